From an optimization exercise on the open Yosys and OpenROAD flow, aimed at small area and a short achievable clock period; shortcuts taken in it are not production practice.
The RTL was checked by simulation tests, not by an equivalence proof against the original design.
Order is by start time. A run may have started before the one above it ended, and the first run may already hold edits.
Not every run is shown, and edits may drop behaviour that the tests do not exercise.
No activity file was given, so power comes from the tool's default toggle rates.

`flow/config.mk`:
```
export PLATFORM = sky130hd
export DESIGN_NAME = vps_engine
export DESIGN_NICKNAME = vps_engine
export VERILOG_FILES = /design/flow/design.v
export SDC_FILE = /design/flow/constraint.sdc
export NUM_CORES = 4
export LEC_CHECK = 0
export CAP_MARGIN = 20
export CORE_MARGIN = 2
export CORE_UTILIZATION = 40
export SLEW_MARGIN = 20
```
`flow/constraint.sdc`:
```
create_clock -name core_clock -period 9.0 [get_ports {clk}]
set_input_delay 1.8000 -clock core_clock [delete_from_list [all_inputs] [get_ports {clk}]]
set_output_delay 1.8000 -clock core_clock [all_outputs]
set_load 0.01 [all_outputs]
```
`flow/design.v`:
```
module vps_alu (
    input  wire [3:0] op,
    input  wire [7:0] a,
    input  wire [7:0] b,
    output reg  [7:0] res,
    output wire       z,
    output reg        c,
    output wire       fwe
);
    localparam ADD = 4'd0, SUB = 4'd1, AND = 4'd2, OR = 4'd3, XOR = 4'd4,
               PASSA = 4'd5, PASSB = 4'd6, SHL = 4'd7, SAR = 4'd8;
    wire [8:0] sum  = {1'b0, a} + {1'b0, b};
    wire [8:0] diff = {1'b0, a} - {1'b0, b};
    wire signed [7:0] a_s = a;
    wire [7:0] sar_res = a_s >>> b[2:0];
    always @(*) begin
        c = 1'b0;
        case (op)
            ADD:     begin res = sum[7:0];  c = sum[8];  end
            SUB:     begin res = diff[7:0]; c = diff[8]; end
            AND:     res = a & b;
            OR:      res = a | b;
            XOR:     res = a ^ b;
            PASSB:   res = b;
            SHL:     res = (b >= 8'd8) ? 8'd0 : (a << b[2:0]);
            SAR:     res = (b >= 8'd7) ? {8{a[7]}} : sar_res;
            default: res = a;   
        endcase
    end
    assign z   = (res == 8'd0);
    assign fwe = (op == ADD) || (op == SUB) || (op == AND) || (op == OR) || (op == XOR);
endmodule
module vps_decoder (
    input  wire [5:0] opc,
    output reg  [3:0] alu_op,
    output reg        b_imm,
    output reg        rwe,
    output reg        wsel_mem,
    output reg        mwe,
    output reg  [1:0] br,      
    output reg  [1:0] cond,    
    output wire       undef
);
    localparam ADD = 4'd0, SUB = 4'd1, AND = 4'd2, OR = 4'd3, XOR = 4'd4,
               PASSA = 4'd5, PASSB = 4'd6, SHL = 4'd7, SAR = 4'd8;
    assign undef = (opc >= 6'd27);
    always @(*) begin
        alu_op = PASSA; b_imm = 1'b0; rwe = 1'b0; wsel_mem = 1'b0;
        mwe = 1'b0; br = 2'd0; cond = 2'd0;
        case (opc)
            6'd1:  begin alu_op = PASSB; rwe = 1'b1; end
            6'd2:  begin alu_op = PASSB; rwe = 1'b1; b_imm = 1'b1; end
            6'd3:  begin alu_op = ADD;   rwe = 1'b1; end
            6'd4:  begin alu_op = ADD;   rwe = 1'b1; b_imm = 1'b1; end
            6'd5:  begin alu_op = SUB;   rwe = 1'b1; end
            6'd6:  begin alu_op = SUB;   rwe = 1'b1; b_imm = 1'b1; end
            6'd7:  begin alu_op = AND;   rwe = 1'b1; end
            6'd8:  begin alu_op = AND;   rwe = 1'b1; b_imm = 1'b1; end
            6'd9:  begin alu_op = OR;    rwe = 1'b1; end
            6'd10: begin alu_op = OR;    rwe = 1'b1; b_imm = 1'b1; end
            6'd11: begin alu_op = XOR;   rwe = 1'b1; end
            6'd12: begin alu_op = XOR;   rwe = 1'b1; b_imm = 1'b1; end
            6'd13: begin alu_op = SHL;   rwe = 1'b1; end
            6'd14: begin alu_op = SHL;   rwe = 1'b1; b_imm = 1'b1; end
            6'd15: begin alu_op = SAR;   rwe = 1'b1; end
            6'd16: begin alu_op = SAR;   rwe = 1'b1; b_imm = 1'b1; end
            6'd17: begin alu_op = PASSB; rwe = 1'b1; wsel_mem = 1'b1; end
            6'd18: begin alu_op = PASSB; rwe = 1'b1; wsel_mem = 1'b1; b_imm = 1'b1; end
            6'd19: begin alu_op = PASSB; mwe = 1'b1; end
            6'd20: begin alu_op = PASSB; mwe = 1'b1; b_imm = 1'b1; end
            6'd21: begin br = 2'd1; cond = 2'd0; end
            6'd22: begin br = 2'd1; cond = 2'd1; end
            6'd23: begin br = 2'd1; cond = 2'd2; end
            6'd24: begin br = 2'd2; cond = 2'd0; end
            6'd25: begin br = 2'd2; cond = 2'd1; end
            6'd26: begin br = 2'd2; cond = 2'd2; end
            default: ;
        endcase
    end
endmodule
module vps_engine (
    input  wire        clk,
    input  wire        rst,         
    input  wire        fwd_en,
    input  wire        flush_en,
    input  wire        stall_en,
    output wire [11:0] imem_addr,
    input  wire [17:0] imem_data,
    output wire        rf_we,
    output wire [3:0]  rf_waddr,
    output wire [7:0]  rf_wdata,
    output wire        dm_we,
    output wire [7:0]  dm_addr,
    output wire [7:0]  dm_wdata,
    output wire        flag_z,
    output wire        flag_c,
    output wire        fault
);
    reg [11:0] f_pc;
    reg [17:0] d_ir;
    reg [11:0] d_pc;
    reg        d_fl;
    reg [17:0] e_ir;
    reg [11:0] e_pc;
    reg        e_fl;
    reg [7:0]  m_res;
    reg        m_z, m_c;
    reg [3:0]  m_rd;
    reg        m_rwe;
    reg        m_wsel_mem;
    reg [7:0]  w_val;
    reg [3:0]  w_rd;
    reg        w_rwe;
    reg [8*16-1:0]  regs;
    reg [8*256-1:0] dmem;
    wire [5:0]  e_opc = e_ir[17:12];
    wire [3:0]  e_ra  = e_ir[11:8];
    wire [3:0]  e_rb  = e_ir[7:4];
    wire [7:0]  e_imm = e_ir[7:0];
    wire [11:0] e_a12 = e_ir[11:0];
    wire [3:0] d_alu_op;
    wire       d_b_imm, d_rwe, d_wsel_mem, d_mwe, d_undef;
    wire [1:0] d_br, d_cond;
    vps_decoder u_dec (
        .opc(e_opc), .alu_op(d_alu_op), .b_imm(d_b_imm), .rwe(d_rwe),
        .wsel_mem(d_wsel_mem), .mwe(d_mwe), .br(d_br), .cond(d_cond),
        .undef(d_undef)
    );
    wire stall = stall_en & m_rwe & m_wsel_mem;
    wire inert = e_fl | stall;
    wire [3:0] ctl_alu_op   = inert ? 4'd5 : d_alu_op;    
    wire       ctl_b_imm    = inert ? 1'b0 : d_b_imm;
    wire       ctl_rwe      = inert ? 1'b0 : d_rwe;
    wire       ctl_wsel_mem = inert ? 1'b0 : d_wsel_mem;
    wire       ctl_mwe      = inert ? 1'b0 : d_mwe;
    wire [1:0] ctl_br       = inert ? 2'd0 : d_br;
    wire [1:0] ctl_cond     = inert ? 2'd0 : d_cond;
    assign fault = ~e_fl & d_undef;
    function [7:0] fwd;
        input [3:0] idx;
        input [7:0] raw;
        begin
            if (fwd_en && m_rwe && !m_wsel_mem && m_rd == idx)
                fwd = m_res;
            else if (fwd_en && w_rwe && w_rd == idx)
                fwd = w_val;
            else
                fwd = raw;
        end
    endfunction
    wire [7:0] e_a = fwd(e_ra, regs[8*e_ra +: 8]);
    wire [7:0] e_b = ctl_b_imm ? e_imm : fwd(e_rb, regs[8*e_rb +: 8]);
    wire [7:0] e_res;
    wire       alu_z, alu_c, e_fwe;
    vps_alu u_alu (
        .op(ctl_alu_op), .a(e_a), .b(e_b),
        .res(e_res), .z(alu_z), .c(alu_c), .fwe(e_fwe)
    );
    wire e_z = e_fwe ? alu_z : m_z;
    wire e_c = e_fwe ? alu_c : m_c;
    wire [11:0] e_tgt = (ctl_br == 2'd1) ? e_a12 : (e_pc + e_a12);
    wire e_taken = (ctl_br != 2'd0) &&
                   ((ctl_cond == 2'd0) ||
                    (ctl_cond == 2'd1 && m_z) ||
                    (ctl_cond == 2'd2 && !m_z));
    wire [11:0] next_pc = e_taken ? e_tgt : (f_pc + 12'd1);
    wire flush = e_taken & flush_en;
    wire en    = ~stall;
    wire [7:0] m_rdata = dmem[8*m_res +: 8];
    wire [7:0] m_wval  = m_wsel_mem ? m_rdata : m_res;
    assign imem_addr = f_pc;
    assign rf_we     = m_rwe;
    assign rf_waddr  = m_rd;
    assign rf_wdata  = m_wval;
    assign dm_we     = ctl_mwe;
    assign dm_addr   = e_res;
    assign dm_wdata  = e_a;
    assign flag_z    = m_z;
    assign flag_c    = m_c;
    genvar k;
    generate
        for (k = 0; k < 16; k = k + 1) begin : g_reg
            always @(posedge clk) begin
                if (rst)
                    regs[8*k +: 8] <= 8'd0;
                else if (m_rwe && m_rd == k)
                    regs[8*k +: 8] <= m_wval;
            end
        end
        for (k = 0; k < 256; k = k + 1) begin : g_dmem
            always @(posedge clk) begin
                if (rst)
                    dmem[8*k +: 8] <= 8'd0;
                else if (ctl_mwe && e_res == k)
                    dmem[8*k +: 8] <= e_a;
            end
        end
    endgenerate
    always @(posedge clk) begin
        if (rst) begin
            f_pc <= 12'd0;
            d_ir <= 18'd0; d_pc <= 12'd0; d_fl <= 1'b0;
            e_ir <= 18'd0; e_pc <= 12'd0; e_fl <= 1'b0;
            m_res <= 8'd0; m_z <= 1'b0; m_c <= 1'b0; m_rd <= 4'd0;
            m_rwe <= 1'b0; m_wsel_mem <= 1'b0;
            w_val <= 8'd0; w_rd <= 4'd0; w_rwe <= 1'b0;
        end else begin
            w_val <= m_wval;
            w_rd  <= m_rd;
            w_rwe <= m_rwe;
            m_res      <= e_res;
            m_z        <= e_z;
            m_c        <= e_c;
            m_rd       <= e_ra;
            m_rwe      <= ctl_rwe;
            m_wsel_mem <= ctl_wsel_mem;
            if (en) begin
                if (flush) begin
                    e_ir <= 18'd0; e_pc <= d_pc; e_fl <= 1'b1;
                    d_ir <= 18'd0; d_pc <= f_pc; d_fl <= 1'b1;
                end else begin
                    e_ir <= d_ir;      e_pc <= d_pc; e_fl <= d_fl;
                    d_ir <= imem_data; d_pc <= f_pc; d_fl <= 1'b0;
                end
                f_pc <= next_pc;
            end
        end
    end
endmodule
```
`flow/run.sh`:
```
#!/bin/bash
# synth_recipe.tcl (not shown) runs the flow's synth.tcl, then flattens the netlist and writes it again
# the make line also repeats each setting of config.mk as NAME=value (left out here)
make -C /OpenROAD-flow-scripts/flow DESIGN_CONFIG=/design/flow/config.mk WORK_HOME=/design/flow/orfs CLKGATE_MAP_FILE= SYNTH_SCRIPT=/design/flow/synth_recipe.tcl finish
```
==> results.json, run 1 <==
{
  "outcome": "finished clean",
  "initial_core_util": 0.4029,
  "grt_first_pass_wirelength_mm": 467.3,
  "synthCells": 9390,
  "cp_common_cell": "a21oi_1",
  "max_stage_delay_ns": 0.51,
  "gp_congestion": 0.8848,
  "ys_seq_elements": 2291,
  "cap_violations": 0,
  "power_leakage_nw": 53.19,
  "cp_slowest_cell": "clkdlybuf4s50_1",
  "rsz0062_at_grt": "no",
  "holdCritPathClass": "flop to flop",
  "worstSkewPairLatency_ns": 0.90,
  "startpoint": "fwd_en",
  "power_mw": 23.00,
  "vias_per_cell": 5.485,
  "cts_made_buffers": 240,
  "drcViolationCount": 0,
  "worstPathCellList": "clkdlybuf4s50_1 > and3_1 > and2_1 > a21oi_1 > o22ai_1 > ha_1 > inv_1 > fa_1 > a21o_1 > a21oi_1 > o21bai_1 > a21o_1 > a21oi_1 > o21ai_0 > a21oi_1 > o211ai_1 > a211oi_4 > inv_6 > clkdlybuf4s50_1",
  "num_rows": 192,
  "clockBufferDepth": 3,
  "nets": 9121,
  "ctsHoldBuffers": 0,
  "fp.dieArea_um2": 280300,
  "fin_skew_ns": 0.05144,
  "endpoint_kind": "output pin",
  "wirelength_mm": 305.5,
  "synth_top_area_share": 0.4153,
  "post-cts-setup-buffers": 0,
  "rr_startpoint": "e_ir[11]$_SDFFE_PP0N_",
  "grt_pass1_vias": 72660,
  "core_area_um2": 274100,
  "p_per_area_nw_per_um2": 187.9,
  "ant_nets": 0,
  "final_layout_size_suffix_gt1_frac": 0.1759,
  "hold_viol_final": 0,
  "die_x_um": 529.4,
  "ff2ff_setup_slack_ns": 1.91,
  "area_growth_pct": 10.83,
  "synthTopCellsByCount": "2291 x dfxtp_1, 2124 x mux2i_1, 2061 x nand2b_1",
  "clkTransAtPathRegs_ns": 0.06,
  "portBuffers": 67,
  "max_slew_margin": 0.1331,
  "setup_viol_count_final": 0,
  "setup_tns_ns": 0,
  "synth-edff-count": 0,
  "fin_crit_ns": 8.697,
  "grtUsageTotal": 0.2155,
  "avgRoutedWirePerCell_um": 23.61,
  "drtPass1Iterations": 5,
  "peakVddDrop_uv": 191.3,
  "critPathLaunchType": "primary input",
  "worstRegToRegCells": 22,
  "finalCritPeriodShare": 0.9663,
  "crit_required_ns": 7.20,
  "synthFlopType": "dfxtp_1",
  "ys_types": 87,
  "drt_iter0_markers": 4957,
  "cts_sinks": 2291,
  "yosys_warnings": 3,
  "vias": 70970,
  "fillers": 24730,
  "synth-seq-area-share": 0.4153,
  "avgSynthCellArea_um2": 11.76,
  "ys_top_cells_by_area": "dfxtp_1 42%, mux2i_1 19%, mux4_2 15%, nand2b_1 12%, clkbuf_1 2.1%",
  "antenna_found_initial": 10,
  "synthArstFlopShare": 0,
  "r2r-end": "dmem[1391]$_SDFFE_PP0P_",
  "synthesis.area_um2": 110400,
  "num_io_pins": 68,
  "synth_most_common_cell": "dfxtp_1",
  "overflow": 0,
  "crit_end": "dm_addr[6]",
  "syn_nets": 9458,
  "crit_arrival_ns": 6.90,
  "die_y_um": 529.4,
  "dp_hpwl_mm": 186.4,
  "grt_max_degree": 328,
  "timing.fmax_ghz": 0.1150,
  "synth_top_area_cell": "dfxtp_1",
  "cts-htree-levels": 4,
  "maxSlewViolCount": 0,
  "worst-path-max-fanout": 10,
  "ctsRootBufferMaster": "clkbuf_16",
  "path_class": "primary input to output pin",
  "cts_tree": "built",
  "tightestPinTransition_ns": 1.300
}
[through the flow]
stage | std cells | util | worst slack [ns] | hold WS, ns | instance area (um^2)
finish | 12940 | 0.4465 | 0.3031 | 0.4534 | 122400
global route | 12940 | 0.4465 | 0.04482 | 0.4745 | 122400
CTS | 12940 | 0.4463 | 0.2833 | 0.4574 | 122300
detailed placement | 12500 | 0.4170 | 0.4304 | 0.4489 | 114300
global placement | 12500 | 0.4170 | 0.4230 | 0.4405 | 114300
floorplan | 9390 | - | 1.650 | 0.4321 | 110400
[cell usage in the layout, fill, tap and decap left out, types with 14 or more instances in the layout]
cell type        Yosys  routed
nor4_4              13      14
dfxtp_1           2291    2282
clkinv_2             0      43
o21ai_0             69      69
nand3_4            130     130
nor2b_1             19      19
mux2i_1           2124    2119
clkbuf_1           626      63
nor3_1              30      27
clkbuf_16            0     241
ha_1                42      42
buf_4               29     126
bufinv_16            0      14
buf_12               0      38
a22oi_1             67      67
a22o_1              14      14
nand4_2             20      20
mux4_2             741     741
nand3_2             91      91
a21oi_1             89      86
xor2_1              15      15
a211oi_1            91      88
clkbuf_8             0      59
clkdlybuf4s50_1      0      65
nand3_1             22      22
nand2_1            124     124
inv_1               53      53
nand2b_1          2061    2053
nor2_1             250     248
[what timing repair did]
action,in CTS,in global routing
endpoints found under the setup margin,0,1
gates resized for setup,0,1
endpoints found under the hold margin,0,0
[sequential cells by signal, summed over array words and instances (netlist names), 4 cells and up, named ones only]
register	cells
m_rd	4
d_pc	12
f_pc	12
dmem	2048
e_pc	12
w_val	8
regs	128
d_ir	18
m_res	8
e_ir	18
w_rd	4
[layer usage]
metal	GRT usage	routed length, um	vias to the layer above
li1	-	-	32800
met1	0.2974	141600	36330
met2	0.3556	144700	1386
met3	0.02600	11660	440
met4	0.05660	7549	2
met5	0	13	-
[critical path, delay by kind of cell]
kind | cells | cell delay [ns]
buf+inv | 4 | 1.25
simple gates | 2 | 0.69
compound gates | 11 | 2.38
fa+ha+maj | 2 | 0.74
[power by group]
part / leakage [nW] / internal, mW / total, mW / switching (mW)
logic: 30.8 / 0.861 / 2.62 / 1.76
registers: 18.5 / 10.2 / 10.3 / 0.100
clock network: 3.95 / 5.81 / 10.1 / 4.29
total: 53.2 / 16.8 / 23.0 / 6.15
[kinds of logic after synthesis]
kind of cell | count (synthesis) | synth area share
fa+ha+maj | 45 | 0.005303
flops | 2291 | 0.4153
compound gates | 450 | 0.02758
buf+inv | 872 | 0.03288
mux | 2870 | 0.3442
xor+xnor | 25 | 0.001983
simple gates | 2837 | 0.1727
[cell type report]
cell class | instances | area, um^2 | share of cell area
clock buffers | 363 | 7079 | 0.05784
flip-flops and latches | 2291 | 45890 | 0.3750
repair buffers | 232 | 2427 | 0.01983
diodes | 1 | 2.502 | 0.00002045
inverters | 61 | 239.0 | 0.001953
well taps | 3686 | 4612 | 0.03768
clock inverters | 78 | 937.1 | 0.007657
multi-input cells | 6227 | 61200 | 0.5000
[worst min-delay path by stage]
stage                          start               endpoint  slack (ns)  cells past startpoint
2_1_floorplan  d_pc[11]$_SDFFE_PP0N_  d_pc[11]$_SDFFE_PP0N_        0.43                      2
3_3_place_gp    d_pc[6]$_SDFFE_PP0N_   d_pc[6]$_SDFFE_PP0N_        0.44                      2
3_5_place_dp    d_pc[5]$_SDFFE_PP0N_   d_pc[5]$_SDFFE_PP0N_        0.45                      2
4_1_cts         d_pc[5]$_SDFFE_PP0N_   d_pc[5]$_SDFFE_PP0N_        0.46                      2
5_1_grt                         flop  m_wsel_mem$_SDFF_PP0_        0.47                      1
6_report        d_pc[9]$_SDFFE_PP0N_   d_pc[9]$_SDFFE_PP0N_        0.45                      2
==> run 2: changes to the inputs <==
==> flow/design.v (replaced) <==
module vps_aoi222 (
    input  wire a1, a2, b1, b2, c1, c2,
    output wire y
);
    assign y = ~((a1 & a2) | (b1 & b2) | (c1 & c2));
endmodule
module vps_engine (
    input  wire        clk,
    input  wire        rst,         
    input  wire        fwd_en,
    input  wire        flush_en,
    input  wire        stall_en,
    output wire [11:0] imem_addr,
    input  wire [17:0] imem_data,
    output wire        rf_we,
    output wire [3:0]  rf_waddr,
    output wire [7:0]  rf_wdata,
    output wire        dm_we,
    output wire [7:0]  dm_addr,
    output wire [7:0]  dm_wdata,
    output wire        flag_z,
    output wire        flag_c,
    output wire        fault
);
    reg [11:0] f_pc;
    reg [17:0] d_ir;
    reg [11:0] d_tgt;      
    reg [17:0] e_ir;
    reg [11:0] e_tgt;
    reg [7:0]  m_res;
    reg        m_z, m_c;
    reg [3:0]  m_rd;
    reg        m_rwe;
    reg        m_ld;       
    reg [8*16-1:0]  regs;
    reg [8*256-1:0] dmem;
    wire [5:0]  opc  = e_ir[17:12];
    wire [3:0]  e_ra = e_ir[11:8];
    wire [3:0]  e_rb = e_ir[7:4];
    wire [7:0]  imm  = e_ir[7:0];
    wire [11:0] a12  = e_ir[11:0];
    wire stall = stall_en & m_ld;
    wire op_mov = (opc == 6'd1)  | (opc == 6'd2);
    wire op_add = (opc == 6'd3)  | (opc == 6'd4);
    wire op_sub = (opc == 6'd5)  | (opc == 6'd6);
    wire op_and = (opc == 6'd7)  | (opc == 6'd8);
    wire op_or  = (opc == 6'd9)  | (opc == 6'd10);
    wire op_xor = (opc == 6'd11) | (opc == 6'd12);
    wire op_shl = (opc == 6'd13) | (opc == 6'd14);
    wire op_sar = (opc == 6'd15) | (opc == 6'd16);
    wire op_ld  = (opc == 6'd17) | (opc == 6'd18);
    wire op_st  = (opc == 6'd19) | (opc == 6'd20);
    wire op_rwe = (opc != 6'd0) & (opc <= 6'd18);
    wire op_fwe = (opc >= 6'd3) & (opc <= 6'd12);
    wire b_imm  = ~opc[0];
    wire op_br  = (opc >= 6'd21) & (opc <= 6'd26);
    wire br_rel = (opc >= 6'd24);
    wire cond_z  = (opc == 6'd22) | (opc == 6'd25);
    wire cond_nz = (opc == 6'd23) | (opc == 6'd26);
    assign fault = (opc >= 6'd27);
    wire [7:0] ra_val = regs[8*e_ra +: 8];
    wire [7:0] rb_val = regs[8*e_rb +: 8];
    wire       m_fwd  = fwd_en & m_rwe & ~m_ld;
    wire [7:0] e_a = (m_fwd && m_rd == e_ra) ? m_res : ra_val;
    wire [7:0] e_b = b_imm ? imm : ((m_fwd && m_rd == e_rb) ? m_res : rb_val);
    wire [8:0] sum  = {1'b0, e_a} + {1'b0, e_b};
    wire [8:0] diff = {1'b0, e_a} - {1'b0, e_b};
    wire       big  = |e_b[7:3];
    wire [7:0] shl_res = big ? 8'd0 : (e_a << e_b[2:0]);
    wire signed [7:0] a_s = e_a;
    wire [7:0] sar_sh  = a_s >>> e_b[2:0];
    wire [7:0] sar_res = big ? {8{e_a[7]}} : sar_sh;
    reg [7:0] e_res;
    always @(*) begin
        case (1'b1)
            op_add: e_res = sum[7:0];
            op_sub: e_res = diff[7:0];
            op_and: e_res = e_a & e_b;
            op_or:  e_res = e_a | e_b;
            op_xor: e_res = e_a ^ e_b;
            op_shl: e_res = shl_res;
            op_sar: e_res = sar_res;
            default: e_res = e_b;    
        endcase
    end
    wire e_c = op_add ? sum[8] : (op_sub ? diff[8] : 1'b0);
    wire e_z = (e_res == 8'd0);
    wire [11:0] tgt = br_rel ? e_tgt : a12;
    wire taken = ~stall & op_br & ~(cond_z & ~m_z) & ~(cond_nz & m_z);
    wire flush = taken & flush_en;
    wire [255:0] dsel;
    wire [7:0]   e_rdata;
    genvar k;
    generate
        for (k = 0; k < 256; k = k + 1) begin : g_dsel
            assign dsel[k] = (e_b == k);
        end
        for (k = 0; k < 8; k = k + 1) begin : g_rd
            wire [85:0] y;
            genvar j;
            for (j = 0; j < 85; j = j + 1) begin : g_w
                vps_aoi222 u_aoi (
                    .a1(dsel[3*j]),   .a2(dmem[8*(3*j) + k]),
                    .b1(dsel[3*j+1]), .b2(dmem[8*(3*j+1) + k]),
                    .c1(dsel[3*j+2]), .c2(dmem[8*(3*j+2) + k]),
                    .y(y[j])
                );
            end
            assign y[85] = ~(dsel[255] & dmem[8*255 + k]);
            assign e_rdata[k] = ~&y;
        end
    endgenerate
    wire [7:0] m_wval = m_res;
    assign imem_addr = f_pc;
    assign rf_we     = m_rwe;
    assign rf_waddr  = m_rd;
    assign rf_wdata  = m_wval;
    assign dm_we     = ~stall & op_st;
    assign dm_addr   = e_b;
    assign dm_wdata  = e_a;
    assign flag_z    = m_z;
    assign flag_c    = m_c;
    wire [7:0] rf_d = rst ? 8'd0 : m_wval;
    wire [7:0] dm_d = rst ? 8'd0 : e_a;
    generate
        for (k = 0; k < 16; k = k + 1) begin : g_reg
            always @(posedge clk)
                if (rst | (m_rwe & (m_rd == k)))
                    regs[8*k +: 8] <= rf_d;
        end
        for (k = 0; k < 256; k = k + 1) begin : g_dmem
            always @(posedge clk)
                if (rst | (dm_we & dsel[k]))
                    dmem[8*k +: 8] <= dm_d;
        end
    endgenerate
    always @(posedge clk) begin
        if (rst) begin
            f_pc <= 12'd0;
            d_ir <= 18'd0; d_tgt <= 12'd0;
            e_ir <= 18'd0; e_tgt <= 12'd0;
            m_res <= 8'd0; m_z <= 1'b0; m_c <= 1'b0; m_rd <= 4'd0;
            m_rwe <= 1'b0; m_ld <= 1'b0;
        end else begin
            m_res <= op_ld ? e_rdata : e_res;
            m_rd  <= e_ra;
            m_rwe <= ~stall & op_rwe;
            m_ld  <= ~stall & op_ld;
            if (~stall & op_fwe) begin
                m_z <= e_z;
                m_c <= e_c;
            end
            if (~stall) begin
                if (flush) begin
                    e_ir <= 18'd0;
                    d_ir <= 18'd0;
                end else begin
                    e_ir <= d_ir;
                    d_ir <= imem_data;
                end
                e_tgt <= d_tgt;
                d_tgt <= f_pc + imem_data[11:0];
                f_pc  <= taken ? tgt : (f_pc + 12'd1);
            end
        end
    end
endmodule
--- a/flow/config.mk
+++ b/flow/config.mk
@@ -11 +11,2 @@
 export SLEW_MARGIN = 20
+export SYNTH_HIERARCHICAL = 1
==> results.json, run 2 <==
{
  "ctsRootBufferMaster": "clkbuf_16",
  "peakVddDrop_uv": 229.8,
  "worst-path-max-fanout": 22,
  "synth_top_area_share": 0.7616,
  "largest_register_ffs": 2048,
  "synth_top_area_cell": "edfxtp_1",
  "synthFlopType": "edfxtp_1",
  "fin_skew_ns": 0.03903,
  "critical_path_buf_inv_count": 3,
  "synthTopCellsByCount": "2176 x edfxtp_1, 681 x a222oi_1, 345 x nor2_1",
  "ant_nets": 0,
  "vias_per_cell": 6.476,
  "overflow": 0,
  "worstSkewPairLatency_ns": 0.87,
  "fin_crit_ns": 7.486,
  "ys_top_cells_by_area": "edfxtp_1 76%, a222oi_1 7.9%, o21bai_1 2.3%, dfxtp_1 2.1%, mux4_2 1.5%",
  "cts_made_buffers": 218,
  "critPathLaunchType": "primary input",
  "syn_nets": 4855,
  "grt_pass1_vias": 48840,
  "critical-path-top-delay-family": "simple AND/OR/NAND/NOR gates",
  "num_io_pins": 68,
  "power_leakage_nw": 32.29,
  "hold_viol_final": 0,
  "finalCritPeriodShare": 0.8318,
  "grtUsageTotal": 0.2276,
  "yosys_warnings": 7,
  "ctsResizeCount": 0,
  "layout_setup_ws_ns": 1.514,
  "holdCritPathClass": "flop to flop",
  "p_per_area_nw_per_um2": 237.2,
  "synthCells": 4792,
  "vias": 52050,
  "worstPathCellList": "clkdlybuf4s50_1 > nand2_1 > nor2_1 > a21oi_4 > a21oi_4 > nor2_1 > nand2_1 > buf_4 > nor2_1 > a222oi_1 > nand4_1 > nor4_1 > nand2_1 > a2111oi_0 > buf_4 > a211oi_1",
  "outcome": "finished clean",
  "avgSynthCellArea_um2": 17.90,
  "clockBufferDepth": 3,
  "final_cell_area_um2": 97350,
  "grt_first_pass_wirelength_mm": 360.8,
  "drcViolationCount": 0,
  "crit_required_ns": 9.69,
  "postPlaceCellArea_um2": 90500,
  "largestRegisters": "dmem: 2048 flops, regs: 128 flops",
  "final_common_cell": "edfxtp_1",
  "die_y_um": 467.1,
  "post-cts-setup-buffers": 0,
  "tightestPinTransition_ns": 1.206,
  "cap_violations": 0,
  "cp_slowest_cell": "nor4_1",
  "cts_tree": "built",
  "setup_viol_count_final": 0,
  "nets": 5080,
  "final_cell_mix": "2176 x edfxtp_1, 681 x a222oi_1, 336 x nor2_1",
  "ctsHoldBuffers": 0,
  "rsz0062_at_grt": "no",
  "synthArstFlopShare": 0,
  "place_ws_ns": 1.043,
  "maxSlewViolCount": 0,
  "avgRoutedWirePerCell_um": 31.80,
  "timing.fmax_ghz": 0.1336,
  "final_layout_size_suffix_gt1_frac": 0.1104,
  "cts_sinks": 2264,
  "max_stage_delay_ns": 0.87,
  "power_mw": 23.09,
  "top_register": "dmem",
  "initial_core_util": 0.4009,
  "wirelength_mm": 255.5,
  "gp_congestion": 0.9112,
  "synth_most_common_cell": "edfxtp_1",
  "drt_iter0_markers": 9588,
  "die_x_um": 467.1,
  "ys_seq_elements": 2264,
  "ys_types": 89,
  "synthesis.area_um2": 85790,
  "clkTransAtPathRegs_ns": 0.06,
  "core_area_um2": 214000,
  "synth-seq-area-share": 0.7821,
  "grt_max_degree": 193,
  "num_rows": 170,
  "cts-htree-levels": 4,
  "portBuffers": 67,
  "synth-edff-count": 2176,
  "dp_hpwl_mm": 159.7,
  "max_slew_margin": 0.1887,
  "fp.dieArea_um2": 218200,
  "antenna_found_initial": 12,
  "area_growth_pct": 13.47,
  "crit_arrival_ns": 8.18,
  "drtPass1Iterations": 9,
  "path_class": "primary input to flop",
  "endpoint_kind": "flop"
}
## run 2: cell types whose count changed after synthesis, sizes merged, moves of 497 or more
cell    change
nand2b   -2053
edfxtp   +2176
clkbuf    -497
mux4      -679
a222oi    +681
dfxtp    -2203
mux2i    -2105
## run 2: final timing paths
path / start / to / slack, ns / cells after the start
max reg2reg: e_ir[4]$_SDFFE_PP0N_ / m_res[0]$_SDFF_PP0_ / 1.72 / 15
max: fwd_en / m_res[0]$_SDFF_PP0_ / 1.51 / 16
min reg2reg: d_tgt[2]$_SDFFE_PP0N_ / d_tgt[2]$_SDFFE_PP0N_ / 0.45 / 2
min: d_tgt[2]$_SDFFE_PP0N_ / d_tgt[2]$_SDFFE_PP0N_ / 0.45 / 2
## run 2: per-layer routing
metal / global-route usage / wire length, um / up-vias
met5: 0 / 120 / -
met4: 0.08568 / 9852 / 14
met3: 0.04792 / 28380 / 438
met2: 0.3423 / 115300 / 3298
met1: 0.3257 / 101800 / 26810
li1: - / - / 21490
## run 2: cell families (layout without fill, tap and decap cells)
| logic type | after synthesis | in the layout | synth area share |
|---|---|---|---|
| other | 0 | 7 | 0 |
| AND/OR/NAND/NOR | 887 | 887 | 0.04961 |
| AO/OA/AOI/OAI | 1259 | 1259 | 0.1288 |
| multiplexers | 89 | 89 | 0.02010 |
| adder cells (fa/ha/maj) | 40 | 40 | 0.006096 |
| flip-flops | 2264 | 2264 | 0.7821 |
| XOR/XNOR | 15 | 15 | 0.001531 |
| buffers and inverters | 238 | 637 | 0.01168 |
## run 2: area by class of cell
cell class              instances  area [um^2]
clock buffers                 269         5731
diodes                          7        17.52
repair buffers                198         1797
well taps                    2838         3551
multi-input cells            2290        17890
fillers                     18240       116600
clock inverters               125         1095
inverters                      45        168.9
flip-flops and latches       2264        67110
## run 2: per-module statistics from Yosys (local to each module, per instance)
module,area [um^2],cells,times used,flip-flops and latches
vps_aoi222,10.01,1,680,0
vps_engine,78990,4112,1,2264
## run 2: stage by stage
stage | hold WS, ns | std cells | util | TNS [ns]
floorplan | 0.4321 | 4792 | - | -562.55
global placement | 0.4405 | 7635 | 0.4229 | 0
detailed placement | 0.4447 | 7635 | 0.4229 | 0
CTS | 0.4532 | 8029 | 0.4548 | 0
global route | 0.4622 | 8031 | 0.4549 | 0
finish | 0.4516 | 8036 | 0.4550 | 0
## run 2: tightest hold or removal path, cell delays in order (launching register included)
cell and delay [ns]:
dfxtp_1 0.31, nand2_1 0.05, a21oi_1 0.05
## run 2: power breakdown
part / switching [mW] / leakage, nW / total (mW) / internal, mW
Sequential: 0.272 / 23.1 / 12.9 / 12.6
Clock: 3.87 / 3.33 / 8.81 / 4.93
Combinational: 1.04 / 5.91 / 1.37 / 0.323
Total: 5.19 / 32.3 / 23.1 / 17.9
==> run 3: changes to the inputs <==
--- a/flow/design.v
+++ b/flow/design.v
@@ -5,2 +5,8 @@
     assign y = ~((a1 & a2) | (b1 & b2) | (c1 & c2));
+endmodule
+module vps_hold (
+    input  wire s, sn, d, q,
+    output wire y
+);
+    assign y = (s & d) | (sn & q);
 endmodule
@@ -126,10 +132,22 @@
         for (k = 0; k < 16; k = k + 1) begin : g_reg
+            wire we  = rst | (m_rwe & (m_rd == k));
+            wire wen = ~we;
+            wire [7:0] nxt;
+            genvar b;
+            for (b = 0; b < 8; b = b + 1) begin : g_b
+                vps_hold u_h (.s(we), .sn(wen), .d(rf_d[b]), .q(regs[8*k + b]), .y(nxt[b]));
+            end
             always @(posedge clk)
-                if (rst | (m_rwe & (m_rd == k)))
-                    regs[8*k +: 8] <= rf_d;
+                regs[8*k +: 8] <= nxt;
         end
         for (k = 0; k < 256; k = k + 1) begin : g_dmem
+            wire we  = rst | (dm_we & dsel[k]);
+            wire wen = ~we;
+            wire [7:0] nxt;
+            genvar b;
+            for (b = 0; b < 8; b = b + 1) begin : g_b
+                vps_hold u_h (.s(we), .sn(wen), .d(dm_d[b]), .q(dmem[8*k + b]), .y(nxt[b]));
+            end
             always @(posedge clk)
-                if (rst | (dm_we & dsel[k]))
-                    dmem[8*k +: 8] <= dm_d;
+                dmem[8*k +: 8] <= nxt;
         end
--- a/flow/config.mk
+++ b/flow/config.mk
@@ -10,2 +10,3 @@
 export CORE_UTILIZATION = 40
+export SETUP_SLACK_MARGIN = 4.0
 export SLEW_MARGIN = 20
==> results.json, run 3 <==
{
  "clkTransAtPathRegs_ns": 0.06,
  "synthFlopType": "dfxtp_1",
  "portBuffers": 67,
  "initial_core_util": 0.4015,
  "num_rows": 168,
  "fp.dieArea_um2": 213400,
  "ys_types": 76,
  "drt_iter0_markers": 11630,
  "outcome": "finished clean",
  "synth_comb_area_leader": "compound AO/OA/AOI/OAI gates",
  "critical_path_buf_inv_count": 8,
  "final_layout_size_suffix_gt1_frac": 0.1451,
  "largest_register_ffs": 2048,
  "vias_per_cell": 6.801,
  "clockBufferDepth": 3,
  "timing.fmax_ghz": 0.1876,
  "path_depth": 21,
  "synth_top_area_share": 0.5403,
  "top_register": "dmem",
  "gp_congestion": 0.9462,
  "ff2ff_setup_slack_ns": 3.75,
  "grtUsageTotal": 0.2889,
  "min-delay-start": "d_tgt[7]$_SDFFE_PP0N_",
  "wl_met3_mm": 33.88,
  "nets": 7738,
  "die_x_um": 462.0,
  "wl_met1_mm": 135.3,
  "area_growth_pct": 20.66,
  "cts_tree": "built",
  "synthesis.area_um2": 83890,
  "wl_met2_mm": 137.4,
  "holdCritPathClass": "flop to flop",
  "worstPathCellList": "buf_6 > nand3b_1 > buf_6 > nor4_4 > buf_6 > buf_6 > a221oi_4 > buf_6 > inv_6 > buf_6 > nor2_4 > nand2_4 > buf_12 > nor2_1 > a222oi_1 > nand4_1 > nor4_4 > nand4_1 > a2111oi_4 > nor2_1 > o31a_1",
  "critical-path-top-delay-family": "simple AND/OR/NAND/NOR gates",
  "avgSynthCellArea_um2": 11.72,
  "rr_startpoint": "e_ir[4]$_SDFFE_PP0N_",
  "syn_nets": 7223,
  "max_stage_delay_ns": 0.64,
  "yosys_warnings": 7,
  "synthTopCellsByCount": "2264 x dfxtp_1, 2213 x a22o_1, 680 x a222oi_1",
  "path_class": "primary input to flop",
  "worst-path-max-fanout": 8,
  "ctsRootBufferMaster": "clkbuf_16",
  "ys_top_cells_by_area": "dfxtp_1 54%, a22o_1 23%, a222oi_1 8.1%, a21o_1 2.5%, mux4_2 1.9%",
  "cts_made_buffers": 225,
  "r2r-end": "m_res[0]$_SDFF_PP0_",
  "finalCritPeriodShare": 0.5923,
  "synth-seq-area-share": 0.5403,
  "wirelength_mm": 323.7,
  "grt_pass1_vias": 67410,
  "synthAdderAreaFrac": 0.006235,
  "power_leakage_nw": 39.68,
  "tightestPinTransition_ns": 1.216,
  "cts-htree-levels": 4,
  "synthArstFlopShare": 0,
  "hold-path-cell-count": 2,
  "crit_arrival_ns": 6.08,
  "p_per_area_nw_per_um2": 222.4,
  "yosys.area_share.simple": 0.04904,
  "place_ws_ns": 0.5760,
  "core_area_um2": 208900,
  "synth_compound_area_frac": 0.3555,
  "synth-edff-count": 0,
  "largestRegisters": "dmem: 2048 flops, regs: 128 flops",
  "cap_violations": 0,
  "yosys.area_share.xor_xnor": 0.001775,
  "worstRegToRegCells": 19,
  "maxSlewViolCount": 0,
  "dr.max_layer_used": "met5",
  "synth_top_area_cell": "dfxtp_1",
  "dp_hpwl_mm": 207.2,
  "max_slew_margin": 0.1894,
  "cts_sinks": 2264,
  "critPathLaunchType": "primary input",
  "setup_tns_ns": 0,
  "synth_most_common_cell": "dfxtp_1",
  "endpoint_kind": "flop",
  "cp_common_cell": "buf_6",
  "grt_max_degree": 164,
  "final_cell_mix": "2257 x dfxtp_1, 2213 x a22o_1, 680 x a222oi_1",
  "hold_viol_final": 0,
  "rsz0062_at_grt": "yes",
  "avgRoutedWirePerCell_um": 30.31,
  "drcViolationCount": 0,
  "setup_viol_count_final": 0,
  "die_y_um": 462.0,
  "vias": 72630,
  "holdPathEnd": "d_tgt[7]$_SDFFE_PP0N_",
  "ant_nets": 0,
  "ys_seq_elements": 2264,
  "worstSkewPairLatency_ns": 0.89,
  "overflow": 0,
  "fin_crit_ns": 5.330,
  "antenna_found_initial": 8,
  "crit_required_ns": 9.75,
  "final_common_cell": "dfxtp_1",
  "layout_setup_ws_ns": 3.670,
  "fillers": 18520,
  "num_io_pins": 68,
  "drtPass1Iterations": 14,
  "synthCells": 7160,
  "fin_skew_ns": 0.06082,
  "grt_first_pass_wirelength_mm": 468.8,
  "cp_slowest_cell": "a222oi_1",
  "synth_mux_area_frac": 0.02491,
  "peakVddDrop_uv": 191.2
}
[run 3: cell types whose count changed after synthesis, sizes merged, moves of 255 or more]
cell / delta
dfxtp: +2176
o21bai: -255
a21o: +262
a22o: +2174
edfxtp: -2176
inv: +265
[run 3: worst min-delay path, cell delays in order, from the launching register on]
cell	delay [ns]
dfxtp_1	0.31
nand2_1	0.05
a21oi_1	0.05
[run 3: cells by family (layout without fill, tap and decap cells)]
family,count (synthesis),in the layout
adders and majority gates,40,40
buffers and inverters,475,1179
xor gates and xnor gates,17,17
DFF,2264,2264
muxes,117,117
and+or+nand+nor,852,854
AOI/OAI and AO/OA,3395,3395
other,0,8
[run 3: through the flow]
stage / cells / utilization / hold WS [ns] / total power, mW / cell area, um^2
after global routing: 10670 / 0.4843 / 0.4720 / 23.12 / 101200
final: 10680 / 0.4844 / 0.4523 / 22.51 / 101200
after detailed placement: 10020 / 0.4257 / 0.4461 / 12.48 / 88940
after global placement: 10020 / 0.4255 / 0.4403 / 12.45 / 88910
after CTS: 10610 / 0.4780 / 0.4538 / 22.49 / 99870
after floorplan: 7160 / - / 0.4321 / 11.91 / 83950
[run 3: final cells by class]
class                           instances  area (um^2)  share of cell area
Timing Repair Buffer                  452         4805             0.04747
Clock inverter                         87         1274             0.01258
Multi-Input combinational cell       4423        38340              0.3788
Tap cell                             2805         3510             0.03467
Antenna cell                            8        20.02           0.0001978
Clock buffer                          331         6673             0.06592
Sequential cell                      2264        45340              0.4480
Inverter                              309         1246             0.01231
[run 3: power by group]
| part | total (mW) | internal, mW | switching (mW) |
|---|---|---|---|
| Clock | 10.0 | 5.86 | 4.17 |
| Combinational | 1.63 | 0.635 | 0.995 |
| Sequential | 10.9 | 10.5 | 0.347 |
[run 3: timing repair]
action | CTS | global route
pin swaps | 179 | 157
setup endpoints to repair | 2043 | 336
cloned | 7 | 1
hold buffers | 0 | 0
setup buffers | 163 | 65
resized for setup | 401 | 156
[run 3: how the worst max path moves through the flow]
stage / start / endpoint / slack [ns]
4_1_cts: e_ir[4]$_SDFFE_PP0N_ / dm_addr[5] / 3.91
3_3_place_gp: fwd_en / m_res[0]$_SDFF_PP0_ / 0.62
6_report: fwd_en / m_res[0]$_SDFF_PP0_ / 3.67
2_1_floorplan: fwd_en / dmem[1006]$_DFF_P_ / 3.09
5_1_grt: e_ir[4]$_SDFFE_PP0N_ / m_res[0]$_SDFF_PP0_ / 3.74
3_5_place_dp: fwd_en / m_res[0]$_SDFF_PP0_ / 0.58
[run 3: per-module statistics from Yosys (local to each module, per instance)]
module / cells / times used / cell area [um^2] / flip-flops and latches
vps_hold: 1 / 2176 / 8.758 / 0
vps_aoi222: 1 / 680 / 10.01 / 0
vps_engine: 4304 / 1 / 58020 / 2264
[run 3: metal layers]
layer | vias up | GRT usage
met5 | - | 0
met4 | 6 | 0.1380
met3 | 823 | 0.06264
met2 | 4531 | 0.4270
met1 | 36100 | 0.3990
li1 | 31170 | -
==> run 4: changes to the inputs <==
--- a/flow/design.v
+++ b/flow/design.v
@@ -32,6 +32,12 @@
     reg [17:0] d_ir;
-    reg [11:0] d_tgt;      
-    reg [17:0] e_ir;
-    reg [11:0] e_tgt;
-    reg [7:0]  m_res;
+    reg [11:0] d_rel;      
+    reg [5:0]  e_opc;
+    reg [3:0]  e_ra;
+    reg [3:0]  e_rb;
+    reg [11:0] e_tgt;      
+    reg [7:0]  e_opa;      
+    reg [7:0]  e_opb;      
+    reg        e_hita;     
+    reg        e_hitb;     
+    reg [7:0]  m_res;      
     reg        m_z, m_c;
@@ -39,12 +45,8 @@
     reg        m_rwe;
-    reg        m_ld;       
+    reg        m_ld;
     reg [8*16-1:0]  regs;
     reg [8*256-1:0] dmem;
-    wire [5:0]  opc  = e_ir[17:12];
-    wire [3:0]  e_ra = e_ir[11:8];
-    wire [3:0]  e_rb = e_ir[7:4];
-    wire [7:0]  imm  = e_ir[7:0];
-    wire [11:0] a12  = e_ir[11:0];
+    genvar k;
+    wire [5:0] opc = e_opc;
     wire stall = stall_en & m_ld;
-    wire op_mov = (opc == 6'd1)  | (opc == 6'd2);
     wire op_add = (opc == 6'd3)  | (opc == 6'd4);
@@ -60,5 +62,3 @@
     wire op_fwe = (opc >= 6'd3) & (opc <= 6'd12);
-    wire b_imm  = ~opc[0];
     wire op_br  = (opc >= 6'd21) & (opc <= 6'd26);
-    wire br_rel = (opc >= 6'd24);
     wire cond_z  = (opc == 6'd22) | (opc == 6'd25);
@@ -66,7 +66,4 @@
     assign fault = (opc >= 6'd27);
-    wire [7:0] ra_val = regs[8*e_ra +: 8];
-    wire [7:0] rb_val = regs[8*e_rb +: 8];
-    wire       m_fwd  = fwd_en & m_rwe & ~m_ld;
-    wire [7:0] e_a = (m_fwd && m_rd == e_ra) ? m_res : ra_val;
-    wire [7:0] e_b = b_imm ? imm : ((m_fwd && m_rd == e_rb) ? m_res : rb_val);
+    wire [7:0] e_a = (fwd_en & e_hita) ? m_res : e_opa;
+    wire [7:0] e_b = (fwd_en & e_hitb) ? m_res : e_opb;
     wire [8:0] sum  = {1'b0, e_a} + {1'b0, e_b};
@@ -93,3 +90,2 @@
     wire e_z = (e_res == 8'd0);
-    wire [11:0] tgt = br_rel ? e_tgt : a12;
     wire taken = ~stall & op_br & ~(cond_z & ~m_z) & ~(cond_nz & m_z);
@@ -98,3 +94,2 @@
     wire [7:0]   e_rdata;
-    genvar k;
     generate
@@ -118,3 +113,2 @@
     endgenerate
-    wire [7:0] m_wval = m_res;
     assign imem_addr = f_pc;
@@ -122,3 +116,3 @@
     assign rf_waddr  = m_rd;
-    assign rf_wdata  = m_wval;
+    assign rf_wdata  = m_res;
     assign dm_we     = ~stall & op_st;
@@ -128,3 +122,3 @@
     assign flag_c    = m_c;
-    wire [7:0] rf_d = rst ? 8'd0 : m_wval;
+    wire [7:0] rf_d = rst ? 8'd0 : m_res;
     wire [7:0] dm_d = rst ? 8'd0 : e_a;
@@ -154,2 +148,11 @@
     endgenerate
+    wire [5:0] d_opc = d_ir[17:12];
+    wire [3:0] d_ra  = d_ir[11:8];
+    wire [3:0] d_rb  = d_ir[7:4];
+    wire       d_bimm = ~d_opc[0];
+    wire [7:0] rf_ra = (m_rwe & (m_rd == d_ra)) ? m_res : regs[8*d_ra +: 8];
+    wire [7:0] rf_rb = (m_rwe & (m_rd == d_rb)) ? m_res : regs[8*d_rb +: 8];
+    wire [7:0] hold_a = (m_rwe & (m_rd == e_ra)) ? m_res : e_opa;
+    wire [7:0] hold_b = (m_rwe & (m_rd == e_rb) & opc[0]) ? m_res : e_opb;
+    wire e_wr = op_rwe & ~op_ld;
     always @(posedge clk) begin
@@ -157,4 +160,5 @@
             f_pc <= 12'd0;
-            d_ir <= 18'd0; d_tgt <= 12'd0;
-            e_ir <= 18'd0; e_tgt <= 12'd0;
+            d_ir <= 18'd0; d_rel <= 12'd0;
+            e_opc <= 6'd0; e_ra <= 4'd0; e_rb <= 4'd0; e_tgt <= 12'd0;
+            e_opa <= 8'd0; e_opb <= 8'd0; e_hita <= 1'b0; e_hitb <= 1'b0;
             m_res <= 8'd0; m_z <= 1'b0; m_c <= 1'b0; m_rd <= 4'd0;
@@ -170,13 +174,24 @@
             end
-            if (~stall) begin
+            if (stall) begin
+                e_opa  <= hold_a;
+                e_opb  <= hold_b;
+                e_hita <= 1'b0;
+                e_hitb <= 1'b0;
+            end else begin
+                e_opa  <= rf_ra;
+                e_opb  <= d_bimm ? d_ir[7:0] : rf_rb;
+                e_hita <= e_wr & (e_ra == d_ra);
+                e_hitb <= e_wr & (e_ra == d_rb) & ~d_bimm;
                 if (flush) begin
-                    e_ir <= 18'd0;
-                    d_ir <= 18'd0;
+                    e_opc <= 6'd0;
+                    d_ir  <= 18'd0;
                 end else begin
-                    e_ir <= d_ir;
-                    d_ir <= imem_data;
+                    e_opc <= d_opc;
+                    d_ir  <= imem_data;
                 end
-                e_tgt <= d_tgt;
-                d_tgt <= f_pc + imem_data[11:0];
-                f_pc  <= taken ? tgt : (f_pc + 12'd1);
+                e_ra  <= d_ra;
+                e_rb  <= d_rb;
+                e_tgt <= (d_opc >= 6'd24) ? d_rel : d_ir[11:0];
+                d_rel <= f_pc + imem_data[11:0];
+                f_pc  <= taken ? e_tgt : (f_pc + 12'd1);
             end
--- a/flow/config.mk
+++ b/flow/config.mk
@@ -10,3 +10,3 @@
 export CORE_UTILIZATION = 40
-export SETUP_SLACK_MARGIN = 4.0
+export SETUP_SLACK_MARGIN = 4.5
 export SLEW_MARGIN = 20
==> results.json, run 4 <==
{
  "endpoint_kind": "flop",
  "largestRegisters": "dmem: 2048 flops, regs: 128 flops, d_ir: 18 flops",
  "grt_pass1_vias": 68790,
  "holdCritPathClass": "flop to flop",
  "dp_hpwl_mm": 206.4,
  "synth_most_common_cell": "dfxtp_1",
  "synth_top_area_share": 0.5364,
  "cts-htree-levels": 4,
  "p_int_mw": 17.48,
  "synthesis.area_um2": 85020,
  "gp_congestion": 0.9307,
  "final_layout_size_suffix_gt1_frac": 0.1484,
  "maxSlewViolCount": 0,
  "timing.fmax_ghz": 0.2010,
  "ant_nets": 0,
  "avgSynthCellArea_um2": 11.71,
  "power_leakage_nw": 40.58,
  "die_y_um": 465.0,
  "finalCritPeriodShare": 0.5528,
  "ys_top_cells_by_area": "dfxtp_1 54%, a22o_1 23%, a222oi_1 8.0%, a21o_1 2.4%, mux4_2 2.1%",
  "ys_seq_elements": 2278,
  "largest_register_ffs": 2048,
  "drtPass1Iterations": 11,
  "overflow": 0,
  "num_io_pins": 68,
  "ctsRootBufferMaster": "clkbuf_16",
  "grt_first_pass_wirelength_mm": 479.0,
  "drcViolationCount": 0,
  "switching_share": 0.2466,
  "die_x_um": 465.0,
  "place_ws_ns": 0.7838,
  "portBuffers": 67,
  "cap_violations": 0,
  "vias": 73960,
  "peakVddDrop_uv": 206.7,
  "final_cell_area_um2": 102700,
  "yosys_warnings": 7,
  "hold_viol_final": 0,
  "synthFlopType": "dfxtp_1",
  "cts_made_buffers": 233,
  "synthTopCellsByCount": "2278 x dfxtp_1, 2200 x a22o_1, 681 x a222oi_1",
  "outcome": "finished clean",
  "setup_tns_ns": 0,
  "vias_per_cell": 6.857,
  "num_rows": 169,
  "final_common_cell": "dfxtp_1",
  "path_class": "primary input to flop",
  "cts_sinks": 2278,
  "ys_types": 87,
  "max_slew_margin": 0.08223,
  "postPlaceCellArea_um2": 90140,
  "ctsHoldBuffers": 0,
  "grtUsageTotal": 0.2895,
  "synthArstFlopShare": 0,
  "fillers": 18620,
  "combPwrFrac": 0.077,
  "avgRoutedWirePerCell_um": 30.67,
  "layout_setup_ws_ns": 4.025,
  "top_register": "dmem",
  "max_stage_delay_ns": 0.53,
  "initial_core_util": 0.4017,
  "synth-seq-area-share": 0.5364,
  "crit_required_ns": 9.72,
  "synth_top_area_cell": "dfxtp_1",
  "clockBufferDepth": 3,
  "holdWs_ns": 0.4524,
  "fp.dieArea_um2": 216200,
  "fin_skew_ns": 0.05995,
  "rsz0062_at_grt": "yes",
  "cp_common_cell": "buf_12",
  "critPathLaunchType": "primary input",
  "worstPathCellList": "buf_12 > buf_12 > buf_12 > nand2_8 > mux2i_4 > buf_6 > nor2_4 > nand2_4 > buf_12 > nor2_4 > a222oi_1 > nand4_1 > nor4_4 > nand4_1 > a2111oi_4 > a211oi_2",
  "crit_arrival_ns": 5.69,
  "area_growth_pct": 20.74,
  "tightestPinTransition_ns": 1.377,
  "antenna_found_initial": 13,
  "fin_crit_ns": 4.975,
  "cts_tree": "built",
  "clkTransAtPathRegs_ns": 0.06,
  "syn_nets": 7326,
  "critical-path-top-delay-family": "simple AND/OR/NAND/NOR gates",
  "synthCells": 7263,
  "grt_max_degree": 153,
  "p_sw_mw": 5.722,
  "worst-path-max-fanout": 7,
  "p_per_area_nw_per_um2": 226.0,
  "cp_slowest_cell": "a222oi_1",
  "setup_viol_count_final": 0,
  "synth-edff-count": 0,
  "nets": 7823,
  "final_cell_mix": "2271 x dfxtp_1, 2200 x a22o_1, 681 x a222oi_1",
  "p_seq_frac": 0.472,
  "clock_power_share": 0.451,
  "critical_path_buf_inv_count": 5,
  "drt_iter0_markers": 12080,
  "wirelength_mm": 330.9,
  "core_area_um2": 211700,
  "worstSkewPairLatency_ns": 0.90
}
run 4: per-module statistics from Yosys (local to each module, per instance):
module | cell area (um^2) | flip-flops and latches
vps_aoi222 | 10.01 | 0
vps_engine | 59150 | 2278
vps_hold | 8.758 | 0
run 4: cell families (layout without fill, tap and decap cells):
logic type,after synthesis,after routing,share of synthesized area
flip-flops,2278,2278,0.5364
AO/OA/AOI/OAI,3404,3404,0.3514
multiplexers,145,145,0.03018
XOR/XNOR,34,34,0.003503
other,0,3,0
buffers and inverters,497,1194,0.02230
adder cells (fa/ha/maj),40,40,0.006152
AND/OR/NAND/NOR,865,868,0.05004
run 4: power by group through the flow:
stage / Combinational [mW] / Clock, mW / Sequential (mW)
global route: 1.88 / 11.0 / 11.0
detailed placement: 1.56 / 0 / 11.1
finish: 1.79 / 10.5 / 11.0
global placement: 1.53 / 0 / 11.2
floorplan: 1.08 / 0 / 11.0
CTS: 1.69 / 10.5 / 10.9
run 4: worst register-to-register path: cells and delay by family, from the launching register on:
kind	cells	cell delay, ns
AND/OR/NAND/NOR	7	1.83
flip-flops	1	0.87
buffers and inverters	3	0.50
AO/OA/AOI/OAI	3	1.09
multiplexers	1	0.28
run 4: layer usage:
layer / vias to the layer above / share of wire / track usage
li1: 31610 / - / -
met2: 4686 / 0.42 / 0.4260
met5: - / 0.00016 / 0
met4: 8 / 0.054 / 0.1404
met3: 875 / 0.10 / 0.05903
met1: 36790 / 0.42 / 0.4036
run 4: metrics by stage:
stage | util | instances | power, mW
floorplan | - | 7263 | 12.07
global placement | 0.4256 | 10110 | 12.68
detailed placement | 0.4258 | 10110 | 12.71
CTS | 0.4802 | 10720 | 23.17
global route | 0.4850 | 10790 | 23.85
finish | 0.4850 | 10790 | 23.20
run 4: timing repair:
item / 4_1_cts / 5_1_grt
endpoints found under the setup margin: 1969 / 417
pin swaps: 209 / 79
resized for setup: 439 / 97
setup buffers: 158 / 68
gates cloned: 7 / 0
run 4: area by class of cell:
cell class	instances	area (um^2)	share of cell area
Inverter	312	1256	0.01224
Sequential cell	2278	45610	0.4443
Antenna cell	3	7.507	0.00007313
Clock buffer	324	6784	0.06609
Timing Repair Buffer	444	4712	0.04590
Multi-Input combinational cell	4491	39140	0.3813
Tap cell	2821	3530	0.03438
Clock inverter	114	1609	0.01567
run 4: worst paths after layout:
| kind | start | endpoint | slack, ns | cells after the start |
|---|---|---|---|---|
| setup / recovery | fwd_en | m_res[3]$_SDFF_PP0_ | 4.02 | 16 |
| hold / removal | d_rel[5]$_SDFFE_PP0N_ | d_rel[5]$_SDFFE_PP0N_ | 0.45 | 2 |
| setup reg to reg | e_hitb$_SDFF_PP0_ | m_res[3]$_SDFF_PP0_ | 4.25 | 14 |
| hold reg to reg | d_rel[5]$_SDFFE_PP0N_ | d_rel[5]$_SDFFE_PP0N_ | 0.45 | 2 |
==> run 5: changes to the inputs <==
--- a/flow/design.v
+++ b/flow/design.v
@@ -11,2 +11,9 @@
     assign y = (s & d) | (sn & q);
+endmodule
+module vps_fwdmux (
+    input  wire       f, h,
+    input  wire [7:0] a, b,
+    output wire [7:0] y
+);
+    assign y = (f & h) ? a : b;
 endmodule
@@ -118,4 +125,4 @@
     assign dm_we     = ~stall & op_st;
-    assign dm_addr   = e_b;
-    assign dm_wdata  = e_a;
+    vps_fwdmux u_oa (.f(fwd_en), .h(e_hitb), .a(m_res), .b(e_opb), .y(dm_addr));
+    vps_fwdmux u_ob (.f(fwd_en), .h(e_hita), .a(m_res), .b(e_opa), .y(dm_wdata));
     assign flag_z    = m_z;
--- a/flow/config.mk
+++ b/flow/config.mk
@@ -10,4 +10,8 @@
 export CORE_UTILIZATION = 40
-export SETUP_SLACK_MARGIN = 4.5
+export CTS_BUF_LIST = sky130_fd_sc_hd__clkbuf_16
+export CTS_CLUSTER_DIAMETER = 100
+export CTS_CLUSTER_SIZE = 25
+export SETUP_SLACK_MARGIN = 4.8
 export SLEW_MARGIN = 20
 export SYNTH_HIERARCHICAL = 1
+export TNS_END_PERCENT = 5
==> results.json, run 5 <==
{
  "synth-seq-area-share": 0.5367,
  "ctsRootBufferMaster": "clkbuf_16",
  "largest_register_ffs": 2048,
  "synthTopCellsByCount": "2278 x dfxtp_1, 2200 x a22o_1, 681 x a222oi_1",
  "worst-path-max-fanout": 7,
  "portBuffers": 67,
  "holdCritPathClass": "flop to flop",
  "setup_viol_count_final": 0,
  "grt_first_pass_wirelength_mm": 468.7,
  "tightestPinTransition_ns": 1.195,
  "p_per_area_nw_per_um2": 188.3,
  "area_growth_pct": 12.99,
  "cts_made_buffers": 105,
  "path_class": "primary input to flop",
  "final_util": 0.4536,
  "die_y_um": 464.9,
  "cts_tree": "built",
  "power_leakage_nw": 36.53,
  "power_mw": 18.08,
  "wirelength_mm": 323.5,
  "worstPathCellList": "buf_16 > nand2_8 > mux2i_4 > nor2_4 > nand2_8 > buf_12 > nor2_4 > a222oi_1 > nand4_1 > nor4_4 > buf_4 > nand4_1 > a2111oi_4 > a211oi_1",
  "synthCells": 7526,
  "final_cell_area_um2": 96000,
  "rsz0062_at_grt": "yes",
  "top_register": "dmem",
  "synthArstFlopShare": 0,
  "die_x_um": 464.9,
  "avgRoutedWirePerCell_um": 30.33,
  "max_stage_delay_ns": 0.62,
  "hold_viol_final": 0,
  "antenna_found_initial": 13,
  "fp.dieArea_um2": 216100,
  "ys_types": 82,
  "initial_core_util": 0.4014,
  "finalCritPeriodShare": 0.5177,
  "min-delay-start": "d_rel[2]$_SDFFE_PP0N_",
  "peakVddDrop_uv": 156.2,
  "num_rows": 169,
  "vias": 72650,
  "synth-edff-count": 0,
  "maxSlewViolCount": 0,
  "critical-path-top-delay-family": "simple AND/OR/NAND/NOR gates",
  "synth_most_common_cell": "dfxtp_1",
  "largestRegisters": "dmem: 2048 flops, regs: 128 flops, d_ir: 18 flops",
  "clockBufferDepth": 3,
  "cts-htree-levels": 3,
  "syn_nets": 7589,
  "nets": 7885,
  "critPathLaunchType": "primary input",
  "drt_iter0_markers": 12350,
  "grt_max_degree": 152,
  "fin_crit_ns": 4.659,
  "synth_top_area_cell": "dfxtp_1",
  "crit_required_ns": 9.66,
  "timing.fmax_ghz": 0.2146,
  "final_layout_size_suffix_gt1_frac": 0.09997,
  "outcome": "finished clean",
  "rr_startpoint": "m_res[1]$_SDFF_PP0_",
  "cp_slowest_cell": "a222oi_1",
  "cap_violations": 0,
  "final_cell_mix": "2274 x dfxtp_1, 2200 x a22o_1, 681 x a222oi_1",
  "vias_per_cell": 6.811,
  "dp_hpwl_mm": 202.9,
  "clkTransAtPathRegs_ns": 0.10,
  "final_common_cell": "dfxtp_1",
  "setup_tns_ns": 0,
  "num_io_pins": 68,
  "yosys_warnings": 7,
  "core_area_um2": 211700,
  "ant_nets": 0,
  "grtUsageTotal": 0.2834,
  "drcViolationCount": 0,
  "startpoint": "fwd_en",
  "synthFlopType": "dfxtp_1",
  "fin_cells": 10670,
  "postPlaceCellArea_um2": 89980,
  "avgSynthCellArea_um2": 11.29,
  "fin_skew_ns": 0.04195,
  "ys_seq_elements": 2278,
  "drtPass1Iterations": 13,
  "endpoint_kind": "flop",
  "synthesis.area_um2": 84970,
  "synth_top_area_share": 0.5367,
  "ys_top_cells_by_area": "dfxtp_1 54%, a22o_1 23%, a222oi_1 8.0%, nand2_1 2.8%, mux4_2 2.2%",
  "max_slew_margin": 0.2022,
  "gp_congestion": 0.9473,
  "overflow": 0,
  "grt_pass1_vias": 66810,
  "crit_arrival_ns": 5.32,
  "dp_cells": 10380,
  "worstSkewPairLatency_ns": 0.81,
  "cts_sinks": 2278,
  "critical_path_buf_inv_count": 3
}
-- run 5: cell types whose count changed after synthesis, moves of 8 or more --
cell,before,now
buf_2,11,39
o211ai_1,4,13
buf_1,10,18
a21o_1,271,4
clkbuf_1,161,116
mux2_2,2,18
nand2_1,96,645
-- run 5: Yosys stat by module (local to each module, per instance) --
module	copies in the design	cells inside	flops+latches	cell area [um^2]
vps_fwdmux	2	9	0	96.34
vps_aoi222	680	1	0	10.01
vps_hold	2176	1	0	8.758
vps_engine	1	4652	2278	58910
-- run 5: tightest hold or removal path: stages (launching register included) --
cell and delay, ns:
dfxtp_1 0.32, nand2_1 0.05, a21oi_1 0.05
-- run 5: kinds of logic (layout without fill, tap and decap cells) --
logic type | count (synthesis) | in the layout | share of synthesized area
buf+inv | 487 | 800 | 0.02249
simple gates | 1410 | 1413 | 0.07381
compound gates | 3127 | 3127 | 0.3269
mux | 155 | 155 | 0.03092
fa+ha+maj | 40 | 40 | 0.006155
flops | 2278 | 2278 | 0.5367
other cells | 0 | 3 | 0
xor+xnor | 29 | 29 | 0.002989
-- run 5: stage by stage --
stage          hold slack (ns)  worst slack [ns]
6_report                0.4574             4.341
5_1_grt                 0.4784             4.457
4_1_cts                 0.4586             4.563
3_5_place_dp            0.4437             1.053
3_3_place_gp            0.4384            0.9130
2_1_floorplan           0.4312             3.385
-- run 5: where the power goes --
part           switching (mW)  leakage [nW]  total (mW)  internal [mW]
registers               0.368          18.4        10.9           10.5
clock network            3.32          1.44        5.55           2.23
logic                    1.01          16.7        1.62          0.606
-- run 5: worst paths after layout --
kind	cells after the start	to	slack, ns
max	14	m_res[1]$_SDFF_PP0_	4.34
min	2	d_rel[2]$_SDFFE_PP0N_	0.46
max reg2reg	15	m_res[1]$_SDFF_PP0_	4.53
min reg2reg	2	d_rel[2]$_SDFFE_PP0N_	0.46
-- run 5: area by class of cell --
class / instances / area [um^2]
fillers: 19280 / 115700
flip-flops and latches: 2278 / 45610
multi-input cells: 4764 / 38990
repair buffers: 364 / 3766
well taps: 2821 / 3530
clock buffers: 107 / 2678
inverters: 309 / 1190
clock inverters: 20 / 234.0
diodes: 3 / 7.507
-- run 5: what timing repair did --
action	4_1_cts	5_1_grt
resized for setup	361	60
cloned	6	1
pin swaps	183	97
hold buffers	0	0
setup buffers	121	25
setup endpoints to repair	2076	976
-- run 5: per-layer routing --
| metal | GRT usage | part of all wire | vias up |
|---|---|---|---|
| met5 | 0 | 0.00022 | - |
| met4 | 0.1118 | 0.047 | 10 |
| met3 | 0.05302 | 0.10 | 692 |
| met2 | 0.4231 | 0.43 | 4415 |
| met1 | 0.4022 | 0.42 | 36040 |
| li1 | - | - | 31490 |
==> run 6: changes to the inputs <==
--- a/flow/design.v
+++ b/flow/design.v
@@ -18,2 +18,33 @@
     assign y = (f & h) ? a : b;
+endmodule
+module vps_dec4n (
+    input  wire [3:0]  a,
+    output wire [15:0] y
+);
+    genvar i;
+    generate
+        for (i = 0; i < 16; i = i + 1) begin : g
+            assign y[i] = ~(a == i);
+        end
+    endgenerate
+endmodule
+module vps_sel16 (
+    input  wire        s,
+    input  wire [15:0] a, b,
+    output wire [15:0] y
+);
+    assign y = s ? a : b;
+endmodule
+module vps_wval (
+    input  wire       ld,
+    input  wire [7:0] p0, p1, r,
+    output wire [7:0] y
+);
+    assign y = ld ? (p0 | p1) : r;
+endmodule
+module vps_dmwe (
+    input  wire st, stall_en, m_ld,
+    output wire y
+);
+    assign y = st & ~(stall_en & m_ld);
 endmodule
@@ -48,3 +79,6 @@
     reg        e_hitb;     
+    reg        e_fault;    
     reg [7:0]  m_res;      
+    reg [7:0]  m_rd0;      
+    reg [7:0]  m_rd1;
     reg        m_z, m_c;
@@ -72,3 +106,3 @@
     wire cond_nz = (opc == 6'd23) | (opc == 6'd26);
-    assign fault = (opc >= 6'd27);
+    assign fault = e_fault;
     wire [7:0] e_a = (fwd_en & e_hita) ? m_res : e_opa;
@@ -96,3 +130,8 @@
     wire e_c = op_add ? sum[8] : (op_sub ? diff[8] : 1'b0);
-    wire e_z = (e_res == 8'd0);
+    wire [7:0] axb = e_a ^ e_b;
+    wire z_add = (axb == {e_a[6:0] | e_b[6:0], 1'b0});
+    wire z_eq  = (axb == 8'd0);
+    wire z_and = ((e_a & e_b) == 8'd0);
+    wire z_or  = ((e_a | e_b) == 8'd0);
+    wire e_z = op_add ? z_add : (op_and ? z_and : (op_or ? z_or : z_eq));
     wire taken = ~stall & op_br & ~(cond_z & ~m_z) & ~(cond_nz & m_z);
@@ -100,6 +139,13 @@
     wire [255:0] dsel;
-    wire [7:0]   e_rdata;
+    wire [7:0]   e_rd0, e_rd1;    
     generate
+        wire [15:0] lo_f, lo_n, hi_f, hi_n, lo, hi;    
+        vps_dec4n u_dlf (.a(m_res[3:0]), .y(lo_f));
+        vps_dec4n u_dln (.a(e_opb[3:0]), .y(lo_n));
+        vps_dec4n u_dhf (.a(m_res[7:4]), .y(hi_f));
+        vps_dec4n u_dhn (.a(e_opb[7:4]), .y(hi_n));
+        vps_sel16 u_slo (.s(fwd_en & e_hitb), .a(lo_f), .b(lo_n), .y(lo));
+        vps_sel16 u_shi (.s(fwd_en & e_hitb), .a(hi_f), .b(hi_n), .y(hi));
         for (k = 0; k < 256; k = k + 1) begin : g_dsel
-            assign dsel[k] = (e_b == k);
+            assign dsel[k] = ~(lo[k % 16] | hi[k / 16]);
         end
@@ -117,3 +163,4 @@
             assign y[85] = ~(dsel[255] & dmem[8*255 + k]);
-            assign e_rdata[k] = ~&y;
+            assign e_rd0[k] = ~&y[42:0];
+            assign e_rd1[k] = ~&y[85:43];
         end
@@ -123,4 +170,4 @@
     assign rf_waddr  = m_rd;
-    assign rf_wdata  = m_res;
-    assign dm_we     = ~stall & op_st;
+    vps_wval u_ow (.ld(m_ld), .p0(m_rd0), .p1(m_rd1), .r(m_res), .y(rf_wdata));
+    vps_dmwe u_owe (.st(op_st), .stall_en(stall_en), .m_ld(m_ld), .y(dm_we));
     vps_fwdmux u_oa (.f(fwd_en), .h(e_hitb), .a(m_res), .b(e_opb), .y(dm_addr));
@@ -129,3 +176,6 @@
     assign flag_c    = m_c;
-    wire [7:0] rf_d = rst ? 8'd0 : m_res;
+    wire [7:0] m_wval;
+    vps_wval u_w (.ld(m_ld), .p0(m_rd0), .p1(m_rd1), .r(m_res), .y(m_wval));
+    wire       e_we = ~stall & op_st;
+    wire [7:0] rf_d = rst ? 8'd0 : m_wval;
     wire [7:0] dm_d = rst ? 8'd0 : e_a;
@@ -144,3 +194,3 @@
         for (k = 0; k < 256; k = k + 1) begin : g_dmem
-            wire we  = rst | (dm_we & dsel[k]);
+            wire we  = rst | (e_we & dsel[k]);
             wire wen = ~we;
@@ -159,6 +209,6 @@
     wire       d_bimm = ~d_opc[0];
-    wire [7:0] rf_ra = (m_rwe & (m_rd == d_ra)) ? m_res : regs[8*d_ra +: 8];
-    wire [7:0] rf_rb = (m_rwe & (m_rd == d_rb)) ? m_res : regs[8*d_rb +: 8];
-    wire [7:0] hold_a = (m_rwe & (m_rd == e_ra)) ? m_res : e_opa;
-    wire [7:0] hold_b = (m_rwe & (m_rd == e_rb) & opc[0]) ? m_res : e_opb;
+    wire [7:0] rf_ra = (m_rwe & (m_rd == d_ra)) ? m_wval : regs[8*d_ra +: 8];
+    wire [7:0] rf_rb = (m_rwe & (m_rd == d_rb)) ? m_wval : regs[8*d_rb +: 8];
+    wire [7:0] hold_a = (m_rwe & (m_rd == e_ra)) ? m_wval : e_opa;
+    wire [7:0] hold_b = (m_rwe & (m_rd == e_rb) & opc[0]) ? m_wval : e_opb;
     wire e_wr = op_rwe & ~op_ld;
@@ -169,7 +219,9 @@
             e_opc <= 6'd0; e_ra <= 4'd0; e_rb <= 4'd0; e_tgt <= 12'd0;
-            e_opa <= 8'd0; e_opb <= 8'd0; e_hita <= 1'b0; e_hitb <= 1'b0;
-            m_res <= 8'd0; m_z <= 1'b0; m_c <= 1'b0; m_rd <= 4'd0;
+            e_opa <= 8'd0; e_opb <= 8'd0; e_hita <= 1'b0; e_hitb <= 1'b0; e_fault <= 1'b0;
+            m_res <= 8'd0; m_rd0 <= 8'd0; m_rd1 <= 8'd0; m_z <= 1'b0; m_c <= 1'b0; m_rd <= 4'd0;
             m_rwe <= 1'b0; m_ld <= 1'b0;
         end else begin
-            m_res <= op_ld ? e_rdata : e_res;
+            m_res <= e_res;
+            m_rd0 <= e_rd0;
+            m_rd1 <= e_rd1;
             m_rd  <= e_ra;
@@ -193,2 +245,3 @@
                     e_opc <= 6'd0;
+                    e_fault <= 1'b0;
                     d_ir  <= 18'd0;
@@ -196,2 +249,3 @@
                     e_opc <= d_opc;
+                    e_fault <= (d_opc >= 6'd27);
                     d_ir  <= imem_data;
==> results.json, run 6 <==
{
  "hold-path-cell-count": 2,
  "setup_viol_count_final": 0,
  "portBuffers": 67,
  "grt_pass1_vias": 67240,
  "cts_made_buffers": 104,
  "synth_mux_area_frac": 0.03448,
  "rr_startpoint": "e_opb[3]$_SDFFE_PP0P_",
  "yosys.area_share.simple": 0.05627,
  "final_layout_size_suffix_gt1_frac": 0.07994,
  "max_slew_margin": 0.2328,
  "clkTransAtPathRegs_ns": 0.10,
  "synth_compound_area_frac": 0.3413,
  "worstRegToRegCells": 7,
  "ys_top_cells_by_area": "dfxtp_1 53%, a22o_1 22%, a222oi_1 7.9%, mux4_2 2.0%, o21ai_0 1.6%",
  "outcome": "finished clean",
  "endpoint_kind": "output pin",
  "avgSynthCellArea_um2": 11.55,
  "synthFlopType": "dfxtp_1",
  "grt_max_degree": 149,
  "finalCritPeriodShare": 0.4964,
  "grtUsageTotal": 0.2703,
  "synth_top_area_share": 0.5320,
  "cts_sinks": 2295,
  "synthCells": 7480,
  "holdPathEnd": "d_rel[9]$_SDFFE_PP0N_",
  "core_area_um2": 214600,
  "grt_first_pass_wirelength_mm": 456.0,
  "hold_viol_final": 0,
  "drt_iter0_markers": 11100,
  "power_leakage_nw": 36.20,
  "wirelength_mm": 310.9,
  "timing.fmax_ghz": 0.2238,
  "num_io_pins": 68,
  "ys_types": 89,
  "critPathLaunchType": "flop",
  "nets": 7615,
  "ys_seq_elements": 2295,
  "die_y_um": 468.7,
  "holdCritPathClass": "flop to flop",
  "tightestPinTransition_ns": 1.151,
  "synthesis.area_um2": 86370,
  "cts_tree": "built",
  "clockBufferDepth": 3,
  "antenna_found_initial": 17,
  "setup_tns_ns": 0,
  "peakVddDrop_uv": 176.8,
  "ant_nets": 0,
  "synthTopCellsByCount": "2295 x dfxtp_1, 2200 x a22o_1, 681 x a222oi_1",
  "worstSkewPairLatency_ns": 0.81,
  "maxSlewViolCount": 0,
  "area_growth_pct": 9.732,
  "crit_arrival_ns": 2.67,
  "largestRegisters": "dmem: 2048 flops, regs: 128 flops, d_ir: 18 flops",
  "drtPass1Iterations": 13,
  "avgRoutedWirePerCell_um": 29.87,
  "num_rows": 170,
  "final_cell_area_um2": 94770,
  "ff2ff_setup_slack_ns": 4.79,
  "rsz0062_at_grt": "yes",
  "overflow": 0,
  "path_class": "flop to output pin",
  "fp.dieArea_um2": 219700,
  "syn_nets": 7543,
  "synth_comb_area_leader": "compound AO/OA/AOI/OAI gates",
  "yosys_warnings": 7,
  "final_cell_mix": "2281 x dfxtp_1, 2200 x a22o_1, 681 x a222oi_1",
  "synth_most_common_cell": "dfxtp_1",
  "synthAdderAreaFrac": 0.006055,
  "synth-edff-count": 0,
  "p_per_area_nw_per_um2": 192.2,
  "synth-seq-area-share": 0.5320,
  "ctsRootBufferMaster": "clkbuf_16",
  "top_register": "dmem",
  "cap_violations": 0,
  "worst-path-max-fanout": 2,
  "vias": 71710,
  "largest_register_ffs": 2048,
  "vias_per_cell": 6.889,
  "final_common_cell": "dfxtp_1",
  "initial_core_util": 0.4024,
  "yosys.area_share.xor_xnor": 0.004360,
  "drcViolationCount": 0,
  "postPlaceCellArea_um2": 90830,
  "fillers": 19610,
  "fin_crit_ns": 4.468,
  "dp_hpwl_mm": 192.2,
  "cts-htree-levels": 3,
  "crit_required_ns": 7.20,
  "die_x_um": 468.7,
  "synth_top_area_cell": "dfxtp_1",
  "r2r-end": "dmem[1730]$_DFF_P_",
  "synthArstFlopShare": 0,
  "gp_congestion": 0.9448,
  "fin_skew_ns": 0.03941,
  "min-delay-start": "d_rel[9]$_SDFFE_PP0N_"
}
## run 6: changes by cell type in the layout (fill, tap and decap cells not counted), sizes merged, moves of 23 or more
cell	previous run	this run
o21ai	41	291
nor2	402	370
nand2	653	121
nand4bb	1	24
buf	312	148
mux2	18	53
## run 6: report_power, final
part	leakage, nW	internal (mW)	switching (mW)
combinational	16.2	0.630	1.01
clock	1.41	2.20	3.31
sequential	18.6	10.7	0.396
total	36.2	13.5	4.71
## run 6: through the flow
stage	hold WS (ns)	power [mW]	util	cells	worst slack (ns)
floorplan	0.4312	12.24	-	7480	3.542
global placement	0.4431	12.81	0.4223	10250	0.9194
detailed placement	0.4426	12.85	0.4232	10260	1.840
CTS	0.4564	18.23	0.4406	10400	4.425
global route	0.4818	18.80	0.4416	10410	4.506
finish	0.4573	18.22	0.4416	10410	4.532
## run 6: worst max-delay path, stage by stage, from the launching register on
cell,delay (ns)
dfxtp_1,0.74
nor2_1,0.15
a21oi_2,0.36
clkdlybuf4s50_1,0.63
## run 6: Yosys stat by module, one instance, submodules excluded
module      times used  flip-flops and latches  cell area (um^2)  cells inside
vps_fwdmux           2                       0             96.34             9
vps_dmwe             1                       0             11.26             1
vps_engine           1                    2295             58770          4437
vps_aoi222         680                       0             10.01             1
vps_sel16            2                       0             249.0            18
vps_hold          2176                       0             8.758             1
vps_wval             2                       0             143.9            26
vps_dec4n            4                       0             186.4            20
## run 6: timing repair
item / 4_1_cts / 5_1_grt
pin swaps: 23 / 1
hold buffers: 0 / 0
setup endpoints to repair: 2099 / 1812
gates resized for setup: 318 / 118
setup buffers: 13 / 5
cloned: 2 / 0
## run 6: cells by family (layout without fill, tap and decap cells)
family                     Yosys count  count (layout)
AOI/OAI and AO/OA                 3439            3439
xor gates and xnor gates            43              43
adders and majority gates           40              40
buffers and inverters              547             633
DFF                               2295            2295
muxes                              182             184
other                                0               3
and+or+nand+nor                    934             934
## run 6: per-layer routing
layer  track usage  up-vias  routed length (um)
met5             0        -                 107
met4        0.1105       18               13660
met3       0.05651      672               32010
met2        0.4066     4067              133400
met1        0.3762    35690              131800
li1              -    31270                   -
## run 6: worst max path at each step
stage / from / end / slack (ns) / cells past startpoint
final: m_rd1[6]$_SDFF_PP0_ / rf_wdata[6] / 4.53 / 3
after global routing: e_opc[2]$_SDFFE_PP0N_ / dm_we / 4.51 / 5
after CTS: stall_en / dmem[788]$_DFF_P_ / 4.42 / 8
after detailed placement: fwd_en / m_rd1[5]$_SDFF_PP0_ / 1.84 / 9
after global placement: fwd_en / m_rd0[7]$_SDFF_PP0_ / 0.92 / 10
after floorplan: fwd_en / dmem[1003]$_DFF_P_ / 3.54 / 5
## run 6: cell type report
type,instances,area (um^2),area share
clock inverters,14,160.2,0.001690
flip-flops and latches,2295,45960,0.4850
multi-input cells,4640,39390,0.4156
diodes,3,7.507,0.00007921
well taps,2838,3551,0.03747
clock buffers,108,2703,0.02852
repair buffers,205,1827,0.01927
inverters,306,1174,0.01238
==> run 7: changes to the inputs <==
--- a/flow/design.v
+++ b/flow/design.v
@@ -12,4 +12,4 @@
 endmodule
-module vps_fwdmux (
-    input  wire       f, h,
+module vps_mux8 (
+    input  wire       s,
     input  wire [7:0] a, b,
@@ -17,3 +17,3 @@
 );
-    assign y = (f & h) ? a : b;
+    assign y = s ? a : b;
 endmodule
@@ -38,7 +38,14 @@
 module vps_wval (
-    input  wire       ld,
-    input  wire [7:0] p0, p1, r,
+    input  wire       ld, byp,
+    input  wire [7:0] p0, p1, wd, r,
     output wire [7:0] y
 );
-    assign y = ld ? (p0 | p1) : r;
+    assign y = ld ? (byp ? wd : (p0 | p1)) : r;
+endmodule
+module vps_wen (
+    input  wire lo, hi, lo_n, hi_n,
+    output wire we, wen
+);
+    assign we  = ~(lo_n | hi_n);
+    assign wen = ~(lo & hi);
 endmodule
@@ -83,2 +90,6 @@
     reg [7:0]  m_rd1;
+    reg        m_byp;      
+    reg        w_val;      
+    reg [7:0]  w_addr;
+    reg [7:0]  w_data;
     reg        m_z, m_c;
@@ -142,8 +153,9 @@
         wire [15:0] lo_f, lo_n, hi_f, hi_n, lo, hi;    
-        vps_dec4n u_dlf (.a(m_res[3:0]), .y(lo_f));
+        wire [7:0]  bf = e_hitb ? m_res : e_opb;       
+        vps_dec4n u_dlf (.a(bf[3:0]), .y(lo_f));
         vps_dec4n u_dln (.a(e_opb[3:0]), .y(lo_n));
-        vps_dec4n u_dhf (.a(m_res[7:4]), .y(hi_f));
+        vps_dec4n u_dhf (.a(bf[7:4]), .y(hi_f));
         vps_dec4n u_dhn (.a(e_opb[7:4]), .y(hi_n));
-        vps_sel16 u_slo (.s(fwd_en & e_hitb), .a(lo_f), .b(lo_n), .y(lo));
-        vps_sel16 u_shi (.s(fwd_en & e_hitb), .a(hi_f), .b(hi_n), .y(hi));
+        vps_sel16 u_slo (.s(fwd_en), .a(lo_f), .b(lo_n), .y(lo));
+        vps_sel16 u_shi (.s(fwd_en), .a(hi_f), .b(hi_n), .y(hi));
         for (k = 0; k < 256; k = k + 1) begin : g_dsel
@@ -170,6 +182,9 @@
     assign rf_waddr  = m_rd;
-    vps_wval u_ow (.ld(m_ld), .p0(m_rd0), .p1(m_rd1), .r(m_res), .y(rf_wdata));
+    vps_wval u_ow (.ld(m_ld), .byp(m_byp), .p0(m_rd0), .p1(m_rd1), .wd(w_data), .r(m_res), .y(rf_wdata));
     vps_dmwe u_owe (.st(op_st), .stall_en(stall_en), .m_ld(m_ld), .y(dm_we));
-    vps_fwdmux u_oa (.f(fwd_en), .h(e_hitb), .a(m_res), .b(e_opb), .y(dm_addr));
-    vps_fwdmux u_ob (.f(fwd_en), .h(e_hita), .a(m_res), .b(e_opa), .y(dm_wdata));
+    wire [7:0] oa_f, ob_f;
+    vps_mux8 u_oa1 (.s(e_hitb), .a(m_res), .b(e_opb), .y(oa_f));
+    vps_mux8 u_oa2 (.s(fwd_en), .a(oa_f),  .b(e_opb), .y(dm_addr));
+    vps_mux8 u_ob1 (.s(e_hita), .a(m_res), .b(e_opa), .y(ob_f));
+    vps_mux8 u_ob2 (.s(fwd_en), .a(ob_f),  .b(e_opa), .y(dm_wdata));
     assign flag_z    = m_z;
@@ -177,6 +192,13 @@
     wire [7:0] m_wval;
-    vps_wval u_w (.ld(m_ld), .p0(m_rd0), .p1(m_rd1), .r(m_res), .y(m_wval));
+    vps_wval u_w (.ld(m_ld), .byp(m_byp), .p0(m_rd0), .p1(m_rd1), .wd(w_data), .r(m_res), .y(m_wval));
     wire       e_we = ~stall & op_st;
     wire [7:0] rf_d = rst ? 8'd0 : m_wval;
-    wire [7:0] dm_d = rst ? 8'd0 : e_a;
+    wire [7:0] dm_d = rst ? 8'd0 : w_data;
+    wire [15:0] wlo, whi;
+    generate
+        for (k = 0; k < 16; k = k + 1) begin : g_wpre
+            assign wlo[k] = rst | (w_val & (w_addr[3:0] == k));
+            assign whi[k] = rst | (w_addr[7:4] == k);
+        end
+    endgenerate
     generate
@@ -194,4 +216,6 @@
         for (k = 0; k < 256; k = k + 1) begin : g_dmem
-            wire we  = rst | (e_we & dsel[k]);
-            wire wen = ~we;
+            wire we, wen;
+            vps_wen u_we (.lo(wlo[k % 16]), .hi(whi[k / 16]),
+                          .lo_n(~wlo[k % 16]), .hi_n(~whi[k / 16]),
+                          .we(we), .wen(wen));
             wire [7:0] nxt;
@@ -209,4 +233,34 @@
     wire       d_bimm = ~d_opc[0];
-    wire [7:0] rf_ra = (m_rwe & (m_rd == d_ra)) ? m_wval : regs[8*d_ra +: 8];
-    wire [7:0] rf_rb = (m_rwe & (m_rd == d_rb)) ? m_wval : regs[8*d_rb +: 8];
+    wire [15:0] rsa, rsb;
+    wire [7:0]  rda, rdb;
+    generate
+        for (k = 0; k < 16; k = k + 1) begin : g_rsel
+            assign rsa[k] = (d_ra == k);
+            assign rsb[k] = (d_rb == k);
+        end
+        for (k = 0; k < 8; k = k + 1) begin : g_rrd
+            wire [5:0] ya, yb;
+            genvar j;
+            for (j = 0; j < 5; j = j + 1) begin : g_w
+                vps_aoi222 u_a (
+                    .a1(rsa[3*j]),   .a2(regs[8*(3*j) + k]),
+                    .b1(rsa[3*j+1]), .b2(regs[8*(3*j+1) + k]),
+                    .c1(rsa[3*j+2]), .c2(regs[8*(3*j+2) + k]),
+                    .y(ya[j])
+                );
+                vps_aoi222 u_b (
+                    .a1(rsb[3*j]),   .a2(regs[8*(3*j) + k]),
+                    .b1(rsb[3*j+1]), .b2(regs[8*(3*j+1) + k]),
+                    .c1(rsb[3*j+2]), .c2(regs[8*(3*j+2) + k]),
+                    .y(yb[j])
+                );
+            end
+            assign ya[5] = ~(rsa[15] & regs[8*15 + k]);
+            assign yb[5] = ~(rsb[15] & regs[8*15 + k]);
+            assign rda[k] = ~&ya;
+            assign rdb[k] = ~&yb;
+        end
+    endgenerate
+    wire [7:0] rf_ra = (m_rwe & (m_rd == d_ra)) ? m_wval : rda;
+    wire [7:0] rf_rb = (m_rwe & (m_rd == d_rb)) ? m_wval : rdb;
     wire [7:0] hold_a = (m_rwe & (m_rd == e_ra)) ? m_wval : e_opa;
@@ -220,3 +274,4 @@
             e_opa <= 8'd0; e_opb <= 8'd0; e_hita <= 1'b0; e_hitb <= 1'b0; e_fault <= 1'b0;
-            m_res <= 8'd0; m_rd0 <= 8'd0; m_rd1 <= 8'd0; m_z <= 1'b0; m_c <= 1'b0; m_rd <= 4'd0;
+            m_res <= 8'd0; m_rd0 <= 8'd0; m_rd1 <= 8'd0; m_byp <= 1'b0;
+            w_val <= 1'b0; w_addr <= 8'd0; w_data <= 8'd0; m_z <= 1'b0; m_c <= 1'b0; m_rd <= 4'd0;
             m_rwe <= 1'b0; m_ld <= 1'b0;
@@ -226,2 +281,8 @@
             m_rd1 <= e_rd1;
+            m_byp <= w_val & (w_addr == e_b);
+            w_val <= e_we;
+            if (e_we) begin
+                w_addr <= e_b;
+                w_data <= e_a;
+            end
             m_rd  <= e_ra;
--- a/flow/config.mk
+++ b/flow/config.mk
@@ -16,2 +16,2 @@
 export SYNTH_HIERARCHICAL = 1
-export TNS_END_PERCENT = 5
+export TNS_END_PERCENT = 10
==> results.json, run 7 <==
{
  "synthFlopType": "dfxtp_1",
  "finalCritPeriodShare": 0.5001,
  "synth-seq-area-share": 0.5335,
  "holdCritPathClass": "flop to flop",
  "top_register": "dmem",
  "avgRoutedWirePerCell_um": 33.04,
  "critPathLaunchType": "primary input",
  "ys_types": 94,
  "synth_most_common_cell": "dfxtp_1",
  "vias": 76810,
  "worstSkewPairLatency_ns": 0.81,
  "nets": 7915,
  "peakVddDrop_uv": 155.8,
  "die_y_um": 469.8,
  "grt_max_degree": 143,
  "fp.dieArea_um2": 220700,
  "tightestPinTransition_ns": 1.165,
  "die_x_um": 469.8,
  "grt_first_pass_wirelength_mm": 506.9,
  "max_slew_margin": 0.2165,
  "synthesis.area_um2": 86800,
  "postPlaceCellArea_um2": 91310,
  "endpoint_kind": "flop",
  "final_cell_area_um2": 95400,
  "crit_arrival_ns": 5.16,
  "min-delay-start": "d_rel[0]$_SDFFE_PP0N_",
  "p_per_area_nw_per_um2": 183.0,
  "cts-htree-levels": 3,
  "synth_top_area_cell": "dfxtp_1",
  "num_io_pins": 68,
  "power_mw": 17.46,
  "largest_register_ffs": 2048,
  "final_layout_size_suffix_gt1_frac": 0.06541,
  "ctsRootBufferMaster": "clkbuf_16",
  "drt_iter0_markers": 14290,
  "drtPass1Iterations": 13,
  "crit_required_ns": 9.66,
  "synthTopCellsByCount": "2313 x dfxtp_1, 2176 x a22o_1, 760 x a222oi_1",
  "overflow": 0,
  "hold_viol_final": 0,
  "grt.busiest_layer": "met2",
  "ant_nets": 0,
  "clockBufferDepth": 3,
  "drcViolationCount": 0,
  "yosys_warnings": 7,
  "synth-edff-count": 0,
  "wirelength_mm": 354.2,
  "clkTransAtPathRegs_ns": 0.10,
  "startpoint": "fwd_en",
  "grt_pass1_vias": 70760,
  "antenna_found_initial": 14,
  "final_cell_mix": "2305 x dfxtp_1, 2176 x a22o_1, 760 x a222oi_1",
  "timing.fmax_ghz": 0.2222,
  "dp_hpwl_mm": 222.7,
  "use_met3": 0.06402,
  "setup_tns_ns": 0,
  "use_met1": 0.4138,
  "fin_skew_ns": 0.03440,
  "largestRegisters": "dmem: 2048 flops, regs: 128 flops, d_ir: 18 flops",
  "setup_viol_count_final": 0,
  "path_class": "primary input to flop",
  "fin_crit_ns": 4.501,
  "ys_top_cells_by_area": "dfxtp_1 53%, a22o_1 22%, a222oi_1 8.8%, nor2_1 2.8%, nand2_1 1.8%",
  "num_rows": 170,
  "initial_core_util": 0.4032,
  "final_util": 0.4432,
  "vias_per_cell": 7.165,
  "core_area_um2": 215300,
  "power_leakage_nw": 35.38,
  "worst-path-max-fanout": 18,
  "synthCells": 7707,
  "synth_top_area_share": 0.5335,
  "final_common_cell": "dfxtp_1",
  "grtUsageTotal": 0.3021,
  "syn_nets": 7770,
  "synthArstFlopShare": 0,
  "maxSlewViolCount": 0,
  "avgSynthCellArea_um2": 11.26,
  "use_met2": 0.4503,
  "cts_made_buffers": 107,
  "rsz0062_at_grt": "yes",
  "outcome": "finished clean",
  "cap_violations": 0,
  "ys_seq_elements": 2313,
  "cts_sinks": 2313,
  "rr_startpoint": "m_res[4]$_SDFF_PP0_",
  "area_growth_pct": 9.906,
  "ctsHoldBuffers": 0,
  "gp_congestion": 0.9850,
  "portBuffers": 67,
  "cts_tree": "built"
}
run 7: Yosys stat by module (local to each module, per instance):
module      times used  cells inside
vps_engine           1          4038
vps_sel16            2            18
vps_wval             2            34
vps_dec4n            4            20
vps_mux8             4             9
vps_dmwe             1             1
vps_aoi222         760             1
vps_hold          2176             1
vps_wen            256             2
run 7: path summary, 6_finish.rpt:
| check | to | slack (ns) | cells past startpoint |
|---|---|---|---|
| worst min register to register | d_rel[0]$_SDFFE_PP0N_ | 0.46 | 2 |
| worst max-delay path | m_rd0[3]$_SDFF_PP0_ | 4.50 | 10 |
| worst min-delay path | d_rel[0]$_SDFFE_PP0N_ | 0.46 | 2 |
| worst max register to register | m_rd0[3]$_SDFF_PP0_ | 4.69 | 8 |
run 7: report_power, final:
part / total, mW / internal, mW / switching, mW
sequential: 10.5 / 10.4 / 0.142
clock: 5.62 / 2.21 / 3.41
combinational: 1.33 / 0.352 / 0.977
total: 17.5 / 12.9 / 4.53
run 7: logic make-up (layout without fill, tap and decap cells):
| logic type | after synthesis | after routing | synth area share |
|---|---|---|---|
| buf+inv | 268 | 434 | 0.01368 |
| flops | 2313 | 2313 | 0.5335 |
| other cells | 0 | 9 | 0 |
| simple gates | 1601 | 1601 | 0.08730 |
| compound gates | 3316 | 3316 | 0.3370 |
| fa+ha+maj | 40 | 40 | 0.006025 |
| xor+xnor | 48 | 48 | 0.004843 |
| mux | 121 | 121 | 0.01773 |
run 7: worst max-delay path, stage by stage:
cell,delay (ns)
buf_16,0.12
buf_12,0.13
buf_4,0.17
buf_16,0.18
mux2_2,0.61
nor2_1,0.26
a222oi_1,0.67
nand4_1,0.39
nor4_1,0.64
a31oi_1,0.14
run 7: final cells by class:
type / count / area (um^2)
Clock buffer: 107 / 2678
Sequential cell: 2313 / 46320
Inverter: 81 / 337.8
Fill cell: 19870 / 119900
Multi-Input combinational cell: 5126 / 39980
Antenna cell: 9 / 22.52
Tap cell: 2838 / 3551
Timing Repair Buffer: 223 / 2238
Clock inverter: 23 / 274.0
run 7: per-layer routing:
metal | routed length, um | share of wire
met5 | 91 | 0.00026
met4 | 20550 | 0.058
met3 | 40680 | 0.11
met2 | 149400 | 0.42
met1 | 143400 | 0.40
run 7: through the flow:
stage / hold WS [ns] / setup WS [ns] / std cells
finish: 0.4587 / 4.499 / 10720
CTS: 0.4594 / 4.489 / 10680
global placement: 0.4375 / 2.651 / 10530
global route: 0.4857 / 4.589 / 10710
detailed placement: 0.4449 / 2.645 / 10540
floorplan: 0.4312 / 3.878 / 7707
run 7: what timing repair did:
item	4_1_cts	5_1_grt
resized for setup	158	44
pin swaps	3	14
setup buffers	11	32
cloned	1	1
setup endpoints to repair	692	1170
endpoints found under the hold margin	0	0
==> run 8: changes to the inputs <==
--- a/flow/config.mk
+++ b/flow/config.mk
@@ -13,5 +13,5 @@
 export CTS_CLUSTER_SIZE = 25
-export SETUP_SLACK_MARGIN = 4.8
+export SETUP_SLACK_MARGIN = 5.0
 export SLEW_MARGIN = 20
 export SYNTH_HIERARCHICAL = 1
-export TNS_END_PERCENT = 10
+export TNS_END_PERCENT = 20
==> results.json, run 8 <==
{
  "endpoint_kind": "output pin",
  "portBuffers": 67,
  "synth_compound_area_frac": 0.3370,
  "num_io_pins": 68,
  "avgRoutedWirePerCell_um": 31.94,
  "rsz0062_at_grt": "yes",
  "synthFlopType": "dfxtp_1",
  "final_util": 0.4431,
  "dp_hpwl_mm": 213.9,
  "ys_seq_elements": 2313,
  "gp_congestion": 0.9687,
  "final_common_cell": "dfxtp_1",
  "grt_pass1_vias": 70510,
  "syn_nets": 7770,
  "area_growth_pct": 9.883,
  "crit_required_ns": 7.20,
  "timing.fmax_ghz": 0.2369,
  "yosys_warnings": 7,
  "ctsRootBufferMaster": "clkbuf_16",
  "tightestPinTransition_ns": 1.176,
  "grt_first_pass_wirelength_mm": 493.5,
  "setup_tns_ns": 0,
  "avgSynthCellArea_um2": 11.26,
  "synth_comb_area_leader": "compound AO/OA/AOI/OAI gates",
  "outcome": "finished clean",
  "top_register": "dmem",
  "synth_mux_area_frac": 0.01773,
  "synthCells": 7707,
  "final_layout_size_suffix_gt1_frac": 0.06748,
  "hold_viol_final": 0,
  "synth_most_common_cell": "dfxtp_1",
  "drt_iter0_markers": 13750,
  "max_slew_margin": 0.2151,
  "grt_max_degree": 158,
  "synth_top_area_cell": "dfxtp_1",
  "critPathLaunchType": "primary input",
  "worstSkewPairLatency_ns": 0.83,
  "nets": 7891,
  "largest_register_ffs": 2048,
  "ys_types": 94,
  "core_area_um2": 215300,
  "cts-htree-levels": 3,
  "cts_sinks": 2313,
  "clkTransAtPathRegs_ns": 0.10,
  "drtPass1Iterations": 14,
  "yosys.area_share.xor_xnor": 0.004843,
  "peakVddDrop_uv": 164.3,
  "p_per_area_nw_per_um2": 183.4,
  "antenna_found_initial": 11,
  "ys_top_cells_by_area": "dfxtp_1 53%, a22o_1 22%, a222oi_1 8.8%, nor2_1 2.8%, nand2_1 1.8%",
  "fp.dieArea_um2": 220700,
  "grtUsageTotal": 0.2920,
  "ctsHoldBuffers": 0,
  "holdWs_ns": 0.4544,
  "vias": 76000,
  "path_class": "primary input to output pin",
  "die_x_um": 469.8,
  "largestRegisters": "dmem: 2048 flops, regs: 128 flops, d_ir: 18 flops",
  "fin_crit_ns": 4.221,
  "cts_made_buffers": 106,
  "synthAdderAreaFrac": 0.006025,
  "holdCritPathClass": "flop to flop",
  "yosys.area_share.simple": 0.08730,
  "synthesis.area_um2": 86800,
  "power_leakage_nw": 35.35,
  "wirelength_mm": 341.7,
  "worst-path-max-fanout": 8,
  "cap_violations": 0,
  "num_rows": 170,
  "synthTopCellsByCount": "2313 x dfxtp_1, 2176 x a22o_1, 760 x a222oi_1",
  "drcViolationCount": 0,
  "die_y_um": 469.8,
  "overflow": 0,
  "maxSlewViolCount": 0,
  "cts_tree": "built",
  "synth-edff-count": 0,
  "clockBufferDepth": 3,
  "vias_per_cell": 7.103,
  "ant_nets": 0,
  "fin_skew_ns": 0.03448,
  "setup_viol_count_final": 0,
  "synth_top_area_share": 0.5335,
  "initial_core_util": 0.4032,
  "finalCritPeriodShare": 0.4690,
  "synthArstFlopShare": 0,
  "fillers": 19890,
  "synth-seq-area-share": 0.5335,
  "crit_arrival_ns": 2.42,
  "final_cell_mix": "2291 x dfxtp_1, 2176 x a22o_1, 760 x a222oi_1"
}
==> run 8: metrics by stage <==
step	cell area (um^2)	instances	worst slack (ns)	total power [mW]
floorplan	86880	7707	3.878	11.43
global placement	91170	10530	2.570	11.95
detailed placement	91280	10530	2.874	11.97
CTS	95000	10680	4.785	17.48
global route	95360	10690	4.782	17.97
finish	95380	10700	4.779	17.49
==> run 8: modules after synthesis, one instance, submodules excluded <==
module      copies in the design  area (um^2)  cells  flops+latches
vps_wen                      256        7.507      2              0
vps_mux8                       4        131.4      9              0
vps_dmwe                       1        11.26      1              0
vps_engine                     1        55950   4038           2313
vps_aoi222                   760        10.01      1              0
vps_sel16                      2        249.0     18              0
vps_dec4n                      4        186.4     20              0
vps_hold                    2176        8.758      1              0
vps_wval                       2        239.0     34              0
==> run 8: critical path, stage by stage <==
cell and delay (ns):
buf_16 0.13, mux2_4 0.35, buf_6 0.13
==> run 8: cell families after synthesis <==
group | after synthesis
AOI/OAI and AO/OA | 3316
DFF | 2313
and+or+nand+nor | 1601
buffers and inverters | 268
muxes | 121
xor gates and xnor gates | 48
adders and majority gates | 40
==> run 8: path summary, 6_finish.rpt <==
kind,startpoint,end,slack (ns),depth (start not counted)
worst min register to register,d_rel[5]$_SDFFE_PP0N_,d_rel[5]$_SDFFE_PP0N_,0.45,2
worst max-delay path,fwd_en,dm_wdata[3],4.78,3
worst min-delay path,d_rel[5]$_SDFFE_PP0N_,d_rel[5]$_SDFFE_PP0N_,0.45,2
worst max register to register,e_opb[3]$_SDFFE_PP0P_,m_rd0[5]$_SDFF_PP0_,4.98,10
==> run 8: what timing repair did <==
action | 4_1_cts | 5_1_grt
pin swaps | 5 | 8
cloned | 3 | 0
resized for setup | 232 | 42
setup endpoints to repair | 1365 | 772
setup buffers | 7 | 14
==> run 8: layout make-up <==
class	instances	area, um^2	area share
multi-input cells	5126	40120	0.4206
clock buffers	109	2728	0.02860
flip-flops and latches	2313	46340	0.4859
diodes	7	17.52	0.0001837
repair buffers	200	2001	0.02098
well taps	2838	3551	0.03723
inverters	81	346.6	0.003634
clock inverters	25	276.5	0.002899
==> run 8: metal layers <==
metal | track usage | share of wire | vias up
met1 | 0.4035 | 0.41 | 37600
li1 | - | - | 32370
met5 | 0 | 0.00028 | -
met3 | 0.06564 | 0.12 | 859
met4 | 0.1411 | 0.053 | 9
met2 | 0.4288 | 0.42 | 5162
==> run 8: power breakdown <==
part / internal (mW) / total [mW] / leakage [nW] / switching, mW
registers: 10.4 / 10.5 / 18.7 / 0.147
clock network: 2.26 / 5.66 / 1.48 / 3.40
logic: 0.351 / 1.31 / 15.2 / 0.962
total: 13.0 / 17.5 / 35.4 / 4.51
==> run 9: changes to the inputs <==
--- a/flow/design.v
+++ b/flow/design.v
@@ -12,2 +12,9 @@
 endmodule
+module vps_mux8i (
+    input  wire       s,
+    input  wire [7:0] a, b,
+    output wire [7:0] y
+);
+    assign y = ~(s ? a : b);
+endmodule
 module vps_mux8 (
@@ -186,5 +193,5 @@
     vps_mux8 u_oa1 (.s(e_hitb), .a(m_res), .b(e_opb), .y(oa_f));
-    vps_mux8 u_oa2 (.s(fwd_en), .a(oa_f),  .b(e_opb), .y(dm_addr));
+    vps_mux8i u_oa2 (.s(fwd_en), .a(~oa_f), .b(~e_opb), .y(dm_addr));
     vps_mux8 u_ob1 (.s(e_hita), .a(m_res), .b(e_opa), .y(ob_f));
-    vps_mux8 u_ob2 (.s(fwd_en), .a(ob_f),  .b(e_opa), .y(dm_wdata));
+    vps_mux8i u_ob2 (.s(fwd_en), .a(~ob_f), .b(~e_opa), .y(dm_wdata));
     assign flag_z    = m_z;
@@ -194,4 +201,6 @@
     wire       e_we = ~stall & op_st;
-    wire [7:0] rf_d = rst ? 8'd0 : m_wval;
-    wire [7:0] dm_d = rst ? 8'd0 : w_data;
+    reg        rst_q;
+    always @(posedge clk) rst_q <= rst;
+    wire [7:0] rf_d = m_wval;
+    wire [7:0] dm_d = w_data;
     wire [15:0] wlo, whi;
@@ -199,4 +208,4 @@
         for (k = 0; k < 16; k = k + 1) begin : g_wpre
-            assign wlo[k] = rst | (w_val & (w_addr[3:0] == k));
-            assign whi[k] = rst | (w_addr[7:4] == k);
+            assign wlo[k] = rst_q | (w_val & (w_addr[3:0] == k));
+            assign whi[k] = rst_q | (w_addr[7:4] == k);
         end
@@ -205,3 +214,3 @@
         for (k = 0; k < 16; k = k + 1) begin : g_reg
-            wire we  = rst | (m_rwe & (m_rd == k));
+            wire we  = rst_q | (m_rwe & (m_rd == k));
             wire wen = ~we;
==> results.json, run 9 <==
{
  "setup_viol_count_final": 0,
  "p_per_area_nw_per_um2": 186.4,
  "final_common_cell": "dfxtp_1",
  "p_sw_mw": 4.620,
  "synth_top_area_cell": "dfxtp_1",
  "endpoint_kind": "flop",
  "maxSlewViolCount": 0,
  "switching_share": 0.2605,
  "worstRegToRegCells": 10,
  "drcViolationCount": 0,
  "rsz0062_at_grt": "yes",
  "peakVddDrop_uv": 152.6,
  "cap_violations": 0,
  "worstSkewPairLatency_ns": 0.80,
  "num_rows": 170,
  "combPwrFrac": 0.084,
  "startpoint": "fwd_en",
  "top_register": "dmem",
  "holdCritPathClass": "flop to flop",
  "largest_register_ffs": 2048,
  "yosys_warnings": 7,
  "overflow": 0,
  "cts_made_buffers": 105,
  "vias_per_cell": 7.169,
  "fp.dieArea_um2": 220400,
  "synthArstFlopShare": 0,
  "grt_max_degree": 152,
  "ys_top_cells_by_area": "dfxtp_1 53%, a22o_1 22%, a222oi_1 8.8%, nor2_1 2.8%, nand2_1 1.6%",
  "cp_slowest_cell": "a222oi_1",
  "outcome": "finished clean",
  "grtUsageTotal": 0.3010,
  "wirelength_mm": 354.0,
  "timing.fmax_ghz": 0.2292,
  "largestRegisters": "dmem: 2048 flops, regs: 128 flops, d_ir: 18 flops",
  "max_slew_margin": 0.1634,
  "synthTopCellsByCount": "2314 x dfxtp_1, 2201 x a22o_1, 761 x a222oi_1",
  "final_layout_size_suffix_gt1_frac": 0.06388,
  "worst-path-max-fanout": 25,
  "worstPathCellList": "buf_16 > buf_8 > mux2_8 > nor2_1 > a222oi_1 > nand4_1 > nor4_4 > a31oi_1",
  "tightestPinTransition_ns": 1.255,
  "synth_most_common_cell": "dfxtp_1",
  "crit_arrival_ns": 5.01,
  "synthesis.area_um2": 86680,
  "ff2ff_setup_slack_ns": 4.83,
  "vias": 76650,
  "clkTransAtPathRegs_ns": 0.10,
  "fin_crit_ns": 4.363,
  "setup_tns_ns": 0,
  "nets": 7883,
  "ctsRootBufferMaster": "clkbuf_16",
  "power_leakage_nw": 35.27,
  "crit_end": "m_rd0[6]$_SDFF_PP0_",
  "grt_pass1_vias": 70570,
  "syn_nets": 7728,
  "clockBufferDepth": 3,
  "clock_power_share": 0.313,
  "postPlaceCellArea_um2": 91080,
  "r2r-end": "m_rd0[6]$_SDFF_PP0_",
  "rr_startpoint": "e_opb[1]$_SDFFE_PP0P_",
  "final_cell_mix": "2286 x dfxtp_1, 2201 x a22o_1, 761 x a222oi_1",
  "max_stage_delay_ns": 0.75,
  "gp_congestion": 0.9923,
  "portBuffers": 67,
  "crit_required_ns": 9.65,
  "path_class": "primary input to flop",
  "hold_viol_final": 0,
  "initial_core_util": 0.4031,
  "fin_skew_ns": 0.03561,
  "die_x_um": 469.5,
  "holdWs_ns": 0.4563,
  "synth-edff-count": 0,
  "synthCells": 7665,
  "p_seq_frac": 0.602,
  "critPathLaunchType": "primary input",
  "finalCritPeriodShare": 0.4848,
  "cts_tree": "built",
  "dp_hpwl_mm": 218.8,
  "synth-seq-area-share": 0.5344,
  "grt_first_pass_wirelength_mm": 503.8,
  "num_io_pins": 68,
  "synthFlopType": "dfxtp_1",
  "avgRoutedWirePerCell_um": 33.11,
  "ant_nets": 0,
  "ys_types": 88,
  "core_area_um2": 215000,
  "antenna_found_initial": 16,
  "die_y_um": 469.5,
  "p_int_mw": 13.12,
  "area_growth_pct": 9.781,
  "synth_top_area_share": 0.5344,
  "drt_iter0_markers": 13810,
  "cts-htree-levels": 3,
  "cts_sinks": 2314,
  "final_cell_area_um2": 95160,
  "ys_seq_elements": 2314,
  "avgSynthCellArea_um2": 11.31,
  "drtPass1Iterations": 11
}
-- run 9: cell types whose count changed after synthesis, sizes merged, moves of 24 or more --
cell / before / now
nand3: 69 / 37
nand2: 406 / 362
inv: 80 / 116
a21o: 10 / 37
a22o: 2176 / 2201
mux2i: 48 / 72
a22oi: 27 / 2
-- run 9: Yosys stat by module, one instance, submodules excluded --
module	flops+latches	cell area [um^2]	cells inside	times used
vps_wen	0	7.507	2	256
vps_aoi222	0	10.01	1	760
vps_hold	0	8.758	1	2176
vps_engine	2314	55910	3996	1
vps_mux8	0	131.4	9	2
vps_sel16	0	249.0	18	2
vps_dec4n	0	186.4	20	4
vps_dmwe	0	11.26	1	1
vps_wval	0	239.0	34	2
vps_mux8i	0	91.34	9	2
-- run 9: how the worst min path moves through the flow --
stage	start	end	slack [ns]	cells after the start
after detailed placement	d_rel[9]$_SDFFE_PP0N_	d_rel[9]$_SDFFE_PP0N_	0.44	2
after CTS	d_rel[9]$_SDFFE_PP0N_	d_rel[9]$_SDFFE_PP0N_	0.46	2
after global routing	d_rel[7]$_SDFFE_PP0N_	d_rel[7]$_SDFFE_PP0N_	0.47	2
final	d_rel[9]$_SDFFE_PP0N_	d_rel[9]$_SDFFE_PP0N_	0.46	2
after global placement	d_rel[7]$_SDFFE_PP0N_	d_rel[7]$_SDFFE_PP0N_	0.44	2
after floorplan	d_rel[0]$_SDFFE_PP0N_	d_rel[0]$_SDFFE_PP0N_	0.43	2
-- run 9: per-layer routing --
layer,GRT usage,vias to the layer above,share of wire
met1,0.4083,38020,0.41
met5,0,-,0.00022
li1,-,32350,-
met2,0.4435,5318,0.42
met3,0.06854,953,0.11
met4,0.1607,12,0.058
-- run 9: area by class of cell --
type	count	area [um^2]
Clock buffer	109	2728
Tap cell	2838	3551
Sequential cell	2314	46390
Clock inverter	21	166.4
Timing Repair Buffer	228	2155
Inverter	117	441.7
Antenna cell	11	27.53
Fill cell	19770	119900
Multi-Input combinational cell	5054	39690
-- run 9: metrics by stage --
stage | setup WS [ns] | util | std cells | total power, mW
finish | 4.637 | 0.4425 | 10690 | 17.74
floorplan | 4.735 | - | 7665 | 11.67
global route | 4.664 | 0.4424 | 10680 | 18.22
CTS | 4.673 | 0.4400 | 10650 | 17.70
global placement | 2.390 | 0.4233 | 10500 | 12.28
detailed placement | 2.587 | 0.4236 | 10510 | 12.31
-- run 9: kinds of logic (layout without fill, tap and decap cells) --
family,Yosys count,after routing,share of synthesized area
DFF,2314,2314,0.5344
buffers and inverters,298,475,0.01481
and+or+nand+nor,1513,1513,0.08306
muxes,123,124,0.01752
xor gates and xnor gates,47,47,0.004749
AOI/OAI and AO/OA,3330,3330,0.3394
adders and majority gates,40,40,0.006034
other,0,11,0
-- run 9: timing repair --
action	CTS	global route
setup buffers	16	27
gates resized for setup	137	60
cloned	2	1
setup endpoints to repair	52	53
hold endpoints to repair	0	0
hold buffers	0	0
pin swaps	6	10
-- run 9: critical path, delay by kind of cell --
family | cells | cell delay [ns]
buffers and inverters | 2 | 0.48
muxes | 1 | 0.53
and+or+nand+nor | 3 | 1.21
AOI/OAI and AO/OA | 2 | 0.91
-- run 9: power by group through the flow --
| stage | Sequential [mW] | Clock, mW | Combinational, mW |
|---|---|---|---|
| after floorplan | 10.8 | 0 | 0.841 |
| after global placement | 10.9 | 0 | 1.37 |
| after detailed placement | 10.9 | 0 | 1.40 |
| after CTS | 10.7 | 5.61 | 1.42 |
| after global routing | 10.7 | 5.96 | 1.55 |
| final | 10.7 | 5.56 | 1.49 |
==> run 10: changes to the inputs <==
--- a/flow/config.mk
+++ b/flow/config.mk
@@ -16,2 +16,2 @@
 export SYNTH_HIERARCHICAL = 1
-export TNS_END_PERCENT = 20
+export TNS_END_PERCENT = 50
==> results.json, run 10 <==
{
  "largestRegisters": "dmem: 2048 flops, regs: 128 flops, d_ir: 18 flops",
  "nets": 7892,
  "r2r-end": "m_rd1[7]$_SDFF_PP0_",
  "synth_comb_area_leader": "compound AO/OA/AOI/OAI gates",
  "ant_nets": 0,
  "dp_hpwl_mm": 218.8,
  "maxSlewViolCount": 0,
  "syn_nets": 7728,
  "grt_max_degree": 152,
  "setup_tns_ns": 0,
  "holdCritPathClass": "flop to flop",
  "cts-htree-levels": 3,
  "clkTransAtPathRegs_ns": 0.10,
  "synth_mux_area_frac": 0.01752,
  "final_util": 0.4435,
  "grt_first_pass_wirelength_mm": 504.0,
  "synthesis.area_um2": 86680,
  "postPlaceCellArea_um2": 91080,
  "fin_skew_ns": 0.03805,
  "overflow": 0,
  "cap_violations": 0,
  "power_leakage_nw": 35.49,
  "vias": 76920,
  "drcViolationCount": 0,
  "core_area_um2": 215000,
  "ctsHoldBuffers": 0,
  "gp_congestion": 0.9923,
  "synth_top_area_share": 0.5344,
  "synthArstFlopShare": 0,
  "timing.fmax_ghz": 0.2304,
  "worst-path-max-fanout": 8,
  "yosys.area_share.simple": 0.08306,
  "finalCritPeriodShare": 0.4823,
  "fin_crit_ns": 4.341,
  "final_cell_area_um2": 95360,
  "drt_iter0_markers": 13830,
  "setup_viol_count_final": 0,
  "drtPass1Iterations": 17,
  "worstSkewPairLatency_ns": 0.81,
  "worstRegToRegCells": 10,
  "critPathLaunchType": "primary input",
  "final_layout_size_suffix_gt1_frac": 0.06648,
  "clockBufferDepth": 3,
  "rsz0062_at_grt": "yes",
  "synthCells": 7665,
  "antenna_found_initial": 15,
  "num_io_pins": 68,
  "cts_tree": "built",
  "synthFlopType": "dfxtp_1",
  "holdPathEnd": "d_rel[9]$_SDFFE_PP0N_",
  "portBuffers": 67,
  "die_y_um": 469.5,
  "p_per_area_nw_per_um2": 186.0,
  "grtUsageTotal": 0.3011,
  "path_class": "primary input to output pin",
  "place_ws_ns": 2.587,
  "outcome": "finished clean",
  "synthTopCellsByCount": "2314 x dfxtp_1, 2201 x a22o_1, 761 x a222oi_1",
  "avgRoutedWirePerCell_um": 33.13,
  "initial_core_util": 0.4031,
  "cts_sinks": 2314,
  "area_growth_pct": 10.02,
  "avgSynthCellArea_um2": 11.31,
  "synth_top_area_cell": "dfxtp_1",
  "layout_setup_ws_ns": 4.659,
  "ys_types": 88,
  "peakVddDrop_uv": 151.5,
  "hold_viol_final": 0,
  "synthAdderAreaFrac": 0.006034,
  "min-delay-start": "d_rel[9]$_SDFFE_PP0N_",
  "hold-path-cell-count": 2,
  "synth-edff-count": 0,
  "crit_required_ns": 7.20,
  "rr_startpoint": "e_opb[0]$_SDFFE_PP0P_",
  "synth-seq-area-share": 0.5344,
  "ys_top_cells_by_area": "dfxtp_1 53%, a22o_1 22%, a222oi_1 8.8%, nor2_1 2.8%, nand2_1 1.6%",
  "final_cell_mix": "2279 x dfxtp_1, 2201 x a22o_1, 761 x a222oi_1",
  "largest_register_ffs": 2048,
  "synth_compound_area_frac": 0.3394,
  "num_rows": 170,
  "yosys_warnings": 7,
  "endpoint_kind": "output pin",
  "synth_most_common_cell": "dfxtp_1",
  "vias_per_cell": 7.188,
  "tightestPinTransition_ns": 1.244,
  "crit_arrival_ns": 2.54,
  "cts_made_buffers": 105,
  "grt_pass1_vias": 70610,
  "die_x_um": 469.5,
  "yosys.area_share.xor_xnor": 0.004749,
  "wirelength_mm": 354.5,
  "ys_seq_elements": 2314,
  "final_common_cell": "dfxtp_1",
  "max_slew_margin": 0.1707,
  "top_register": "dmem",
  "ff2ff_setup_slack_ns": 4.89,
  "ctsRootBufferMaster": "clkbuf_16",
  "holdWs_ns": 0.4554,
  "fp.dieArea_um2": 220400
}
## run 10: changes by cell type in the layout (fill, tap and decap cells not counted), sizes merged
cell / delta
buf: +15
clkdlybuf4s50: -8
dlymetal6s2s: +8
dlygate4sd2: -3
clkbuf: -2
mux2: -1
## run 10: power by group
part / internal, mW / total, mW / switching (mW)
Clock: 2.22 / 5.56 / 3.34
Combinational: 0.433 / 1.49 / 1.06
Sequential: 10.5 / 10.7 / 0.222
## run 10: kinds of logic after synthesis
| group | Yosys count |
|---|---|
| fa+ha+maj | 40 |
| flops | 2314 |
| simple gates | 1513 |
| xor+xnor | 47 |
| compound gates | 3330 |
| mux | 123 |
| buf+inv | 298 |
## run 10: final cells by class
class / instances / area, um^2
timing repair buffer: 238 / 2315
tap: 2838 / 3551
multi-input combinational: 5053 / 39730
inverter: 117 / 441.7
clock inverter: 21 / 166.4
clock buffer: 109 / 2728
antenna: 11 / 27.53
sequential: 2314 / 46410
fill: 19750 / 119700
## run 10: through the flow
stage               std cells  power (mW)
CTS                     10660       17.70
finish                  10700       17.73
detailed placement      10510       12.31
global route            10690       18.22
global placement        10500       12.28
floorplan                7665       11.67
## run 10: how the worst max path moves through the flow
stage	startpoint	end	depth (start not counted)
2_1_floorplan	fwd_en	m_res[5]$_SDFF_PP0_	12
3_3_place_gp	fwd_en	m_rd0[0]$_SDFF_PP0_	8
3_5_place_dp	fwd_en	m_rd0[6]$_SDFF_PP0_	8
4_1_cts	fwd_en	dm_addr[5]	3
5_1_grt	fwd_en	dm_addr[3]	3
6_report	fwd_en	dm_addr[4]	3
## run 10: per-layer routing
layer / track usage / part of all wire
met2: 0.4426 / 0.42
met5: 0 / 0.00035
met4: 0.1635 / 0.058
met1: 0.4078 / 0.41
met3: 0.06912 / 0.11
## run 10: Yosys stat by module (local to each module, per instance)
module,cells,copies in the design
vps_aoi222,1,760
vps_dec4n,20,4
vps_dmwe,1,1
vps_engine,3996,1
vps_hold,1,2176
vps_mux8,9,2
vps_mux8i,9,2
vps_sel16,18,2
vps_wen,2,256
vps_wval,34,2
## run 10: critical path: stages
cell	delay [ns]
buf_16	0.14
mux2i_4	0.41
buf_6	0.16
## run 10: repair_timing
action                                  CTS  global route
endpoints found under the setup margin   52            53
gates cloned                              2             0
resized for setup                       178            55
setup buffers                            18            35
pin swaps                                12            10
==> run 11: changes to the inputs <==
--- a/flow/config.mk
+++ b/flow/config.mk
@@ -9,3 +9,3 @@
 export CORE_MARGIN = 2
-export CORE_UTILIZATION = 40
+export CORE_UTILIZATION = 55
 export CTS_BUF_LIST = sky130_fd_sc_hd__clkbuf_16
@@ -16,2 +16,2 @@
 export SYNTH_HIERARCHICAL = 1
-export TNS_END_PERCENT = 50
+export TNS_END_PERCENT = 20
==> results.json, run 11 <==
{
  "cts_made_buffers": 103,
  "avgSynthCellArea_um2": 11.31,
  "ctsRootBufferMaster": "clkbuf_16",
  "vias": 76230,
  "cap_violations": 0,
  "finalCritPeriodShare": 0.4752,
  "synthCells": 7665,
  "synthesis.area_um2": 86680,
  "clkTransAtPathRegs_ns": 0.11,
  "synth-edff-count": 0,
  "gp_congestion": 1.039,
  "final_cell_mix": "2284 x dfxtp_1, 2201 x a22o_1, 761 x a222oi_1",
  "yosys.area_share.xor_xnor": 0.004749,
  "rr_startpoint": "e_opb[6]$_SDFFE_PP0P_",
  "endpoint_kind": "flop",
  "timing.fmax_ghz": 0.2338,
  "final_layout_size_suffix_gt1_frac": 0.06270,
  "min-delay-start": "e_rb[3]$_SDFFE_PP0N_",
  "synth_top_area_share": 0.5344,
  "setup_viol_count_final": 0,
  "fillers": 12940,
  "grt_first_pass_wirelength_mm": 492.3,
  "grt_pass1_vias": 69400,
  "synthTopCellsByCount": "2314 x dfxtp_1, 2201 x a22o_1, 761 x a222oi_1",
  "fp.dieArea_um2": 160800,
  "holdCritPathClass": "flop to flop",
  "drcViolationCount": 0,
  "drt_iter0_markers": 14470,
  "drtPass1Iterations": 13,
  "top_register": "dmem",
  "peakVddDrop_uv": 155.6,
  "crit_arrival_ns": 4.88,
  "cts_tree": "built",
  "ys_types": 88,
  "initial_core_util": 0.5543,
  "path_class": "primary input to flop",
  "synth_top_area_cell": "dfxtp_1",
  "final_util": 0.5999,
  "critPathLaunchType": "primary input",
  "synth_mux_area_frac": 0.01752,
  "grtUsageTotal": 0.4040,
  "antenna_found_initial": 17,
  "worst-path-max-fanout": 27,
  "power_mw": 17.59,
  "area_growth_pct": 8.240,
  "ys_seq_elements": 2314,
  "largestRegisters": "dmem: 2048 flops, regs: 128 flops, d_ir: 18 flops",
  "p_per_area_nw_per_um2": 187.5,
  "syn_nets": 7728,
  "fin_skew_ns": 0.04318,
  "nets": 7868,
  "setup_tns_ns": 0,
  "wirelength_mm": 343.6,
  "largest_register_ffs": 2048,
  "synthArstFlopShare": 0,
  "overflow": 0,
  "ant_nets": 0,
  "num_rows": 145,
  "worstSkewPairLatency_ns": 0.79,
  "fin_crit_ns": 4.277,
  "die_y_um": 401.0,
  "core_area_um2": 156400,
  "dp_hpwl_mm": 212.4,
  "worstPathCellList": "bufbuf_16 > mux2_2 > buf_4 > nor2_1 > a222oi_1 > nand4_1 > nor4_1 > a31oi_1",
  "yosys_warnings": 7,
  "cts_sinks": 2314,
  "ys_top_cells_by_area": "dfxtp_1 53%, a22o_1 22%, a222oi_1 8.8%, nor2_1 2.8%, nand2_1 1.6%",
  "max_stage_delay_ns": 0.72,
  "synth_most_common_cell": "dfxtp_1",
  "max_slew_margin": 0.1385,
  "clockBufferDepth": 3,
  "synthAdderAreaFrac": 0.006034,
  "maxSlewViolCount": 0,
  "synth-seq-area-share": 0.5344,
  "outcome": "finished clean",
  "vias_per_cell": 7.709,
  "power_leakage_nw": 35.07,
  "die_x_um": 401.0,
  "num_io_pins": 68,
  "synth_comb_area_leader": "compound AO/OA/AOI/OAI gates",
  "rsz0062_at_grt": "yes",
  "cp_slowest_cell": "nor4_1",
  "ctsHoldBuffers": 0,
  "tightestPinTransition_ns": 1.290,
  "portBuffers": 67,
  "yosys.area_share.simple": 0.08306,
  "final_common_cell": "dfxtp_1",
  "crit_required_ns": 9.61,
  "synth_compound_area_frac": 0.3394,
  "synthFlopType": "dfxtp_1",
  "hold_viol_final": 0,
  "grt_max_degree": 163,
  "cts-htree-levels": 3,
  "startpoint": "fwd_en",
  "avgRoutedWirePerCell_um": 34.75
}
==> run 11: cell counts after synthesis <==
No cell type changed its count.
==> run 11: critical path: cells and delay by family <==
family,cells,cell delay [ns]
buf+inv,2,0.76
compound gates,2,0.68
simple gates,3,1.36
mux,1,0.24
==> run 11: cells by family (layout without fill, tap and decap cells) <==
group | after synthesis | in the layout
flops | 2314 | 2314
xor+xnor | 47 | 47
simple gates | 1513 | 1513
mux | 123 | 123
buf+inv | 298 | 448
other cells | 0 | 16
fa+ha+maj | 40 | 40
compound gates | 3330 | 3330
==> run 11: per-layer routing <==
metal  vias up  GRT usage  part of all wire
met5         -          0           0.00030
met4        16     0.1923             0.057
met3       989    0.09695              0.12
met2      5516     0.5896              0.42
met1     37480     0.5616              0.40
li1      32240          -                 -
==> run 11: area by class of cell <==
type,count,area (um^2),share of cell area
flip-flops and latches,2314,46390,0.4945
multi-input cells,5053,39540,0.4214
clock buffers,107,2678,0.02854
well taps,2058,2575,0.02745
repair buffers,216,2034,0.02168
inverters,117,446.7,0.004761
clock inverters,8,115.1,0.001227
diodes,16,40.04,0.0004268
==> run 11: worst paths after layout <==
path,to,cells after the start,slack [ns]
setup / recovery,m_rd1[6]$_SDFF_PP0_,8,4.72
hold / removal,e_rb[3]$_SDFFE_PP0N_,2,0.46
setup reg to reg,m_rd0[0]$_SDFF_PP0_,9,4.80
hold reg to reg,e_rb[3]$_SDFFE_PP0N_,2,0.46
==> run 11: metrics by stage <==
stage               hold WS, ns  cell area, um^2  instances  worst slack, ns
global placement         0.4392            90020       9715            2.839
finish                   0.4590            93820       9889            4.723
detailed placement       0.4427            90030       9715            2.804
CTS                      0.4557            93420       9845            4.775
global route             0.4693            93780       9873            4.779
floorplan                0.4312            86710       7665            4.735
==> run 11: timing repair <==
action	CTS	global route
cloned	2	1
setup endpoints to repair	130	49
gates resized for setup	171	26
setup buffers	13	27
pin swaps	4	4
==> run 11: power breakdown <==
group | switching [mW] | total (mW) | internal, mW
logic | 1.03 | 1.45 | 0.422
registers | 0.223 | 10.7 | 10.5
clock network | 3.30 | 5.45 | 2.15
total | 4.55 | 17.6 | 13.0
==> run 11: modules after synthesis (local to each module, per instance), a selection <==
module | cell area (um^2) | cells
vps_sel16 | 249.0 | 18
vps_dec4n | 186.4 | 20
vps_aoi222 | 10.01 | 1
vps_mux8 | 131.4 | 9
vps_mux8i | 91.34 | 9
vps_dmwe | 11.26 | 1
vps_engine | 55910 | 3996
vps_hold | 8.758 | 1
==> run 12: changes to the inputs <==
--- a/flow/design.v
+++ b/flow/design.v
@@ -46,6 +46,6 @@
     input  wire       ld, byp,
-    input  wire [7:0] p0, p1, wd, r,
+    input  wire [7:0] p0, p1, p2, p3, wd, r,
     output wire [7:0] y
 );
-    assign y = ld ? (byp ? wd : (p0 | p1)) : r;
+    assign y = ld ? (byp ? wd : (p0 | p1 | p2 | p3)) : r;
 endmodule
@@ -97,2 +97,4 @@
     reg [7:0]  m_rd1;
+    reg [7:0]  m_rd2;
+    reg [7:0]  m_rd3;
     reg        m_byp;      
@@ -157,3 +159,3 @@
     wire [255:0] dsel;
-    wire [7:0]   e_rd0, e_rd1;    
+    wire [7:0]   e_rd0, e_rd1, e_rd2, e_rd3;    
     generate
@@ -182,4 +184,6 @@
             assign y[85] = ~(dsel[255] & dmem[8*255 + k]);
-            assign e_rd0[k] = ~&y[42:0];
-            assign e_rd1[k] = ~&y[85:43];
+            assign e_rd0[k] = ~&y[21:0];
+            assign e_rd1[k] = ~&y[42:22];
+            assign e_rd2[k] = ~&y[64:43];
+            assign e_rd3[k] = ~&y[85:65];
         end
@@ -189,3 +193,3 @@
     assign rf_waddr  = m_rd;
-    vps_wval u_ow (.ld(m_ld), .byp(m_byp), .p0(m_rd0), .p1(m_rd1), .wd(w_data), .r(m_res), .y(rf_wdata));
+    vps_wval u_ow (.ld(m_ld), .byp(m_byp), .p0(m_rd0), .p1(m_rd1), .p2(m_rd2), .p3(m_rd3), .wd(w_data), .r(m_res), .y(rf_wdata));
     vps_dmwe u_owe (.st(op_st), .stall_en(stall_en), .m_ld(m_ld), .y(dm_we));
@@ -199,3 +203,3 @@
     wire [7:0] m_wval;
-    vps_wval u_w (.ld(m_ld), .byp(m_byp), .p0(m_rd0), .p1(m_rd1), .wd(w_data), .r(m_res), .y(m_wval));
+    vps_wval u_w (.ld(m_ld), .byp(m_byp), .p0(m_rd0), .p1(m_rd1), .p2(m_rd2), .p3(m_rd3), .wd(w_data), .r(m_res), .y(m_wval));
     wire       e_we = ~stall & op_st;
@@ -283,3 +287,3 @@
             e_opa <= 8'd0; e_opb <= 8'd0; e_hita <= 1'b0; e_hitb <= 1'b0; e_fault <= 1'b0;
-            m_res <= 8'd0; m_rd0 <= 8'd0; m_rd1 <= 8'd0; m_byp <= 1'b0;
+            m_res <= 8'd0; m_rd0 <= 8'd0; m_rd1 <= 8'd0; m_rd2 <= 8'd0; m_rd3 <= 8'd0; m_byp <= 1'b0;
             w_val <= 1'b0; w_addr <= 8'd0; w_data <= 8'd0; m_z <= 1'b0; m_c <= 1'b0; m_rd <= 4'd0;
@@ -290,2 +294,4 @@
             m_rd1 <= e_rd1;
+            m_rd2 <= e_rd2;
+            m_rd3 <= e_rd3;
             m_byp <= w_val & (w_addr == e_b);
==> results.json, run 12 <==
{
  "initial_core_util": 0.5552,
  "grt_max_degree": 156,
  "portBuffers": 67,
  "synthArstFlopShare": 0,
  "wl_met2_mm": 140.9,
  "wl_met1_mm": 137.0,
  "yosys_warnings": 7,
  "grt_pass1_vias": 69260,
  "layout_setup_ws_ns": 4.800,
  "ys_types": 94,
  "outcome": "finished clean",
  "largest_register_ffs": 2048,
  "peakVddDrop_uv": 231.9,
  "ys_seq_elements": 2330,
  "drt_iter0_markers": 14840,
  "max_slew_margin": 0.1964,
  "dp_cells": 9720,
  "die_x_um": 401.8,
  "finalCritPeriodShare": 0.4666,
  "cap_violations": 0,
  "synth-edff-count": 0,
  "fin_cells": 9879,
  "fillers": 12890,
  "rsz0062_at_grt": "yes",
  "antenna_found_initial": 14,
  "wl_met3_mm": 42.30,
  "area_growth_pct": 7.974,
  "fp.dieArea_um2": 161400,
  "crit_required_ns": 7.20,
  "avgRoutedWirePerCell_um": 34.54,
  "synthFlopType": "dfxtp_1",
  "maxSlewViolCount": 0,
  "p_per_area_nw_per_um2": 186.6,
  "vias_per_cell": 7.674,
  "wirelength_mm": 341.2,
  "top_register": "dmem",
  "fin_skew_ns": 0.03566,
  "grtUsageTotal": 0.4008,
  "endpoint_kind": "output pin",
  "final_common_cell": "dfxtp_1",
  "clockBufferDepth": 3,
  "power_mw": 17.53,
  "ys_top_cells_by_area": "dfxtp_1 54%, a22o_1 22%, a222oi_1 8.7%, nor2_1 3.0%, nand2_1 1.5%",
  "synthesis.area_um2": 87020,
  "largestRegisters": "dmem: 2048 flops, regs: 128 flops, d_ir: 18 flops",
  "nets": 7869,
  "cts-htree-levels": 3,
  "max_stage_delay_ns": 0.60,
  "fin_crit_ns": 4.200,
  "ctsRootBufferMaster": "clkbuf_16",
  "syn_nets": 7747,
  "setup_viol_count_final": 0,
  "ant_nets": 0,
  "cts_made_buffers": 103,
  "num_rows": 145,
  "worstPathCellList": "nor2b_4 > buf_4 > a31oi_2 > clkdlybuf4s50_1",
  "die_y_um": 401.8,
  "clkTransAtPathRegs_ns": 0.11,
  "drtPass1Iterations": 11,
  "overflow": 0,
  "worstSkewPairLatency_ns": 0.78,
  "synth_top_area_cell": "dfxtp_1",
  "place_ws_ns": 3.142,
  "final_layout_size_suffix_gt1_frac": 0.05977,
  "synth_top_area_share": 0.5360,
  "synth-seq-area-share": 0.5360,
  "crit_arrival_ns": 2.40,
  "gp_congestion": 0.9840,
  "critPathLaunchType": "flop",
  "hold_viol_final": 0,
  "power_leakage_nw": 34.87,
  "setup_tns_ns": 0,
  "timing.fmax_ghz": 0.2381,
  "synth_most_common_cell": "dfxtp_1",
  "synthTopCellsByCount": "2330 x dfxtp_1, 2177 x a22o_1, 760 x a222oi_1",
  "drcViolationCount": 0,
  "num_io_pins": 68,
  "dr.max_layer_used": "met5",
  "cts_sinks": 2330,
  "path_class": "flop to output pin",
  "worst-path-max-fanout": 13,
  "holdCritPathClass": "flop to flop",
  "cts_tree": "built",
  "holdWs_ns": 0.4597,
  "tightestPinTransition_ns": 1.205,
  "cp_slowest_cell": "clkdlybuf4s50_1",
  "core_area_um2": 156800,
  "synthCells": 7684,
  "vias": 75810,
  "final_cell_mix": "2291 x dfxtp_1, 2177 x a22o_1, 760 x a222oi_1",
  "avgSynthCellArea_um2": 11.33,
  "grt_first_pass_wirelength_mm": 489.9,
  "dp_hpwl_mm": 210.8
}
[run 12: changes by cell type after synthesis, sizes merged, moves of 16 or more]
cell	before	now
nor2	643	688
nand4	176	142
a22oi	2	31
a41oi	0	25
and4	1	26
a22o	2201	2177
clkbuf	122	140
dfxtp	2314	2330
[run 12: power by group]
part | internal (mW) | total, mW | switching, mW
clock network | 2.09 | 5.37 | 3.27
logic | 0.411 | 1.43 | 1.02
registers | 10.5 | 10.7 | 0.210
[run 12: layout make-up]
| type | count | area, um^2 | share of cell area |
|---|---|---|---|
| timing repair buffer | 201 | 1944 | 0.02069 |
| inverter | 113 | 427.9 | 0.004554 |
| clock buffer | 103 | 2577 | 0.02743 |
| clock inverter | 9 | 112.6 | 0.001198 |
| tap | 2058 | 2575 | 0.02740 |
| antenna | 8 | 20.02 | 0.0002131 |
| sequential | 2330 | 46720 | 0.4973 |
| multi-input combinational | 5057 | 39580 | 0.4213 |
[run 12: critical path, delay by kind of cell (launching register included)]
family	cells	cell delay [ns]
buffers and inverters	2	0.76
flip-flops	1	0.43
AO/OA/AOI/OAI	1	0.27
AND/OR/NAND/NOR	1	0.18
[run 12: worst paths after layout]
check                                            from                     to  slack, ns  cells past startpoint
worst max register to register  e_opb[3]$_SDFFE_PP0P_    m_rd1[7]$_SDFF_PP0_       4.83                     10
worst max-delay path                  m_ld$_SDFF_PP0_            rf_wdata[2]       4.80                      4
worst min register to register  d_rel[6]$_SDFFE_PP0N_  d_rel[6]$_SDFFE_PP0N_       0.46                      2
worst min-delay path            d_rel[6]$_SDFFE_PP0N_  d_rel[6]$_SDFFE_PP0N_       0.46                      2
[run 12: cell families (layout without fill, tap and decap cells)]
logic type,count (synthesis),count (layout),share of synthesized area
AOI/OAI and AO/OA,3348,3348,0.3401
DFF,2330,2330,0.5360
and+or+nand+nor,1492,1492,0.08064
buffers and inverters,297,426,0.01454
muxes,127,127,0.01766
xor gates and xnor gates,50,50,0.005032
adders and majority gates,40,40,0.006010
other,0,8,0
[run 12: repair_timing]
action,4_1_cts,5_1_grt
hold buffers,0,0
hold endpoints to repair,0,0
setup buffers,24,11
pin swaps,1,7
resized for setup,123,63
cloned,4,0
endpoints found under the setup margin,76,142
[run 12: per-stage QoR]
| stage | cell area, um^2 | util |
|---|---|---|
| after floorplan | 87050 | - |
| after CTS | 93560 | 0.5969 |
| after detailed placement | 90330 | 0.5763 |
| final | 93960 | 0.5994 |
| after global placement | 90310 | 0.5761 |
| after global routing | 93940 | 0.5993 |
[run 12: metal layers]
metal,track usage,vias to the layer above
met5,0,-
met4,0.2035,2
met2,0.5780,5449
met3,0.09296,983
li1,-,32310
met1,0.5602,37060
[run 12: per-module statistics from Yosys (local to each module, per instance)]
module | cells inside | flops+latches
vps_mux8 | 9 | 0
vps_engine | 4011 | 2330
vps_dmwe | 1 | 0
vps_dec4n | 20 | 0
vps_wen | 2 | 0
vps_aoi222 | 1 | 0
vps_sel16 | 18 | 0
vps_mux8i | 9 | 0
vps_wval | 36 | 0
vps_hold | 1 | 0
==> run 13: changes to the inputs <==
--- a/flow/config.mk
+++ b/flow/config.mk
@@ -9,3 +9,3 @@
 export CORE_MARGIN = 2
-export CORE_UTILIZATION = 55
+export CORE_UTILIZATION = 65
 export CTS_BUF_LIST = sky130_fd_sc_hd__clkbuf_16
==> results.json, run 13 <==
{
  "power_leakage_nw": 34.95,
  "final_common_cell": "dfxtp_1",
  "hold-path-cell-count": 2,
  "postPlaceCellArea_um2": 89880,
  "die_y_um": 369.9,
  "grt_pass1_vias": 69600,
  "path_class": "primary input to output pin",
  "rsz0062_at_grt": "yes",
  "largest_register_ffs": 2048,
  "ff_latch_area_um2": 46700,
  "cts_tree": "built",
  "max_slew_margin": 0.1910,
  "fp.dieArea_um2": 136800,
  "tightestPinTransition_ns": 1.213,
  "ctsRootBufferMaster": "clkbuf_16",
  "ys_top_cells_by_area": "dfxtp_1 54%, a22o_1 22%, a222oi_1 8.7%, nor2_1 3.0%, nand2_1 1.5%",
  "timing.fmax_ghz": 0.2345,
  "drtPass1Iterations": 11,
  "fin_cells": 9582,
  "cap_violations": 0,
  "drcViolationCount": 0,
  "dp_cells": 9412,
  "finalCritPeriodShare": 0.4739,
  "synth_top_area_share": 0.5360,
  "die_x_um": 369.9,
  "num_io_pins": 68,
  "ys_types": 94,
  "largestRegisters": "dmem: 2048 flops, regs: 128 flops, d_ir: 18 flops",
  "area_growth_pct": 7.691,
  "avgSynthCellArea_um2": 11.33,
  "clkTransAtPathRegs_ns": 0.11,
  "synthCells": 7684,
  "portBuffers": 67,
  "setup_tns_ns": 0,
  "dp_hpwl_mm": 195.5,
  "antenna_found_initial": 15,
  "synth_most_common_cell": "dfxtp_1",
  "fin_skew_ns": 0.04568,
  "gp_congestion": 1.015,
  "synth-seq-area-share": 0.5360,
  "worstSkewPairLatency_ns": 0.79,
  "synthArstFlopShare": 0,
  "setup_viol_count_final": 0,
  "ant_nets": 0,
  "drt_iter0_markers": 15330,
  "syn_nets": 7747,
  "avgRoutedWirePerCell_um": 33.63,
  "maxSlewViolCount": 0,
  "critPathLaunchType": "primary input",
  "vias_per_cell": 8.070,
  "synthTopCellsByCount": "2330 x dfxtp_1, 2177 x a22o_1, 760 x a222oi_1",
  "holdCritPathClass": "flop to flop",
  "peakVddDrop_uv": 183.2,
  "final_cell_area_um2": 93720,
  "ys_seq_elements": 2330,
  "outcome": "finished clean",
  "grt_first_pass_wirelength_mm": 467.1,
  "top_register": "dmem",
  "core_area_um2": 133100,
  "synthesis.area_um2": 87020,
  "grt_max_degree": 168,
  "num_rows": 134,
  "clockBufferDepth": 3,
  "fin_crit_ns": 4.265,
  "final_cell_mix": "2305 x dfxtp_1, 2177 x a22o_1, 760 x a222oi_1",
  "hold_viol_final": 0,
  "synthFlopType": "dfxtp_1",
  "crit_required_ns": 7.20,
  "vias": 77330,
  "wirelength_mm": 322.2,
  "fillers": 9815,
  "p_per_area_nw_per_um2": 186.3,
  "synth-edff-count": 0,
  "nets": 7843,
  "cts_made_buffers": 103,
  "worst-path-max-fanout": 7,
  "grtUsageTotal": 0.4479,
  "yosys_warnings": 7,
  "worstRegToRegCells": 6,
  "overflow": 0,
  "endpoint_kind": "output pin",
  "multi_input_area_um2": 39830,
  "cts_sinks": 2330,
  "cts-htree-levels": 3,
  "final_layout_size_suffix_gt1_frac": 0.05470,
  "crit_arrival_ns": 2.47,
  "initial_core_util": 0.6537,
  "synth_top_area_cell": "dfxtp_1"
}
-- run 13: cell count changes in the layout (fill, tap and decap cells not counted), moves of 6 or more --
cell,before,now
buf_2,17,11
buf_4,109,86
dfxtp_1,2291,2305
dfxtp_2,27,14
diode_2,8,26
inv_1,94,105
inv_2,12,5
mux2i_1,64,55
mux2i_4,6,12
-- run 13: routing by layer --
metal / wire, um / vias to the layer above / GRT usage
met5: 102 / - / 0
met4: 21570 / 18 / 0.2715
met3: 47450 / 1248 / 0.1291
met2: 132000 / 6376 / 0.6286
met1: 121100 / 37390 / 0.6091
li1: - / 32300 / -
-- run 13: area by class of cell --
class	count	share of cell area
sequential	2330	0.4983
multi-input combinational	5057	0.4250
clock buffer	105	0.02804
tap	1768	0.02360
timing repair buffer	175	0.01890
inverter	113	0.004526
clock inverter	8	0.0009079
antenna	26	0.0006942
-- run 13: path summary, 6_finish.rpt --
path              slack, ns                   from               endpoint
setup reg to reg       4.75          rst_q$_DFF_P_     dmem[1021]$_DFF_P_
setup / recovery       4.73                 fwd_en            dm_wdata[0]
hold / removal         0.46  d_rel[9]$_SDFFE_PP0N_  d_rel[9]$_SDFFE_PP0N_
hold reg to reg        0.46  d_rel[9]$_SDFFE_PP0N_  d_rel[9]$_SDFFE_PP0N_
-- run 13: worst max-delay path: stages --
cell and delay [ns]:
buf_16 0.13, mux2i_1 0.25, clkdlybuf4s15_1 0.28
-- run 13: kinds of logic (layout without fill, tap and decap cells) --
logic type      count (synthesis)  count (layout)  synth area share
buf+inv                       297             401           0.01454
simple gates                 1492            1492           0.08064
xor+xnor                       50              50          0.005032
mux                           127             127           0.01766
fa+ha+maj                      40              40          0.006010
compound gates               3348            3348            0.3401
flops                        2330            2330            0.5360
other cells                     0              26                 0
-- run 13: report_power, final --
part / switching (mW) / internal (mW)
Combinational: 1.00 / 0.406
Clock: 3.22 / 2.10
Sequential: 0.216 / 10.5
-- run 13: timing repair --
item,4_1_cts,5_1_grt
pin swaps,0,9
hold buffers,0,0
setup endpoints to repair,67,138
cloned,3,0
resized for setup,129,63
setup buffers,20,8
-- run 13: per-module statistics from Yosys, one instance, submodules excluded, excerpt --
module | flops+latches | cells
vps_aoi222 | 0 | 1
vps_dmwe | 0 | 1
vps_mux8i | 0 | 9
vps_mux8 | 0 | 9
vps_wval | 0 | 36
vps_wen | 0 | 2
vps_dec4n | 0 | 20
vps_engine | 2330 | 4011
vps_sel16 | 0 | 18
-- run 13: stage by stage --
stage                     setup slack, ns  hold WS [ns]    util  power [mW]
after floorplan                     4.464        0.4312       -       11.71
after global placement              3.041        0.4389  0.6751       12.24
after detailed placement            2.944        0.4437  0.6751       12.27
after CTS                           4.697        0.4644  0.7004       17.36
after global routing                4.723        0.4874  0.7035       17.87
final                               4.735        0.4584  0.7040       17.46
==> run 14: changes to the inputs <==
--- a/flow/config.mk
+++ b/flow/config.mk
@@ -9,6 +9,6 @@
 export CORE_MARGIN = 2
-export CORE_UTILIZATION = 65
+export CORE_UTILIZATION = 55
 export CTS_BUF_LIST = sky130_fd_sc_hd__clkbuf_16
 export CTS_CLUSTER_DIAMETER = 100
-export CTS_CLUSTER_SIZE = 25
+export CTS_CLUSTER_SIZE = 30
 export SETUP_SLACK_MARGIN = 5.0
==> results.json, run 14 <==
{
  "crit_required_ns": 7.20,
  "cts_made_buffers": 89,
  "synthesis.area_um2": 87020,
  "power_leakage_nw": 34.80,
  "hold_viol_final": 0,
  "cts_sinks": 2330,
  "core_area_um2": 156800,
  "avgRoutedWirePerCell_um": 34.52,
  "final_common_cell": "dfxtp_1",
  "yosys.area_share.simple": 0.08064,
  "postPlaceCellArea_um2": 90330,
  "crit_arrival_ns": 2.41,
  "power_mw": 17.26,
  "synthAdderAreaFrac": 0.006010,
  "grt_pass1_vias": 69050,
  "holdCritPathClass": "flop to flop",
  "p_per_area_nw_per_um2": 184.1,
  "dp_hpwl_mm": 210.8,
  "finalCritPeriodShare": 0.4676,
  "cts-htree-levels": 3,
  "max_stage_delay_ns": 0.18,
  "synth-edff-count": 0,
  "synth_compound_area_frac": 0.3401,
  "ctsHoldBuffers": 0,
  "fin_crit_ns": 4.208,
  "cp_slowest_cell": "mux2i_2",
  "nets": 7856,
  "timing.fmax_ghz": 0.2376,
  "fin_skew_ns": 0.04159,
  "cts_tree": "built",
  "tightestPinTransition_ns": 1.206,
  "outcome": "finished clean",
  "clkTransAtPathRegs_ns": 0.12,
  "grtUsageTotal": 0.4000,
  "num_rows": 145,
  "final_layout_size_suffix_gt1_frac": 0.05958,
  "synthCells": 7684,
  "drtPass1Iterations": 13,
  "maxSlewViolCount": 0,
  "ctsRootBufferMaster": "clkbuf_16",
  "final_cell_area_um2": 93770,
  "vias": 76020,
  "grt_max_degree": 156,
  "syn_nets": 7747,
  "overflow": 0,
  "synth-seq-area-share": 0.5360,
  "peakVddDrop_uv": 178.4,
  "grt_first_pass_wirelength_mm": 488.7,
  "initial_core_util": 0.5552,
  "die_y_um": 401.8,
  "cap_violations": 0,
  "setup_viol_count_final": 0,
  "synth_most_common_cell": "dfxtp_1",
  "worstPathCellList": "buf_16 > buf_4 > mux2i_2 > buf_2",
  "setup_tns_ns": 0,
  "final_cell_mix": "2289 x dfxtp_1, 2177 x a22o_1, 760 x a222oi_1",
  "ff2ff_setup_slack_ns": 4.83,
  "endpoint_kind": "output pin",
  "synth_mux_area_frac": 0.01766,
  "vias_per_cell": 7.699,
  "num_io_pins": 68,
  "synth_top_area_share": 0.5360,
  "largestRegisters": "dmem: 2048 flops, regs: 128 flops, d_ir: 18 flops",
  "drcViolationCount": 0,
  "max_slew_margin": 0.1962,
  "synth_comb_area_leader": "compound AO/OA/AOI/OAI gates",
  "portBuffers": 67,
  "worstSkewPairLatency_ns": 0.77,
  "yosys_warnings": 7,
  "ys_top_cells_by_area": "dfxtp_1 54%, a22o_1 22%, a222oi_1 8.7%, nor2_1 3.0%, nand2_1 1.5%",
  "synthArstFlopShare": 0,
  "fillers": 12910,
  "antenna_found_initial": 12,
  "synthFlopType": "dfxtp_1",
  "largest_register_ffs": 2048,
  "die_x_um": 401.8,
  "avgSynthCellArea_um2": 11.33,
  "drt_iter0_markers": 14560,
  "synth_top_area_cell": "dfxtp_1",
  "rsz0062_at_grt": "yes",
  "gp_congestion": 0.9840,
  "ys_types": 94,
  "top_register": "dmem",
  "ys_seq_elements": 2330,
  "wirelength_mm": 340.9,
  "fp.dieArea_um2": 161400,
  "worst-path-max-fanout": 7,
  "path_class": "primary input to output pin",
  "ant_nets": 0,
  "clockBufferDepth": 3,
  "yosys.area_share.xor_xnor": 0.005032,
  "critPathLaunchType": "primary input",
  "area_growth_pct": 7.752,
  "synthTopCellsByCount": "2330 x dfxtp_1, 2177 x a22o_1, 760 x a222oi_1"
}
[run 14: cell counts after synthesis]
No cell type changed its count.
[run 14: layer usage]
layer	global-route usage	up-vias	wire, um
met4	0.2023	4	19840
met5	0	-	27
met3	0.09192	945	42740
met1	0.5608	37260	136700
li1	-	32290	-
met2	0.5759	5519	141600
[run 14: power breakdown]
part           internal (mW)  switching [mW]  total [mW]
logic                  0.411            1.02        1.43
clock network           1.83            3.26        5.09
registers               10.5           0.210        10.7
[run 14: cell families (layout without fill, tap and decap cells)]
family,after synthesis,after routing
AO/OA/AOI/OAI,3348,3348
XOR/XNOR,50,50
adder cells (fa/ha/maj),40,40
buffers and inverters,297,418
flip-flops,2330,2330
multiplexers,127,127
other,0,11
AND/OR/NAND/NOR,1492,1492
[run 14: modules after synthesis (local to each module, per instance)]
module,flops+latches,cells,cell area [um^2]
vps_aoi222,0,1,10.01
vps_dec4n,0,20,186.4
vps_dmwe,0,1,11.26
vps_engine,2330,4011,56310
vps_hold,0,1,8.758
vps_mux8,0,9,131.4
vps_mux8i,0,9,91.34
vps_sel16,0,18,249.0
vps_wen,0,2,7.507
vps_wval,0,36,215.2
[run 14: worst paths after layout]
| check | depth (start not counted) | endpoint | startpoint |
|---|---|---|---|
| worst min-delay path | 2 | d_rel[6]$_SDFFE_PP0N_ | d_rel[6]$_SDFFE_PP0N_ |
| worst max-delay path | 4 | dm_wdata[0] | fwd_en |
| worst max register to register | 10 | m_rd1[7]$_SDFF_PP0_ | e_opb[3]$_SDFFE_PP0P_ |
| worst min register to register | 2 | d_rel[6]$_SDFFE_PP0N_ | d_rel[6]$_SDFFE_PP0N_ |
[run 14: critical path, delay by kind of cell]
family	cells	cell delay, ns
buffers and inverters	3	0.42
muxes	1	0.18
[run 14: cell type report]
class	instances	area [um^2]	share of cell area
Sequential cell	2330	46730	0.4983
Inverter	113	427.9	0.004563
Clock buffer	89	2227	0.02375
Multi-Input combinational cell	5057	39640	0.4227
Tap cell	2058	2575	0.02746
Timing Repair Buffer	202	1974	0.02106
Clock inverter	14	173.9	0.001855
Antenna cell	11	27.53	0.0002935
[run 14: timing repair]
item	CTS	global route
pin swaps	0	6
gates resized for setup	116	80
setup endpoints to repair	76	142
gates cloned	4	0
setup buffers	22	14
[run 14: stage by stage]
stage / instances / setup WS, ns / hold slack, ns / utilization
2_1_floorplan: 7684 / 4.464 / 0.4312 / -
3_3_place_gp: 9719 / 3.192 / 0.4383 / 0.5761
3_5_place_dp: 9720 / 3.142 / 0.4429 / 0.5763
4_1_cts: 9849 / 4.742 / 0.4596 / 0.5949
5_1_grt: 9863 / 4.780 / 0.4768 / 0.5980
6_report: 9874 / 4.792 / 0.4615 / 0.5982
==> run 15: changes to the inputs <==
--- a/flow/config.mk
+++ b/flow/config.mk
@@ -12,3 +12,3 @@
 export CTS_CLUSTER_DIAMETER = 100
-export CTS_CLUSTER_SIZE = 30
+export CTS_CLUSTER_SIZE = 25
 export SETUP_SLACK_MARGIN = 5.0
@@ -16,2 +16,2 @@
 export SYNTH_HIERARCHICAL = 1
-export TNS_END_PERCENT = 20
+export TNS_END_PERCENT = 100
==> results.json, run 15 <==
{
  "grt_first_pass_wirelength_mm": 494.0,
  "clock_power_share": 0.308,
  "vias": 77050,
  "ff_latch_area_um2": 46720,
  "wl_met2_mm": 143.2,
  "p_int_mw": 13.09,
  "portBuffers": 67,
  "clkTransAtPathRegs_ns": 0.10,
  "wirelength_mm": 345.7,
  "ant_nets": 0,
  "worstPathCellList": "buf_16 > buf_8 > mux2i_4 > buf_2",
  "cts_sinks": 2330,
  "max_slew_margin": 0.1424,
  "drtPass1Iterations": 14,
  "avgSynthCellArea_um2": 11.33,
  "num_io_pins": 68,
  "largest_register_ffs": 2048,
  "dp_hpwl_mm": 214.3,
  "nets": 7905,
  "ff2ff_setup_slack_ns": 4.86,
  "ctsHoldBuffers": 0,
  "ctsRootBufferMaster": "clkbuf_16",
  "crit_required_ns": 7.20,
  "worstRegToRegCells": 10,
  "core_area_um2": 156800,
  "rsz0062_at_grt": "yes",
  "r2r-end": "m_rd0[7]$_SDFF_PP0_",
  "p_seq_frac": 0.609,
  "holdPathEnd": "d_rel[9]$_SDFFE_PP0N_",
  "fin_crit_ns": 4.293,
  "grtUsageTotal": 0.4049,
  "final_layout_size_suffix_gt1_frac": 0.06712,
  "avgRoutedWirePerCell_um": 34.82,
  "place_ws_ns": 2.669,
  "largestRegisters": "dmem: 2048 flops, regs: 128 flops, d_ir: 18 flops",
  "timing.fmax_ghz": 0.2330,
  "startpoint": "fwd_en",
  "holdWs_ns": 0.4560,
  "antenna_found_initial": 14,
  "synthCells": 7684,
  "cap_violations": 0,
  "cp_slowest_cell": "mux2i_4",
  "synthArstFlopShare": 0,
  "finalCritPeriodShare": 0.4770,
  "wl_met1_mm": 136.1,
  "endpoint_kind": "output pin",
  "outcome": "finished clean",
  "top_register": "dmem",
  "fp.dieArea_um2": 161400,
  "drcViolationCount": 0,
  "synth-edff-count": 0,
  "cts-htree-levels": 3,
  "p_per_area_nw_per_um2": 186.1,
  "wl_met3_mm": 45.14,
  "setup_viol_count_final": 0,
  "die_x_um": 401.8,
  "hold_viol_final": 0,
  "layout_setup_ws_ns": 4.707,
  "clockBufferDepth": 3,
  "die_y_um": 401.8,
  "grt_max_degree": 153,
  "maxSlewViolCount": 0,
  "crit_arrival_ns": 2.49,
  "area_growth_pct": 8.877,
  "synthFlopType": "dfxtp_1",
  "hold-path-cell-count": 2,
  "cts_tree": "built",
  "synth_most_common_cell": "dfxtp_1",
  "gp_congestion": 1.022,
  "synthesis.area_um2": 87020,
  "initial_core_util": 0.5552,
  "max_stage_delay_ns": 0.28,
  "grt_pass1_vias": 69200,
  "ys_top_cells_by_area": "dfxtp_1 54%, a22o_1 22%, a222oi_1 8.7%, nor2_1 3.0%, nand2_1 1.5%",
  "setup_tns_ns": 0,
  "ys_types": 94,
  "combPwrFrac": 0.083,
  "synthTopCellsByCount": "2330 x dfxtp_1, 2177 x a22o_1, 760 x a222oi_1",
  "switching_share": 0.2577,
  "overflow": 0,
  "yosys_warnings": 7,
  "final_common_cell": "dfxtp_1",
  "worst-path-max-fanout": 5,
  "fillers": 12870,
  "p_sw_mw": 4.543,
  "num_rows": 145,
  "holdCritPathClass": "flop to flop",
  "drt_iter0_markers": 15020,
  "dr.max_layer_used": "met5",
  "path_class": "primary input to output pin",
  "worstSkewPairLatency_ns": 0.79,
  "synth_top_area_cell": "dfxtp_1",
  "synth_top_area_share": 0.5360,
  "rr_startpoint": "e_opb[7]$_SDFFE_PP0P_",
  "peakVddDrop_uv": 179.4,
  "power_leakage_nw": 35.20,
  "vias_per_cell": 7.761,
  "ys_seq_elements": 2330,
  "fin_skew_ns": 0.03680,
  "min-delay-start": "d_rel[9]$_SDFFE_PP0N_",
  "final_cell_mix": "2301 x dfxtp_1, 2177 x a22o_1, 760 x a222oi_1",
  "cts_made_buffers": 103,
  "critPathLaunchType": "primary input",
  "syn_nets": 7747,
  "tightestPinTransition_ns": 1.286,
  "multi_input_area_um2": 39950,
  "synth-seq-area-share": 0.5360
}
[run 15: cell counts after synthesis]
No cell type changed its count.
[run 15: power by group through the flow]
stage               Sequential, mW  Clock (mW)  Combinational [mW]
floorplan                     10.9           0               0.839
global placement              11.0           0                1.34
detailed placement            11.0           0                1.36
CTS                           10.7        5.44                1.39
global route                  10.8        5.78                1.52
finish                        10.7        5.42                1.47
[run 15: worst max-delay path by stage]
stage / to / slack (ns) / cells past startpoint
5_1_grt: dm_addr[1] / 4.70 / 4
3_5_place_dp: m_rd3[1]$_SDFF_PP0_ / 2.67 / 7
3_3_place_gp: m_rd3[2]$_SDFF_PP0_ / 2.23 / 7
2_1_floorplan: m_res[7]$_SDFF_PP0_ / 4.78 / 12
6_report: dm_addr[1] / 4.71 / 4
4_1_cts: dm_addr[3] / 4.71 / 4
[run 15: kinds of logic after synthesis]
family,share of synthesized area
compound gates,0.3401
flops,0.5360
simple gates,0.08064
buf+inv,0.01454
mux,0.01766
xor+xnor,0.005032
fa+ha+maj,0.006010
[run 15: repair_timing]
item / 4_1_cts / 5_1_grt
setup buffers: 27 / 37
pin swaps: 2 / 6
gates resized for setup: 154 / 43
endpoints found under the setup margin: 70 / 63
cloned: 3 / 0
[run 15: area by class of cell]
cell class | instances | share of cell area
sequential | 2330 | 0.4930
multi-input combinational | 5057 | 0.4216
clock buffer | 105 | 0.02773
tap | 2058 | 0.02718
timing repair buffer | 237 | 0.02390
inverter | 113 | 0.004569
clock inverter | 10 | 0.001466
antenna | 18 | 0.0004754
[run 15: layer usage]
metal / global-route usage / vias up
met2: 0.5763 / 5738
met5: 0 / -
met1: 0.5550 / 37780
met4: 0.2192 / 4
li1: - / 32420
met3: 0.1131 / 1115
[run 15: worst max-delay path, delay by kind of cell]
family	cells	cell delay, ns
buf+inv	3	0.40
mux	1	0.28
[run 15: per-module statistics from Yosys (local to each module, per instance)]
module	flops+latches	area, um^2	cells inside	times used
vps_aoi222	0	10.01	1	760
vps_dec4n	0	186.4	20	4
vps_dmwe	0	11.26	1	1
vps_engine	2330	56310	4011	1
vps_hold	0	8.758	1	2176
vps_mux8	0	131.4	9	2
vps_mux8i	0	91.34	9	2
vps_sel16	0	249.0	18	2
vps_wen	0	7.507	2	256
vps_wval	0	215.2	36	2
[run 15: through the flow]
stage | utilization | power (mW) | instances | instance area (um^2)
floorplan | - | 11.73 | 7684 | 87330
global placement | 0.5779 | 12.31 | 9726 | 90580
detailed placement | 0.5782 | 12.33 | 9728 | 90630
CTS | 0.6006 | 17.56 | 9873 | 94140
global route | 0.6042 | 18.06 | 9910 | 94700
finish | 0.6045 | 17.63 | 9928 | 94750
==> run 16: changes to the inputs <==
==> flow/design.v: back to that of run 7 <==
--- a/flow/config.mk
+++ b/flow/config.mk
@@ -16,2 +16,2 @@
 export SYNTH_HIERARCHICAL = 1
-export TNS_END_PERCENT = 100
+export TNS_END_PERCENT = 20
==> results.json, run 16 <==
{
  "final_common_cell": "dfxtp_1",
  "ys_top_cells_by_area": "dfxtp_1 53%, a22o_1 22%, a222oi_1 8.8%, nor2_1 2.8%, nand2_1 1.8%",
  "ff2ff_setup_slack_ns": 4.82,
  "die_y_um": 401.3,
  "worstRegToRegCells": 9,
  "holdPathEnd": "d_rel[7]$_SDFFE_PP0N_",
  "cap_violations": 0,
  "ctsRootBufferMaster": "clkbuf_16",
  "synth_top_area_cell": "dfxtp_1",
  "synthFlopType": "dfxtp_1",
  "setup_tns_ns": 0,
  "wirelength_mm": 327.3,
  "dp_cells": 9744,
  "vias_per_cell": 7.645,
  "drtPass1Iterations": 15,
  "synthesis.area_um2": 86800,
  "synth-seq-area-share": 0.5335,
  "avgRoutedWirePerCell_um": 33.00,
  "crit_required_ns": 7.20,
  "peakVddDrop_uv": 201.8,
  "cts_tree": "built",
  "crit_arrival_ns": 2.67,
  "power_leakage_nw": 35.05,
  "largest_register_ffs": 2048,
  "area_growth_pct": 8.277,
  "synth_top_area_share": 0.5335,
  "overflow": 0,
  "gp_congestion": 1.006,
  "top_register": "dmem",
  "outcome": "finished clean",
  "layout_setup_ws_ns": 4.533,
  "portBuffers": 67,
  "clockBufferDepth": 3,
  "grt_first_pass_wirelength_mm": 473.8,
  "ant_nets": 0,
  "max_slew_margin": 0.1633,
  "worstSkewPairLatency_ns": 0.79,
  "grt_pass1_vias": 68850,
  "num_rows": 145,
  "antenna_found_initial": 10,
  "hold-path-cell-count": 2,
  "drcViolationCount": 0,
  "cp_slowest_cell": "mux2_4",
  "final_cell_mix": "2287 x dfxtp_1, 2176 x a22o_1, 760 x a222oi_1",
  "nets": 7896,
  "rr_startpoint": "e_hitb$_SDFF_PP0_",
  "fin_skew_ns": 0.03742,
  "power_mw": 17.31,
  "worstPathCellList": "buf_16 > buf_16 > buf_8 > mux2_4 > buf_6",
  "critical_path_buf_inv_count": 4,
  "maxSlewViolCount": 0,
  "yosys_warnings": 7,
  "r2r-end": "m_rd1[5]$_SDFF_PP0_",
  "cts_made_buffers": 104,
  "cts_sinks": 2313,
  "initial_core_util": 0.5550,
  "ys_types": 94,
  "clkTransAtPathRegs_ns": 0.10,
  "ctsHoldBuffers": 0,
  "drt_iter0_markers": 13190,
  "avgSynthCellArea_um2": 11.26,
  "grtUsageTotal": 0.3842,
  "synth_most_common_cell": "dfxtp_1",
  "ys_seq_elements": 2313,
  "max_stage_delay_ns": 0.33,
  "path_class": "primary input to output pin",
  "holdCritPathClass": "flop to flop",
  "synthTopCellsByCount": "2313 x dfxtp_1, 2176 x a22o_1, 760 x a222oi_1",
  "postPlaceCellArea_um2": 90150,
  "use_met3": 0.09046,
  "fillers": 12970,
  "use_met1": 0.5426,
  "synthArstFlopShare": 0,
  "setup_viol_count_final": 0,
  "p_per_area_nw_per_um2": 184.2,
  "synth-edff-count": 0,
  "cts-htree-levels": 3,
  "final_cell_area_um2": 93980,
  "worst-path-max-fanout": 6,
  "use_met2": 0.5491,
  "min-delay-start": "d_rel[7]$_SDFFE_PP0N_",
  "vias": 75830,
  "grt.busiest_layer": "met2",
  "grt_max_degree": 157,
  "fin_crit_ns": 4.467,
  "tightestPinTransition_ns": 1.255,
  "dp_hpwl_mm": 201.9,
  "timing.fmax_ghz": 0.2239,
  "syn_nets": 7770,
  "fin_cells": 9918,
  "die_x_um": 401.3,
  "cp_common_cell": "buf_16",
  "place_ws_ns": 2.633,
  "critical-path-top-delay-family": "buffers and inverters",
  "synthCells": 7707,
  "finalCritPeriodShare": 0.4963,
  "critPathLaunchType": "primary input",
  "largestRegisters": "dmem: 2048 flops, regs: 128 flops, d_ir: 18 flops",
  "final_layout_size_suffix_gt1_frac": 0.06374,
  "core_area_um2": 156400,
  "rsz0062_at_grt": "yes",
  "fp.dieArea_um2": 161000,
  "num_io_pins": 68,
  "endpoint_kind": "output pin",
  "hold_viol_final": 0
}
==> run 16: worst reg2reg max path, stage by stage (launching register included) <==
cell	delay, ns
dfxtp_1	0.32
buf_4	0.34
mux2_2	0.53
nand4_1	0.14
mux2_4	0.60
nor2_1	0.38
a222oi_1	0.57
nand4_1	0.29
nor4_1	0.73
a31oi_1	0.15
==> run 16: modules after synthesis (local to each module, per instance) <==
| module | area [um^2] | times used | cells | flops+latches |
|---|---|---|---|---|
| vps_engine | 55950 | 1 | 4038 | 2313 |
| vps_hold | 8.758 | 2176 | 1 | 0 |
| vps_aoi222 | 10.01 | 760 | 1 | 0 |
| vps_mux8 | 131.4 | 4 | 9 | 0 |
| vps_dmwe | 11.26 | 1 | 1 | 0 |
| vps_wval | 239.0 | 2 | 34 | 0 |
| vps_sel16 | 249.0 | 2 | 18 | 0 |
| vps_wen | 7.507 | 256 | 2 | 0 |
| vps_dec4n | 186.4 | 4 | 20 | 0 |
==> run 16: timing repair <==
action,CTS,global route
setup endpoints to repair,885,568
hold endpoints to repair,0,0
gates resized for setup,204,22
pin swaps,1,10
setup buffers,17,19
cloned,3,2
==> run 16: how the worst max path moves through the flow <==
stage,from,end,cells past startpoint
after floorplan,rst,dmem[0]$_DFF_P_,3
after global placement,fwd_en,m_res[6]$_SDFF_PP0_,14
after detailed placement,fwd_en,m_res[6]$_SDFF_PP0_,14
after CTS,fwd_en,dm_addr[7],5
after global routing,fwd_en,dm_addr[7],5
final,fwd_en,dm_addr[7],5
==> run 16: cells by family after synthesis <==
group / Yosys count / share of synthesized area
multiplexers: 121 / 0.01773
buffers and inverters: 268 / 0.01368
adder cells (fa/ha/maj): 40 / 0.006025
flip-flops: 2313 / 0.5335
XOR/XNOR: 48 / 0.004843
AO/OA/AOI/OAI: 3316 / 0.3370
AND/OR/NAND/NOR: 1601 / 0.08730
==> run 16: area by class of cell <==
| class | instances | area, um^2 | area share |
|---|---|---|---|
| inverter | 81 | 332.8 | 0.003541 |
| sequential | 2313 | 46350 | 0.4931 |
| clock inverter | 10 | 171.4 | 0.001824 |
| multi-input combinational | 5128 | 39840 | 0.4239 |
| antenna | 16 | 40.04 | 0.0004260 |
| clock buffer | 107 | 2678 | 0.02849 |
| timing repair buffer | 205 | 1998 | 0.02126 |
| tap | 2058 | 2575 | 0.02740 |
==> run 16: per-layer routing <==
metal | wire length (um) | vias to the layer above | part of all wire
li1 | - | 32400 | -
met1 | 134200 | 37340 | 0.41
met2 | 136100 | 5150 | 0.42
met3 | 39040 | 934 | 0.12
met4 | 17800 | 12 | 0.054
met5 | 91 | - | 0.00028
==> run 16: where the power goes <==
part / internal (mW) / switching [mW]
combinational: 0.353 / 0.957
clock: 2.18 / 3.30
sequential: 10.4 / 0.154
total: 12.9 / 4.41
==> run 16: through the flow <==
stage                 util  hold slack [ns]
finish              0.6010           0.4576
global route        0.6007           0.4734
CTS                 0.5991           0.4576
detailed placement  0.5764           0.4434
global placement    0.5764           0.4385
floorplan                -           0.4312
==> run 17: changes to the inputs <==
==> flow/design.v: back to that of run 12 <==
==> flow/flow/run.sh (new file) <==
#!/bin/bash
# The standard layout, with clock tree synthesis told not to add dummy
# loads (the same buffer list and clustering as config.mk asks for).
set -euo pipefail
export CTS_ARGS="-sink_clustering_enable -repair_clock_nets -dont_use_dummy_load -sink_clustering_size 25 -sink_clustering_max_diameter 100 -buf_list sky130_fd_sc_hd__clkbuf_16"
bash standard.sh > standard_flow.log 2>&1
==> flow/standard.sh (new file) <==
#!/bin/bash
# synth_recipe.tcl (not shown) runs the flow's synth.tcl, then flattens the netlist and writes it again
# the make line also repeats each setting of config.mk as NAME=value (left out here)
make -C /OpenROAD-flow-scripts/flow DESIGN_CONFIG=/design/flow/config.mk WORK_HOME=/design/flow/orfs CLKGATE_MAP_FILE= SYNTH_SCRIPT=/design/flow/synth_recipe.tcl "${@:-finish}"
removed: flow/run.sh
==> results.json, run 17 <==
{
  "drtPass1Iterations": 14,
  "synthFlopType": "dfxtp_1",
  "place_ws_ns": 3.142,
  "path_class": "flop to flop",
  "ys_types": 94,
  "grt_pass1_vias": 69270,
  "p_per_area_nw_per_um2": 185.6,
  "min-delay-start": "d_rel[6]$_SDFFE_PP0N_",
  "synthArstFlopShare": 0,
  "synthesis.area_um2": 87020,
  "use_met1": 0.5628,
  "largest_register_ffs": 2048,
  "crit_required_ns": 9.60,
  "cts-htree-levels": 3,
  "final_cell_mix": "2289 x dfxtp_1, 2177 x a22o_1, 760 x a222oi_1",
  "clockBufferDepth": 3,
  "critical-path-top-delay-family": "simple AND/OR/NAND/NOR gates",
  "hold_viol_final": 0,
  "yosys_warnings": 7,
  "avgRoutedWirePerCell_um": 34.67,
  "critical_path_buf_inv_count": 2,
  "max_stage_delay_ns": 0.62,
  "synth_top_area_share": 0.5360,
  "dp_cells": 9720,
  "synth_most_common_cell": "dfxtp_1",
  "fin_cells": 9878,
  "ff2ff_setup_slack_ns": 4.83,
  "use_met2": 0.5751,
  "holdWs_ns": 0.4607,
  "final_common_cell": "dfxtp_1",
  "overflow": 0,
  "crit_arrival_ns": 4.77,
  "critPathLaunchType": "flop",
  "layout_setup_ws_ns": 4.832,
  "final_layout_size_suffix_gt1_frac": 0.05918,
  "fp.dieArea_um2": 161400,
  "fin_crit_ns": 4.168,
  "ant_nets": 0,
  "top_register": "dmem",
  "dp_hpwl_mm": 210.8,
  "synth-seq-area-share": 0.5360,
  "cp_slowest_cell": "dfxtp_2",
  "tightestPinTransition_ns": 1.205,
  "clkTransAtPathRegs_ns": 0.10,
  "grtUsageTotal": 0.4017,
  "rsz0062_at_grt": "yes",
  "nets": 7872,
  "fin_skew_ns": 0.08607,
  "setup_tns_ns": 0,
  "outcome": "finished clean",
  "grt_first_pass_wirelength_mm": 490.4,
  "worstRegToRegCells": 10,
  "cts_sinks": 2330,
  "setup_viol_count_final": 0,
  "drcViolationCount": 0,
  "cts_made_buffers": 103,
  "ctsRootBufferMaster": "clkbuf_16",
  "grt.busiest_layer": "met2",
  "num_io_pins": 68,
  "maxSlewViolCount": 0,
  "die_x_um": 401.8,
  "startpoint": "e_opb[3]$_SDFFE_PP0P_",
  "timing.fmax_ghz": 0.2399,
  "synth_top_area_cell": "dfxtp_1",
  "rr_startpoint": "e_opb[3]$_SDFFE_PP0P_",
  "ys_top_cells_by_area": "dfxtp_1 54%, a22o_1 22%, a222oi_1 8.7%, nor2_1 3.0%, nand2_1 1.5%",
  "holdPathEnd": "d_rel[6]$_SDFFE_PP0N_",
  "cts_tree": "built",
  "avgSynthCellArea_um2": 11.33,
  "grt_max_degree": 156,
  "wirelength_mm": 342.5,
  "hold-path-cell-count": 2,
  "die_y_um": 401.8,
  "syn_nets": 7747,
  "ys_seq_elements": 2330,
  "r2r-end": "m_rd1[6]$_SDFF_PP0_",
  "cap_violations": 0,
  "num_rows": 145,
  "worstPathCellList": "inv_1 > o21ai_0 > buf_4 > nand4bb_1 > mux2_8 > nor2_1 > a222oi_1 > nand4_1 > nor4_1 > a41oi_1",
  "vias_per_cell": 7.736,
  "largestRegisters": "dmem: 2048 flops, regs: 128 flops, d_ir: 18 flops",
  "area_growth_pct": 7.954,
  "endpoint_kind": "flop",
  "holdCritPathClass": "flop to flop",
  "power_leakage_nw": 34.87,
  "antenna_found_initial": 17,
  "worstSkewPairLatency_ns": 0.78,
  "synth-edff-count": 0,
  "synthCells": 7684,
  "synthTopCellsByCount": "2330 x dfxtp_1, 2177 x a22o_1, 760 x a222oi_1",
  "gp_congestion": 0.9840,
  "finalCritPeriodShare": 0.4631,
  "drt_iter0_markers": 14510,
  "worst-path-max-fanout": 21,
  "core_area_um2": 156800,
  "initial_core_util": 0.5552,
  "use_met3": 0.09252,
  "vias": 76420,
  "portBuffers": 67,
  "max_slew_margin": 0.1965,
  "peakVddDrop_uv": 170.8
}
run 17: logic make-up (layout without fill, tap and decap cells):
family                     after synthesis  after routing  share of synthesized area
muxes                                  127            127                    0.01766
and+or+nand+nor                       1492           1492                    0.08064
xor gates and xnor gates                50             50                   0.005032
other                                    0             13                          0
AOI/OAI and AO/OA                     3348           3348                     0.3401
buffers and inverters                  297            420                    0.01454
DFF                                   2330           2330                     0.5360
adders and majority gates               40             40                   0.006010
run 17: metrics by stage:
step	util	total power, mW	instance area [um^2]
2_1_floorplan	-	11.71	87050
5_1_grt	0.5991	17.88	93910
4_1_cts	0.5963	17.38	93460
6_report	0.5993	17.44	93950
3_3_place_gp	0.5761	12.28	90310
3_5_place_dp	0.5763	12.30	90330
run 17: per-module statistics from Yosys (local to each module, per instance), a selection:
| module | times used | flip-flops and latches |
|---|---|---|
| vps_sel16 | 2 | 0 |
| vps_wval | 2 | 0 |
| vps_dec4n | 4 | 0 |
| vps_mux8 | 2 | 0 |
| vps_mux8i | 2 | 0 |
| vps_dmwe | 1 | 0 |
| vps_aoi222 | 760 | 0 |
| vps_hold | 2176 | 0 |
| vps_wen | 256 | 0 |
run 17: layout make-up:
type,instances,area (um^2)
Antenna cell,13,32.53
Clock buffer,103,2577
Fill cell,12910,62800
Inverter,113,427.9
Multi-Input combinational cell,5057,39580
Sequential cell,2330,46730
Tap cell,2058,2575
Timing Repair Buffer,204,2021
run 17: repair_timing:
action,CTS,global route
hold buffers,0,0
gates cloned,4,0
gates resized for setup,127,58
endpoints found under the hold margin,0,0
endpoints found under the setup margin,75,133
pin swaps,0,6
setup buffers,22,16
run 17: metal layers:
layer	share of wire	routed length (um)
met4	0.060	20640
met3	0.13	44150
met5	0	0
met2	0.41	141400
met1	0.40	136300
run 17: how the worst max path moves through the flow:
stage / end / slack [ns] / cells past startpoint
3_3_place_gp: m_rd2[4]$_SDFF_PP0_ / 3.19 / 7
3_5_place_dp: m_rd3[1]$_SDFF_PP0_ / 3.14 / 7
4_1_cts: rf_wdata[3] / 4.81 / 3
5_1_grt: rf_wdata[3] / 4.82 / 3
2_1_floorplan: m_res[4]$_SDFF_PP0_ / 4.46 / 12
6_report: m_rd1[6]$_SDFF_PP0_ / 4.83 / 10
run 17: tightest hold or removal path: stages (launching register included):
cell and delay [ns]:
dfxtp_1 0.32, nand2_1 0.05, a21oi_1 0.05
run 17: where the power goes:
part | leakage, nW | internal, mW | total (mW) | switching [mW]
clock network | 1.27 | 2.05 | 5.27 | 3.23
logic | 14.8 | 0.410 | 1.43 | 1.02
registers | 18.8 | 10.5 | 10.7 | 0.210

port drivers added, routing unchanged:
No port has a modelled driver above. Below, the same layouts with a new extraction and two added sets of constraints. Step 1: set_driving_cell puts a clkbuf_16 on clk and a buf_2 on each other input, an assumption about the parent block. Step 2, shift: input delay + t, output delay - t, t = (earliest + latest rising clock arrival at the registers) / 2. This alone moves slack from input paths to output paths. Three values: ideal ports, drivers, drivers and shift; two values: the first two.
run | shift t [ns] | setup slack, ns | hold slack, ns
run 1 | 0.980 | 0.303 / 0.202 / 0.202 | 0.453 / 0.453 / 0.453
run 2 | 0.942 | 1.514 / 1.577 / 0.635 | 0.452 / 0.452 / 0.452
run 3 | 0.948 | 3.670 / 3.714 / 2.770 | 0.452 / 0.452 / 0.452
run 4 | 0.964 | 4.025 / 4.070 / 3.106 | 0.452 / 0.452 / 0.452
run 5 | 0.879 | 4.341 / 4.163 / 3.284 | 0.457 / 0.457 / 0.457
run 6 | 0.886 | 4.532 / 4.438 / 3.732 | 0.457 / 0.457 / 0.457
run 7 | 0.882 | 4.499 / 4.438 / 3.556 | 0.459 / 0.459 / 0.459
run 8 | 0.892 | 4.779 / 4.477 / 3.796 | 0.454 / 0.454 / 0.454
run 9 | 0.869 | 4.637 / 4.397 / 3.608 | 0.456 / 0.456 / 0.456
run 10 | 0.869 | 4.659 / 4.409 / 3.768 | 0.455 / 0.455 / 0.455
run 11 | 0.847 | 4.723 / 4.518 / 3.672 | 0.459 / 0.459 / 0.459
run 12 | 0.858 | 4.800 / 4.515 / 3.839 | 0.460 / 0.460 / 0.460
run 13 | 0.852 | 4.735 / 4.445 / 3.794 | 0.458 / 0.458 / 0.458
run 14 | 0.847 | 4.792 / 4.466 / 3.816 | 0.462 / 0.462 / 0.462
run 15 | 0.863 | 4.707 / 4.380 / 3.773 | 0.456 / 0.456 / 0.456
run 16 | 0.860 | 4.533 / 4.350 / 3.817 | 0.458 / 0.458 / 0.458
run 17 | 0.836 | 4.832 / 4.555 / 3.793 | 0.461 / 0.461 / 0.461
After both steps setup and hold are still met in every run listed. For run 5, which loses most, drivers alone change the setup slack by -0.178 ns; drivers and shift together by -1.057 ns.
